From an optimization exercise on the open Yosys and OpenROAD flow, aimed at small area, a short achievable clock period and few clock cycles per item; shortcuts taken in it are not production practice. Function was checked by simulation only, so behaviour that the tests miss may differ from the original. The runs stand in the order in which they began. Some may have run side by side, so a run need not build on the results above it, and the first need not be the original design. The series may have gaps, and a smaller design here may also do less where the tests do not look. No activity file was given, so power comes from the tool's default toggle rates.

<file path="flow/run.sh">
#!/bin/bash
# synth_recipe.tcl (not shown) runs the flow's synth.tcl, then flattens the netlist and writes it again
# the make line also repeats each setting of config.mk as NAME=value (left out here)
make -C /OpenROAD-flow-scripts/flow DESIGN_CONFIG=/design/flow/config.mk WORK_HOME=/design/flow/orfs CLKGATE_MAP_FILE= SYNTH_SCRIPT=/design/flow/synth_recipe.tcl finish
</file>
<file path="flow/config.mk">
export PLATFORM = sky130hd
export DESIGN_NAME = blep_osc
export DESIGN_NICKNAME = blep_osc
export VERILOG_FILES = /design/flow/design.v
export SDC_FILE = /design/flow/constraint.sdc
export NUM_CORES = 4
export LEC_CHECK = 0
export CAP_MARGIN = 20
export CORE_MARGIN = 2
export CORE_UTILIZATION = 40
export SLEW_MARGIN = 20
</file>
<file path="flow/constraint.sdc">
create_clock -name core_clock -period 20.0 [get_ports {clk}]
set_input_delay 4.0000 -clock core_clock [delete_from_list [all_inputs] [get_ports {clk}]]
set_output_delay 4.0000 -clock core_clock [all_outputs]
set_load 0.01 [all_outputs]
</file>
<file path="flow/design.v">
module blep_osc (
    input  wire        clk,
    input  wire        rst,         
    input  wire        cfg_we,
    input  wire [2:0]  cfg_addr,
    input  wire [31:0] cfg_data,
    input  wire        in_valid,
    output wire        in_ready,
    output reg         out_valid,
    output reg  [31:0] out_y
);
    localparam [31:0] ONE      = 32'd65536;
    localparam [31:0] F_MIN    = 32'd655;           
    localparam [31:0] F_RST    = 32'd28835840;      
    localparam [31:0] GM_ONE   = 32'd1073741824;    
    localparam [31:0] C_DT     = 32'd97391;         
    localparam [31:0] PW_NORM  = 32'h80000000;      
    localparam [31:0] PW_JC    = 32'd2276332667;    
    localparam [31:0] C_HEAD   = 32'd46334;         
    localparam [3:0] S_IDLE = 4'd0, S_GLIDE = 4'd1, S_DT  = 4'd2, S_BCHK = 4'd3,
                     S_BDIV = 4'd4, S_BSQ   = 4'd5, S_MX1 = 4'd6, S_MX2  = 4'd7,
                     S_MX3  = 4'd8, S_MX4   = 4'd9, S_MX5 = 4'd10;
    reg [3:0] state;
    reg [31:0] freq, target, gmult, gsteps, stg_target, stg_mult;
    reg [16:0] blend, subblend;
    reg        jc;
    reg [31:0] phase, subphase;
    reg [31:0] dt;
    reg [1:0]  bi;                   
    reg signed [31:0] blep0, blep1, blep2, blep3;
    reg [32:0] rem;
    reg [15:0] q;
    reg [3:0]  cnt;
    reg        neg;
    reg signed [31:0] acc;
    assign in_ready = (state == S_IDLE);
    wire [31:0] dts = dt >> 1;
    wire [31:0] pw  = jc ? PW_JC : PW_NORM;
    reg [31:0] bt, bd;
    always @(*) begin
        case (bi)
            2'd0: begin bt = phase;                   bd = dt;  end
            2'd1: begin bt = phase - pw;              bd = dt;  end
            2'd2: begin bt = subphase;                bd = dts; end
            default: begin bt = subphase + 32'h80000000; bd = dts; end
        endcase
    end
    wire [32:0] bsum    = {1'b0, bt} + {1'b0, bd};
    wire        b_low   = (bt < bd);               
    wire        b_high  = bsum[32] && (bsum[31:0] != 32'd0);   
    wire [32:0] rem_sh = {rem[31:0], 1'b0};
    wire        rem_ge = (rem_sh >= {1'b0, bd});
    wire signed [31:0] saw     = $signed({1'b0, phase[31:15]}) - $signed(ONE) - blep0;
    wire signed [31:0] sq_nv   = (phase < pw) ? $signed(ONE) : -$signed(ONE);
    wire signed [31:0] square  = sq_nv + blep0 - blep1;
    wire signed [31:0] sub_nv  = (subphase < 32'h80000000) ? $signed(ONE) : -$signed(ONE);
    wire signed [31:0] sub     = sub_nv + blep2 - blep3;
    wire signed [31:0] x_q     = neg ? -$signed({16'd0, q}) : $signed({16'd0, q});
    reg  signed [32:0] ma, mb;
    wire signed [65:0] mprod = ma * mb;
    wire signed [31:0] mq    = mprod[47:16];    
    wire        [31:0] mg    = mprod[61:30];    
    wire        [31:0] mdt   = mprod[47:16];    
    always @(*) begin
        ma = 33'sd0;
        mb = 33'sd0;
        case (state)
            S_GLIDE: begin ma = {1'b0, freq};            mb = {1'b0, gmult};            end
            S_DT:    begin ma = {1'b0, freq};            mb = {1'b0, C_DT};             end
            S_BSQ:   begin ma = {x_q[31], x_q};          mb = {x_q[31], x_q};           end
            S_MX1:   begin ma = {16'd0, blend};          mb = {saw[31], saw};           end
            S_MX2:   begin ma = $signed({16'd0, ONE[16:0]}) - $signed({16'd0, blend});
                           mb = {square[31], square};                                   end
            S_MX3:   begin ma = $signed({16'd0, ONE[16:0]}) - $signed({16'd0, subblend});
                           mb = {acc[31], acc};                                         end
            S_MX4:   begin ma = {16'd0, subblend};       mb = {sub[31], sub};           end
            S_MX5:   begin ma = {1'b0, C_HEAD};          mb = {acc[31], acc};           end
            default: ;
        endcase
    end
    function [16:0] clamp01(input [31:0] v);
        if (v[31])
            clamp01 = 17'd0;
        else if (v > ONE)
            clamp01 = ONE[16:0];
        else
            clamp01 = v[16:0];
    endfunction
    always @(posedge clk) begin
        if (rst) begin
            state      <= S_IDLE;
            out_valid  <= 1'b0;
            out_y      <= 32'd0;
            freq       <= F_RST;
            target     <= F_RST;
            gmult      <= GM_ONE;
            gsteps     <= 32'd0;
            stg_target <= F_RST;
            stg_mult   <= GM_ONE;
            blend      <= ONE[16:0];
            subblend   <= 17'd0;
            jc         <= 1'b0;
            phase      <= 32'd0;
            subphase   <= 32'd0;
        end else begin
            out_valid <= 1'b0;
            if (cfg_we) begin
                case (cfg_addr)
                    3'd0: begin
                        freq     <= (cfg_data < F_MIN) ? F_MIN : cfg_data;
                        target   <= (cfg_data < F_MIN) ? F_MIN : cfg_data;
                        gsteps   <= 32'd0;
                        gmult    <= GM_ONE;
                        phase    <= 32'd0;
                        subphase <= 32'd0;
                    end
                    3'd1: stg_target <= (cfg_data < F_MIN) ? F_MIN : cfg_data;
                    3'd2: stg_mult   <= cfg_data;
                    3'd3: begin
                        target <= stg_target;
                        gmult  <= stg_mult;
                        gsteps <= (cfg_data == 32'd0) ? 32'd1 : cfg_data;
                    end
                    3'd4: blend    <= clamp01(cfg_data);
                    3'd5: subblend <= clamp01(cfg_data);
                    3'd6: if (cfg_data <= 32'd1) jc <= cfg_data[0];
                    3'd7: begin
                        phase    <= 32'd0;
                        subphase <= 32'd0;
                    end
                endcase
            end
            case (state)
                S_IDLE: if (in_valid) state <= S_GLIDE;
                S_GLIDE: begin
                    if (gsteps != 32'd0) begin
                        gsteps <= gsteps - 32'd1;
                        if (gsteps == 32'd1)
                            freq <= target;
                        else
                            freq <= (mg < F_MIN) ? F_MIN : mg;
                    end
                    state <= S_DT;
                end
                S_DT: begin
                    dt    <= mdt;
                    bi    <= 2'd0;
                    state <= S_BCHK;
                end
                S_BCHK: begin
                    if (b_low) begin
                        rem   <= {1'b0, bt};
                        neg   <= 1'b0;
                        cnt   <= 4'd15;
                        state <= S_BDIV;
                    end else if (b_high) begin
                        rem   <= {1'b0, -bt};
                        neg   <= 1'b1;
                        cnt   <= 4'd15;
                        state <= S_BDIV;
                    end else begin
                        case (bi)
                            2'd0: blep0 <= 32'sd0;
                            2'd1: blep1 <= 32'sd0;
                            2'd2: blep2 <= 32'sd0;
                            2'd3: blep3 <= 32'sd0;
                        endcase
                        bi    <= bi + 2'd1;
                        state <= (bi == 2'd3) ? S_MX1 : S_BCHK;
                    end
                end
                S_BDIV: begin
                    rem   <= rem_ge ? (rem_sh - {1'b0, bd}) : rem_sh;
                    q     <= {q[14:0], rem_ge};
                    cnt   <= cnt - 4'd1;
                    if (cnt == 4'd0)
                        state <= S_BSQ;
                end
                S_BSQ: begin
                    case (bi)
                        2'd0: blep0 <= neg ? (mq + (x_q <<< 1) + $signed(ONE)) : ((x_q <<< 1) - mq - $signed(ONE));
                        2'd1: blep1 <= neg ? (mq + (x_q <<< 1) + $signed(ONE)) : ((x_q <<< 1) - mq - $signed(ONE));
                        2'd2: blep2 <= neg ? (mq + (x_q <<< 1) + $signed(ONE)) : ((x_q <<< 1) - mq - $signed(ONE));
                        2'd3: blep3 <= neg ? (mq + (x_q <<< 1) + $signed(ONE)) : ((x_q <<< 1) - mq - $signed(ONE));
                    endcase
                    bi    <= bi + 2'd1;
                    state <= (bi == 2'd3) ? S_MX1 : S_BCHK;
                end
                S_MX1: begin acc <= mq;       state <= S_MX2; end
                S_MX2: begin acc <= acc + mq; state <= S_MX3; end
                S_MX3: begin acc <= mq;       state <= S_MX4; end
                S_MX4: begin acc <= acc + mq; state <= S_MX5; end
                S_MX5: begin
                    out_y     <= mq;
                    out_valid <= 1'b1;
                    phase     <= phase + dt;
                    subphase  <= subphase + dts;
                    state     <= S_IDLE;
                end
                default: state <= S_IDLE;
            endcase
        end
    end
endmodule
</file>
==> out/summary.json, run 1 <==
{
  "critical_path": {
    "critical-path-top-delay-family": "adder cells",
    "number_of_buffer_and_inverter_stages_on_the_critical_path": 6,
    "cp_common_cell": "sky130_fd_sc_hd__fa_1",
    "timing.critical_path.required_ps": 20500,
    "crit_path_top_delay_cell": "sky130_fd_sc_hd__nand2_1",
    "critPathArrivalTime_ps": 19000,
    "crit_type": "reg2reg",
    "crit_fanout": 30,
    "start_kind": "flip-flop",
    "timing.critical_path.to_type": "flip-flop",
    "slowest_delay_ps": 860
  },
  "drt": {
    "wl_met2_um": 137000,
    "drc": 0,
    "post_drt_via_cell_ratio": 5.69,
    "avgRoutedWirePerCell_um": 23.7,
    "wirelength_um": 287000,
    "drt_iter0_drc": 5637,
    "detail-route-antenna-nets": 0,
    "vias": 68800,
    "topRoutingLayerUsed": "met5",
    "drtPass1Iterations": 6,
    "route.met3.wl_um": 17500,
    "wirelength_met1_um": 118000
  },
  "synthesis": {
    "syn-cell-area_um2": 81500,
    "post_synth_inst_count": 9488,
    "synth_edf_count": 247,
    "ys_dominant_reg_cell": "sky130_fd_sc_hd__dfxtp_1",
    "syn-mean-instance-area_um2": 8.59,
    "async_flop_share_pct": 0,
    "syn-num-nets": 11300,
    "synth_seq_area_share_pct": 17.2,
    "yosys_warnings": 1,
    "postSynthRegisterBits": 575,
    "yosys.cell_types.count": 98
  },
  "power": {
    "static-leakage-power_nw": 39.9,
    "power.ir.vdd_worst_mv": 0.0709,
    "netSwitchingPower_mw": 2.32,
    "swShare_pct": 44.6,
    "power.share.clock_pct": 26.1,
    "power_frac_comb_pct": 47.9,
    "power.density_cell_area_nw_per_um2": 59.1,
    "seqPwrFrac_pct": 26.0,
    "cell_internal_pwr_mw": 2.88
  },
  "timing": {
    "grt_setup_unrepaired": "false",
    "final_critical_path_setup_slack_ps": 1500,
    "max_slew_margin_pct": 26.5,
    "setup-violations-final": 0,
    "finalCritPeriodShare_pct": 92.5,
    "fin_hold_ws_ps": 456,
    "clock.fmax_mhz": 54.0,
    "report.final.hold_viol_count": 0,
    "worst_pin_slew_ps": 1100,
    "slew_viol_final": 0,
    "clock_skew_ps": 39.2,
    "period_minus_slack_ps": 18500
  },
  "die": {
    "die_y_um": 455,
    "io_pins": 73,
    "dieWidth_um": 455,
    "floorplan.initialDensity_pct": 40.3,
    "floorplan.core_area_um2": 202000,
    "row_cnt": 165,
    "die_area_um2": 207000
  },
  "cells_and_area": {
    "final_layout_size_suffix_gt1_share_pct": 4.97,
    "num-fill-cells": 20000,
    "final_area_um2": 88200,
    "mostFrequentLayoutCell": "sky130_fd_sc_hd__nand2_1",
    "flow.area_growth_from_synthesis_pct": 8.25,
    "fin_nets": 11200,
    "final_cell_mix": "sky130_fd_sc_hd__nand2_1 (1,551), sky130_fd_sc_hd__inv_1 (1,379), sky130_fd_sc_hd__fa_1 (1,138)"
  },
  "clock_tree": {
    "cts-hold-fix-buffers": 0,
    "clkTransAtPathRegs_ps": 60,
    "clk_latency_worst_skew_pair_ps": 700,
    "cts_inserted_buffers": 70,
    "clock_sink_count": 575,
    "post-cts-setup-buffer-count": 0,
    "htree_levels": 3,
    "ctsRootBufferMaster": "sky130_fd_sc_hd__clkbuf_16",
    "tritoncts": "built",
    "cts.repair.resized": 0,
    "clock_tree.buffer_depth": 3
  },
  "run": {
    "cap_viol_max_count": 0
  },
  "global_routing": {
    "via_count_of_the_first_global_routing_pass": 70400,
    "grt_pass1_wl_um": 438000,
    "grt_start_max_net_pins": 182,
    "grt_use_total_pct": 27.8,
    "globalRoute.totalOverflow": 0,
    "grt_antenna_before_repair": 8
  },
  "placed_design": {
    "postPlaceCellArea_um2": 85800,
    "hpwlAfterDp_um": 230000,
    "pre_cts_slack_ps": 1720,
    "routabilityCongestion": 0.982,
    "io_buffer_count": 72
  },
  "worst_hold_path": {
    "hold_path.class": "reg2reg"
  },
  "outcome": {
    "result_of_the_run": "timing/DRC/antenna clean"
  }
}
## logic make-up after synthesis
group / count (synthesis) / synth area share (%)
xor gates and xnor gates: 391 / 4.20
adders and majority gates: 1803 / 38.2
buffers and inverters: 1835 / 8.48
muxes: 78 / 1.01
and+or+nand+nor: 2995 / 16.4
DFF: 575 / 17.2
AOI/OAI and AO/OA: 1811 / 14.5
## worst paths after layout
kind	from	to	slack [ps]	depth (start not counted)
setup / recovery	jc	blep1[31]	1500	56
hold / removal	stg_target[25]	stg_target[25]	460	2
setup reg to reg	jc	blep1[31]	1500	56
hold reg to reg	stg_target[25]	stg_target[25]	460	2
## stage by stage
step	cells	TNS [ps]	util [%]	power, mW
finish	12100	0	43.6	5.21
CTS	12100	0	43.6	5.20
global route	12100	0	43.6	5.47
global placement	12000	-631	42.4	3.80
detailed placement	12000	0	42.4	3.83
floorplan	9488	0	-	2.94
## cell type report
type	count	area, um2	share of cell area, %
Multi-Input combinational cell	7078	61100	69.3
Sequential cell	575	14000	15.9
Inverter	1381	5180	5.88
Tap cell	2672	3340	3.79
Timing Repair Buffer	259	2140	2.43
Clock buffer	89	1890	2.15
Clock inverter	40	490	0.556
Antenna cell	4	10.0	0.0114
## power by group through the flow
stage | Combinational [mW] | Sequential [mW] | Clock [mW]
after floorplan | 1.59 | 1.34 | 0
after global placement | 2.43 | 1.37 | 0
after detailed placement | 2.45 | 1.38 | 0
after CTS | 2.47 | 1.35 | 1.38
after global routing | 2.69 | 1.36 | 1.42
final | 2.50 | 1.35 | 1.36
## routing by layer
layer | up-vias | global-route usage (%)
li1 | 31000 | -
met1 | 34800 | 35.6
met2 | 2412 | 46.9
met3 | 547 | 3.46
met4 | 4 | 12.2
met5 | - | 0
## cells in the mapped netlist (all sizes together), types with 47 or more instances
cell       n  share of area [%]
dfxtp    328                8.1
fa      1138                 28
xnor2    257                2.8
clkbuf   417                1.9
o21a      54               0.50
a21oi    593                3.7
and2     186                1.4
a211oi    81               0.75
nand2   1554                7.2
nand3    182                1.1
o211ai    64               0.60
a31oi     65               0.50
mux2i     47               0.58
ha       665                 10
xor2     134                1.4
nand4     50               0.38
or3       48               0.37
nor3     128               0.79
a22oi     57               0.53
inv     1380                6.4
o21ai    291                1.8
nand2b    60               0.46
o21bai    62               0.57
edfxtp   247                9.1
nor2b     56               0.43
nor2     525                2.4
a21o     160                1.5
## worst register-to-register path: cells and delay by family (launching register included)
family | cells | cell delay (ps)
adder cells (fa/ha/maj) | 14 | 6280
AO/OA/AOI/OAI | 17 | 5120
AND/OR/NAND/NOR | 16 | 4300
buffers and inverters | 6 | 1280
XOR/XNOR | 3 | 1000
flip-flops | 1 | 370
Testbench counts, summed over its fixed seeds: cycles 67,304, samples 4,800.
==> run 2, diff against run 1 <==
==> flow/design.v (replaced) <==
module blep_osc (
    input  wire        clk,
    input  wire        rst,         
    input  wire        cfg_we,
    input  wire [2:0]  cfg_addr,
    input  wire [31:0] cfg_data,
    input  wire        in_valid,
    output wire        in_ready,
    output reg         out_valid,
    output reg  [31:0] out_y
);
    localparam [31:0] ONE      = 32'd65536;
    localparam [31:0] F_MIN    = 32'd655;           
    localparam [31:0] F_RST    = 32'd28835840;      
    localparam [31:0] GM_ONE   = 32'd1073741824;    
    localparam [31:0] PW_NORM  = 32'h80000000;      
    localparam [31:0] PW_JC    = 32'd2276332667;    
    localparam integer R = 4;                       
    reg [31:0] freq, target, gmult, gsteps, stg_target, stg_mult;
    reg [16:0] blend, nblend, subblend, nsub;
    reg        jc;
    reg [31:0] phase, subphase;
    reg [1:0] pend;
    assign in_ready = (pend != 2'd3);
    wire acc = in_valid & in_ready;
    reg [31:0] plo;                  
    reg        plo_ok;
    wire [47:0] lo_full = freq[15:0] * gmult;
    wire [48:0] gsum    = freq[31:16] * gmult + {17'd0, plo};
    wire [31:0] mg      = gsum[45:14];   
    wire [31:0] gnext   = (gsteps == 32'd1) ? target : ((mg < F_MIN) ? F_MIN : mg);
    wire        g_ready = (gsteps[31:1] == 31'd0) || plo_ok;
    reg v1, nc1;         
    reg v2, nc2;         
    wire c_done;
    wire d_move = v1 & (~v2 | c_done);
    wire issue  = (pend != 2'd0) & g_ready & (~v1 | d_move);
    wire [47:0] f48   = {16'd0, freq};
    wire [47:0] kprod = (f48 << 16) + (f48 << 15) - (f48 << 10) + (f48 << 7) - (f48 << 4) - f48;
    reg  [31:0] dtr;
    wire [31:0] dts = dtr >> 1;
    wire [31:0] pw  = jc ? PW_JC : PW_NORM;
    wire [31:0] bt0 = phase;
    wire [31:0] bt1 = phase - pw;
    wire [31:0] bt2 = subphase;
    wire [31:0] bt3 = subphase + 32'h80000000;
    wire [31:0] nt0 = -bt0, nt1 = -bt1, nt2 = -bt2, nt3 = -bt3;
    wire [3:0] low  = {bt3 < dts, bt2 < dts, bt1 < dtr, bt0 < dtr};
    wire [3:0] high = {(bt3 != 32'd0) && (nt3 < dts), (bt2 != 32'd0) && (nt2 < dts),
                       (bt1 != 32'd0) && (nt1 < dtr), (bt0 != 32'd0) && (nt0 < dtr)};
    reg        slot_ok, slot_new;
    reg [1:0]  slot_k;
    reg [16:0] slot_val;             
    wire [3:0] kdec = 4'd1 << slot_k;
    wire [3:0] hit  = (slot_ok & nc2) ? (kdec & low) : 4'd0;
    wire [3:0] need = (low | high) & ~hit;
    localparam [1:0] C_CHK = 2'd0, C_DIV = 2'd1, C_SQ = 2'd2, C_FIN = 2'd3;
    reg [1:0]  cst;
    reg [3:0]  pm;                   
    reg [1:0]  ck;                   
    reg        cneg;
    reg [31:0] rem;
    reg [15:0] q;
    reg [1:0]  cnt;
    reg signed [17:0] b0r, b1r, b2r, b3r;
    function [1:0] first(input [3:0] m);
        first = m[0] ? 2'd0 : m[1] ? 2'd1 : m[2] ? 2'd2 : 2'd3;
    endfunction
    function [31:0] sel32(input [1:0] k, input [31:0] a0, input [31:0] a1,
                          input [31:0] a2, input [31:0] a3);
        case (k)
            2'd0: sel32 = a0;
            2'd1: sel32 = a1;
            2'd2: sel32 = a2;
            default: sel32 = a3;
        endcase
    endfunction
    wire [3:0]  ldmask = (cst == C_CHK) ? need : pm;
    wire [1:0]  lk     = first(ldmask);
    wire [3:0]  ldec   = 4'd1 << lk;
    wire        llow   = |(low & ldec);
    wire [31:0] lt     = llow ? sel32(lk, bt0, bt1, bt2, bt3) : sel32(lk, nt0, nt1, nt2, nt3);
    wire [31:0] bd = ck[1] ? dts : dtr;
    reg [31:0] dr;
    reg [15:0] dq;
    reg [32:0] rs;
    integer i;
    always @(*) begin
        dr = rem;
        dq = q;
        for (i = 0; i < R; i = i + 1) begin
            rs = {dr, 1'b0};
            if (rs >= {1'b0, bd}) begin
                dr = rs[31:0] - bd;
                dq = {dq[14:0], 1'b1};
            end else begin
                dr = rs[31:0];
                dq = {dq[14:0], 1'b0};
            end
        end
    end
    wire [31:0] qsq  = q * q;
    wire [16:0] s1   = qsq[31:16];
    wire [32:0] qsq1 = {1'b0, qsq} + {16'd0, q, 1'b1};       
    wire signed [17:0] q2   = $signed({1'b0, q, 1'b0});
    wire signed [17:0] s1s  = $signed({1'b0, s1});
    wire signed [17:0] newb = cneg ? (s1s - q2 + $signed(18'd65536))
                                   : (q2 - s1s - $signed(18'd65536));
    wire [16:0] slot_calc = (rem != 32'd0) ? qsq1[32:16] : s1;
    wire signed [17:0] sv = -$signed({1'b0, slot_val});
    wire fin = (cst == C_FIN);
    wire signed [17:0] b0 = fin ? b0r : (hit[0] ? sv : 18'sd0);
    wire signed [17:0] b1 = fin ? b1r : (hit[1] ? sv : 18'sd0);
    wire signed [17:0] b2 = fin ? b2r : (hit[2] ? sv : 18'sd0);
    wire signed [17:0] b3 = fin ? b3r : (hit[3] ? sv : 18'sd0);
    assign c_done = v2 & (fin | ((cst == C_CHK) & (need == 4'd0)));
    wire signed [18:0] nv_sq  = (phase < pw) ? 19'sd65536 : -19'sd65536;
    wire signed [18:0] nv_sub = subphase[31] ? -19'sd65536 : 19'sd65536;
    wire signed [17:0] saw_c  = $signed({1'b0, phase[31:15]}) - $signed(18'd65536) - b0;
    wire signed [18:0] sqw_c  = nv_sq + b0 - b1;
    wire signed [18:0] sub_c  = nv_sub + b2 - b3;
    reg v3, v4, v5;
    reg signed [17:0] saw;
    reg signed [18:0] sqw, sub;
    reg signed [20:0] mainv, subp, mixv;
    wire signed [35:0] pa = $signed({1'b0, blend}) * saw;
    wire signed [36:0] pb = $signed({1'b0, nblend}) * sqw;
    wire signed [36:0] pc = $signed({1'b0, subblend}) * sub;
    wire signed [20:0] main_c = (pa >>> 16) + (pb >>> 16);
    wire signed [20:0] subp_c = pc >>> 16;
    wire signed [38:0] pd = $signed({1'b0, nsub}) * mainv;
    wire signed [20:0] mix_c = (pd >>> 16) + subp;
    wire signed [37:0] mx = mixv;
    wire signed [37:0] pe = (mx <<< 16) - (mx <<< 14) - (mx <<< 12) + (mx <<< 10) + (mx <<< 8) - (mx <<< 1);
    wire signed [21:0] out_c = pe >>> 16;
    function [16:0] clamp01(input [31:0] v);
        if (v[31])
            clamp01 = 17'd0;
        else if (v > ONE)
            clamp01 = ONE[16:0];
        else
            clamp01 = v[16:0];
    endfunction
    wire [16:0] cl = clamp01(cfg_data);
    always @(posedge clk) begin
        plo   <= lo_full[47:16];
        if (d_move) dtr <= kprod[47:16];
        if (c_done) begin
            saw <= saw_c;
            sqw <= sqw_c;
            sub <= sub_c;
        end
        mainv <= main_c;
        subp  <= subp_c;
        mixv  <= mix_c;
        out_y <= {{10{out_c[21]}}, out_c};
    end
    always @(posedge clk) begin
        if (rst) begin
            out_valid  <= 1'b0;
            freq       <= F_RST;
            target     <= F_RST;
            gmult      <= GM_ONE;
            gsteps     <= 32'd0;
            stg_target <= F_RST;
            stg_mult   <= GM_ONE;
            blend      <= ONE[16:0];
            nblend     <= 17'd0;
            subblend   <= 17'd0;
            nsub       <= ONE[16:0];
            jc         <= 1'b0;
            phase      <= 32'd0;
            subphase   <= 32'd0;
            pend       <= 2'd0;
            plo_ok     <= 1'b0;
            v1         <= 1'b0;
            v2         <= 1'b0;
            v3         <= 1'b0;
            v4         <= 1'b0;
            v5         <= 1'b0;
            cst        <= C_CHK;
            slot_ok    <= 1'b0;
            slot_new   <= 1'b0;
        end else begin
            pend <= pend + {1'b0, acc} - {1'b0, issue};
            plo_ok <= 1'b1;
            if (issue) begin
                if (gsteps != 32'd0) begin
                    gsteps <= gsteps - 32'd1;
                    freq   <= gnext;
                    plo_ok <= 1'b0;
                end
                nc1 <= (gsteps == 32'd0);
            end
            if (issue)
                v1 <= 1'b1;
            else if (d_move)
                v1 <= 1'b0;
            if (d_move) begin
                v2  <= 1'b1;
                nc2 <= nc1;
            end else if (c_done)
                v2 <= 1'b0;
            case (cst)
                C_CHK: if (v2 && need != 4'd0) begin
                    b0r  <= hit[0] ? sv : 18'sd0;
                    b1r  <= hit[1] ? sv : 18'sd0;
                    b2r  <= hit[2] ? sv : 18'sd0;
                    b3r  <= hit[3] ? sv : 18'sd0;
                    pm   <= need & ~ldec;
                    ck   <= lk;
                    cneg <= ~llow;
                    rem  <= lt;
                    q    <= 16'd0;
                    cnt  <= 2'd0;
                    cst  <= C_DIV;
                end
                C_DIV: begin
                    rem <= dr;
                    q   <= dq;
                    cnt <= cnt + 2'd1;
                    if (cnt == 2'd3) cst <= C_SQ;
                end
                C_SQ: begin
                    case (ck)
                        2'd0: b0r <= newb;
                        2'd1: b1r <= newb;
                        2'd2: b2r <= newb;
                        2'd3: b3r <= newb;
                    endcase
                    if (cneg && !slot_new) begin
                        slot_new <= 1'b1;
                        slot_k   <= ck;
                        slot_val <= slot_calc;
                    end
                    if (pm != 4'd0) begin
                        pm   <= pm & ~ldec;
                        ck   <= lk;
                        cneg <= ~llow;
                        rem  <= lt;
                        q    <= 16'd0;
                        cnt  <= 2'd0;
                        cst  <= C_DIV;
                    end else
                        cst <= C_FIN;
                end
                default: cst <= C_CHK;
            endcase
            if (c_done) begin
                phase    <= phase + dtr;
                subphase <= subphase + dts;
                slot_ok  <= slot_new;
                slot_new <= 1'b0;
            end
            v3        <= c_done;
            v4        <= v3;
            v5        <= v4;
            out_valid <= v5;
            if (cfg_we) begin
                slot_ok <= 1'b0;
                plo_ok  <= 1'b0;
                case (cfg_addr)
                    3'd0: begin
                        freq     <= (cfg_data < F_MIN) ? F_MIN : cfg_data;
                        target   <= (cfg_data < F_MIN) ? F_MIN : cfg_data;
                        gsteps   <= 32'd0;
                        gmult    <= GM_ONE;
                        phase    <= 32'd0;
                        subphase <= 32'd0;
                    end
                    3'd1: stg_target <= (cfg_data < F_MIN) ? F_MIN : cfg_data;
                    3'd2: stg_mult   <= cfg_data;
                    3'd3: begin
                        target <= stg_target;
                        gmult  <= stg_mult;
                        gsteps <= (cfg_data == 32'd0) ? 32'd1 : cfg_data;
                    end
                    3'd4: begin blend    <= cl; nblend <= ONE[16:0] - cl; end
                    3'd5: begin subblend <= cl; nsub   <= ONE[16:0] - cl; end
                    3'd6: if (cfg_data <= 32'd1) jc <= cfg_data[0];
                    3'd7: begin
                        phase    <= 32'd0;
                        subphase <= 32'd0;
                    end
                endcase
            end
        end
    end
endmodule
==> run 2 against run 1 <==
  * Still clean
  * Global-route usage decreased by 4.0 points
  * Worst setup slack improved by 550 ps
  * Critical path type unchanged
  * Die area up 75%
==> out/summary.json, run 2 <==
{
  "clock_tree": {
    "clkTransAtPathRegs": {"value": 70, "unit": "ps", "change": "about the same"},
    "tritoncts": "built",
    "htree_levels": {"value": 3, "change": "unchanged"},
    "clock_sink_count": {"value": 691, "change": "+20%"},
    "clk_latency_worst_skew_pair": {"value": 890, "unit": "ps", "change": "+190 ps"},
    "cts-hold-fix-buffers": {"value": 0, "change": "unchanged"},
    "clock_tree.buffer_depth": {"value": 4, "change": "+1"},
    "ctsRootBufferMaster": "sky130_fd_sc_hd__clkbuf_16",
    "cts_inserted_buffers": {"value": 95, "change": "+36%"},
    "cts.repair.resized": {"value": 0, "change": "unchanged"},
    "post-cts-setup-buffer-count": {"value": 0, "change": "unchanged"}
  },
  "timing": {
    "grt_setup_unrepaired": "false",
    "fin_hold_ws": {"value": 434, "unit": "ps", "change": "-22.1 ps"},
    "worst_pin_slew": {"value": 1330, "unit": "ps", "change": "+232 ps"},
    "report.final.hold_viol_count": {"value": 0, "change": "unchanged"},
    "final.setup.tns": {"value": 0, "unit": "ps", "change": "unchanged"},
    "clock_skew": {"value": 122, "unit": "ps", "change": "+83.0 ps"},
    "period_minus_slack": {"value": 17960, "unit": "ps", "change": "-547 ps"},
    "setup-violations-final": {"value": 0, "change": "unchanged"},
    "clock.fmax": {"value": 55.7, "unit": "MHz", "change": "+3.0%"},
    "slew_viol_final": {"value": 0, "change": "unchanged"},
    "max_slew_margin": {"value": 10.6, "unit": "%", "change": "-16 points"},
    "finalCritPeriodShare": {"value": 89.8, "unit": "%", "change": "-2.7 points"}
  },
  "critical_path": {
    "crit_fanout": {"value": 34, "change": "+13%"},
    "crit_path_top_delay_cell": "sky130_fd_sc_hd__nand2_1",
    "worstRegToRegCells": {"value": 54, "change": "-3.6%"},
    "timing.critical_path.required": {"value": 20490, "unit": "ps", "change": "about the same"},
    "regToRegStartpoint": "ck[1]",
    "critPathArrivalTime": {"value": 18440, "unit": "ps", "change": "-560 ps"},
    "crit-reg2reg-capture": "rem[30]",
    "crit_type": "reg2reg",
    "slowest_delay": {"value": 790, "unit": "ps", "change": "-70 ps"},
    "worst_setup_path_startpoint": "ck[1]",
    "start_kind": "flip-flop",
    "cp_common_cell": "sky130_fd_sc_hd__buf_4",
    "reg2reg_setup_slack": {"value": 2040, "unit": "ps", "change": "+550 ps"},
    "timing.critical_path.to_type": "flip-flop"
  },
  "die": {
    "floorplan.core_area": {"value": 356000, "unit": "um2", "change": "+76%"},
    "dieWidth": {"value": 602, "unit": "um", "change": "+32%"},
    "row_cnt": {"value": 219, "change": "+33%"},
    "floorplan.initialDensity": {"value": 40.2, "unit": "%", "change": "-0.087 points"},
    "io_pins": {"value": 73, "change": "unchanged"},
    "die_area": {"value": 362000, "unit": "um2", "change": "+75%"},
    "die_y": {"value": 602, "unit": "um", "change": "+32%"}
  },
  "synthesis": {
    "synth_largest_type_area_fraction": {"value": 34.3, "unit": "%", "change": "+6.3 points"},
    "most_common_cell_in_the_netlist": "sky130_fd_sc_hd__inv_1",
    "syn-cell-area": {"value": 143000, "unit": "um2", "change": "+75%"},
    "postSynthRegisterBits": {"value": 691, "change": "+20%"},
    "synth_seq_area_share": {"value": 11.3, "unit": "%", "change": "-5.8 points"},
    "post_synth_inst_count": {"value": 16300, "change": "+72%"},
    "async_flop_share": {"value": 0, "unit": "%", "change": "unchanged"},
    "largest_cells_by_area_after_synthesis": "sky130_fd_sc_hd__fa_1 (34%), sky130_fd_sc_hd__ha_1 (13%), sky130_fd_sc_hd__inv_1 (7.9%)",
    "synth_edf_count": {"value": 238, "change": "-3.6%"},
    "yosys.cell_types.count": {"value": 103, "change": "+5.1%"},
    "ys_top_cells_by_count": "sky130_fd_sc_hd__inv_1 (3,009), sky130_fd_sc_hd__fa_1 (2,448), sky130_fd_sc_hd__nand2_1 (2,230)",
    "yosys_warnings": {"value": 1, "change": "unchanged"},
    "synth_area_leader_cell": "sky130_fd_sc_hd__fa_1",
    "syn-num-nets": {"value": 20300, "change": "+79%"},
    "syn-mean-instance-area": {"value": 8.75, "unit": "um2", "change": "+1.9%"},
    "ys_dominant_reg_cell": "sky130_fd_sc_hd__dfxtp_1"
  },
  "placed_design": {
    "hpwlAfterDp": {"value": 328000, "unit": "um", "change": "+43%"},
    "io_buffer_count": {"value": 72, "change": "unchanged"},
    "routabilityCongestion": {"value": 0.941, "change": "-4.2%"},
    "postPlaceCellArea": {"value": 149000, "unit": "um2", "change": "+73%"}
  },
  "worst_hold_path": {
    "hold_path.startpoint": "v3",
    "worst_hold_path.endpoint": "v4",
    "hold_path.class": "reg2reg",
    "worst_hold_path_cell_count": {"value": 1, "change": "-1"}
  },
  "cells_and_area": {
    "final_cell_mix": "sky130_fd_sc_hd__inv_1 (3,009), sky130_fd_sc_hd__fa_1 (2,448), sky130_fd_sc_hd__nand2_1 (2,229)",
    "fin_nets": {"value": 20000, "change": "+78%"},
    "flow.area_growth_from_synthesis_pct": 6.27,
    "final_layout_size_suffix_gt1_share": {"value": 3.91, "unit": "%", "change": "-1.1 points"},
    "mostFrequentLayoutCell": "sky130_fd_sc_hd__inv_1",
    "final_area": {"value": 152000, "unit": "um2", "change": "+72%"},
    "layout.core_utilization": {"value": 42.7, "unit": "%", "change": "-0.89 points"}
  },
  "global_routing": {
    "grt_antenna_before_repair": {"value": 40, "change": "+32"},
    "grt_use_total": {"value": 23.8, "unit": "%", "change": "-4.0 points"},
    "globalRoute.totalOverflow": {"value": 0, "change": "unchanged"},
    "via_count_of_the_first_global_routing_pass": {"value": 114000, "change": "+63%"},
    "grt_pass1_wl": {"value": 673000, "unit": "um", "change": "+54%"},
    "grt_start_max_net_pins": {"value": 85, "change": "-53%"}
  },
  "outcome": {
    "result_of_the_run": "timing/DRC/antenna clean"
  },
  "drt": {
    "wirelength": {"value": 426000, "unit": "um", "change": "+48%"},
    "drc": {"value": 0, "change": "unchanged"},
    "avgRoutedWirePerCell": {"value": 20.5, "unit": "um", "change": "-14%"},
    "post_drt_via_cell_ratio": {"value": 5.30, "change": "-6.9%"},
    "drtPass1Iterations": {"value": 17, "change": "+11"},
    "vias": {"value": 110000, "change": "+60%"},
    "detail-route-antenna-nets": {"value": 0, "change": "unchanged"},
    "drt_iter0_drc": {"value": 7891, "change": "+40%"}
  },
  "run": {
    "cap_viol_max_count": {"value": 0, "change": "unchanged"}
  }
}
[run 2: cell count changes after synthesis, sizes merged, moves of 125 or more]
cell,delta
and2,+605
clkbuf,+288
dfxtp,+125
fa,+1310
ha,+810
inv,+1636
nand2,+676
nor2,+286
xnor2,+263
[run 2: worst max-delay path by stage]
stage	to	slack (ps)	depth (start not counted)
floorplan	rem[30]	5340	60
global placement	rem[30]	1920	54
detailed placement	rem[30]	2090	54
CTS	rem[30]	1910	54
global route	rem[30]	1100	54
finish	rem[30]	2040	54
[run 2: routing by layer]
layer	vias up	routed length [um]	part of all wire, %	track usage [%]
met2	3229	199000	47	39.4
met5	-	13	0.0030	0
met3	696	25200	5.9	2.75
met1	55600	184000	43	31.8
met4	2	18100	4.2	9.07
li1	50800	-	-	-
[run 2: layout make-up]
class / instances / area, um2
Fill cell: 35600 / 204000
Multi-Input combinational cell: 11900 / 113000
Sequential cell: 691 / 16300
Inverter: 3021 / 11300
Tap cell: 4751 / 5940
Clock buffer: 120 / 2600
Timing Repair Buffer: 307 / 2490
Clock inverter: 49 / 479
Antenna cell: 18 / 45.0
[run 2: cells by family after synthesis]
kind of cell             synth area share (%)
XOR/XNOR                                 4.57
buffers and inverters                    9.93
AO/OA/AOI/OAI                            9.88
adder cells (fa/ha/maj)                  47.2
AND/OR/NAND/NOR                          16.1
flip-flops                               11.3
multiplexers                            0.953
[run 2: through the flow]
stage,std cells,setup slack [ps]
finish,20800,2040
global route,20800,1100
CTS,20800,1910
detailed placement,20600,2090
global placement,20600,1920
floorplan,16300,5340
[run 2: critical path: cells and delay by family (launching register included)]
family / cells / cell delay [ps]
adders and majority gates: 4 / 1500
AOI/OAI and AO/OA: 29 / 8350
DFF: 1 / 430
and+or+nand+nor: 10 / 3150
buffers and inverters: 7 / 2040
muxes: 4 / 1920
Testbench counts for the RTL of run 2, summed over its fixed seeds: cycles 9,371, samples 4,800.
Power of run 2 is not shown: default switching activity piles up to over one toggle a cycle in this logic, so the estimate is an artifact.
==> run 3, diff against run 2 <==
--- a/flow/design.v
+++ b/flow/design.v
@@ -23,18 +23,14 @@
     reg [1:0] pend;
     assign in_ready = (pend != 2'd3);
     wire acc = in_valid & in_ready;
-    reg [31:0] plo;                  
-    reg        plo_ok;
-    wire [47:0] lo_full = freq[15:0] * gmult;
-    wire [48:0] gsum    = freq[31:16] * gmult + {17'd0, plo};
-    wire [31:0] mg      = gsum[45:14];   
-    wire [31:0] gnext   = (gsteps == 32'd1) ? target : ((mg < F_MIN) ? F_MIN : mg);
-    wire        g_ready = (gsteps[31:1] == 31'd0) || plo_ok;
+    wire [63:0] gprod = freq * gmult;
+    wire [31:0] mg    = gprod[61:30];
+    wire [31:0] gnext = (gsteps == 32'd1) ? target : ((mg < F_MIN) ? F_MIN : mg);
     reg v1, nc1;         
     reg v2, nc2;         
     wire c_done;
     wire d_move = v1 & (~v2 | c_done);
-    wire issue  = (pend != 2'd0) & g_ready & (~v1 | d_move);
+    wire issue  = (pend != 2'd0) & (~v1 | d_move);
     wire [47:0] f48   = {16'd0, freq};
     wire [47:0] kprod = (f48 << 16) + (f48 << 15) - (f48 << 10) + (f48 << 7) - (f48 << 4) - f48;
     reg  [31:0] dtr;
@@ -54,12 +50,12 @@
     wire [3:0] kdec = 4'd1 << slot_k;
     wire [3:0] hit  = (slot_ok & nc2) ? (kdec & low) : 4'd0;
     wire [3:0] need = (low | high) & ~hit;
-    localparam [1:0] C_CHK = 2'd0, C_DIV = 2'd1, C_SQ = 2'd2, C_FIN = 2'd3;
+    localparam [1:0] C_CHK = 2'd0, C_DIV = 2'd1, C_SQ = 2'd2;
     reg [1:0]  cst;
     reg [3:0]  pm;                   
     reg [1:0]  ck;                   
     reg        cneg;
-    reg [31:0] rem;
+    reg [33:0] rem;                  
     reg [15:0] q;
     reg [1:0]  cnt;
     reg signed [17:0] b0r, b1r, b2r, b3r;
@@ -81,39 +77,42 @@
     wire        llow   = |(low & ldec);
     wire [31:0] lt     = llow ? sel32(lk, bt0, bt1, bt2, bt3) : sel32(lk, nt0, nt1, nt2, nt3);
     wire [31:0] bd = ck[1] ? dts : dtr;
-    reg [31:0] dr;
+    reg [33:0] dr;
     reg [15:0] dq;
-    reg [32:0] rs;
     integer i;
     always @(*) begin
         dr = rem;
         dq = q;
         for (i = 0; i < R; i = i + 1) begin
-            rs = {dr, 1'b0};
-            if (rs >= {1'b0, bd}) begin
-                dr = rs[31:0] - bd;
-                dq = {dq[14:0], 1'b1};
-            end else begin
-                dr = rs[31:0];
-                dq = {dq[14:0], 1'b0};
-            end
+            if (dr[33])
+                dr = {dr[32:0], 1'b0} + {2'b0, bd};
+            else
+                dr = {dr[32:0], 1'b0} - {2'b0, bd};
+            dq = {dq[14:0], ~dr[33]};
         end
     end
-    wire [31:0] qsq  = q * q;
+    wire rnz = (rem != 34'd0) && (rem[31:0] + bd != 32'd0);
+    reg [31:0] qsq;
+    integer j;
+    always @(*) begin
+        qsq = 32'd0;
+        for (j = 0; j < 16; j = j + 1)
+            qsq = qsq + (((({16'd0, q} >> (j + 1)) << (2 * j + 2)) | (32'd1 << (2 * j))) & {32{q[j]}});
+    end
     wire [16:0] s1   = qsq[31:16];
     wire [32:0] qsq1 = {1'b0, qsq} + {16'd0, q, 1'b1};       
     wire signed [17:0] q2   = $signed({1'b0, q, 1'b0});
     wire signed [17:0] s1s  = $signed({1'b0, s1});
     wire signed [17:0] newb = cneg ? (s1s - q2 + $signed(18'd65536))
                                    : (q2 - s1s - $signed(18'd65536));
-    wire [16:0] slot_calc = (rem != 32'd0) ? qsq1[32:16] : s1;
+    wire [16:0] slot_calc = rnz ? qsq1[32:16] : s1;
     wire signed [17:0] sv = -$signed({1'b0, slot_val});
-    wire fin = (cst == C_FIN);
-    wire signed [17:0] b0 = fin ? b0r : (hit[0] ? sv : 18'sd0);
-    wire signed [17:0] b1 = fin ? b1r : (hit[1] ? sv : 18'sd0);
-    wire signed [17:0] b2 = fin ? b2r : (hit[2] ? sv : 18'sd0);
-    wire signed [17:0] b3 = fin ? b3r : (hit[3] ? sv : 18'sd0);
-    assign c_done = v2 & (fin | ((cst == C_CHK) & (need == 4'd0)));
+    wire fin = (cst == C_SQ);
+    wire signed [17:0] b0 = fin ? ((ck == 2'd0) ? newb : b0r) : (hit[0] ? sv : 18'sd0);
+    wire signed [17:0] b1 = fin ? ((ck == 2'd1) ? newb : b1r) : (hit[1] ? sv : 18'sd0);
+    wire signed [17:0] b2 = fin ? ((ck == 2'd2) ? newb : b2r) : (hit[2] ? sv : 18'sd0);
+    wire signed [17:0] b3 = fin ? ((ck == 2'd3) ? newb : b3r) : (hit[3] ? sv : 18'sd0);
+    assign c_done = v2 & ((fin & (pm == 4'd0)) | ((cst == C_CHK) & (need == 4'd0)));
     wire signed [18:0] nv_sq  = (phase < pw) ? 19'sd65536 : -19'sd65536;
     wire signed [18:0] nv_sub = subphase[31] ? -19'sd65536 : 19'sd65536;
     wire signed [17:0] saw_c  = $signed({1'b0, phase[31:15]}) - $signed(18'd65536) - b0;
@@ -143,7 +142,6 @@
     endfunction
     wire [16:0] cl = clamp01(cfg_data);
     always @(posedge clk) begin
-        plo   <= lo_full[47:16];
         if (d_move) dtr <= kprod[47:16];
         if (c_done) begin
             saw <= saw_c;
@@ -172,7 +170,6 @@
             phase      <= 32'd0;
             subphase   <= 32'd0;
             pend       <= 2'd0;
-            plo_ok     <= 1'b0;
             v1         <= 1'b0;
             v2         <= 1'b0;
             v3         <= 1'b0;
@@ -183,12 +180,10 @@
             slot_new   <= 1'b0;
         end else begin
             pend <= pend + {1'b0, acc} - {1'b0, issue};
-            plo_ok <= 1'b1;
             if (issue) begin
                 if (gsteps != 32'd0) begin
                     gsteps <= gsteps - 32'd1;
                     freq   <= gnext;
-                    plo_ok <= 1'b0;
                 end
                 nc1 <= (gsteps == 32'd0);
             end
@@ -210,7 +205,7 @@
                     pm   <= need & ~ldec;
                     ck   <= lk;
                     cneg <= ~llow;
-                    rem  <= lt;
+                    rem  <= {2'b00, lt};
                     q    <= 16'd0;
                     cnt  <= 2'd0;
                     cst  <= C_DIV;
@@ -237,12 +232,12 @@
                         pm   <= pm & ~ldec;
                         ck   <= lk;
                         cneg <= ~llow;
-                        rem  <= lt;
+                        rem  <= {2'b00, lt};
                         q    <= 16'd0;
                         cnt  <= 2'd0;
                         cst  <= C_DIV;
                     end else
-                        cst <= C_FIN;
+                        cst <= C_CHK;
                 end
                 default: cst <= C_CHK;
             endcase
@@ -258,7 +253,6 @@
             out_valid <= v5;
             if (cfg_we) begin
                 slot_ok <= 1'b0;
-                plo_ok  <= 1'b0;
                 case (cfg_addr)
                     3'd0: begin
                         freq     <= (cfg_data < F_MIN) ? F_MIN : cfg_data;
==> run 3 against run 2 <==
  * Via count increased by 3.3%
  * Highest routed layer unchanged
  * Fmax increased by 31%
  * Final cell count increased by 3.0%
  * Largest cell class unchanged
  * Register-to-register slack improved by 4200 ps
  * Sequential share of layout area decreased by 0.64 points
  * Global-route usage decreased by 0.87 points
  * Critical path type unchanged
  * Non-clock buffer count decreased by 20
  * First-iteration DRC count increased by 0.84%
==> out/summary.json, run 3 <==
{
  "critical_path": {
    "crit_path_top_delay_cell": "sky130_fd_sc_hd__a2111oi_0",
    "crit_fanout": {"value": 70, "change": "+110%"},
    "slowest_delay": {"value": 860, "unit": "ps", "change": "+70 ps"},
    "critical-path-top-delay-family": "compound AO/OA/AOI/OAI gates",
    "timing.critical_path.required": {"value": 20500, "unit": "ps", "change": "about the same"},
    "critPathArrivalTime": {"value": 14240, "unit": "ps", "change": "-4200 ps"},
    "timing.critical_path.to_type": "flip-flop",
    "start_kind": "flip-flop",
    "number_of_buffer_and_inverter_stages_on_the_critical_path": {"value": 4, "change": "-3"},
    "crit_type": "reg2reg",
    "cp_common_cell": "sky130_fd_sc_hd__nor2_1"
  },
  "die": {
    "dieWidth": {"value": 610, "unit": "um", "change": "+1.4%"},
    "die_y": {"value": 610, "unit": "um", "change": "+1.4%"},
    "floorplan.core_area": {"value": 366000, "unit": "um2", "change": "+2.8%"},
    "floorplan.initialDensity": {"value": 40.2, "unit": "%", "change": "about the same"},
    "row_cnt": {"value": 222, "change": "+1.4%"},
    "die_area": {"value": 372000, "unit": "um2", "change": "+2.8%"},
    "io_pins": {"value": 73, "change": "unchanged"}
  },
  "worst_hold_path": {
    "hold_path.class": "reg2reg"
  },
  "synthesis": {
    "yosys.cell_types.count": {"value": 118, "change": "+15%"},
    "syn-num-nets": {"value": 21000, "change": "+3.6%"},
    "ys_top_cells_by_count": "sky130_fd_sc_hd__inv_1 (2,990), sky130_fd_sc_hd__fa_1 (2,398), sky130_fd_sc_hd__nand2_1 (1,972)",
    "syn-cell-area": {"value": 147000, "unit": "um2", "change": "+2.8%"},
    "ys_dominant_reg_cell": "sky130_fd_sc_hd__dfxtp_1",
    "synth_largest_type_area_fraction": {"value": 32.7, "unit": "%", "change": "-1.6 points"},
    "yosys_warnings": {"value": 1, "change": "unchanged"},
    "largest_cells_by_area_after_synthesis": "sky130_fd_sc_hd__fa_1 (33%), sky130_fd_sc_hd__ha_1 (14%), sky130_fd_sc_hd__inv_1 (7.6%)",
    "synth_seq_area_share": {"value": 10.6, "unit": "%", "change": "-0.72 points"},
    "synth_edf_count": {"value": 240, "change": "+0.84%"},
    "async_flop_share": {"value": 0, "unit": "%", "change": "unchanged"},
    "syn-mean-instance-area": {"value": 8.66, "unit": "um2", "change": "-1.0%"},
    "post_synth_inst_count": {"value": 17000, "change": "+3.9%"},
    "synth_area_leader_cell": "sky130_fd_sc_hd__fa_1",
    "most_common_cell_in_the_netlist": "sky130_fd_sc_hd__inv_1",
    "postSynthRegisterBits": {"value": 660, "change": "-4.5%"}
  },
  "clock_tree": {
    "htree_levels": {"value": 3, "change": "unchanged"},
    "post-cts-setup-buffer-count": {"value": 0, "change": "unchanged"},
    "clock_tree.buffer_depth": {"value": 4, "change": "unchanged"},
    "clock_sink_count": {"value": 660, "change": "-4.5%"},
    "ctsRootBufferMaster": "sky130_fd_sc_hd__clkbuf_16",
    "clk_latency_worst_skew_pair": {"value": 850, "unit": "ps", "change": "-40 ps"},
    "cts_inserted_buffers": {"value": 90, "change": "-5.3%"},
    "tritoncts": "built",
    "cts-hold-fix-buffers": {"value": 0, "change": "unchanged"},
    "clkTransAtPathRegs": {"value": 60, "unit": "ps", "change": "about the same"},
    "cts.repair.resized": {"value": 0, "change": "unchanged"}
  },
  "cells_and_area": {
    "mostFrequentLayoutCell": "sky130_fd_sc_hd__inv_1",
    "final_cells": {"value": 21500, "change": "+3.0%"},
    "largest_register": "rem",
    "final_cell_mix": "sky130_fd_sc_hd__inv_1 (2,990), sky130_fd_sc_hd__fa_1 (2,398), sky130_fd_sc_hd__nand2_1 (1,972)",
    "largest_reg_flops": 34,
    "num-fill-cells": {"value": 36700, "change": "+3.1%"},
    "flow.area_growth_from_synthesis_pct": 5.85,
    "final_layout_size_suffix_gt1_share": {"value": 3.18, "unit": "%", "change": "-0.73 points"},
    "fin_nets": {"value": 20600, "change": "+3.4%"}
  },
  "outcome": {
    "result_of_the_run": "timing/DRC/antenna clean"
  },
  "drt": {
    "vias": {"value": 114000, "change": "+3.3%"},
    "drc": {"value": 0, "change": "unchanged"},
    "drtPass1Iterations": {"value": 6, "change": "-11"},
    "post_drt_via_cell_ratio": {"value": 5.31, "change": "+0.25%"},
    "detail-route-antenna-nets": {"value": 0, "change": "unchanged"},
    "wirelength": {"value": 425000, "unit": "um", "change": "-0.39%"},
    "drt_iter0_drc": {"value": 7957, "change": "+0.84%"},
    "avgRoutedWirePerCell": {"value": 19.8, "unit": "um", "change": "-3.3%"}
  },
  "global_routing": {
    "grt_start_max_net_pins": {"value": 117, "change": "+38%"},
    "via_count_of_the_first_global_routing_pass": {"value": 116000, "change": "+1.7%"},
    "globalRoute.totalOverflow": {"value": 0, "change": "unchanged"},
    "grt_antenna_before_repair": {"value": 18, "change": "-55%"},
    "grt_pass1_wl": {"value": 672000, "unit": "um", "change": "-0.16%"},
    "grt_use_total": {"value": 22.9, "unit": "%", "change": "-0.87 points"}
  },
  "timing": {
    "slew_viol_final": {"value": 0, "change": "unchanged"},
    "final.setup.tns": {"value": 0, "unit": "ps", "change": "unchanged"},
    "clock.fmax": {"value": 72.8, "unit": "MHz", "change": "+31%"},
    "report.final.hold_viol_count": {"value": 0, "change": "unchanged"},
    "worst_pin_slew": {"value": 1150, "unit": "ps", "change": "-179 ps"},
    "period_minus_slack": {"value": 13730, "unit": "ps", "change": "-4230 ps"},
    "clock_skew": {"value": 97.0, "unit": "ps", "change": "-25.2 ps"},
    "max_slew_margin": {"value": 22.3, "unit": "%", "change": "+12 points"},
    "setup-violations-final": {"value": 0, "change": "unchanged"},
    "finalCritPeriodShare": {"value": 68.7, "unit": "%", "change": "-21 points"},
    "grt_setup_unrepaired": "false"
  },
  "placed_design": {
    "routabilityCongestion": {"value": 0.905, "change": "-3.8%"},
    "io_buffer_count": {"value": 72, "change": "unchanged"},
    "hpwlAfterDp": {"value": 331000, "unit": "um", "change": "+0.74%"},
    "dpl.cell_count": {"value": 21300, "change": "+3.1%"}
  },
  "run": {
    "cap_viol_max_count": {"value": 0, "change": "unchanged"}
  }
}
==> run 3: cell count changes after synthesis, moves of 37 or more <==
cell / delta
sky130_fd_sc_hd__and2_1: +334
sky130_fd_sc_hd__nand2_1: -258
sky130_fd_sc_hd__a21oi_1: +171
sky130_fd_sc_hd__nor2_1: +146
sky130_fd_sc_hd__ha_1: +142
sky130_fd_sc_hd__a21o_1: +81
sky130_fd_sc_hd__o21ai_1: +66
sky130_fd_sc_hd__mux2_2: -59
sky130_fd_sc_hd__o21bai_1: +57
sky130_fd_sc_hd__fa_1: -50
sky130_fd_sc_hd__a22o_1: -45
sky130_fd_sc_hd__a22oi_1: -40
sky130_fd_sc_hd__nand3_1: -38
sky130_fd_sc_hd__o22ai_1: +37
==> run 3: kinds of logic (layout without fill, tap and decap cells) <==
family	count (synthesis)	after routing	synth area share [%]
DFF	660	660	10.6
buffers and inverters	3775	3451	9.71
and+or+nand+nor	5106	5106	16.7
xor gates and xnor gates	754	754	4.51
adders and majority gates	4015	4015	46.5
other	0	6	0
muxes	91	91	0.631
AOI/OAI and AO/OA	2563	2563	11.3
==> run 3: metal layers <==
layer | track usage, % | vias to the layer above | routed length (um)
met5 | 0 | - | 56
met4 | 5.87 | 8 | 11900
met3 | 3.08 | 582 | 26600
met2 | 38.2 | 3232 | 199000
met1 | 31.2 | 57100 | 187000
li1 | - | 53000 | -
==> run 3: final timing paths <==
check / from / end / slack [ps] / depth (start not counted)
hold reg to reg: v5 / out_valid / 440 / 1
setup reg to reg: ck[1] / rem[32] / 6270 / 48
hold / removal: v5 / out_valid / 440 / 1
setup / recovery: ck[1] / rem[32] / 6270 / 48
==> run 3: final cells by class <==
| class | instances | area [um2] | area share (%) |
|---|---|---|---|
| Clock buffer | 127 | 2580 | 1.66 |
| Tap cell | 4816 | 6030 | 3.88 |
| Multi-Input combinational cell | 12500 | 117000 | 75.3 |
| Clock inverter | 33 | 447 | 0.287 |
| Sequential cell | 660 | 15700 | 10.1 |
| Inverter | 3004 | 11300 | 7.26 |
| Timing Repair Buffer | 287 | 2350 | 1.51 |
| Antenna cell | 6 | 15.0 | 0.00966 |
==> run 3: per-stage QoR <==
step	util (%)	instance area (um2)	setup WS [ps]	hold WS (ps)
2_1_floorplan	-	147000	7690	400
3_3_place_gp	41.7	152000	6750	424
3_5_place_dp	41.7	152000	6780	428
4_1_cts	42.5	155000	6670	443
5_1_grt	42.5	155000	5510	456
6_report	42.5	155000	6270	436
Testbench counts for the RTL of run 3, summed over its fixed seeds: cycles 7,933, samples 4,800.
Power of run 3 is left out for the same reason.
==> run 4, diff against run 3 <==
--- a/flow/design.v
+++ b/flow/design.v
@@ -17,7 +17,7 @@
     localparam [31:0] PW_JC    = 32'd2276332667;    
     localparam integer R = 4;                       
     reg [31:0] freq, target, gmult, gsteps, stg_target, stg_mult;
-    reg [16:0] blend, nblend, subblend, nsub;
+    reg [16:0] blend, subblend;
     reg        jc;
     reg [31:0] phase, subphase;
     reg [1:0] pend;
@@ -44,12 +44,11 @@
     wire [3:0] low  = {bt3 < dts, bt2 < dts, bt1 < dtr, bt0 < dtr};
     wire [3:0] high = {(bt3 != 32'd0) && (nt3 < dts), (bt2 != 32'd0) && (nt2 < dts),
                        (bt1 != 32'd0) && (nt1 < dtr), (bt0 != 32'd0) && (nt0 < dtr)};
-    reg        slot_ok, slot_new;
-    reg [1:0]  slot_k;
-    reg [16:0] slot_val;             
-    wire [3:0] kdec = 4'd1 << slot_k;
-    wire [3:0] hit  = (slot_ok & nc2) ? (kdec & low) : 4'd0;
-    wire [3:0] need = (low | high) & ~hit;
+    reg [3:0]  slot_ok, slot_new;
+    reg [16:0] slot_v0, slot_v1, slot_v2, slot_v3;    
+    wire [3:0] hit  = nc2 ? (slot_ok & low) : 4'd0;
+    wire [3:0] zt   = low & {bt3 == 32'd0, bt2 == 32'd0, bt1 == 32'd0, bt0 == 32'd0};
+    wire [3:0] need = (low | high) & ~hit & ~zt;
     localparam [1:0] C_CHK = 2'd0, C_DIV = 2'd1, C_SQ = 2'd2;
     reg [1:0]  cst;
     reg [3:0]  pm;                   
@@ -106,12 +105,16 @@
     wire signed [17:0] newb = cneg ? (s1s - q2 + $signed(18'd65536))
                                    : (q2 - s1s - $signed(18'd65536));
     wire [16:0] slot_calc = rnz ? qsq1[32:16] : s1;
-    wire signed [17:0] sv = -$signed({1'b0, slot_val});
+    wire signed [17:0] e0 = hit[0] ? -$signed({1'b0, slot_v0}) : zt[0] ? -18'sd65536 : 18'sd0;
+    wire signed [17:0] e1 = hit[1] ? -$signed({1'b0, slot_v1}) : zt[1] ? -18'sd65536 : 18'sd0;
+    wire signed [17:0] e2 = hit[2] ? -$signed({1'b0, slot_v2}) : zt[2] ? -18'sd65536 : 18'sd0;
+    wire signed [17:0] e3 = hit[3] ? -$signed({1'b0, slot_v3}) : zt[3] ? -18'sd65536 : 18'sd0;
     wire fin = (cst == C_SQ);
-    wire signed [17:0] b0 = fin ? ((ck == 2'd0) ? newb : b0r) : (hit[0] ? sv : 18'sd0);
-    wire signed [17:0] b1 = fin ? ((ck == 2'd1) ? newb : b1r) : (hit[1] ? sv : 18'sd0);
-    wire signed [17:0] b2 = fin ? ((ck == 2'd2) ? newb : b2r) : (hit[2] ? sv : 18'sd0);
-    wire signed [17:0] b3 = fin ? ((ck == 2'd3) ? newb : b3r) : (hit[3] ? sv : 18'sd0);
+    wire signed [17:0] b0 = fin ? ((ck == 2'd0) ? newb : b0r) : e0;
+    wire signed [17:0] b1 = fin ? ((ck == 2'd1) ? newb : b1r) : e1;
+    wire signed [17:0] b2 = fin ? ((ck == 2'd2) ? newb : b2r) : e2;
+    wire signed [17:0] b3 = fin ? ((ck == 2'd3) ? newb : b3r) : e3;
+    wire [3:0] ckdec = 4'd1 << ck;
     assign c_done = v2 & ((fin & (pm == 4'd0)) | ((cst == C_CHK) & (need == 4'd0)));
     wire signed [18:0] nv_sq  = (phase < pw) ? 19'sd65536 : -19'sd65536;
     wire signed [18:0] nv_sub = subphase[31] ? -19'sd65536 : 19'sd65536;
@@ -119,16 +122,19 @@
     wire signed [18:0] sqw_c  = nv_sq + b0 - b1;
     wire signed [18:0] sub_c  = nv_sub + b2 - b3;
     reg v3, v4, v5;
-    reg signed [17:0] saw;
-    reg signed [18:0] sqw, sub;
-    reg signed [20:0] mainv, subp, mixv;
-    wire signed [35:0] pa = $signed({1'b0, blend}) * saw;
-    wire signed [36:0] pb = $signed({1'b0, nblend}) * sqw;
-    wire signed [36:0] pc = $signed({1'b0, subblend}) * sub;
-    wire signed [20:0] main_c = (pa >>> 16) + (pb >>> 16);
-    wire signed [20:0] subp_c = pc >>> 16;
-    wire signed [38:0] pd = $signed({1'b0, nsub}) * mainv;
-    wire signed [20:0] mix_c = (pd >>> 16) + subp;
+    reg signed [18:0] sqw, sub, sub2;
+    reg signed [19:0] dsq;           
+    reg [15:0] sawl, xl2;
+    reg signed [20:0] mainv, mixv;
+    wire signed [37:0] pz  = $signed({1'b0, blend}) * dsq;
+    wire [15:0] xl1        = blend[15:0] * sawl;
+    wire        c1         = pz[15:0] < xl1;
+    wire signed [20:0] main_c = sqw + (pz >>> 16) - $signed({20'd0, c1});
+    wire [15:0] xl2_c      = subblend[15:0] * sub[15:0];
+    wire signed [20:0] dm  = sub2 - mainv;
+    wire signed [38:0] pz2 = $signed({1'b0, subblend}) * dm;
+    wire        c2         = pz2[15:0] < xl2;
+    wire signed [20:0] mix_c = mainv + (pz2 >>> 16) - $signed({20'd0, c2});
     wire signed [37:0] mx = mixv;
     wire signed [37:0] pe = (mx <<< 16) - (mx <<< 14) - (mx <<< 12) + (mx <<< 10) + (mx <<< 8) - (mx <<< 1);
     wire signed [21:0] out_c = pe >>> 16;
@@ -144,12 +150,14 @@
     always @(posedge clk) begin
         if (d_move) dtr <= kprod[47:16];
         if (c_done) begin
-            saw <= saw_c;
-            sqw <= sqw_c;
-            sub <= sub_c;
+            sqw  <= sqw_c;
+            dsq  <= saw_c - sqw_c;
+            sawl <= saw_c[15:0];
+            sub  <= sub_c;
         end
         mainv <= main_c;
-        subp  <= subp_c;
+        sub2  <= sub;
+        xl2   <= xl2_c;
         mixv  <= mix_c;
         out_y <= {{10{out_c[21]}}, out_c};
     end
@@ -163,9 +171,7 @@
             stg_target <= F_RST;
             stg_mult   <= GM_ONE;
             blend      <= ONE[16:0];
-            nblend     <= 17'd0;
             subblend   <= 17'd0;
-            nsub       <= ONE[16:0];
             jc         <= 1'b0;
             phase      <= 32'd0;
             subphase   <= 32'd0;
@@ -176,8 +182,8 @@
             v4         <= 1'b0;
             v5         <= 1'b0;
             cst        <= C_CHK;
-            slot_ok    <= 1'b0;
-            slot_new   <= 1'b0;
+            slot_ok    <= 4'd0;
+            slot_new   <= 4'd0;
         end else begin
             pend <= pend + {1'b0, acc} - {1'b0, issue};
             if (issue) begin
@@ -198,10 +204,10 @@
                 v2 <= 1'b0;
             case (cst)
                 C_CHK: if (v2 && need != 4'd0) begin
-                    b0r  <= hit[0] ? sv : 18'sd0;
-                    b1r  <= hit[1] ? sv : 18'sd0;
-                    b2r  <= hit[2] ? sv : 18'sd0;
-                    b3r  <= hit[3] ? sv : 18'sd0;
+                    b0r  <= e0;
+                    b1r  <= e1;
+                    b2r  <= e2;
+                    b3r  <= e3;
                     pm   <= need & ~ldec;
                     ck   <= lk;
                     cneg <= ~llow;
@@ -223,10 +229,14 @@
                         2'd2: b2r <= newb;
                         2'd3: b3r <= newb;
                     endcase
-                    if (cneg && !slot_new) begin
-                        slot_new <= 1'b1;
-                        slot_k   <= ck;
-                        slot_val <= slot_calc;
+                    if (cneg) begin
+                        slot_new <= slot_new | ckdec;
+                        case (ck)
+                            2'd0: slot_v0 <= slot_calc;
+                            2'd1: slot_v1 <= slot_calc;
+                            2'd2: slot_v2 <= slot_calc;
+                            2'd3: slot_v3 <= slot_calc;
+                        endcase
                     end
                     if (pm != 4'd0) begin
                         pm   <= pm & ~ldec;
@@ -244,15 +254,15 @@
             if (c_done) begin
                 phase    <= phase + dtr;
                 subphase <= subphase + dts;
-                slot_ok  <= slot_new;
-                slot_new <= 1'b0;
+                slot_ok  <= slot_new | ((fin & cneg) ? ckdec : 4'd0);
+                slot_new <= 4'd0;
             end
             v3        <= c_done;
             v4        <= v3;
             v5        <= v4;
             out_valid <= v5;
             if (cfg_we) begin
-                slot_ok <= 1'b0;
+                slot_ok <= 4'd0;
                 case (cfg_addr)
                     3'd0: begin
                         freq     <= (cfg_data < F_MIN) ? F_MIN : cfg_data;
@@ -269,8 +279,8 @@
                         gmult  <= stg_mult;
                         gsteps <= (cfg_data == 32'd0) ? 32'd1 : cfg_data;
                     end
-                    3'd4: begin blend    <= cl; nblend <= ONE[16:0] - cl; end
-                    3'd5: begin subblend <= cl; nsub   <= ONE[16:0] - cl; end
+                    3'd4: blend    <= cl;
+                    3'd5: subblend <= cl;
                     3'd6: if (cfg_data <= 32'd1) jc <= cfg_data[0];
                     3'd7: begin
                         phase    <= 32'd0;
--- a/flow/config.mk
+++ b/flow/config.mk
@@ -5,6 +5,7 @@
 export SDC_FILE = /design/flow/constraint.sdc
 export NUM_CORES = 4
 export LEC_CHECK = 0
+export ABC_AREA = 1
 export CAP_MARGIN = 20
 export CORE_MARGIN = 2
 export CORE_UTILIZATION = 40
==> run 4 against run 3 <==
  * Still clean
  * Die area shrank 0.57%
  * Clock skew down 33 ps
  * Routed wire length is 11% higher
  * Critical path depth up 7
  * Flip-flop and latch count is 55 higher
  * Global-route usage up 2.4 points
  * Area after synthesis shrank 0.57%
  * Sequential share of layout area increased by 1.2 points
  * Clock-buffer cell count down 14
  * First-iteration DRC count is 26% higher
  * Via count increased by 10%
  * Critical path type unchanged
==> out/summary.json, run 4 <==
{
  "die": {
    "die_y": {"value": 608, "unit": "um", "change": "-0.29%"},
    "io_pins": {"value": 73, "change": "unchanged"},
    "dieWidth": {"value": 608, "unit": "um", "change": "-0.29%"},
    "row_cnt": {"value": 221, "change": "-0.45%"},
    "die_area": {"value": 370000, "unit": "um2", "change": "-0.57%"},
    "floorplan.core_area": {"value": 363000, "unit": "um2", "change": "-0.75%"},
    "floorplan.initialDensity": {"value": 40.2, "unit": "%", "change": "+0.072 points"}
  },
  "drt": {
    "wirelength": {"value": 471000, "unit": "um", "change": "+11%"},
    "vias": {"value": 125000, "change": "+10%"},
    "drt_iter0_drc": {"value": 9989, "change": "+26%"},
    "detail-route-antenna-nets": {"value": 0, "change": "unchanged"},
    "drc": {"value": 0, "change": "unchanged"},
    "drtPass1Iterations": {"value": 11, "change": "+5"},
    "post_drt_via_cell_ratio": {"value": 5.19, "change": "-2.3%"},
    "avgRoutedWirePerCell": {"value": 19.5, "unit": "um", "change": "-1.6%"}
  },
  "clock_tree": {
    "clkTransAtPathRegs": {"value": 60, "unit": "ps", "change": "about the same"},
    "clk_latency_worst_skew_pair": {"value": 750, "unit": "ps", "change": "-100 ps"},
    "cts.repair.resized": {"value": 0, "change": "unchanged"},
    "clock_sink_count": {"value": 715, "change": "+8.3%"},
    "htree_levels": {"value": 3, "change": "unchanged"},
    "clock_tree.buffer_depth": {"value": 3, "change": "-1"},
    "tritoncts": "built",
    "cts_inserted_buffers": {"value": 91, "change": "+1.1%"},
    "cts-hold-fix-buffers": {"value": 0, "change": "unchanged"},
    "post-cts-setup-buffer-count": {"value": 0, "change": "unchanged"},
    "ctsRootBufferMaster": "sky130_fd_sc_hd__clkbuf_16"
  },
  "synthesis": {
    "yosys_warnings": {"value": 1, "change": "unchanged"},
    "largest_cells_by_area_after_synthesis": "sky130_fd_sc_hd__fa_1 (28%), sky130_fd_sc_hd__ha_1 (14%), sky130_fd_sc_hd__inv_1 (12%)",
    "async_flop_share": {"value": 0, "unit": "%", "change": "unchanged"},
    "most_common_cell_in_the_netlist": "sky130_fd_sc_hd__inv_1",
    "synth_simple_gate_area_share": {"value": 17.8, "unit": "%", "change": "+1.1 points"},
    "ys_dominant_reg_cell": "sky130_fd_sc_hd__dfxtp_1",
    "postSynthRegisterBits": {"value": 715, "change": "+8.3%"},
    "post_synth_inst_count": {"value": 19700, "change": "+16%"},
    "synth_largest_type_area_fraction": {"value": 27.6, "unit": "%", "change": "-5.1 points"},
    "synth_edf_count": {"value": 307, "change": "+28%"},
    "synth.area.mux_share": {"value": 0.0617, "unit": "%", "change": "-0.57 points"},
    "ys_top_cells_by_count": "sky130_fd_sc_hd__inv_1 (4,521), sky130_fd_sc_hd__nand2_1 (4,329), sky130_fd_sc_hd__fa_1 (2,011)",
    "synth_compound_area_share": {"value": 10.7, "unit": "%", "change": "-0.67 points"},
    "synth_xor_area_share": {"value": 4.50, "unit": "%", "change": "-0.0091 points"},
    "yosys.cell_types.count": {"value": 70, "change": "-41%"},
    "main_combinational_cell_family_by_area_after_synthesis": "adder cells",
    "synth_area_leader_cell": "sky130_fd_sc_hd__fa_1",
    "syn-cell-area": {"value": 146000, "unit": "um2", "change": "-0.57%"},
    "post_synth_fa_ha_maj_area_fraction": {"value": 41.3, "unit": "%", "change": "-5.2 points"},
    "synth_seq_area_share": {"value": 11.9, "unit": "%", "change": "+1.3 points"},
    "syn-num-nets": {"value": 23300, "change": "+11%"},
    "syn-mean-instance-area": {"value": 7.41, "unit": "um2", "change": "-14%"}
  },
  "run": {
    "cap_viol_max_count": {"value": 0, "change": "unchanged"}
  },
  "cells_and_area": {
    "largest_register": "rem",
    "final_cell_mix": "sky130_fd_sc_hd__inv_1 (4,518), sky130_fd_sc_hd__nand2_1 (4,329), sky130_fd_sc_hd__fa_1 (2,011)",
    "multi_input_area": {"value": 109000, "unit": "um2", "change": "-7.2%"},
    "largest_reg_flops": {"value": 34, "change": "unchanged"},
    "mostFrequentLayoutCell": "sky130_fd_sc_hd__inv_1",
    "ff_latch_area": {"value": 17400, "unit": "um2", "change": "+11%"},
    "num-fill-cells": {"value": 37400, "change": "+1.9%"},
    "flow.area_growth_from_synthesis": {"value": 5.82, "unit": "%", "change": "about the same"},
    "final_layout_size_suffix_gt1_share": {"value": 2.68, "unit": "%", "change": "-0.50 points"},
    "fin_nets": {"value": 23000, "change": "+11%"}
  },
  "timing": {
    "setup-violations-final": {"value": 0, "change": "unchanged"},
    "worst_pin_slew": {"value": 1090, "unit": "ps", "change": "-68.3 ps"},
    "finalCritPeriodShare": {"value": 58.6, "unit": "%", "change": "-10 points"},
    "clock_skew": {"value": 63.5, "unit": "ps", "change": "-33.5 ps"},
    "final.setup.tns": {"value": 0, "unit": "ps", "change": "unchanged"},
    "period_minus_slack": {"value": 11720, "unit": "ps", "change": "-2010 ps"},
    "clock.fmax": {"value": 85.3, "unit": "MHz", "change": "+17%"},
    "grt_setup_unrepaired": "false",
    "max_slew_margin": {"value": 27.7, "unit": "%", "change": "+5.4 points"},
    "report.final.hold_viol_count": {"value": 0, "change": "unchanged"},
    "slew_viol_final": {"value": 0, "change": "unchanged"}
  },
  "critical_path": {
    "crit_type": "reg2reg",
    "reg2reg_setup_slack": {"value": 8280, "unit": "ps", "change": "+2010 ps"},
    "crit_path_top_delay_cell": "sky130_fd_sc_hd__edfxtp_1",
    "start_kind": "flip-flop",
    "crit-reg2reg-capture": "dsq[18]",
    "worstRegToRegCells": {"value": 55, "change": "+15%"},
    "regToRegStartpoint": "q[6]",
    "timing.critical_path.required": {"value": 20470, "unit": "ps", "change": "-30 ps"},
    "critPathArrivalTime": {"value": 12180, "unit": "ps", "change": "-2060 ps"},
    "crit_fanout": {"value": 18, "change": "-74%"},
    "timing.critical_path.to_type": "flip-flop",
    "slowest_delay": {"value": 860, "unit": "ps", "change": "about the same"},
    "cp_common_cell": "sky130_fd_sc_hd__inv_1"
  },
  "worst_hold_path": {
    "worst_hold_path_cell_count": {"value": 0, "change": "-1"},
    "hold_path.startpoint": "sub[16]",
    "worst_hold_path.endpoint": "sub2[16]",
    "hold_path.class": "reg2reg"
  },
  "global_routing": {
    "grt_use_total": {"value": 25.3, "unit": "%", "change": "+2.4 points"},
    "grt_pass1_wl": {"value": 737000, "unit": "um", "change": "+9.7%"},
    "globalRoute.totalOverflow": {"value": 0, "change": "unchanged"},
    "grt_start_max_net_pins": {"value": 119, "change": "+1.7%"},
    "via_count_of_the_first_global_routing_pass": {"value": 126000, "change": "+8.6%"},
    "grt_antenna_before_repair": {"value": 17, "change": "-1"}
  },
  "placed_design": {
    "io_buffer_count": {"value": 72, "change": "unchanged"},
    "routabilityCongestion": {"value": 0.977, "change": "+7.9%"},
    "hpwlAfterDp": {"value": 379000, "unit": "um", "change": "+15%"}
  },
  "outcome": {
    "result_of_the_run": "timing/DRC/antenna clean"
  }
}
-- run 4: changes by cell type after synthesis, sizes merged, moves of 368 or more --
cell,delta
nand2,+2367
inv,+1544
and2,-1121
a21oi,+510
o21ai,+477
fa,-387
xnor2,-373
xor2,+368
-- run 4: cells by family after synthesis --
family	after synthesis
compound gates	2818
xor+xnor	748
fa+ha+maj	3612
buf+inv	5306
flops	715
mux	9
simple gates	6485
-- run 4: worst max-delay path by stage --
stage | cells after the start | end | start
after floorplan | 61 | mixv[20] | sub2[0]
after global placement | 55 | dsq[18] | q[6]
after detailed placement | 55 | dsq[18] | q[6]
after CTS | 55 | dsq[18] | q[6]
after global routing | 55 | dsq[18] | q[6]
final | 55 | dsq[18] | q[6]
-- run 4: routing by layer --
layer  up-vias  share of wire [%]  track usage (%)  wire (um)
li1      59500                  -                -          -
met1     61100                 44             34.5     208000
met2      4028                 46             42.1     217000
met3       792                6.3             2.87      29700
met4        20                3.4             7.73      16000
met5         -              0.026                0        121
-- run 4: area by class of cell --
type                    count  share of cell area (%)
repair buffers            275                    1.45
clock inverters            57                   0.388
inverters                4555                    11.1
clock buffers             113                    1.60
flip-flops and latches    715                    11.3
well taps                4794                    3.88
diodes                      3                 0.00486
multi-input cells       13700                    70.3
-- run 4: through the flow --
stage	hold slack (ps)	instances	worst slack (ps)	area, um2	utilization (%)
after floorplan	323	19700	10010	146000	-
after global placement	329	24000	8420	151000	41.7
final	344	24200	8280	155000	42.6
after detailed placement	335	24000	8380	151000	41.7
after CTS	349	24200	8310	155000	42.6
after global routing	358	24200	7300	155000	42.6
-- run 4: worst max-delay path, delay by kind of cell, from the launching register on --
kind | cells | cell delay, ps
simple gates | 18 | 1930
fa+ha+maj | 11 | 4320
flops | 1 | 860
xor+xnor | 2 | 880
buf+inv | 10 | 1140
compound gates | 14 | 2310
Testbench counts for the RTL of run 4, summed over its fixed seeds: cycles 6,943, samples 4,800.
Power of run 4 is left out for the same reason.
==> run 5, diff against run 4 <==
--- a/flow/design.v
+++ b/flow/design.v
@@ -30,7 +30,7 @@
     reg v2, nc2;         
     wire c_done;
     wire d_move = v1 & (~v2 | c_done);
-    wire issue  = (pend != 2'd0) & (~v1 | d_move);
+    wire issue  = ((pend != 2'd0) | acc) & (~v1 | d_move);
     wire [47:0] f48   = {16'd0, freq};
     wire [47:0] kprod = (f48 << 16) + (f48 << 15) - (f48 << 10) + (f48 << 7) - (f48 << 4) - f48;
     reg  [31:0] dtr;
@@ -54,7 +54,8 @@
     reg [3:0]  pm;                   
     reg [1:0]  ck;                   
     reg        cneg;
-    reg [33:0] rem;                  
+    reg [31:0] rem;
+    reg [33:0] bd3;                  
     reg [15:0] q;
     reg [1:0]  cnt;
     reg signed [17:0] b0r, b1r, b2r, b3r;
@@ -74,23 +75,32 @@
     wire [1:0]  lk     = first(ldmask);
     wire [3:0]  ldec   = 4'd1 << lk;
     wire        llow   = |(low & ldec);
+    wire [31:0] ldd    = lk[1] ? dts : dtr;
     wire [31:0] lt     = llow ? sel32(lk, bt0, bt1, bt2, bt3) : sel32(lk, nt0, nt1, nt2, nt3);
-    wire [31:0] bd = ck[1] ? dts : dtr;
-    reg [33:0] dr;
+    reg  [31:0] bd;                  
+    reg [31:0] dr;
     reg [15:0] dq;
+    reg [34:0] m1, m2, m3;
     integer i;
     always @(*) begin
         dr = rem;
         dq = q;
-        for (i = 0; i < R; i = i + 1) begin
-            if (dr[33])
-                dr = {dr[32:0], 1'b0} + {2'b0, bd};
-            else
-                dr = {dr[32:0], 1'b0} - {2'b0, bd};
-            dq = {dq[14:0], ~dr[33]};
+        for (i = 0; i < R / 2; i = i + 1) begin
+            m1 = {1'b0, dr, 2'b00} - {3'b0, bd};
+            m2 = {1'b0, dr, 2'b00} - {2'b0, bd, 1'b0};
+            m3 = {1'b0, dr, 2'b00} - {1'b0, bd3};
+            if (!m3[34]) begin
+                dr = m3[31:0]; dq = {dq[13:0], 2'd3};
+            end else if (!m2[34]) begin
+                dr = m2[31:0]; dq = {dq[13:0], 2'd2};
+            end else if (!m1[34]) begin
+                dr = m1[31:0]; dq = {dq[13:0], 2'd1};
+            end else begin
+                dr = {dr[29:0], 2'b00}; dq = {dq[13:0], 2'd0};
+            end
         end
     end
-    wire rnz = (rem != 34'd0) && (rem[31:0] + bd != 32'd0);
+    wire rnz = (rem != 32'd0);
     reg [31:0] qsq;
     integer j;
     always @(*) begin
@@ -122,17 +132,17 @@
     wire signed [18:0] sqw_c  = nv_sq + b0 - b1;
     wire signed [18:0] sub_c  = nv_sub + b2 - b3;
     reg v3, v4, v5;
-    reg signed [18:0] sqw, sub, sub2;
+    reg signed [18:0] sqw, sub;
     reg signed [19:0] dsq;           
     reg [15:0] sawl, xl2;
-    reg signed [20:0] mainv, mixv;
+    reg signed [20:0] mainv, mixv, dmr;
     wire signed [37:0] pz  = $signed({1'b0, blend}) * dsq;
     wire [15:0] xl1        = blend[15:0] * sawl;
     wire        c1         = pz[15:0] < xl1;
     wire signed [20:0] main_c = sqw + (pz >>> 16) - $signed({20'd0, c1});
+    wire signed [20:0] dm_c   = (sub - sqw) - (pz >>> 16) + $signed({20'd0, c1});    
     wire [15:0] xl2_c      = subblend[15:0] * sub[15:0];
-    wire signed [20:0] dm  = sub2 - mainv;
-    wire signed [38:0] pz2 = $signed({1'b0, subblend}) * dm;
+    wire signed [38:0] pz2 = $signed({1'b0, subblend}) * dmr;
     wire        c2         = pz2[15:0] < xl2;
     wire signed [20:0] mix_c = mainv + (pz2 >>> 16) - $signed({20'd0, c2});
     wire signed [37:0] mx = mixv;
@@ -156,7 +166,7 @@
             sub  <= sub_c;
         end
         mainv <= main_c;
-        sub2  <= sub;
+        dmr   <= dm_c;
         xl2   <= xl2_c;
         mixv  <= mix_c;
         out_y <= {{10{out_c[21]}}, out_c};
@@ -211,7 +221,9 @@
                     pm   <= need & ~ldec;
                     ck   <= lk;
                     cneg <= ~llow;
-                    rem  <= {2'b00, lt};
+                    rem  <= lt;
+                    bd   <= ldd;
+                    bd3  <= {2'b00, ldd} + {1'b0, ldd, 1'b0};
                     q    <= 16'd0;
                     cnt  <= 2'd0;
                     cst  <= C_DIV;
@@ -242,7 +254,9 @@
                         pm   <= pm & ~ldec;
                         ck   <= lk;
                         cneg <= ~llow;
-                        rem  <= {2'b00, lt};
+                        rem  <= lt;
+                    bd   <= ldd;
+                    bd3  <= {2'b00, ldd} + {1'b0, ldd, 1'b0};
                         q    <= 16'd0;
                         cnt  <= 2'd0;
                         cst  <= C_DIV;
--- a/flow/config.mk
+++ b/flow/config.mk
@@ -8,5 +8,5 @@
 export ABC_AREA = 1
 export CAP_MARGIN = 20
 export CORE_MARGIN = 2
-export CORE_UTILIZATION = 40
+export CORE_UTILIZATION = 55
 export SLEW_MARGIN = 20
==> run 5 against run 4 <==
  * Critical path depth down 5
  * Worst setup slack better by 97 ps
  * Final area up 1.6%
  * Worst hold slack worse by 58 ps
  * Clock-buffer cell count up 10
  * Non-clock buffer count down 5
  * Final cell count down 3.1%
  * Critical path type unchanged
  * Largest cell class unchanged
==> out/summary.json, run 5 <==
{
  "clock_tree": {
    "cts.repair.resized": {"value": 0, "change": "unchanged"},
    "htree_levels": {"value": 3, "change": "unchanged"},
    "clock_sink_count": {"value": 780, "change": "+9.1%"},
    "cts-hold-fix-buffers": {"value": 0, "change": "unchanged"},
    "post-cts-setup-buffer-count": {"value": 0, "change": "unchanged"},
    "clock_tree.buffer_depth": {"value": 4, "change": "+1"},
    "ctsRootBufferMaster": "sky130_fd_sc_hd__clkbuf_16",
    "tritoncts": "built",
    "clk_latency_worst_skew_pair": {"value": 940, "unit": "ps", "change": "+190 ps"},
    "clkTransAtPathRegs": {"value": 60, "unit": "ps", "change": "about the same"},
    "cts_inserted_buffers": {"value": 104, "change": "+14%"}
  },
  "synthesis": {
    "largest_cells_by_area_after_synthesis": "sky130_fd_sc_hd__fa_1 (27%), sky130_fd_sc_hd__ha_1 (13%), sky130_fd_sc_hd__nand2_1 (12%)",
    "yosys.cell_types.count": {"value": 79, "change": "+13%"},
    "post_synth_inst_count": {"value": 20100, "change": "+2.3%"},
    "syn-mean-instance-area": {"value": 7.42, "unit": "um2", "change": "about the same"},
    "postSynthRegisterBits": {"value": 780, "change": "+9.1%"},
    "async_flop_share": {"value": 0, "unit": "%", "change": "unchanged"},
    "synth_edf_count": {"value": 370, "change": "+21%"},
    "syn-num-nets": {"value": 23800, "change": "+1.9%"},
    "synth_seq_area_share": {"value": 12.9, "unit": "%", "change": "+1.0 points"},
    "syn-cell-area": {"value": 149000, "unit": "um2", "change": "+2.4%"},
    "synth_area_leader_cell": "sky130_fd_sc_hd__fa_1",
    "ys_dominant_reg_cell": "sky130_fd_sc_hd__dfxtp_1",
    "yosys_warnings": {"value": 1, "change": "unchanged"},
    "synth_largest_type_area_fraction": {"value": 27.1, "unit": "%", "change": "-0.42 points"},
    "ys_top_cells_by_count": "sky130_fd_sc_hd__nand2_1 (4,812), sky130_fd_sc_hd__inv_1 (4,600), sky130_fd_sc_hd__fa_1 (2,027)",
    "most_common_cell_in_the_netlist": "sky130_fd_sc_hd__nand2_1"
  },
  "drt": {
    "detail-route-antenna-nets": {"value": 0, "change": "unchanged"},
    "post_drt_via_cell_ratio": {"value": 5.51, "change": "+6.2%"},
    "wirelength": {"value": 487000, "unit": "um", "change": "+3.5%"},
    "vias": {"value": 129000, "change": "+3.0%"},
    "avgRoutedWirePerCell": {"value": 20.8, "unit": "um", "change": "+6.8%"},
    "drc": {"value": 0, "change": "unchanged"},
    "drtPass1Iterations": {"value": 8, "change": "-3"},
    "drt_iter0_drc": {"value": 11700, "change": "+17%"}
  },
  "critical_path": {
    "start_kind": "flip-flop",
    "timing.critical_path.to_type": "flip-flop",
    "worstRegToRegCells": {"value": 50, "change": "-9.1%"},
    "slowest_delay": {"value": 940, "unit": "ps", "change": "+80 ps"},
    "crit_fanout": {"value": 18, "change": "unchanged"},
    "regToRegStartpoint": "q[4]",
    "crit_path_top_delay_cell": "sky130_fd_sc_hd__edfxtp_1",
    "timing.critical_path.required": {"value": 20570, "unit": "ps", "change": "+100 ps"},
    "critPathArrivalTime": {"value": 12190, "unit": "ps", "change": "about the same"},
    "crit_type": "reg2reg",
    "reg2reg_setup_slack": {"value": 8380, "unit": "ps", "change": "+100 ps"},
    "crit-reg2reg-capture": "dsq[19]"
  },
  "cells_and_area": {
    "fin_nets": {"value": 23400, "change": "+2.1%"},
    "largest_reg_flops": {"value": 33, "change": "-2.9%"},
    "final_cell_mix": "sky130_fd_sc_hd__nand2_1 (4,812), sky130_fd_sc_hd__inv_1 (4,598), sky130_fd_sc_hd__fa_1 (2,027)",
    "final_cells": {"value": 23400, "change": "-3.1%"},
    "largest_register": "bd3",
    "mostFrequentLayoutCell": "sky130_fd_sc_hd__nand2_1",
    "final_layout_size_suffix_gt1_share": {"value": 3.01, "unit": "%", "change": "+0.33 points"},
    "flow.area_growth_from_synthesis_pct": 5.02
  },
  "placed_design": {
    "routabilityCongestion": {"value": 1.03, "change": "+6.0%"},
    "hpwlAfterDp": {"value": 390000, "unit": "um", "change": "+2.9%"},
    "dpl.cell_count": {"value": 23200, "change": "-3.2%"},
    "io_buffer_count": {"value": 72, "change": "unchanged"}
  },
  "global_routing": {
    "grt_most_used_layer": "met2",
    "globalRouteMet3Util": {"value": 6.69, "unit": "%", "change": "+3.8 points"},
    "grt_pass1_wl": {"value": 757000, "unit": "um", "change": "+2.7%"},
    "grt_use_total": {"value": 35.4, "unit": "%", "change": "+10 points"},
    "via_count_of_the_first_global_routing_pass": {"value": 127000, "change": "+0.46%"},
    "grt_antenna_before_repair": {"value": 9, "change": "-8"},
    "globalRouteMet2Util": {"value": 55.1, "unit": "%", "change": "+13 points"},
    "grt_start_max_net_pins": {"value": 124, "change": "+4.2%"},
    "globalRoute.totalOverflow": {"value": 0, "change": "unchanged"},
    "grt.met1_usage": {"value": 49.9, "unit": "%", "change": "+15 points"}
  },
  "timing": {
    "worst_pin_slew": {"value": 1250, "unit": "ps", "change": "+166 ps"},
    "clock_skew": {"value": 175, "unit": "ps", "change": "+111 ps"},
    "fin_hold_ws": {"value": 287, "unit": "ps", "change": "-57.6 ps"},
    "slew_viol_final": {"value": 0, "change": "unchanged"},
    "max_slew_margin": {"value": 15.7, "unit": "%", "change": "-12 points"},
    "report.final.hold_viol_count": {"value": 0, "change": "unchanged"},
    "grt_setup_unrepaired": "false",
    "period_minus_slack": {"value": 11620, "unit": "ps", "change": "-96.5 ps"},
    "finalCritPeriodShare": {"value": 58.1, "unit": "%", "change": "-0.48 points"},
    "final.setup.tns": {"value": 0, "unit": "ps", "change": "unchanged"},
    "setup-violations-final": {"value": 0, "change": "unchanged"},
    "clock.fmax": {"value": 86.0, "unit": "MHz", "change": "+0.83%"}
  },
  "worst_hold_path": {
    "hold_path.class": "reg2reg",
    "worst_hold_path_cell_count": {"value": 2, "change": "+2"},
    "worst_hold_path.endpoint": "v4",
    "hold_path.startpoint": "v3"
  },
  "die": {
    "die_area": {"value": 276000, "unit": "um2", "change": "-25%"},
    "die_y": {"value": 525, "unit": "um", "change": "-14%"},
    "floorplan.core_area": {"value": 271000, "unit": "um2", "change": "-25%"},
    "floorplan.initialDensity": {"value": 55.3, "unit": "%", "change": "+15 points"},
    "dieWidth": {"value": 525, "unit": "um", "change": "-14%"},
    "row_cnt": {"value": 191, "change": "-14%"},
    "io_pins": {"value": 73, "change": "unchanged"}
  },
  "run": {
    "cap_viol_max_count": {"value": 0, "change": "unchanged"}
  },
  "outcome": {
    "result_of_the_run": "timing/DRC/antenna clean"
  }
}
run 5: changes by cell type after synthesis, moves of 69 or more:
cell	change
sky130_fd_sc_hd__o21ai_0	-81
sky130_fd_sc_hd__xor2_1	-77
sky130_fd_sc_hd__nand3_1	+69
sky130_fd_sc_hd__xnor2_1	+77
sky130_fd_sc_hd__a21oi_1	-89
sky130_fd_sc_hd__inv_1	+79
sky130_fd_sc_hd__nor2_1	-81
sky130_fd_sc_hd__nand2_1	+483
run 5: how the worst max path moves through the flow:
stage | from | end | depth (start not counted)
detailed placement | q[4] | dsq[19] | 50
global route | q[4] | dsq[19] | 50
CTS | q[6] | dsq[19] | 50
global placement | q[4] | dsq[19] | 50
finish | q[4] | dsq[19] | 50
floorplan | q[5] | dsq[18] | 51
run 5: logic make-up after synthesis:
group | Yosys count | synth area share, %
AO/OA/AOI/OAI | 2572 | 9.46
XOR/XNOR | 749 | 4.41
multiplexers | 5 | 0.0335
AND/OR/NAND/NOR | 7045 | 19.1
buffers and inverters | 5381 | 13.7
adder cells (fa/ha/maj) | 3612 | 40.4
flip-flops | 780 | 12.9
run 5: metal layers:
| layer | wire (um) | vias to the layer above |
|---|---|---|
| met3 | 44500 | 696 |
| met1 | 211000 | 62700 |
| met5 | 0 | - |
| met2 | 214000 | 4975 |
| li1 | - | 60800 |
| met4 | 17100 | 0 |
run 5: final cells by class:
type                       count  area (um2)
tap                         3570        4470
fill                       26300      114000
timing repair buffer         270        2210
inverter                    4642       17400
clock inverter                66         803
sequential                   780       19400
clock buffer                 123        2800
multi-input combinational  14000      110000
antenna                       11        27.5
run 5: stage by stage:
stage | worst slack (ps) | utilization, % | cell area, um2
final | 8380 | 58.0 | 157000
after global routing | 7320 | 58.0 | 157000
after CTS | 8380 | 58.0 | 157000
after detailed placement | 8480 | 56.7 | 153000
after global placement | 8440 | 56.7 | 153000
after floorplan | 10570 | - | 149000
run 5: critical path, delay by kind of cell, from the launching register on:
kind            cells  cell delay (ps)
fa+ha+maj          10             3680
compound gates     12             3160
simple gates       17             1870
buf+inv             9             1060
flops               1              940
xor+xnor            2              590
Testbench counts for the RTL of run 5, summed over its fixed seeds: cycles 6,874, samples 4,800.
Power of run 5 is left out for the same reason.
==> run 6, diff against run 5 <==
--- a/flow/design.v
+++ b/flow/design.v
@@ -16,14 +16,41 @@
     localparam [31:0] PW_NORM  = 32'h80000000;      
     localparam [31:0] PW_JC    = 32'd2276332667;    
     localparam integer R = 4;                       
-    reg [31:0] freq, target, gmult, gsteps, stg_target, stg_mult;
-    reg [16:0] blend, subblend;
+    reg [31:0] freq, target, gsteps, stg_target, stg_mult;
+    reg [16:0] gneg, gone, gtwo;     
+    reg [8:0]  bneg, bone, btwo;     
+    reg [8:0]  sneg, sone, stwo;     
+    function [50:0] benc17(input [31:0] v);
+        reg [34:0] b;
+        integer k;
+        begin
+            b = {2'b00, v, 1'b0};
+            for (k = 0; k < 17; k = k + 1) begin
+                benc17[34 + k] = b[2*k+2];
+                benc17[17 + k] = b[2*k+1] ^ b[2*k];
+                benc17[k]      = (b[2*k+2] & ~b[2*k+1] & ~b[2*k]) | (~b[2*k+2] & b[2*k+1] & b[2*k]);
+            end
+        end
+    endfunction
+    function [26:0] benc9(input [16:0] v);
+        reg [18:0] b;
+        integer k;
+        begin
+            b = {1'b0, v, 1'b0};
+            for (k = 0; k < 9; k = k + 1) begin
+                benc9[18 + k] = b[2*k+2];
+                benc9[9 + k]  = b[2*k+1] ^ b[2*k];
+                benc9[k]      = (b[2*k+2] & ~b[2*k+1] & ~b[2*k]) | (~b[2*k+2] & b[2*k+1] & b[2*k]);
+            end
+        end
+    endfunction
     reg        jc;
     reg [31:0] phase, subphase;
     reg [1:0] pend;
     assign in_ready = (pend != 2'd3);
     wire acc = in_valid & in_ready;
-    wire [63:0] gprod = freq * gmult;
+    wire [63:0] gprod;
+    bmul #(17, 33, 64) u_gmul (.neg(gneg), .one(gone), .two(gtwo), .x({1'b0, freq}), .p(gprod));
     wire [31:0] mg    = gprod[61:30];
     wire [31:0] gnext = (gsteps == 32'd1) ? target : ((mg < F_MIN) ? F_MIN : mg);
     reg v1, nc1;         
@@ -136,13 +163,17 @@
     reg signed [19:0] dsq;           
     reg [15:0] sawl, xl2;
     reg signed [20:0] mainv, mixv, dmr;
-    wire signed [37:0] pz  = $signed({1'b0, blend}) * dsq;
-    wire [15:0] xl1        = blend[15:0] * sawl;
+    wire signed [37:0] pz;
+    wire [15:0] xl1;
+    bmul #(9, 20, 38) u_pz  (.neg(bneg), .one(bone), .two(btwo), .x(dsq), .p(pz));
+    bmul #(8, 17, 16) u_xl1 (.neg(bneg[7:0]), .one(bone[7:0]), .two(btwo[7:0]), .x({1'b0, sawl}), .p(xl1));
     wire        c1         = pz[15:0] < xl1;
     wire signed [20:0] main_c = sqw + (pz >>> 16) - $signed({20'd0, c1});
     wire signed [20:0] dm_c   = (sub - sqw) - (pz >>> 16) + $signed({20'd0, c1});    
-    wire [15:0] xl2_c      = subblend[15:0] * sub[15:0];
-    wire signed [38:0] pz2 = $signed({1'b0, subblend}) * dmr;
+    wire [15:0] xl2_c;
+    bmul #(8, 17, 16) u_xl2 (.neg(sneg[7:0]), .one(sone[7:0]), .two(stwo[7:0]), .x({1'b0, sub[15:0]}), .p(xl2_c));
+    wire signed [38:0] pz2;
+    bmul #(9, 21, 39) u_pz2 (.neg(sneg), .one(sone), .two(stwo), .x(dmr), .p(pz2));
     wire        c2         = pz2[15:0] < xl2;
     wire signed [20:0] mix_c = mainv + (pz2 >>> 16) - $signed({20'd0, c2});
     wire signed [37:0] mx = mixv;
@@ -176,12 +207,12 @@
             out_valid  <= 1'b0;
             freq       <= F_RST;
             target     <= F_RST;
-            gmult      <= GM_ONE;
+            {gneg, gone, gtwo} <= benc17(GM_ONE);
             gsteps     <= 32'd0;
             stg_target <= F_RST;
             stg_mult   <= GM_ONE;
-            blend      <= ONE[16:0];
-            subblend   <= 17'd0;
+            {bneg, bone, btwo} <= benc9(ONE[16:0]);
+            {sneg, sone, stwo} <= benc9(17'd0);
             jc         <= 1'b0;
             phase      <= 32'd0;
             subphase   <= 32'd0;
@@ -282,7 +313,7 @@
                         freq     <= (cfg_data < F_MIN) ? F_MIN : cfg_data;
                         target   <= (cfg_data < F_MIN) ? F_MIN : cfg_data;
                         gsteps   <= 32'd0;
-                        gmult    <= GM_ONE;
+                        {gneg, gone, gtwo} <= benc17(GM_ONE);
                         phase    <= 32'd0;
                         subphase <= 32'd0;
                     end
@@ -290,11 +321,11 @@
                     3'd2: stg_mult   <= cfg_data;
                     3'd3: begin
                         target <= stg_target;
-                        gmult  <= stg_mult;
+                        {gneg, gone, gtwo} <= benc17(stg_mult);
                         gsteps <= (cfg_data == 32'd0) ? 32'd1 : cfg_data;
                     end
-                    3'd4: blend    <= cl;
-                    3'd5: subblend <= cl;
+                    3'd4: {bneg, bone, btwo} <= benc9(cl);
+                    3'd5: {sneg, sone, stwo} <= benc9(cl);
                     3'd6: if (cfg_data <= 32'd1) jc <= cfg_data[0];
                     3'd7: begin
                         phase    <= 32'd0;
@@ -305,3 +336,35 @@
         end
     end
 endmodule
+module bmul #(parameter NR = 17, parameter XW = 33, parameter OW = 64) (
+    input  wire [NR-1:0] neg, one, two,
+    input  wire [XW-1:0] x,             
+    output wire [OW-1:0] p
+);
+    localparam W = XW + 1;
+    function [OW-1:0] cst(input integer dummy);
+        integer j;
+        reg [OW+W+2*NR:0] c;
+        begin
+            c = 0;
+            for (j = 0; j < NR; j = j + 1)
+                c = c + ({{(OW+2*NR+1){1'b0}}, 1'b1} << (W - 1 + 2 * j));
+            cst = -c[OW-1:0];
+        end
+    endfunction
+    localparam [OW-1:0] C = cst(0);
+    reg [OW-1:0] acc;
+    reg [W-1:0] pp, row;
+    reg [OW+W+2*NR:0] t;
+    integer j;
+    always @(*) begin
+        acc = C;
+        for (j = 0; j < NR; j = j + 1) begin
+            pp  = two[j] ? {x, 1'b0} : one[j] ? {x[XW-1], x} : {W{1'b0}};
+            row = pp ^ {W{neg[j]}};
+            t   = {{(OW+2*NR+1){1'b0}}, ~row[W-1], row[W-2:0]} << (2 * j);
+            acc = acc + t[OW-1:0] + ({{(OW-1){1'b0}}, neg[j]} << (2 * j));
+        end
+    end
+    assign p = acc;
+endmodule
==> run 6 against run 5 <==
  * Via count fell by 6.0%
  * Clock-buffer cell count rose by 8
  * Register-to-register slack improved by 500 ps
  * Global-route usage grew 3.3 points
  * Area after synthesis shrank 12%
==> out/summary.json, run 6 <==
{
  "synthesis": {
    "most_common_cell_in_the_netlist": "sky130_fd_sc_hd__inv_1",
    "synth_seq_area_share": {"value": 15.2, "unit": "%", "change": "+2.3 points"},
    "syn-mean-instance-area": {"value": 7.55, "unit": "um2", "change": "+1.8%"},
    "postSynthRegisterBits": {"value": 814, "change": "+4.4%"},
    "syn-num-nets": {"value": 20100, "change": "-16%"},
    "yosys.cell_types.count": {"value": 73, "change": "-7.6%"},
    "post_synth_inst_count": {"value": 17400, "change": "-14%"},
    "synth_area_leader_cell": "sky130_fd_sc_hd__fa_1",
    "ys_dominant_reg_cell": "sky130_fd_sc_hd__dfxtp_1",
    "ys_top_cells_by_count": "sky130_fd_sc_hd__inv_1 (2,807), sky130_fd_sc_hd__nand2_1 (2,561), sky130_fd_sc_hd__ha_1 (1,554)",
    "yosys_warnings": {"value": 5, "change": "+4"},
    "synth_edf_count": {"value": 370, "change": "unchanged"},
    "largest_cells_by_area_after_synthesis": "sky130_fd_sc_hd__fa_1 (16%), sky130_fd_sc_hd__ha_1 (15%), sky130_fd_sc_hd__xor2_1 (9.8%)",
    "syn-cell-area": {"value": 132000, "unit": "um2", "change": "-12%"},
    "synth_largest_type_area_fraction": {"value": 16.4, "unit": "%", "change": "-11 points"},
    "async_flop_share": {"value": 0, "unit": "%", "change": "unchanged"}
  },
  "global_routing": {
    "via_count_of_the_first_global_routing_pass": {"value": 118000, "change": "-7.2%"},
    "grt_use_total": {"value": 38.7, "unit": "%", "change": "+3.3 points"},
    "grt_start_max_net_pins": {"value": 87, "change": "-30%"},
    "grt_antenna_before_repair": {"value": 19, "change": "+10"},
    "globalRoute.totalOverflow": {"value": 0, "change": "unchanged"},
    "grt_pass1_wl": {"value": 725000, "unit": "um", "change": "-4.3%"}
  },
  "clock_tree": {
    "cts-hold-fix-buffers": {"value": 0, "change": "unchanged"},
    "clock_tree.buffer_depth": {"value": 3, "change": "-1"},
    "clk_latency_worst_skew_pair": {"value": 810, "unit": "ps", "change": "-130 ps"},
    "cts.repair.resized": {"value": 0, "change": "unchanged"},
    "ctsRootBufferMaster": "sky130_fd_sc_hd__clkbuf_16",
    "clkTransAtPathRegs": {"value": 70, "unit": "ps", "change": "about the same"},
    "clock_sink_count": {"value": 814, "change": "+4.4%"},
    "cts_inserted_buffers": {"value": 104, "change": "unchanged"},
    "htree_levels": {"value": 3, "change": "unchanged"},
    "tritoncts": "built",
    "post-cts-setup-buffer-count": {"value": 0, "change": "unchanged"}
  },
  "critical_path": {
    "critPathArrivalTime": {"value": 11650, "unit": "ps", "change": "-540 ps"},
    "timing.critical_path.to_type": "flip-flop",
    "start_kind": "flip-flop",
    "crit_path_top_delay_cell": "sky130_fd_sc_hd__edfxtp_1",
    "slowest_delay": {"value": 820, "unit": "ps", "change": "-120 ps"},
    "crit_type": "reg2reg",
    "crit_fanout": {"value": 18, "change": "unchanged"},
    "timing.critical_path.required": {"value": 20520, "unit": "ps", "change": "-50 ps"}
  },
  "cells_and_area": {
    "flow.area_growth_from_synthesis_pct": 5.72,
    "final_cell_mix": "sky130_fd_sc_hd__inv_1 (2,799), sky130_fd_sc_hd__nand2_1 (2,555), sky130_fd_sc_hd__ha_1 (1,554)",
    "fin_nets": {"value": 19800, "change": "-16%"},
    "largest_reg_flops": {"value": 33, "change": "unchanged"},
    "layout.core_utilization": {"value": 58.5, "unit": "%", "change": "+0.46 points"},
    "num-fill-cells": {"value": 23000, "change": "-13%"},
    "largest_register": "bd3",
    "mostFrequentLayoutCell": "sky130_fd_sc_hd__inv_1",
    "final_layout_size_suffix_gt1_share": {"value": 3.70, "unit": "%", "change": "+0.69 points"}
  },
  "die": {
    "die_y": {"value": 493, "unit": "um", "change": "-6.1%"},
    "floorplan.core_area": {"value": 238000, "unit": "um2", "change": "-12%"},
    "die_area": {"value": 243000, "unit": "um2", "change": "-12%"},
    "dieWidth": {"value": 493, "unit": "um", "change": "-6.1%"},
    "io_pins": {"value": 73, "change": "unchanged"},
    "floorplan.initialDensity": {"value": 55.3, "unit": "%", "change": "+0.067 points"},
    "row_cnt": {"value": 179, "change": "-6.3%"}
  },
  "drt": {
    "wirelength": {"value": 480000, "unit": "um", "change": "-1.4%"},
    "detail-route-antenna-nets": {"value": 0, "change": "unchanged"},
    "avgRoutedWirePerCell": {"value": 23.5, "unit": "um", "change": "+13%"},
    "drt_iter0_drc": {"value": 11300, "change": "-2.9%"},
    "drtPass1Iterations": {"value": 19, "change": "+11"},
    "post_drt_via_cell_ratio": {"value": 5.96, "change": "+8.1%"},
    "vias": {"value": 121000, "change": "-6.0%"},
    "drc": {"value": 0, "change": "unchanged"}
  },
  "timing": {
    "report.final.hold_viol_count": {"value": 0, "change": "unchanged"},
    "period_minus_slack": {"value": 11130, "unit": "ps", "change": "-497 ps"},
    "slew_viol_final": {"value": 0, "change": "unchanged"},
    "max_slew_margin": {"value": 8.34, "unit": "%", "change": "-7.4 points"},
    "grt_setup_unrepaired": "false",
    "final.setup.tns": {"value": 0, "unit": "ps", "change": "unchanged"},
    "finalCritPeriodShare": {"value": 55.6, "unit": "%", "change": "-2.5 points"},
    "setup-violations-final": {"value": 0, "change": "unchanged"},
    "clock_skew": {"value": 108, "unit": "ps", "change": "-67.1 ps"},
    "worst_pin_slew": {"value": 1360, "unit": "ps", "change": "+109 ps"},
    "clock.fmax": {"value": 89.9, "unit": "MHz", "change": "+4.5%"}
  },
  "worst_hold_path": {
    "hold_path.class": "reg2reg"
  },
  "placed_design": {
    "routabilityCongestion": {"value": 1.04, "change": "+0.14%"},
    "io_buffer_count": {"value": 72, "change": "unchanged"},
    "hpwlAfterDp": {"value": 377000, "unit": "um", "change": "-3.3%"}
  },
  "outcome": {
    "result_of_the_run": "timing/DRC/antenna clean"
  },
  "run": {
    "cap_viol_max_count": {"value": 0, "change": "unchanged"}
  }
}
## run 6: kinds of logic (layout without fill, tap and decap cells)
| group | Yosys count | after routing | synth area share (%) |
|---|---|---|---|
| fa+ha+maj | 2630 | 2630 | 31.1 |
| mux | 3 | 3 | 0.0228 |
| buf+inv | 3642 | 3434 | 10.5 |
| other cells | 0 | 12 | 0 |
| simple gates | 4793 | 4793 | 15.2 |
| xor+xnor | 1732 | 1732 | 11.6 |
| flops | 814 | 814 | 15.2 |
| compound gates | 3805 | 3805 | 16.4 |
## run 6: stage by stage
stage / instance area (um2) / cells / setup WS [ps] / hold slack [ps]
final: 139000 / 20400 / 8870 / 423
after global routing: 139000 / 20400 / 7820 / 447
after CTS: 139000 / 20400 / 8870 / 426
after detailed placement: 135000 / 20200 / 8990 / 402
after global placement: 135000 / 20200 / 9040 / 398
after floorplan: 132000 / 17400 / 10050 / 388
## run 6: final cells by class
| type | count | area (um2) | area share [%] |
|---|---|---|---|
| Clock inverter | 65 | 851 | 0.612 |
| Sequential cell | 814 | 20000 | 14.4 |
| Inverter | 2916 | 11000 | 7.87 |
| Timing Repair Buffer | 322 | 2590 | 1.87 |
| Antenna cell | 12 | 30.0 | 0.0216 |
| Multi-Input combinational cell | 13000 | 97900 | 70.4 |
| Tap cell | 3167 | 3960 | 2.85 |
| Clock buffer | 131 | 2820 | 2.02 |
## run 6: critical path: cells and delay by family, from the launching register on
family / cells / cell delay, ps
flops: 1 / 820
xor+xnor: 3 / 690
simple gates: 15 / 1480
compound gates: 14 / 2840
buf+inv: 9 / 840
fa+ha+maj: 10 / 4150
## run 6: worst paths after layout
kind              depth (start not counted)  slack (ps)  start       to
hold / removal                            2         420     v3       v4
setup reg to reg                         51        8870   q[8]  dsq[19]
hold reg to reg                           2         420     v3       v4
setup / recovery                         51        8870   q[8]  dsq[19]
## run 6: layer usage
layer | GRT usage (%) | wire length (um) | vias up
met5 | 0 | 35 | -
met2 | 61.9 | 215000 | 5609
li1 | - | - | 56800
met4 | 19.5 | 28800 | 6
met3 | 6.22 | 39600 | 1256
met1 | 50.7 | 197000 | 57800
Testbench counts for the RTL of run 6, summed over its fixed seeds: cycles 6,874, samples 4,800.
Power of run 6 is left out for the same reason.
==> run 7, diff against run 6 <==
--- a/flow/design.v
+++ b/flow/design.v
@@ -20,6 +20,7 @@
     reg [16:0] gneg, gone, gtwo;     
     reg [8:0]  bneg, bone, btwo;     
     reg [8:0]  sneg, sone, stwo;     
+    reg [8:0]  nneg, none, ntwo;     
     function [50:0] benc17(input [31:0] v);
         reg [34:0] b;
         integer k;
@@ -50,14 +51,16 @@
     assign in_ready = (pend != 2'd3);
     wire acc = in_valid & in_ready;
     wire [63:0] gprod;
-    bmul #(17, 33, 64) u_gmul (.neg(gneg), .one(gone), .two(gtwo), .x({1'b0, freq}), .p(gprod));
+    bmul #(17, 33, 64) u_gmul (.neg(gneg), .one(gone), .two(gtwo), .x({1'b0, freq}), .a(64'd0), .p(gprod));
     wire [31:0] mg    = gprod[61:30];
     wire [31:0] gnext = (gsteps == 32'd1) ? target : ((mg < F_MIN) ? F_MIN : mg);
     reg v1, nc1;         
     reg v2, nc2;         
     wire c_done;
-    wire d_move = v1 & (~v2 | c_done);
+    wire c_free = ~v2 | c_done;
+    wire d_move = v1 & c_free;
     wire issue  = ((pend != 2'd0) | acc) & (~v1 | d_move);
+    wire direct = issue & (gsteps == 32'd0) & ~v1 & c_free;
     wire [47:0] f48   = {16'd0, freq};
     wire [47:0] kprod = (f48 << 16) + (f48 << 15) - (f48 << 10) + (f48 << 7) - (f48 << 4) - f48;
     reg  [31:0] dtr;
@@ -153,29 +156,33 @@
     wire signed [17:0] b3 = fin ? ((ck == 2'd3) ? newb : b3r) : e3;
     wire [3:0] ckdec = 4'd1 << ck;
     assign c_done = v2 & ((fin & (pm == 4'd0)) | ((cst == C_CHK) & (need == 4'd0)));
-    wire signed [18:0] nv_sq  = (phase < pw) ? 19'sd65536 : -19'sd65536;
-    wire signed [18:0] nv_sub = subphase[31] ? -19'sd65536 : 19'sd65536;
-    wire signed [17:0] saw_c  = $signed({1'b0, phase[31:15]}) - $signed(18'd65536) - b0;
-    wire signed [18:0] sqw_c  = nv_sq + b0 - b1;
-    wire signed [18:0] sub_c  = nv_sub + b2 - b3;
-    reg v3, v4, v5;
+    reg [16:0] ph0;
+    reg        sqpos, subpos;
+    wire signed [18:0] nv_sq  = sqpos ? 19'sd65536 : -19'sd65536;
+    wire signed [18:0] nv_sub = subpos ? 19'sd65536 : -19'sd65536;
+    wire signed [17:0] saw_c  = $signed({1'b0, ph0}) - $signed(18'd65536) - b0r;
+    wire signed [18:0] sqw_c  = nv_sq + b0r - b1r;
+    wire signed [18:0] sub_c  = nv_sub + b2r - b3r;
+    reg v3, v4, v5, v6;
     reg signed [18:0] sqw, sub;
     reg signed [19:0] dsq;           
-    reg [15:0] sawl, xl2;
-    reg signed [20:0] mainv, mixv, dmr;
-    wire signed [37:0] pz;
-    wire [15:0] xl1;
-    bmul #(9, 20, 38) u_pz  (.neg(bneg), .one(bone), .two(btwo), .x(dsq), .p(pz));
-    bmul #(8, 17, 16) u_xl1 (.neg(bneg[7:0]), .one(bone[7:0]), .two(btwo[7:0]), .x({1'b0, sawl}), .p(xl1));
-    wire        c1         = pz[15:0] < xl1;
-    wire signed [20:0] main_c = sqw + (pz >>> 16) - $signed({20'd0, c1});
-    wire signed [20:0] dm_c   = (sub - sqw) - (pz >>> 16) + $signed({20'd0, c1});    
-    wire [15:0] xl2_c;
-    bmul #(8, 17, 16) u_xl2 (.neg(sneg[7:0]), .one(sone[7:0]), .two(stwo[7:0]), .x({1'b0, sub[15:0]}), .p(xl2_c));
-    wire signed [38:0] pz2;
-    bmul #(9, 21, 39) u_pz2 (.neg(sneg), .one(sone), .two(stwo), .x(dmr), .p(pz2));
-    wire        c2         = pz2[15:0] < xl2;
-    wire signed [20:0] mix_c = mainv + (pz2 >>> 16) - $signed({20'd0, c2});
+    reg        c1;
+    reg signed [20:0] mainv, subp, mixv;
+    wire [15:0] xl1_c, yl1_c;
+    bmul #(8, 17, 16) u_xl1 (.neg(bneg[7:0]), .one(bone[7:0]), .two(btwo[7:0]), .x({1'b0, saw_c[15:0]}), .a(16'd0), .p(xl1_c));
+    bmul #(8, 17, 16) u_yl1 (.neg(bneg[7:0]), .one(bone[7:0]), .two(btwo[7:0]), .x({1'b0, sqw_c[15:0]}), .a(16'd0), .p(yl1_c));
+    wire c1_c = (yl1_c != 16'd0) && (yl1_c <= xl1_c);
+    wire [37:0] pz;
+    bmul #(9, 20, 38) u_pz (.neg(bneg), .one(bone), .two(btwo), .x(dsq),
+                            .a({{3{sqw[18]}}, sqw, 16'd0} - {21'd0, c1, 16'd0}), .p(pz));
+    wire signed [20:0] main_c = pz[36:16];
+    wire [36:0] ps;
+    bmul #(9, 19, 37) u_ps (.neg(sneg), .one(sone), .two(stwo), .x(sub), .a(37'd0), .p(ps));
+    wire signed [20:0] subp_c = ps[36:16];
+    wire [38:0] pmx;
+    bmul #(9, 21, 39) u_pm (.neg(nneg), .one(none), .two(ntwo), .x(mainv),
+                            .a({{2{subp[20]}}, subp, 16'd0}), .p(pmx));
+    wire signed [20:0] mix_c = pmx[36:16];
     wire signed [37:0] mx = mixv;
     wire signed [37:0] pe = (mx <<< 16) - (mx <<< 14) - (mx <<< 12) + (mx <<< 10) + (mx <<< 8) - (mx <<< 1);
     wire signed [21:0] out_c = pe >>> 16;
@@ -189,16 +196,18 @@
     endfunction
     wire [16:0] cl = clamp01(cfg_data);
     always @(posedge clk) begin
-        if (d_move) dtr <= kprod[47:16];
+        if (c_free) dtr <= kprod[47:16];
         if (c_done) begin
-            sqw  <= sqw_c;
-            dsq  <= saw_c - sqw_c;
-            sawl <= saw_c[15:0];
-            sub  <= sub_c;
+            ph0    <= phase[31:15];
+            sqpos  <= (phase < pw);
+            subpos <= ~subphase[31];
         end
+        sqw  <= sqw_c;
+        dsq  <= saw_c - sqw_c;
+        c1   <= c1_c;
+        sub  <= sub_c;
         mainv <= main_c;
-        dmr   <= dm_c;
-        xl2   <= xl2_c;
+        subp  <= subp_c;
         mixv  <= mix_c;
         out_y <= {{10{out_c[21]}}, out_c};
     end
@@ -213,6 +222,7 @@
             stg_mult   <= GM_ONE;
             {bneg, bone, btwo} <= benc9(ONE[16:0]);
             {sneg, sone, stwo} <= benc9(17'd0);
+            {nneg, none, ntwo} <= benc9(ONE[16:0]);
             jc         <= 1'b0;
             phase      <= 32'd0;
             subphase   <= 32'd0;
@@ -222,6 +232,7 @@
             v3         <= 1'b0;
             v4         <= 1'b0;
             v5         <= 1'b0;
+            v6         <= 1'b0;
             cst        <= C_CHK;
             slot_ok    <= 4'd0;
             slot_new   <= 4'd0;
@@ -234,13 +245,13 @@
                 end
                 nc1 <= (gsteps == 32'd0);
             end
-            if (issue)
+            if (issue & ~direct)
                 v1 <= 1'b1;
             else if (d_move)
                 v1 <= 1'b0;
-            if (d_move) begin
+            if (d_move | direct) begin
                 v2  <= 1'b1;
-                nc2 <= nc1;
+                nc2 <= ~d_move | nc1;
             end else if (c_done)
                 v2 <= 1'b0;
             case (cst)
@@ -297,6 +308,10 @@
                 default: cst <= C_CHK;
             endcase
             if (c_done) begin
+                b0r      <= b0;
+                b1r      <= b1;
+                b2r      <= b2;
+                b3r      <= b3;
                 phase    <= phase + dtr;
                 subphase <= subphase + dts;
                 slot_ok  <= slot_new | ((fin & cneg) ? ckdec : 4'd0);
@@ -305,7 +320,8 @@
             v3        <= c_done;
             v4        <= v3;
             v5        <= v4;
-            out_valid <= v5;
+            v6        <= v5;
+            out_valid <= v6;
             if (cfg_we) begin
                 slot_ok <= 4'd0;
                 case (cfg_addr)
@@ -325,7 +341,10 @@
                         gsteps <= (cfg_data == 32'd0) ? 32'd1 : cfg_data;
                     end
                     3'd4: {bneg, bone, btwo} <= benc9(cl);
-                    3'd5: {sneg, sone, stwo} <= benc9(cl);
+                    3'd5: begin
+                        {sneg, sone, stwo} <= benc9(cl);
+                        {nneg, none, ntwo} <= benc9(ONE[16:0] - cl);
+                    end
                     3'd6: if (cfg_data <= 32'd1) jc <= cfg_data[0];
                     3'd7: begin
                         phase    <= 32'd0;
@@ -339,7 +358,8 @@
 module bmul #(parameter NR = 17, parameter XW = 33, parameter OW = 64) (
     input  wire [NR-1:0] neg, one, two,
     input  wire [XW-1:0] x,             
-    output wire [OW-1:0] p
+    input  wire [OW-1:0] a,             
+    output wire [OW-1:0] p              
 );
     localparam W = XW + 1;
     function [OW-1:0] cst(input integer dummy);
@@ -358,7 +378,7 @@
     reg [OW+W+2*NR:0] t;
     integer j;
     always @(*) begin
-        acc = C;
+        acc = C + a;
         for (j = 0; j < NR; j = j + 1) begin
             pp  = two[j] ? {x, 1'b0} : one[j] ? {x[XW-1], x} : {W{1'b0}};
             row = pp ^ {W{neg[j]}};
==> flow/flow/run.sh (new file) <==
#!/bin/bash
# Standard layout, with the timing repair steps aiming well below the clock
# period (the clock and constraints are unchanged).
set -euo pipefail
bash standard.sh SETUP_SLACK_MARGIN=10.5 finish > make_finish.log 2>&1
==> flow/standard.sh (new file) <==
#!/bin/bash
# synth_recipe.tcl (not shown) runs the flow's synth.tcl, then flattens the netlist and writes it again
# the make line also repeats each setting of config.mk as NAME=value (left out here)
make -C /OpenROAD-flow-scripts/flow DESIGN_CONFIG=/design/flow/config.mk WORK_HOME=/design/flow/orfs CLKGATE_MAP_FILE= SYNTH_SCRIPT=/design/flow/synth_recipe.tcl "${@:-finish}"
--- a/flow/config.mk
+++ b/flow/config.mk
@@ -8,5 +8,5 @@
 export ABC_AREA = 1
 export CAP_MARGIN = 20
 export CORE_MARGIN = 2
-export CORE_UTILIZATION = 55
+export CORE_UTILIZATION = 40
 export SLEW_MARGIN = 20
removed: flow/run.sh
==> run 7 against run 6 <==
  * Synthesized cell count is 1.3% higher
  * Non-clock buffer count decreased by 19
  * Via count increased by 0.11%
  * Fmax is 24% higher
  * Clock-buffer cell count increased by 10
  * Critical endpoint is now freq[1]
  * First-iteration DRC count is 4.3% higher
  * Die area increased by 40%
  * Clock skew is 33 ps lower
==> out/summary.json, run 7 <==
{
  "synthesis": {
    "post_synth_inst_count": {"value": 17600, "change": "+1.3%"},
    "syn-mean-instance-area": {"value": 7.63, "unit": "um2", "change": "+0.94%"},
    "synth_largest_type_area_fraction": {"value": 18.0, "unit": "%", "change": "+1.7 points"},
    "yosys.cell_types.count": {"value": 70, "change": "-4.1%"},
    "ys_top_cells_by_count": "sky130_fd_sc_hd__inv_1 (2,690), sky130_fd_sc_hd__nand2_1 (2,666), sky130_fd_sc_hd__xor2_1 (1,594)",
    "postSynthRegisterBits": {"value": 827, "change": "+1.6%"},
    "largest_cells_by_area_after_synthesis": "sky130_fd_sc_hd__fa_1 (18%), sky130_fd_sc_hd__ha_1 (14%), sky130_fd_sc_hd__xor2_1 (10%)",
    "yosys_warnings": {"value": 6, "change": "+1"},
    "most_common_cell_in_the_netlist": "sky130_fd_sc_hd__inv_1",
    "synth_seq_area_share": {"value": 14.7, "unit": "%", "change": "-0.55 points"},
    "syn-num-nets": {"value": 20400, "change": "+1.6%"},
    "synth_area_leader_cell": "sky130_fd_sc_hd__fa_1",
    "syn-cell-area": {"value": 135000, "unit": "um2", "change": "+2.2%"},
    "synth_edf_count": {"value": 315, "change": "-15%"},
    "async_flop_share": {"value": 0, "unit": "%", "change": "unchanged"},
    "ys_dominant_reg_cell": "sky130_fd_sc_hd__dfxtp_1"
  },
  "cells_and_area": {
    "num-fill-cells": {"value": 34300, "change": "+49%"},
    "largest_reg_flops": {"value": 33, "change": "unchanged"},
    "flow.area_growth_from_synthesis_pct": 6.49,
    "mostFrequentLayoutCell": "sky130_fd_sc_hd__inv_1",
    "final_cells": {"value": 21700, "change": "+6.6%"},
    "fin_nets": {"value": 20000, "change": "+1.2%"},
    "final_cell_mix": "sky130_fd_sc_hd__inv_1 (2,680), sky130_fd_sc_hd__nand2_1 (2,665), sky130_fd_sc_hd__xor2_1 (1,594)",
    "final_layout_size_suffix_gt1_share": {"value": 3.68, "unit": "%", "change": "-0.022 points"},
    "largest_register": "bd3"
  },
  "clock_tree": {
    "clkTransAtPathRegs": {"value": 60, "unit": "ps", "change": "about the same"},
    "ctsRootBufferMaster": "sky130_fd_sc_hd__clkbuf_16",
    "cts_inserted_buffers": {"value": 109, "change": "+4.8%"},
    "clk_latency_worst_skew_pair": {"value": 890, "unit": "ps", "change": "+80 ps"},
    "clock_sink_count": {"value": 827, "change": "+1.6%"},
    "tritoncts": "built",
    "clock_tree.buffer_depth": {"value": 4, "change": "+1"},
    "htree_levels": {"value": 3, "change": "unchanged"}
  },
  "critical_path": {
    "crit_path_top_delay_cell": "sky130_fd_sc_hd__clkinv_1",
    "slowest_delay": {"value": 1020, "unit": "ps", "change": "+200 ps"},
    "crit-reg2reg-capture": "freq[1]",
    "regToRegStartpoint": "gneg[12]",
    "worstRegToRegCells": {"value": 32, "change": "-37%"},
    "timing.critical_path.to_type": "flip-flop",
    "endpoint": "freq[1]",
    "critPathArrivalTime": {"value": 9810, "unit": "ps", "change": "-1840 ps"},
    "timing.critical_path.required": {"value": 20810, "unit": "ps", "change": "+290 ps"},
    "crit_type": "reg2reg",
    "crit_fanout": {"value": 24, "change": "+6"},
    "start_kind": "flip-flop",
    "worst_setup_path_startpoint": "gneg[12]",
    "reg2reg_setup_slack": {"value": 11000, "unit": "ps", "change": "+2120 ps"}
  },
  "die": {
    "dieWidth": {"value": 584, "unit": "um", "change": "+18%"},
    "die_y": {"value": 584, "unit": "um", "change": "+18%"},
    "io_pins": {"value": 73, "change": "unchanged"},
    "floorplan.core_area": {"value": 334000, "unit": "um2", "change": "+41%"},
    "die_area": {"value": 341000, "unit": "um2", "change": "+40%"},
    "row_cnt": {"value": 212, "change": "+18%"},
    "floorplan.initialDensity": {"value": 40.2, "unit": "%", "change": "-15 points"}
  },
  "timing": {
    "finalCritPeriodShare": {"value": 45.0, "unit": "%", "change": "-11 points"},
    "max_slew_margin": {"value": 19.8, "unit": "%", "change": "+11 points"},
    "clock.fmax": {"value": 111, "unit": "MHz", "change": "+24%"},
    "grt_setup_unrepaired": "false",
    "slew_viol_final": {"value": 0, "change": "unchanged"},
    "final.setup.tns": {"value": 0, "unit": "ps", "change": "unchanged"},
    "worst_pin_slew": {"value": 1190, "unit": "ps", "change": "-169 ps"},
    "report.final.hold_viol_count": {"value": 0, "change": "unchanged"},
    "clock_skew": {"value": 74.6, "unit": "ps", "change": "-33.0 ps"},
    "period_minus_slack": {"value": 9000, "unit": "ps", "change": "-2120 ps"},
    "setup-violations-final": {"value": 0, "change": "unchanged"}
  },
  "global_routing": {
    "grt_antenna_before_repair": {"value": 10, "change": "-9"},
    "grt_use_total": {"value": 27.5, "unit": "%", "change": "-11 points"},
    "grt_start_max_net_pins": {"value": 111, "change": "+28%"},
    "via_count_of_the_first_global_routing_pass": {"value": 117000, "change": "-0.52%"},
    "globalRoute.totalOverflow": {"value": 0, "change": "unchanged"},
    "grt_pass1_wl": {"value": 728000, "unit": "um", "change": "+0.37%"}
  },
  "drt": {
    "avgRoutedWirePerCell": {"value": 22.0, "unit": "um", "change": "-6.7%"},
    "drc": {"value": 0, "change": "unchanged"},
    "post_drt_via_cell_ratio": {"value": 5.60, "change": "-6.1%"},
    "vias": {"value": 122000, "change": "+0.11%"},
    "drt_iter0_drc": {"value": 11800, "change": "+4.3%"},
    "wirelength": {"value": 478000, "unit": "um", "change": "-0.51%"},
    "drtPass1Iterations": {"value": 8, "change": "-11"},
    "detail-route-antenna-nets": {"value": 0, "change": "unchanged"}
  },
  "run": {
    "cap_viol_max_count": {"value": 0, "change": "unchanged"}
  },
  "placed_design": {
    "hpwlAfterDp": {"value": 365000, "unit": "um", "change": "-3.2%"},
    "dpl.cell_count": {"value": 21500, "change": "+6.7%"},
    "routabilityCongestion": {"value": 0.983, "change": "-5.2%"},
    "io_buffer_count": {"value": 72, "change": "unchanged"}
  },
  "worst_hold_path": {
    "hold_path.class": "reg2reg"
  },
  "outcome": {
    "result_of_the_run": "timing/DRC/antenna clean"
  }
}
-- run 7: routing by layer --
layer | wire length (um) | part of all wire (%) | vias to the layer above | GRT usage [%]
met5 | 23 | 0.0048 | - | 0
met4 | 20000 | 4.2 | 4 | 10.1
met1 | 213000 | 45 | 58400 | 38.8
met3 | 40800 | 8.5 | 814 | 4.93
met2 | 204000 | 43 | 5041 | 41.8
li1 | - | - | 57300 | -
-- run 7: repair_timing --
action | in CTS | in global routing
setup endpoints to repair | 3 | 20
resized for setup | 3 | 18
pin swaps | 0 | 1
setup buffers | 0 | 3
cloned | 0 | 0
hold buffers | 0 | 0
-- run 7: how the worst min path moves through the flow --
stage	slack, ps	to	depth (start not counted)	from
2_1_floorplan	390	out_valid	2	v6
3_3_place_gp	400	v5	2	v4
3_5_place_dp	400	v5	2	v4
4_1_cts	410	v5	2	v4
5_1_grt	430	v5	2	v4
6_report	410	v4	2	v3
-- run 7: kinds of logic (layout without fill, tap and decap cells) --
logic type / after synthesis / in the layout / share of synthesized area, %
fa+ha+maj: 2731 / 2731 / 32.2
flops: 827 / 827 / 14.7
other cells: 0 / 8 / 0
simple gates: 4727 / 4727 / 14.6
mux: 2 / 2 / 0.0149
compound gates: 3918 / 3918 / 16.5
xor+xnor: 1824 / 1824 / 11.9
buf+inv: 3611 / 3310 / 10.2
-- run 7: cell type report --
type / instances / area (um2) / area share, %
Multi-Input combinational cell: 13200 / 101000 / 70.7
Sequential cell: 827 / 19700 / 13.8
Inverter: 2813 / 10600 / 7.38
Tap cell: 4387 / 5490 / 3.83
Clock buffer: 141 / 3020 / 2.11
Timing Repair Buffer: 303 / 2450 / 1.71
Clock inverter: 53 / 653 / 0.456
Antenna cell: 8 / 20.0 / 0.0140
-- run 7: critical path, delay by kind of cell, from the launching register on --
kind | cells | cell delay (ps)
AOI/OAI and AO/OA | 6 | 1340
xor gates and xnor gates | 1 | 520
buffers and inverters | 5 | 1650
and+or+nand+nor | 13 | 1630
DFF | 1 | 320
adders and majority gates | 7 | 3410
-- run 7: stage by stage --
stage / worst slack, ps / util [%] / instance area [um2] / hold WS, ps
detailed placement: 10580 / 41.7 / 139000 / 403
global placement: 10530 / 41.7 / 139000 / 405
floorplan: 11370 / - / 135000 / 388
finish: 11000 / 42.9 / 143000 / 411
global route: 10520 / 42.9 / 143000 / 431
CTS: 10510 / 42.8 / 143000 / 414
Testbench counts for the RTL of run 7, summed over its fixed seeds: cycles 6,901, samples 4,800.
Power of run 7 is left out for the same reason.
==> run 8, diff against run 7 <==
==> flow/flow/run.sh (replaced) <==
#!/bin/bash
# Standard layout, with the timing repair steps aiming well below the clock
# period (the clock and constraints are unchanged).
set -euo pipefail
bash standard.sh SETUP_SLACK_MARGIN=12.5 finish > make_finish.log 2>&1
==> run 8 against run 7 <==
  * Final area up 5.6%
  * Worst hold slack about the same
  * Final cell count up 1.6%
  * Routed wire length up 2.2%
  * Die area unchanged
  * Flip-flop and latch count unchanged
  * Register-to-register slack better by 1400 ps
  * Worst setup slack better by 1400 ps
  * Synthesized cell count unchanged
  * Critical path depth up 18
  * Sequential share of layout area down 0.70 points
==> out/summary.json, run 8 <==
{
  "cells_and_area": {
    "final_layout_size_suffix_gt1_share": {"value": 9.06, "unit": "%", "change": "+5.4 points"},
    "flow.area_growth_from_synthesis_pct": 12.5,
    "final_cell_mix": "sky130_fd_sc_hd__inv_1 (2,622), sky130_fd_sc_hd__nand2_1 (2,538), sky130_fd_sc_hd__xor2_1 (1,553)",
    "mostFrequentLayoutCell": "sky130_fd_sc_hd__inv_1",
    "largest_reg_flops": {"value": 33, "change": "unchanged"},
    "num-fill-cells": {"value": 33500, "change": "-2.2%"},
    "fin_nets": {"value": 20400, "change": "+1.8%"},
    "largest_register": "bd3",
    "final_area": {"value": 151000, "unit": "um2", "change": "+5.6%"}
  },
  "synthesis": {
    "ys_dominant_reg_cell": "sky130_fd_sc_hd__dfxtp_1",
    "largest_cells_by_area_after_synthesis": "sky130_fd_sc_hd__fa_1 (18%), sky130_fd_sc_hd__ha_1 (14%), sky130_fd_sc_hd__xor2_1 (10%)",
    "ys_top_cells_by_count": "sky130_fd_sc_hd__inv_1 (2,690), sky130_fd_sc_hd__nand2_1 (2,666), sky130_fd_sc_hd__xor2_1 (1,594)",
    "postSynthRegisterBits": {"value": 827, "change": "unchanged"},
    "syn-num-nets": {"value": 20400, "change": "unchanged"},
    "syn-mean-instance-area": {"value": 7.63, "unit": "um2", "change": "unchanged"},
    "async_flop_share": {"value": 0, "unit": "%", "change": "unchanged"},
    "syn-cell-area": {"value": 135000, "unit": "um2", "change": "unchanged"},
    "yosys.cell_types.count": {"value": 70, "change": "unchanged"},
    "synth_seq_area_share": {"value": 14.7, "unit": "%", "change": "unchanged"},
    "synth_largest_type_area_fraction": {"value": 18.0, "unit": "%", "change": "unchanged"},
    "most_common_cell_in_the_netlist": "sky130_fd_sc_hd__inv_1",
    "synth_edf_count": {"value": 315, "change": "unchanged"},
    "yosys_warnings": {"value": 6, "change": "unchanged"},
    "synth_area_leader_cell": "sky130_fd_sc_hd__fa_1",
    "post_synth_inst_count": {"value": 17600, "change": "unchanged"}
  },
  "run": {
    "cap_viol_max_count": {"value": 0, "change": "unchanged"}
  },
  "global_routing": {
    "globalRoute.totalOverflow": {"value": 0, "change": "unchanged"},
    "grt_pass1_wl": {"value": 730000, "unit": "um", "change": "+0.28%"},
    "grt_use_total": {"value": 27.5, "unit": "%", "change": "-0.046 points"},
    "via_count_of_the_first_global_routing_pass": {"value": 119000, "change": "+1.5%"},
    "grt_start_max_net_pins": {"value": 99, "change": "-11%"},
    "grt_antenna_before_repair": {"value": 11, "change": "+1"}
  },
  "placed_design": {
    "hpwlAfterDp": {"value": 358000, "unit": "um", "change": "-2.0%"},
    "postPlaceCellArea": {"value": 139000, "unit": "um2", "change": "about the same"},
    "io_buffer_count": {"value": 72, "change": "unchanged"},
    "routabilityCongestion": {"value": 0.986, "change": "+0.31%"}
  },
  "drt": {
    "detail-route-antenna-nets": {"value": 0, "change": "unchanged"},
    "wirelength": {"value": 488000, "unit": "um", "change": "+2.2%"},
    "wl_met2": {"value": 208000, "unit": "um", "change": "+2.2%"},
    "post_drt_via_cell_ratio": {"value": 5.62, "change": "+0.49%"},
    "drtPass1Iterations": {"value": 7, "change": "-1"},
    "wirelength_met1": {"value": 213000, "unit": "um", "change": "-0.34%"},
    "vias": {"value": 124000, "change": "+2.1%"},
    "avgRoutedWirePerCell": {"value": 22.1, "unit": "um", "change": "+0.60%"},
    "route.met3.wl": {"value": 44200, "unit": "um", "change": "+8.3%"},
    "topRoutingLayerUsed": "met5",
    "drc": {"value": 0, "change": "unchanged"},
    "drt_iter0_drc": {"value": 12200, "change": "+3.7%"}
  },
  "clock_tree": {
    "cts_inserted_buffers": {"value": 106, "change": "-2.8%"},
    "clkTransAtPathRegs": {"value": 60, "unit": "ps", "change": "about the same"},
    "clock_sink_count": {"value": 827, "change": "unchanged"},
    "htree_levels": {"value": 3, "change": "unchanged"},
    "cts-hold-fix-buffers": {"value": 0, "change": "unchanged"},
    "clock_tree.buffer_depth": {"value": 4, "change": "unchanged"},
    "tritoncts": "built",
    "clk_latency_worst_skew_pair": {"value": 890, "unit": "ps", "change": "about the same"},
    "ctsRootBufferMaster": "sky130_fd_sc_hd__clkbuf_16"
  },
  "timing": {
    "max_slew_margin": {"value": 13.0, "unit": "%", "change": "-6.8 points"},
    "final.setup.tns": {"value": 0, "unit": "ps", "change": "unchanged"},
    "grt_setup_unrepaired": "true",
    "report.final.hold_viol_count": {"value": 0, "change": "unchanged"},
    "finalCritPeriodShare": {"value": 37.8, "unit": "%", "change": "-7.2 points"},
    "setup-violations-final": {"value": 0, "change": "unchanged"},
    "clock_skew": {"value": 97.6, "unit": "ps", "change": "+23.0 ps"},
    "clock.fmax": {"value": 132, "unit": "MHz", "change": "+19%"},
    "worst_pin_slew": {"value": 1290, "unit": "ps", "change": "+101 ps"},
    "period_minus_slack": {"value": 7550, "unit": "ps", "change": "-1450 ps"},
    "slew_viol_final": {"value": 0, "change": "unchanged"}
  },
  "die": {
    "row_cnt": {"value": 212, "change": "unchanged"},
    "die_y": {"value": 584, "unit": "um", "change": "unchanged"},
    "floorplan.initialDensity": {"value": 40.2, "unit": "%", "change": "unchanged"},
    "dieWidth": {"value": 584, "unit": "um", "change": "unchanged"},
    "die_area": {"value": 341000, "unit": "um2", "change": "unchanged"},
    "io_pins": {"value": 73, "change": "unchanged"},
    "floorplan.core_area": {"value": 334000, "unit": "um2", "change": "unchanged"}
  },
  "critical_path": {
    "slowest_delay": {"value": 350, "unit": "ps", "change": "-670 ps"},
    "crit_path_top_delay_cell": "sky130_fd_sc_hd__dfxtp_2",
    "cp_common_cell": "sky130_fd_sc_hd__nand2_2",
    "critPathArrivalTime": {"value": 8110, "unit": "ps", "change": "-1700 ps"},
    "timing.critical_path.required": {"value": 20560, "unit": "ps", "change": "-250 ps"},
    "crit_fanout": {"value": 6, "change": "-75%"},
    "start_kind": "flip-flop",
    "critical-path-top-delay-family": "simple AND/OR/NAND/NOR gates",
    "crit_type": "reg2reg",
    "number_of_buffer_and_inverter_stages_on_the_critical_path": {"value": 5, "change": "unchanged"},
    "timing.critical_path.to_type": "flip-flop"
  },
  "outcome": {
    "result_of_the_run": "timing/DRC/antenna clean"
  },
  "worst_hold_path": {
    "hold_path.class": "reg2reg"
  }
}
==> run 8: cell count changes in the layout (fill, tap and decap cells not counted), moves of 58 or more <==
| cell | before | now |
|---|---|---|
| sky130_fd_sc_hd__buf_4 | 232 | 419 |
| sky130_fd_sc_hd__nand2_1 | 2665 | 2538 |
| sky130_fd_sc_hd__nand2_2 | 28 | 121 |
| sky130_fd_sc_hd__buf_12 | 0 | 92 |
| sky130_fd_sc_hd__nor2_1 | 1050 | 973 |
| sky130_fd_sc_hd__ha_1 | 1520 | 1461 |
| sky130_fd_sc_hd__inv_1 | 2680 | 2622 |
==> run 8: stage by stage <==
| step | setup slack [ps] | cells | hold slack (ps) | utilization (%) |
|---|---|---|---|---|
| after floorplan | 12580 | 17600 | 388 | - |
| after CTS | 12450 | 21900 | 420 | 43.9 |
| after global routing | 12100 | 22100 | 434 | 45.3 |
| final | 12450 | 22100 | 411 | 45.3 |
| after detailed placement | 10340 | 21500 | 411 | 41.7 |
| after global placement | 10270 | 21500 | 403 | 41.7 |
==> run 8: worst min-delay path, cell delays in order, from the launching register on <==
cell and delay (ps):
sky130_fd_sc_hd__dfxtp_1 300, sky130_fd_sc_hd__inv_1 40, sky130_fd_sc_hd__nor2_1 30
==> run 8: repair_timing <==
item / 4_1_cts / 5_1_grt
gates cloned: 15 / 24
resized for setup: 533 / 640
pin swaps: 101 / 205
setup buffers: 137 / 188
endpoints found under the hold margin: 0 / 0
endpoints found under the setup margin: 122 / 121
==> run 8: worst paths after layout <==
check	depth (start not counted)	slack (ps)	from	endpoint
worst max-delay path	50	12450	jc	bd3[31]
worst min-delay path	2	410	v3	v4
worst max register to register	50	12450	jc	bd3[31]
worst min register to register	2	410	v3	v4
==> run 8: cells by family after synthesis <==
family	synth area share, %
flip-flops	14.7
AND/OR/NAND/NOR	14.6
multiplexers	0.0149
adder cells (fa/ha/maj)	32.2
AO/OA/AOI/OAI	16.5
XOR/XNOR	11.9
buffers and inverters	10.2
==> run 8: per-layer routing <==
layer | global-route usage (%) | up-vias
li1 | - | 58100
met5 | 0 | -
met2 | 42.0 | 5466
met3 | 4.63 | 980
met4 | 10.5 | 10
met1 | 38.5 | 59700
==> run 8: cell type report <==
cell class	instances	area, um2	area share, %
Clock inverter	58	713	0.471
Inverter	2813	10700	7.07
Clock buffer	130	2840	1.88
Tap cell	4387	5490	3.63
Antenna cell	2	5.00	0.00331
Multi-Input combinational cell	13200	105000	69.1
Sequential cell	827	19800	13.1
Timing Repair Buffer	664	7200	4.76
Power of run 8 is left out for the same reason.
==> run 9, diff against run 8 <==
==> flow/flow/run.sh (replaced) <==
#!/bin/bash
# Standard layout, with the timing repair steps aiming well below the clock
# period (the clock and constraints are unchanged).
set -euo pipefail
bash standard.sh SETUP_SLACK_MARGIN=14 finish > make_finish.log 2>&1
==> run 9 against run 8 <==
  * Worst setup slack worse by 82 ps
  * Synthesized cell count stayed put
  * Flip-flop and latch count stayed put
  * Global-route usage is 3.2 points higher
  * Worst hold slack worse by 30 ps
  * Die area stayed put
  * Non-clock buffer count is 438 higher
  * Critical path type unchanged
==> out/summary.json, run 9 <==
{
  "synthesis": {
    "yosys_warnings": {"value": 6, "change": "unchanged"},
    "syn-cell-area": {"value": 135000, "unit": "um2", "change": "unchanged"},
    "syn-mean-instance-area": {"value": 7.63, "unit": "um2", "change": "unchanged"},
    "synth_edf_count": {"value": 315, "change": "unchanged"},
    "synth_seq_area_share": {"value": 14.7, "unit": "%", "change": "unchanged"},
    "synth_largest_type_area_fraction": {"value": 18.0, "unit": "%", "change": "unchanged"},
    "post_synth_inst_count": {"value": 17600, "change": "unchanged"},
    "postSynthRegisterBits": {"value": 827, "change": "unchanged"},
    "ys_top_cells_by_count": "sky130_fd_sc_hd__inv_1 (2,690), sky130_fd_sc_hd__nand2_1 (2,666), sky130_fd_sc_hd__xor2_1 (1,594)",
    "yosys.cell_types.count": {"value": 70, "change": "unchanged"},
    "largest_cells_by_area_after_synthesis": "sky130_fd_sc_hd__fa_1 (18%), sky130_fd_sc_hd__ha_1 (14%), sky130_fd_sc_hd__xor2_1 (10%)",
    "async_flop_share": {"value": 0, "unit": "%", "change": "unchanged"},
    "ys_dominant_reg_cell": "sky130_fd_sc_hd__dfxtp_1",
    "most_common_cell_in_the_netlist": "sky130_fd_sc_hd__inv_1",
    "syn-num-nets": {"value": 20400, "change": "unchanged"},
    "synth_area_leader_cell": "sky130_fd_sc_hd__fa_1"
  },
  "critical_path": {
    "crit_fanout": {"value": 6, "change": "unchanged"},
    "crit_path_top_delay_cell": "sky130_fd_sc_hd__edfxtp_1",
    "cp_common_cell": "sky130_fd_sc_hd__nand2_1",
    "critPathArrivalTime": {"value": 8410, "unit": "ps", "change": "+300 ps"},
    "timing.critical_path.to_type": "flip-flop",
    "crit-reg2reg-capture": "c1",
    "start_kind": "flip-flop",
    "regToRegStartpoint": "ph0[0]",
    "slowest_delay": {"value": 790, "unit": "ps", "change": "+440 ps"},
    "timing.critical_path.required": {"value": 20780, "unit": "ps", "change": "+220 ps"},
    "reg2reg_setup_slack": {"value": 12360, "unit": "ps", "change": "-80 ps"},
    "crit_type": "reg2reg",
    "worstRegToRegCells": {"value": 46, "change": "-8.0%"}
  },
  "timing": {
    "worst_pin_slew": {"value": 1110, "unit": "ps", "change": "-187 ps"},
    "slew_viol_final": {"value": 0, "change": "unchanged"},
    "fin_hold_ws": {"value": 381, "unit": "ps", "change": "-29.7 ps"},
    "clock.fmax": {"value": 131, "unit": "MHz", "change": "-1.1%"},
    "final_critical_path_setup_slack": {"value": 12360, "unit": "ps", "change": "-81.7 ps"},
    "clock_skew": {"value": 82.9, "unit": "ps", "change": "-14.7 ps"},
    "max_slew_margin": {"value": 26.2, "unit": "%", "change": "+13 points"},
    "final.setup.tns": {"value": 0, "unit": "ps", "change": "unchanged"},
    "report.final.hold_viol_count": {"value": 0, "change": "unchanged"},
    "grt_setup_unrepaired": "true",
    "finalCritPeriodShare": {"value": 38.2, "unit": "%", "change": "+0.41 points"},
    "setup-violations-final": {"value": 0, "change": "unchanged"},
    "period_minus_slack": {"value": 7640, "unit": "ps", "change": "+81.7 ps"}
  },
  "cells_and_area": {
    "layout.core_utilization": {"value": 48.7, "unit": "%", "change": "+3.4 points"},
    "largest_reg_flops": {"value": 33, "change": "unchanged"},
    "fin_nets": {"value": 20800, "change": "+2.3%"},
    "final_layout_size_suffix_gt1_share": {"value": 17.3, "unit": "%", "change": "+8.2 points"},
    "ff_latch_area": {"value": 20000, "unit": "um2", "change": "+0.97%"},
    "final_cell_mix": "sky130_fd_sc_hd__inv_1 (2,468), sky130_fd_sc_hd__nand2_1 (2,383), sky130_fd_sc_hd__xor2_1 (1,519)",
    "mostFrequentLayoutCell": "sky130_fd_sc_hd__inv_1",
    "flow.area_growth_from_synthesis_pct": 20.9,
    "largest_register": "bd3",
    "multi_input_area": {"value": 110000, "unit": "um2", "change": "+5.3%"},
    "num-fill-cells": {"value": 32100, "change": "-4.3%"}
  },
  "clock_tree": {
    "clk_latency_worst_skew_pair": {"value": 890, "unit": "ps", "change": "about the same"},
    "htree_levels": {"value": 3, "change": "unchanged"},
    "ctsRootBufferMaster": "sky130_fd_sc_hd__clkbuf_16",
    "clkTransAtPathRegs": {"value": 70, "unit": "ps", "change": "about the same"},
    "clock_tree.buffer_depth": {"value": 4, "change": "unchanged"},
    "cts_inserted_buffers": {"value": 107, "change": "+0.94%"},
    "tritoncts": "built",
    "clock_sink_count": {"value": 827, "change": "unchanged"}
  },
  "global_routing": {
    "grt_antenna_before_repair": {"value": 33, "change": "+22"},
    "via_count_of_the_first_global_routing_pass": {"value": 125000, "change": "+4.7%"},
    "grt_use_total": {"value": 30.7, "unit": "%", "change": "+3.2 points"},
    "grt_pass1_wl": {"value": 794000, "unit": "um", "change": "+8.8%"},
    "globalRoute.totalOverflow": {"value": 0, "change": "unchanged"},
    "grt_start_max_net_pins": {"value": 92, "change": "-7.1%"}
  },
  "drt": {
    "avgRoutedWirePerCell": {"value": 24.5, "unit": "um", "change": "+11%"},
    "post_drt_via_cell_ratio": {"value": 5.76, "change": "+2.4%"},
    "wirelength_met1": {"value": 218000, "unit": "um", "change": "+2.5%"},
    "vias": {"value": 130000, "change": "+4.6%"},
    "wirelength": {"value": 553000, "unit": "um", "change": "+13%"},
    "topRoutingLayerUsed": "met5",
    "detail-route-antenna-nets": {"value": 0, "change": "unchanged"},
    "route.met3.wl": {"value": 60200, "unit": "um", "change": "+36%"},
    "drt_iter0_drc": {"value": 14500, "change": "+19%"},
    "wl_met2": {"value": 237000, "unit": "um", "change": "+14%"},
    "drtPass1Iterations": {"value": 10, "change": "+3"},
    "drc": {"value": 0, "change": "unchanged"}
  },
  "die": {
    "die_area": {"value": 341000, "unit": "um2", "change": "unchanged"},
    "row_cnt": {"value": 212, "change": "unchanged"},
    "io_pins": {"value": 73, "change": "unchanged"},
    "floorplan.initialDensity": {"value": 40.2, "unit": "%", "change": "unchanged"},
    "die_y": {"value": 584, "unit": "um", "change": "unchanged"},
    "dieWidth": {"value": 584, "unit": "um", "change": "unchanged"},
    "floorplan.core_area": {"value": 334000, "unit": "um2", "change": "unchanged"}
  },
  "worst_hold_path": {
    "hold_path.class": "reg2reg",
    "worst_hold_path_cell_count": {"value": 2, "change": "unchanged"},
    "hold_path.startpoint": "v3",
    "worst_hold_path.endpoint": "v4"
  },
  "placed_design": {
    "hpwlAfterDp": {"value": 383000, "unit": "um", "change": "+6.9%"},
    "io_buffer_count": {"value": 72, "change": "unchanged"},
    "routabilityCongestion": {"value": 1.01, "change": "+2.4%"},
    "pre_cts_slack": {"value": 11270, "unit": "ps", "change": "+930 ps"}
  },
  "outcome": {
    "result_of_the_run": "timing/DRC/antenna clean"
  },
  "run": {
    "cap_viol_max_count": {"value": 0, "change": "unchanged"}
  }
}
==> run 9: logic make-up after synthesis <==
logic type,after synthesis,share of synthesized area [%]
buffers and inverters,3611,10.2
DFF,827,14.7
AOI/OAI and AO/OA,3918,16.5
muxes,2,0.0149
adders and majority gates,2731,32.2
and+or+nand+nor,4727,14.6
xor gates and xnor gates,1824,11.9
==> run 9: stage by stage <==
| step | cells | area [um2] |
|---|---|---|
| 2_1_floorplan | 17600 | 137000 |
| 3_3_place_gp | 21500 | 141000 |
| 3_5_place_dp | 21500 | 141000 |
| 4_1_cts | 22200 | 155000 |
| 5_1_grt | 22600 | 163000 |
| 6_report | 22600 | 163000 |
==> run 9: worst max-delay path, delay by kind of cell (launching register included) <==
family,cells,cell delay [ps]
AOI/OAI and AO/OA,7,1090
buffers and inverters,10,630
and+or+nand+nor,18,1460
xor gates and xnor gates,2,380
adders and majority gates,9,3130
DFF,1,790
==> run 9: layout make-up <==
class | instances | area share (%)
Antenna cell | 21 | 0.0323
Clock buffer | 134 | 1.77
Clock inverter | 62 | 0.438
Inverter | 2813 | 6.93
Multi-Input combinational cell | 13200 | 67.7
Sequential cell | 827 | 12.3
Tap cell | 4387 | 3.38
Timing Repair Buffer | 1102 | 7.36
Timing Repair inverter | 20 | 0.0916
==> run 9: how the worst max path moves through the flow <==
stage                       from  slack [ps]  depth (start not counted)      end
after floorplan               jc       13120                         52  bd3[31]
after detailed placement      jc       11270                         46  bd3[31]
after global routing      ph0[0]       12010                         47       c1
after global placement        jc       11240                         46  bd3[31]
final                     ph0[0]       12360                         46       c1
after CTS                 ph0[0]       12470                         48       c1
==> run 9: metal layers <==
metal	global-route usage, %	up-vias
met5	0.336	-
met4	16.3	24
met3	8.24	1619
met2	47.0	6737
met1	39.3	62500
li1	-	59000
==> run 9: timing repair <==
item | CTS | global route
resized for setup | 1514 | 1089
setup buffers | 469 | 286
hold buffers | 0 | 0
pin swaps | 385 | 414
setup endpoints to repair | 719 | 580
cloned | 64 | 36
Power of run 9 is left out for the same reason.
==> run 10, diff against run 9 <==
==> flow/flow/run.sh (replaced) <==
#!/bin/bash
# Standard layout, with the timing repair steps aiming well below the clock
# period (the clock and constraints are unchanged).
set -euo pipefail
bash standard.sh SETUP_SLACK_MARGIN=13 finish > make_finish.log 2>&1
--- a/flow/config.mk
+++ b/flow/config.mk
@@ -8,5 +8,5 @@
 export ABC_AREA = 1
 export CAP_MARGIN = 20
 export CORE_MARGIN = 2
-export CORE_UTILIZATION = 40
+export CORE_UTILIZATION = 55
 export SLEW_MARGIN = 20
==> run 10 against run 9 <==
  * Final cell count decreased by 6.5%
  * Global-route usage increased by 9.8 points
  * Worst hold slack improved by 19 ps
  * Die area decreased by 27%
  * Utilization increased by 15 points
  * Synthesized cell count unchanged
  * Area after synthesis unchanged
  * Critical path depth increased by 6
  * First-iteration DRC count decreased by 2.6%
  * Critical path type unchanged
  * Largest cell class unchanged
  * Via count decreased by 1.1%
==> out/summary.json, run 10 <==
{
  "outcome": {
    "result_of_the_run": "timing/DRC/antenna clean"
  },
  "global_routing": {
    "globalRouteMet2Util": {"value": 59.5, "unit": "%", "change": "+13 points"},
    "grt.met1_usage": {"value": 54.0, "unit": "%", "change": "+15 points"},
    "via_count_of_the_first_global_routing_pass": {"value": 123000, "change": "-1.3%"},
    "grt_use_total": {"value": 40.5, "unit": "%", "change": "+9.8 points"},
    "grt_pass1_wl": {"value": 772000, "unit": "um", "change": "-2.8%"},
    "grt_antenna_before_repair": {"value": 22, "change": "-33%"},
    "globalRouteMet3Util": {"value": 11.7, "unit": "%", "change": "+3.5 points"},
    "grt_most_used_layer": "met2",
    "grt_start_max_net_pins": {"value": 104, "change": "+13%"},
    "globalRoute.totalOverflow": {"value": 0, "change": "unchanged"}
  },
  "timing": {
    "clock_skew": {"value": 85.5, "unit": "ps", "change": "+2.59 ps"},
    "grt_setup_unrepaired": "true",
    "period_minus_slack": {"value": 7470, "unit": "ps", "change": "-169 ps"},
    "final.setup.tns": {"value": 0, "unit": "ps", "change": "unchanged"},
    "report.final.hold_viol_count": {"value": 0, "change": "unchanged"},
    "setup-violations-final": {"value": 0, "change": "unchanged"},
    "final_critical_path_setup_slack": {"value": 12530, "unit": "ps", "change": "+169 ps"},
    "slew_viol_final": {"value": 0, "change": "unchanged"},
    "max_slew_margin": {"value": 12.9, "unit": "%", "change": "-13 points"},
    "clock.fmax": {"value": 134, "unit": "MHz", "change": "+2.3%"},
    "worst_pin_slew": {"value": 1310, "unit": "ps", "change": "+201 ps"},
    "finalCritPeriodShare": {"value": 37.3, "unit": "%", "change": "-0.84 points"}
  },
  "clock_tree": {
    "clock_tree.buffer_depth": {"value": 3, "change": "-1"},
    "tritoncts": "built",
    "htree_levels": {"value": 3, "change": "unchanged"},
    "clk_latency_worst_skew_pair": {"value": 800, "unit": "ps", "change": "-90 ps"},
    "clkTransAtPathRegs": {"value": 60, "unit": "ps", "change": "about the same"},
    "clock_sink_count": {"value": 827, "change": "unchanged"},
    "ctsRootBufferMaster": "sky130_fd_sc_hd__clkbuf_16",
    "cts_inserted_buffers": {"value": 98, "change": "-8.4%"},
    "cts-hold-fix-buffers": {"value": 0, "change": "unchanged"}
  },
  "die": {
    "floorplan.initialDensity": {"value": 55.3, "unit": "%", "change": "+15 points"},
    "die_area": {"value": 249000, "unit": "um2", "change": "-27%"},
    "die_y": {"value": 499, "unit": "um", "change": "-15%"},
    "io_pins": {"value": 73, "change": "unchanged"},
    "dieWidth": {"value": 499, "unit": "um", "change": "-15%"},
    "floorplan.core_area": {"value": 243000, "unit": "um2", "change": "-27%"},
    "row_cnt": {"value": 181, "change": "-15%"}
  },
  "drt": {
    "detail-route-antenna-nets": {"value": 0, "change": "unchanged"},
    "post_drt_via_cell_ratio": {"value": 6.09, "change": "+5.8%"},
    "drtPass1Iterations": {"value": 7, "change": "-3"},
    "avgRoutedWirePerCell": {"value": 24.6, "unit": "um", "change": "+0.49%"},
    "wirelength": {"value": 519000, "unit": "um", "change": "-6.1%"},
    "drc": {"value": 0, "change": "unchanged"},
    "vias": {"value": 128000, "change": "-1.1%"},
    "drt_iter0_drc": {"value": 14100, "change": "-2.6%"}
  },
  "synthesis": {
    "synth_compound_area_share": {"value": 16.5, "unit": "%", "change": "unchanged"},
    "largest_cells_by_area_after_synthesis": "sky130_fd_sc_hd__fa_1 (18%), sky130_fd_sc_hd__ha_1 (14%), sky130_fd_sc_hd__xor2_1 (10%)",
    "ys_top_cells_by_count": "sky130_fd_sc_hd__inv_1 (2,690), sky130_fd_sc_hd__nand2_1 (2,666), sky130_fd_sc_hd__xor2_1 (1,594)",
    "synth_xor_area_share": {"value": 11.9, "unit": "%", "change": "unchanged"},
    "post_synth_inst_count": {"value": 17600, "change": "unchanged"},
    "yosys.cell_types.count": {"value": 70, "change": "unchanged"},
    "async_flop_share": {"value": 0, "unit": "%", "change": "unchanged"},
    "post_synth_fa_ha_maj_area_fraction": {"value": 32.2, "unit": "%", "change": "unchanged"},
    "synth.area.mux_share": {"value": 0.0149, "unit": "%", "change": "unchanged"},
    "yosys_warnings": {"value": 6, "change": "unchanged"},
    "most_common_cell_in_the_netlist": "sky130_fd_sc_hd__inv_1",
    "synth_seq_area_share": {"value": 14.7, "unit": "%", "change": "unchanged"},
    "synth_edf_count": {"value": 315, "change": "unchanged"},
    "syn-mean-instance-area": {"value": 7.63, "unit": "um2", "change": "unchanged"},
    "postSynthRegisterBits": {"value": 827, "change": "unchanged"},
    "syn-num-nets": {"value": 20400, "change": "unchanged"},
    "synth_simple_gate_area_share": {"value": 14.6, "unit": "%", "change": "unchanged"},
    "synth_area_leader_cell": "sky130_fd_sc_hd__fa_1",
    "synth_largest_type_area_fraction": {"value": 18.0, "unit": "%", "change": "unchanged"},
    "syn-cell-area": {"value": 135000, "unit": "um2", "change": "unchanged"},
    "ys_dominant_reg_cell": "sky130_fd_sc_hd__dfxtp_1",
    "main_combinational_cell_family_by_area_after_synthesis": "adder cells"
  },
  "cells_and_area": {
    "multi_input_area": {"value": 107000, "unit": "um2", "change": "-3.0%"},
    "num-fill-cells": {"value": 21800, "change": "-32%"},
    "flow.area_growth_from_synthesis_pct": 14.8,
    "largest_register": "bd3",
    "final_layout_size_suffix_gt1_share": {"value": 12.1, "unit": "%", "change": "-5.2 points"},
    "fin_nets": {"value": 20600, "change": "-1.4%"},
    "mostFrequentLayoutCell": "sky130_fd_sc_hd__inv_1",
    "final_cell_mix": "sky130_fd_sc_hd__inv_1 (2,567), sky130_fd_sc_hd__nand2_1 (2,457), sky130_fd_sc_hd__xor2_1 (1,548)",
    "ff_latch_area": {"value": 19800, "unit": "um2", "change": "-0.92%"},
    "layout.core_utilization": {"value": 63.5, "unit": "%", "change": "+15 points"},
    "largest_reg_flops": {"value": 33, "change": "unchanged"}
  },
  "critical_path": {
    "critical-path-top-delay-family": "simple AND/OR/NAND/NOR gates",
    "crit_type": "reg2reg",
    "timing.critical_path.to_type": "flip-flop",
    "cp_common_cell": "sky130_fd_sc_hd__nand2_2",
    "number_of_buffer_and_inverter_stages_on_the_critical_path": {"value": 7, "change": "-3"},
    "start_kind": "flip-flop",
    "slowest_delay": {"value": 370, "unit": "ps", "change": "-420 ps"},
    "logic_depth_of_the_worst_setup_path_including_buffers": {"value": 52, "change": "+13%"},
    "worstRegToRegCells": {"value": 52, "change": "+13%"},
    "timing.critical_path.required": {"value": 20530, "unit": "ps", "change": "-250 ps"},
    "crit_fanout": {"value": 6, "change": "unchanged"},
    "critPathArrivalTime": {"value": 7990, "unit": "ps", "change": "-420 ps"},
    "crit_path_top_delay_cell": "sky130_fd_sc_hd__dfxtp_4"
  },
  "run": {
    "cap_viol_max_count": {"value": 0, "change": "unchanged"}
  },
  "placed_design": {
    "io_buffer_count": {"value": 72, "change": "unchanged"},
    "pre_cts_slack": {"value": 10400, "unit": "ps", "change": "-870 ps"},
    "routabilityCongestion": {"value": 1.01, "change": "-0.50%"},
    "hpwlAfterDp": {"value": 371000, "unit": "um", "change": "-3.0%"}
  },
  "worst_hold_path": {
    "hold_path.class": "reg2reg",
    "worst_hold_path_cell_count": {"value": 2, "change": "unchanged"}
  }
}
-- run 10: cell count changes in the layout (fill, tap and decap cells not counted), moves of 49 or more --
cell	before	now
sky130_fd_sc_hd__buf_4	710	513
sky130_fd_sc_hd__inv_1	2468	2567
sky130_fd_sc_hd__o21ai_0	834	927
sky130_fd_sc_hd__nand2_1	2383	2457
sky130_fd_sc_hd__a21oi_1	1125	1195
sky130_fd_sc_hd__dfxtp_1	411	474
sky130_fd_sc_hd__o21ai_2	97	35
sky130_fd_sc_hd__a21oi_2	119	60
sky130_fd_sc_hd__inv_2	181	125
sky130_fd_sc_hd__ha_1	1365	1418
sky130_fd_sc_hd__clkinvlp_4	80	31
-- run 10: repair_timing --
item,4_1_cts,5_1_grt
resized for setup,1159,646
pin swaps,325,339
setup buffers,359,125
gates cloned,49,3
endpoints found under the setup margin,408,231
-- run 10: routing by layer --
| layer | part of all wire (%) | up-vias |
|---|---|---|
| met3 | 11 | 1694 |
| met4 | 6.1 | 29 |
| met5 | 0.051 | - |
| met2 | 42 | 6963 |
| met1 | 41 | 61300 |
| li1 | - | 58500 |
-- run 10: tightest hold or removal path, delay by kind of cell, from the launching register on --
kind / cells / cell delay [ps]
buffers and inverters: 1 / 40
DFF: 1 / 290
and+or+nand+nor: 1 / 30
-- run 10: final timing paths --
path | from | end | slack [ps]
max | jc | bd3[31] | 12530
min | v4 | v5 | 400
max reg2reg | jc | bd3[31] | 12530
min reg2reg | v4 | v5 | 400
-- run 10: cells by family after synthesis --
kind of cell	Yosys count
DFF	827
AOI/OAI and AO/OA	3918
xor gates and xnor gates	1824
buffers and inverters	3611
muxes	2
adders and majority gates	2731
and+or+nand+nor	4727
-- run 10: per-stage QoR --
step | instances | hold WS (ps) | area [um2]
global route | 21100 | 416 | 154000
global placement | 20400 | 389 | 138000
finish | 21100 | 400 | 154000
floorplan | 17600 | 388 | 135000
CTS | 21000 | 401 | 151000
detailed placement | 20400 | 395 | 138000
-- run 10: area by class of cell --
| type | instances | area share (%) |
|---|---|---|
| timing repair inverter | 4 | 0.0146 |
| timing repair buffer | 846 | 6.13 |
| clock buffer | 124 | 1.75 |
| tap | 3202 | 2.59 |
| sequential | 827 | 12.8 |
| clock inverter | 59 | 0.526 |
| antenna | 16 | 0.0259 |
| inverter | 2813 | 6.99 |
| multi-input combinational | 13200 | 69.2 |
Power of run 10 is left out for the same reason.
==> run 11, diff against run 10 <==
--- a/flow/design.v
+++ b/flow/design.v
@@ -106,6 +106,8 @@
     wire [3:0]  ldec   = 4'd1 << lk;
     wire        llow   = |(low & ldec);
     wire [31:0] ldd    = lk[1] ? dts : dtr;
+    wire [33:0] dt3    = {2'b00, dtr} + {1'b0, dtr, 1'b0};
+    wire [33:0] dts3   = {2'b00, dts} + {1'b0, dts, 1'b0};
     wire [31:0] lt     = llow ? sel32(lk, bt0, bt1, bt2, bt3) : sel32(lk, nt0, nt1, nt2, nt3);
     reg  [31:0] bd;                  
     reg [31:0] dr;
@@ -265,7 +267,7 @@
                     cneg <= ~llow;
                     rem  <= lt;
                     bd   <= ldd;
-                    bd3  <= {2'b00, ldd} + {1'b0, ldd, 1'b0};
+                    bd3  <= lk[1] ? dts3 : dt3;
                     q    <= 16'd0;
                     cnt  <= 2'd0;
                     cst  <= C_DIV;
@@ -298,7 +300,7 @@
                         cneg <= ~llow;
                         rem  <= lt;
                     bd   <= ldd;
-                    bd3  <= {2'b00, ldd} + {1'b0, ldd, 1'b0};
+                    bd3  <= lk[1] ? dts3 : dt3;
                         q    <= 16'd0;
                         cnt  <= 2'd0;
                         cst  <= C_DIV;
==> flow/flow/run.sh (replaced) <==
#!/bin/bash
# Standard layout, with the timing repair steps aiming well below the clock
# period (the clock and constraints are unchanged).
set -euo pipefail
bash standard.sh SETUP_SLACK_MARGIN=12 finish > make_finish.log 2>&1
--- a/flow/config.mk
+++ b/flow/config.mk
@@ -8,5 +8,5 @@
 export ABC_AREA = 1
 export CAP_MARGIN = 20
 export CORE_MARGIN = 2
-export CORE_UTILIZATION = 55
+export CORE_UTILIZATION = 40
 export SLEW_MARGIN = 20
==> run 11 against run 10 <==
  * Worst setup slack worse by 260 ps
  * Global-route usage decreased by 11 points
  * Routed wire length is 3.6% higher
  * Final cell count up 6.9%
  * Final area shrank 3.3%
  * Utilization down 20 points
  * Clock skew down 18 ps
  * Die area rose by 40%
  * Fmax shrank 3.3%
==> out/summary.json, run 11 <==
{
  "outcome": {
    "result_of_the_run": "timing/DRC/antenna clean"
  },
  "timing": {
    "report.final.hold_viol_count": {"value": 0, "change": "unchanged"},
    "final.setup.tns": {"value": 0, "unit": "ps", "change": "unchanged"},
    "slew_viol_final": {"value": 0, "change": "unchanged"},
    "worst_pin_slew": {"value": 1180, "unit": "ps", "change": "-125 ps"},
    "fin_hold_ws": {"value": 399, "unit": "ps", "change": "-1.45 ps"},
    "grt_setup_unrepaired": "true",
    "clock_skew": {"value": 67.9, "unit": "ps", "change": "-17.6 ps"},
    "clock.fmax": {"value": 129, "unit": "MHz", "change": "-3.3%"},
    "finalCritPeriodShare": {"value": 38.6, "unit": "%", "change": "+1.3 points"},
    "max_slew_margin": {"value": 20.5, "unit": "%", "change": "+7.6 points"},
    "final_critical_path_setup_slack": {"value": 12280, "unit": "ps", "change": "-256 ps"},
    "setup-violations-final": {"value": 0, "change": "unchanged"},
    "period_minus_slack": {"value": 7720, "unit": "ps", "change": "+256 ps"}
  },
  "worst_hold_path": {
    "hold_path.class": "reg2reg"
  },
  "synthesis": {
    "most_common_cell_in_the_netlist": "sky130_fd_sc_hd__inv_1",
    "async_flop_share": {"value": 0, "unit": "%", "change": "unchanged"},
    "synth_compound_area_share": {"value": 16.3, "unit": "%", "change": "-0.26 points"},
    "synth_area_leader_cell": "sky130_fd_sc_hd__fa_1",
    "syn-num-nets": {"value": 20900, "change": "+2.5%"},
    "synth_simple_gate_area_share": {"value": 15.6, "unit": "%", "change": "+1.0 points"},
    "post_synth_inst_count": {"value": 18200, "change": "+2.9%"},
    "syn-mean-instance-area": {"value": 7.58, "unit": "um2", "change": "-0.64%"},
    "post_synth_fa_ha_maj_area_fraction": {"value": 31.5, "unit": "%", "change": "-0.68 points"},
    "largest_cells_by_area_after_synthesis": "sky130_fd_sc_hd__fa_1 (18%), sky130_fd_sc_hd__ha_1 (14%), sky130_fd_sc_hd__xor2_1 (10%)",
    "synth_edf_count": {"value": 315, "change": "unchanged"},
    "main_combinational_cell_family_by_area_after_synthesis": "adder cells",
    "ys_top_cells_by_count": "sky130_fd_sc_hd__inv_1 (2,813), sky130_fd_sc_hd__nand2_1 (2,690), sky130_fd_sc_hd__xor2_1 (1,624)",
    "synth_seq_area_share": {"value": 14.3, "unit": "%", "change": "-0.32 points"},
    "postSynthRegisterBits": {"value": 827, "change": "unchanged"},
    "synth_largest_type_area_fraction": {"value": 17.6, "unit": "%", "change": "-0.38 points"},
    "synth_xor_area_share": {"value": 11.9, "unit": "%", "change": "about the same"},
    "synth.area.mux_share": {"value": 0.0146, "unit": "%", "change": "-0.00033 points"},
    "yosys.cell_types.count": {"value": 80, "change": "+14%"},
    "yosys_warnings": {"value": 6, "change": "unchanged"},
    "syn-cell-area": {"value": 138000, "unit": "um2", "change": "+2.3%"},
    "ys_dominant_reg_cell": "sky130_fd_sc_hd__dfxtp_1"
  },
  "critical_path": {
    "number_of_buffer_and_inverter_stages_on_the_critical_path": {"value": 8, "change": "+1"},
    "reg2reg_setup_slack": {"value": 12280, "unit": "ps", "change": "-260 ps"},
    "timing.critical_path.to_type": "flip-flop",
    "start_kind": "flip-flop",
    "crit_path_top_delay_cell": "sky130_fd_sc_hd__fa_1",
    "slowest_delay": {"value": 620, "unit": "ps", "change": "+250 ps"},
    "crit_type": "reg2reg",
    "timing.critical_path.required": {"value": 20750, "unit": "ps", "change": "+220 ps"},
    "critPathArrivalTime": {"value": 8480, "unit": "ps", "change": "+490 ps"},
    "critical-path-top-delay-family": "adder cells",
    "cp_common_cell": "sky130_fd_sc_hd__nor2_1",
    "crit_fanout": {"value": 32, "change": "+26"}
  },
  "drt": {
    "drt_iter0_drc": {"value": 13600, "change": "-3.7%"},
    "vias": {"value": 128000, "change": "-0.55%"},
    "avgRoutedWirePerCell": {"value": 23.8, "unit": "um", "change": "-3.1%"},
    "drtPass1Iterations": {"value": 7, "change": "unchanged"},
    "drc": {"value": 0, "change": "unchanged"},
    "detail-route-antenna-nets": {"value": 0, "change": "unchanged"},
    "post_drt_via_cell_ratio": {"value": 5.67, "change": "-6.9%"},
    "wirelength": {"value": 538000, "unit": "um", "change": "+3.6%"}
  },
  "cells_and_area": {
    "layout.core_utilization": {"value": 43.6, "unit": "%", "change": "-20 points"},
    "mostFrequentLayoutCell": "sky130_fd_sc_hd__inv_1",
    "final_cell_mix": "sky130_fd_sc_hd__inv_1 (2,781), sky130_fd_sc_hd__nand2_1 (2,658), sky130_fd_sc_hd__xor2_1 (1,611)",
    "num-fill-cells": {"value": 35300, "change": "+62%"},
    "fin_nets": {"value": 20700, "change": "+0.46%"},
    "largest_register": "bd3",
    "flow.area_growth_from_synthesis_pct": 8.65,
    "final_layout_size_suffix_gt1_share": {"value": 5.79, "unit": "%", "change": "-6.3 points"},
    "largest_reg_flops": {"value": 34, "change": "+3.0%"}
  },
  "global_routing": {
    "grt_start_max_net_pins": {"value": 87, "change": "-16%"},
    "globalRoute.totalOverflow": {"value": 0, "change": "unchanged"},
    "grt_pass1_wl": {"value": 795000, "unit": "um", "change": "+3.1%"},
    "via_count_of_the_first_global_routing_pass": {"value": 124000, "change": "+0.74%"},
    "grt_use_total": {"value": 29.9, "unit": "%", "change": "-11 points"},
    "grt_antenna_before_repair": {"value": 23, "change": "+4.5%"}
  },
  "placed_design": {
    "pre_cts_slack": {"value": 11120, "unit": "ps", "change": "+714 ps"},
    "routabilityCongestion": {"value": 0.989, "change": "-1.6%"},
    "io_buffer_count": {"value": 72, "change": "unchanged"},
    "hpwlAfterDp": {"value": 414000, "unit": "um", "change": "+11%"}
  },
  "clock_tree": {
    "clock_sink_count": {"value": 827, "change": "unchanged"},
    "clkTransAtPathRegs": {"value": 60, "unit": "ps", "change": "about the same"},
    "cts_inserted_buffers": {"value": 109, "change": "+11%"},
    "htree_levels": {"value": 3, "change": "unchanged"},
    "ctsRootBufferMaster": "sky130_fd_sc_hd__clkbuf_16",
    "clk_latency_worst_skew_pair": {"value": 870, "unit": "ps", "change": "+70 ps"},
    "clock_tree.buffer_depth": {"value": 4, "change": "+1"},
    "tritoncts": "built"
  },
  "die": {
    "die_area": {"value": 349000, "unit": "um2", "change": "+40%"},
    "floorplan.initialDensity": {"value": 40.1, "unit": "%", "change": "-15 points"},
    "dieWidth": {"value": 590, "unit": "um", "change": "+18%"},
    "row_cnt": {"value": 215, "change": "+19%"},
    "io_pins": {"value": 73, "change": "unchanged"},
    "die_y": {"value": 590, "unit": "um", "change": "+18%"},
    "floorplan.core_area": {"value": 343000, "unit": "um2", "change": "+41%"}
  },
  "run": {
    "cap_viol_max_count": {"value": 0, "change": "unchanged"}
  }
}
-- run 11: worst register-to-register path: cells and delay by family, from the launching register on --
kind / cells / cell delay, ps
XOR/XNOR: 1 / 190
buffers and inverters: 8 / 790
adder cells (fa/ha/maj): 7 / 3620
AND/OR/NAND/NOR: 17 / 2460
flip-flops: 1 / 410
AO/OA/AOI/OAI: 2 / 210
-- run 11: path summary, 6_finish.rpt --
kind | cells past startpoint | to | startpoint
worst max-delay path | 35 | freq[5] | gtwo[13]
worst min-delay path | 2 | v4 | v3
worst max register to register | 35 | freq[5] | gtwo[13]
worst min register to register | 2 | v4 | v3
-- run 11: cell type report --
type	count	area [um2]	share of cell area, %
diodes	13	32.5	0.0218
clock buffers	128	2890	1.93
clock inverters	71	830	0.555
inverters	2942	11200	7.48
multi-input cells	13600	105000	70.0
flip-flops and latches	827	19700	13.2
well taps	4557	5700	3.82
repair buffers	421	4530	3.03
-- run 11: stage by stage --
step | instances | instance area (um2)
after floorplan | 18200 | 138000
after global routing | 22500 | 149000
after CTS | 22500 | 147000
after global placement | 22300 | 143000
final | 22500 | 149000
after detailed placement | 22300 | 143000
-- run 11: cell families after synthesis --
kind of cell	Yosys count
xor+xnor	1859
fa+ha+maj	2733
buf+inv	3740
compound gates	3911
mux	2
simple gates	5081
flops	827
-- run 11: per-layer routing --
| metal | global-route usage, % | wire length, um | up-vias |
|---|---|---|---|
| li1 | - | - | 59200 |
| met1 | 40.3 | 226000 | 61400 |
| met2 | 47.0 | 235000 | 5847 |
| met3 | 5.63 | 49100 | 1288 |
| met4 | 12.0 | 27300 | 12 |
| met5 | 0 | 73 | - |
-- run 11: what timing repair did --
item | CTS | global route
setup buffers | 26 | 39
resized for setup | 132 | 393
pin swaps | 2 | 22
cloned | 0 | 18
hold buffers | 0 | 0
setup endpoints to repair | 101 | 239
Testbench counts for the RTL of run 11, summed over its fixed seeds: cycles 6,901, samples 4,800.
Power of run 11 is left out for the same reason.
==> run 12, diff against run 11 <==
==> flow/flow/run.sh (replaced) <==
#!/bin/bash
# Standard layout, with the timing repair steps aiming well below the clock
# period (the clock and constraints are unchanged).
set -euo pipefail
bash standard.sh SETUP_SLACK_MARGIN=13 finish > make_finish.log 2>&1
--- a/flow/config.mk
+++ b/flow/config.mk
@@ -8,5 +8,5 @@
 export ABC_AREA = 1
 export CAP_MARGIN = 20
 export CORE_MARGIN = 2
-export CORE_UTILIZATION = 40
+export CORE_UTILIZATION = 45
 export SLEW_MARGIN = 20
==> run 12 against run 11 <==
  * Via count up 2.9%
  * Global-route usage up 4.7 points
  * Fmax grew 5.8%
  * Final cell count decreased by 0.81%
  * Highest routed layer unchanged
  * Die area down 11%
  * Sequential share of layout area fell by 0.59 points
  * Synthesized cell count did not move
  * Critical path depth rose by 7
  * Flip-flop and latch count unchanged
  * Largest cell class unchanged
  * Clock skew increased by 9.2 ps
  * Utilization grew 8.1 points
  * First-iteration DRC count up 3.8%
==> out/summary.json, run 12 <==
{
  "timing": {
    "slew_viol_final": {"value": 0, "change": "unchanged"},
    "period_minus_slack": {"value": 7300, "unit": "ps", "change": "-425 ps"},
    "worst_pin_slew": {"value": 1180, "unit": "ps", "change": "-4.11 ps"},
    "report.final.hold_viol_count": {"value": 0, "change": "unchanged"},
    "clock_skew": {"value": 77.0, "unit": "ps", "change": "+9.16 ps"},
    "final.setup.tns": {"value": 0, "unit": "ps", "change": "unchanged"},
    "max_slew_margin": {"value": 21.4, "unit": "%", "change": "+0.89 points"},
    "finalCritPeriodShare": {"value": 36.5, "unit": "%", "change": "-2.1 points"},
    "clock.fmax": {"value": 137, "unit": "MHz", "change": "+5.8%"},
    "setup-violations-final": {"value": 0, "change": "unchanged"},
    "grt_setup_unrepaired": "true",
    "fin_hold_ws": {"value": 400, "unit": "ps", "change": "+1.25 ps"}
  },
  "critical_path": {
    "crit_type": "reg2reg",
    "crit-reg2reg-capture": "c1",
    "cp_common_cell": "sky130_fd_sc_hd__nand2_1",
    "crit_path_top_delay_cell": "sky130_fd_sc_hd__fa_1",
    "worstRegToRegCells": {"value": 42, "change": "+20%"},
    "start_kind": "flip-flop",
    "timing.critical_path.to_type": "flip-flop",
    "timing.critical_path.required": {"value": 20720, "unit": "ps", "change": "-30 ps"},
    "critPathArrivalTime": {"value": 8020, "unit": "ps", "change": "-460 ps"},
    "reg2reg_setup_slack": {"value": 12700, "unit": "ps", "change": "+420 ps"},
    "crit_fanout": {"value": 3, "change": "-91%"},
    "regToRegStartpoint": "b0r[1]",
    "slowest_delay": {"value": 570, "unit": "ps", "change": "-50 ps"}
  },
  "synthesis": {
    "most_common_cell_in_the_netlist": "sky130_fd_sc_hd__inv_1",
    "synth_simple_gate_area_share": {"value": 15.6, "unit": "%", "change": "unchanged"},
    "post_synth_inst_count": {"value": 18200, "change": "unchanged"},
    "syn-mean-instance-area": {"value": 7.58, "unit": "um2", "change": "unchanged"},
    "synth_largest_type_area_fraction": {"value": 17.6, "unit": "%", "change": "unchanged"},
    "yosys_warnings": {"value": 6, "change": "unchanged"},
    "yosys.cell_types.count": {"value": 80, "change": "unchanged"},
    "syn-cell-area": {"value": 138000, "unit": "um2", "change": "unchanged"},
    "post_synth_fa_ha_maj_area_fraction": {"value": 31.5, "unit": "%", "change": "unchanged"},
    "syn-num-nets": {"value": 20900, "change": "unchanged"},
    "synth_area_leader_cell": "sky130_fd_sc_hd__fa_1",
    "main_combinational_cell_family_by_area_after_synthesis": "adder cells",
    "largest_cells_by_area_after_synthesis": "sky130_fd_sc_hd__fa_1 (18%), sky130_fd_sc_hd__ha_1 (14%), sky130_fd_sc_hd__xor2_1 (10%)",
    "synth_seq_area_share": {"value": 14.3, "unit": "%", "change": "unchanged"},
    "ys_dominant_reg_cell": "sky130_fd_sc_hd__dfxtp_1",
    "postSynthRegisterBits": {"value": 827, "change": "unchanged"},
    "async_flop_share": {"value": 0, "unit": "%", "change": "unchanged"},
    "synth_xor_area_share": {"value": 11.9, "unit": "%", "change": "unchanged"},
    "ys_top_cells_by_count": "sky130_fd_sc_hd__inv_1 (2,813), sky130_fd_sc_hd__nand2_1 (2,690), sky130_fd_sc_hd__xor2_1 (1,624)",
    "synth_edf_count": {"value": 315, "change": "unchanged"},
    "synth.area.mux_share": {"value": 0.0146, "unit": "%", "change": "unchanged"},
    "synth_compound_area_share": {"value": 16.3, "unit": "%", "change": "unchanged"}
  },
  "drt": {
    "wirelength": {"value": 559000, "unit": "um", "change": "+4.0%"},
    "drc": {"value": 0, "change": "unchanged"},
    "vias": {"value": 132000, "change": "+2.9%"},
    "drt_iter0_drc": {"value": 14100, "change": "+3.8%"},
    "detail-route-antenna-nets": {"value": 0, "change": "unchanged"},
    "drtPass1Iterations": {"value": 6, "change": "-1"},
    "post_drt_via_cell_ratio": {"value": 5.88, "change": "+3.8%"},
    "avgRoutedWirePerCell": {"value": 25.0, "unit": "um", "change": "+4.8%"}
  },
  "global_routing": {
    "grt_antenna_before_repair": {"value": 20, "change": "-13%"},
    "grt_start_max_net_pins": {"value": 92, "change": "+5.7%"},
    "via_count_of_the_first_global_routing_pass": {"value": 126000, "change": "+1.5%"},
    "grt_pass1_wl": {"value": 814000, "unit": "um", "change": "+2.3%"},
    "globalRoute.totalOverflow": {"value": 0, "change": "unchanged"},
    "grt_use_total": {"value": 34.6, "unit": "%", "change": "+4.7 points"}
  },
  "worst_hold_path": {
    "worst_hold_path.endpoint": "out_valid",
    "worst_hold_path_cell_count": {"value": 2, "change": "unchanged"},
    "hold_path.startpoint": "v6",
    "hold_path.class": "reg2reg"
  },
  "cells_and_area": {
    "largest_reg_flops": {"value": 34, "change": "unchanged"},
    "flow.area_growth_from_synthesis_pct": 14.1,
    "largest_register": "bd3",
    "fin_nets": {"value": 21000, "change": "+1.5%"},
    "final_layout_size_suffix_gt1_share": {"value": 10.8, "unit": "%", "change": "+5.0 points"},
    "final_cell_mix": "sky130_fd_sc_hd__inv_1 (2,692), sky130_fd_sc_hd__nand2_1 (2,548), sky130_fd_sc_hd__xor2_1 (1,577)",
    "mostFrequentLayoutCell": "sky130_fd_sc_hd__inv_1",
    "final_area": {"value": 157000, "unit": "um2", "change": "+5.0%"}
  },
  "die": {
    "die_area": {"value": 310000, "unit": "um2", "change": "-11%"},
    "row_cnt": {"value": 202, "change": "-6.0%"},
    "floorplan.core_area": {"value": 304000, "unit": "um2", "change": "-11%"},
    "floorplan.initialDensity": {"value": 45.3, "unit": "%", "change": "+5.2 points"},
    "dieWidth": {"value": 557, "unit": "um", "change": "-5.7%"},
    "die_y": {"value": 557, "unit": "um", "change": "-5.7%"},
    "io_pins": {"value": 73, "change": "unchanged"}
  },
  "clock_tree": {
    "ctsRootBufferMaster": "sky130_fd_sc_hd__clkbuf_16",
    "clk_latency_worst_skew_pair": {"value": 870, "unit": "ps", "change": "about the same"},
    "clock_sink_count": {"value": 827, "change": "unchanged"},
    "htree_levels": {"value": 3, "change": "unchanged"},
    "clkTransAtPathRegs": {"value": 60, "unit": "ps", "change": "about the same"},
    "tritoncts": "built",
    "cts_inserted_buffers": {"value": 108, "change": "-0.92%"},
    "clock_tree.buffer_depth": {"value": 4, "change": "unchanged"}
  },
  "placed_design": {
    "io_buffer_count": {"value": 72, "change": "unchanged"},
    "hpwlAfterDp": {"value": 407000, "unit": "um", "change": "-1.7%"},
    "routabilityCongestion": {"value": 1.04, "change": "+5.2%"},
    "postPlaceCellArea": {"value": 142000, "unit": "um2", "change": "-0.46%"}
  },
  "outcome": {
    "result_of_the_run": "timing/DRC/antenna clean"
  },
  "run": {
    "cap_viol_max_count": {"value": 0, "change": "unchanged"}
  }
}
-- run 12: layer usage --
layer,global-route usage (%),wire length (um),share of wire (%)
met1,47.9,238000,43
met2,51.8,233000,42
met3,7.02,56500,10
met4,15.3,31400,5.6
met5,0,69,0.012
-- run 12: repair_timing --
item | CTS | global route
gates cloned | 32 | 25
hold buffers | 0 | 0
pin swaps | 130 | 318
gates resized for setup | 829 | 840
setup buffers | 162 | 181
endpoints found under the setup margin | 423 | 362
-- run 12: stage by stage --
stage | utilization (%) | worst slack (ps) | cells
final | 51.7 | 12700 | 22400
after CTS | 49.8 | 12770 | 22200
after global routing | 51.7 | 12390 | 22400
after detailed placement | 46.8 | 11210 | 21800
after floorplan | - | 13010 | 18200
after global placement | 46.8 | 11200 | 21800
-- run 12: cell families after synthesis --
| logic type | Yosys count |
|---|---|
| AO/OA/AOI/OAI | 3911 |
| buffers and inverters | 3740 |
| AND/OR/NAND/NOR | 5081 |
| XOR/XNOR | 1859 |
| adder cells (fa/ha/maj) | 2733 |
| multiplexers | 2 |
| flip-flops | 827 |
-- run 12: cell type report --
cell class                 count  area [um2]
multi-input combinational  13600      109000
sequential                   827       19800
inverter                    2942       11400
timing repair buffer         716        8390
timing repair inverter         3        22.5
clock inverter                53         669
antenna                        9        22.5
fill                       29600      147000
tap                         4080        5100
clock buffer                 142        2920
-- run 12: worst max-delay path by stage --
| stage | start | end | slack [ps] | cells after the start |
|---|---|---|---|---|
| CTS | freq[26] | freq[6] | 12770 | 37 |
| floorplan | q[14] | b1r[14] | 13010 | 35 |
| global route | b0r[1] | c1 | 12390 | 41 |
| detailed placement | gtwo[14] | freq[5] | 11210 | 33 |
| global placement | gtwo[14] | freq[4] | 11200 | 33 |
| finish | b0r[1] | c1 | 12700 | 42 |
-- run 12: worst max-delay path, delay by kind of cell (launching register included) --
family                   cells  cell delay (ps)
AO/OA/AOI/OAI                6              830
XOR/XNOR                     2              380
adder cells (fa/ha/maj)      9             3450
buffers and inverters        9              680
flip-flops                   1              480
AND/OR/NAND/NOR             16             1320
Power of run 12 is left out for the same reason.

-- what the ideal ports hide --
Ports are ideal in the flow. The routed layouts listed here were re-timed in OpenROAD. Step 1 (the two cells are an assumption about what drives the block):
set clk [get_ports {clk}]
set_driving_cell -lib_cell sky130_fd_sc_hd__clkbuf_16 $clk
set_driving_cell -lib_cell sky130_fd_sc_hd__buf_2 [delete_from_list [all_inputs] $clk]
Step 2 also shifts input and output timing later by t, the mid clock arrival at the registers, as if the neighbouring blocks saw the same clock. a / b / c = no drivers / after step 1 / after step 2; a / b = the first two.
run	t, ns	setup WS [ns]	slew at the worst register clock pin (ns)	worst data-port slew with drivers (ns)	pins driven straight from the clock port
run 1	0.742	1.496 / 1.496 / 1.496	0.07 / 0.07	0.12	1
run 2	0.922	2.043 / 2.043 / 2.043	0.08 / 0.08	0.27	1
run 3	0.911	6.269 / 6.269 / 6.269	0.08 / 0.08	0.18	1
run 4	0.821	8.281 / 8.281 / 8.281	0.07 / 0.07	0.28	1
run 5	0.957	8.377 / 8.377 / 8.377	0.08 / 0.08	0.09	1
run 6	0.871	8.875 / 8.875 / 8.875	0.07 / 0.07	0.23	1
run 7	0.968	10.998 / 10.998 / 10.998	0.07 / 0.07	0.06	1
run 8	0.951	12.446 / 12.446 / 11.843	0.07 / 0.07	0.07	1
run 9	0.967	12.365 / 12.365 / 12.365	0.08 / 0.08	0.31	1
run 10	0.854	12.533 / 12.533 / 12.265	0.08 / 0.08	0.17	1
run 11	0.933	12.277 / 12.277 / 11.669	0.07 / 0.07	0.31	1
run 12	0.946	12.702 / 12.702 / 12.248	0.07 / 0.07	0.09	1
After both steps setup and hold are still met in every run listed. The setup slack of run 11, which loses most, moves by 0.000 ns with the drivers and by -0.608 ns with both steps.
